Background: an optimization exercise with open tools, aiming at small area, a short achievable clock period and few clock cycles. Do not read the settings as production practice.
RTL that was checked went through simulation tests only; none was proved equivalent to the original.
The runs stand in the order in which they began. Some may have run side by side, so a run need not build on the results above it, and the first need not be the original design.
Some runs may be left out. An edit can pass the tests and still lose a function that they never use.
For runs 6 to 12, only the layout was checked, not whether the RTL still works.

==> design/flow/design.v <==
module midi_framer (
  input  wire       clk,
  input  wire       rst,         
  input  wire       ev_valid,
  output wire       ev_ready,
  input  wire       ev_idle,     
  input  wire [7:0] ev_byte,
  output wire       wr_valid,
  input  wire       wr_ready,
  output wire [7:0] wr_addr,
  output wire [7:0] wr_data
);
  localparam [7:0] MIXER_ADDR = 8'h07;
  localparam [7:0] MIXER_VAL  = 8'h38;
  localparam [7:0] LEVEL_MAX  = 8'h0F;
  localparam [7:0] SILENCE    = 8'h00;
  localparam       TICK_W     = 16;
  localparam [TICK_W-1:0] WD_INTERVAL = 1000;
  localparam [TICK_W-1:0] WD_TIMEOUT  = 4000;
  function [7:0] level_addr(input [1:0] i);
    level_addr = 8'h08 + {6'd0, i};
  endfunction
  function [7:0] flsb_addr(input [1:0] i);
    flsb_addr = {5'd0, i, 1'b0};
  endfunction
  function [7:0] fmsb_addr(input [1:0] i);
    fmsb_addr = {5'd0, i, 1'b1};
  endfunction
  function [11:0] ftab(input [6:0] n);
    case (n)
      7'd0: ftab = 12'h000;
      7'd1: ftab = 12'h000;
      7'd2: ftab = 12'h000;
      7'd3: ftab = 12'h000;
      7'd4: ftab = 12'h000;
      7'd5: ftab = 12'h000;
      7'd6: ftab = 12'h000;
      7'd7: ftab = 12'h000;
      7'd8: ftab = 12'h000;
      7'd9: ftab = 12'h000;
      7'd10: ftab = 12'h000;
      7'd11: ftab = 12'h000;
      7'd12: ftab = 12'h000;
      7'd13: ftab = 12'h000;
      7'd14: ftab = 12'h000;
      7'd15: ftab = 12'h000;
      7'd16: ftab = 12'h000;
      7'd17: ftab = 12'h000;
      7'd18: ftab = 12'h000;
      7'd19: ftab = 12'h000;
      7'd20: ftab = 12'h000;
      7'd21: ftab = 12'h000;
      7'd22: ftab = 12'hF72;
      7'd23: ftab = 12'hE94;
      7'd24: ftab = 12'hDC3;
      7'd25: ftab = 12'hCFD;
      7'd26: ftab = 12'hC42;
      7'd27: ftab = 12'hB92;
      7'd28: ftab = 12'hAEC;
      7'd29: ftab = 12'hA4F;
      7'd30: ftab = 12'h9BB;
      7'd31: ftab = 12'h92F;
      7'd32: ftab = 12'h8AB;
      7'd33: ftab = 12'h82F;
      7'd34: ftab = 12'h7B9;
      7'd35: ftab = 12'h74A;
      7'd36: ftab = 12'h6E1;
      7'd37: ftab = 12'h67E;
      7'd38: ftab = 12'h621;
      7'd39: ftab = 12'h5C9;
      7'd40: ftab = 12'h576;
      7'd41: ftab = 12'h527;
      7'd42: ftab = 12'h4DD;
      7'd43: ftab = 12'h498;
      7'd44: ftab = 12'h456;
      7'd45: ftab = 12'h417;
      7'd46: ftab = 12'h3DC;
      7'd47: ftab = 12'h3A5;
      7'd48: ftab = 12'h371;
      7'd49: ftab = 12'h33F;
      7'd50: ftab = 12'h311;
      7'd51: ftab = 12'h2E5;
      7'd52: ftab = 12'h2BB;
      7'd53: ftab = 12'h294;
      7'd54: ftab = 12'h26F;
      7'd55: ftab = 12'h24C;
      7'd56: ftab = 12'h22B;
      7'd57: ftab = 12'h20C;
      7'd58: ftab = 12'h1EE;
      7'd59: ftab = 12'h1D3;
      7'd60: ftab = 12'h1B8;
      7'd61: ftab = 12'h1A0;
      7'd62: ftab = 12'h188;
      7'd63: ftab = 12'h172;
      7'd64: ftab = 12'h15D;
      7'd65: ftab = 12'h14A;
      7'd66: ftab = 12'h137;
      7'd67: ftab = 12'h126;
      7'd68: ftab = 12'h115;
      7'd69: ftab = 12'h106;
      7'd70: ftab = 12'h0F7;
      7'd71: ftab = 12'h0E9;
      7'd72: ftab = 12'h0DC;
      7'd73: ftab = 12'h0D0;
      7'd74: ftab = 12'h0C4;
      7'd75: ftab = 12'h0B9;
      7'd76: ftab = 12'h0AF;
      7'd77: ftab = 12'h0A5;
      7'd78: ftab = 12'h09C;
      7'd79: ftab = 12'h093;
      7'd80: ftab = 12'h08B;
      7'd81: ftab = 12'h083;
      7'd82: ftab = 12'h07C;
      7'd83: ftab = 12'h075;
      7'd84: ftab = 12'h06E;
      7'd85: ftab = 12'h068;
      7'd86: ftab = 12'h062;
      7'd87: ftab = 12'h05D;
      7'd88: ftab = 12'h057;
      7'd89: ftab = 12'h052;
      7'd90: ftab = 12'h04E;
      7'd91: ftab = 12'h049;
      7'd92: ftab = 12'h045;
      7'd93: ftab = 12'h041;
      7'd94: ftab = 12'h03E;
      7'd95: ftab = 12'h03A;
      7'd96: ftab = 12'h037;
      7'd97: ftab = 12'h034;
      7'd98: ftab = 12'h031;
      7'd99: ftab = 12'h02E;
      7'd100: ftab = 12'h02C;
      7'd101: ftab = 12'h029;
      7'd102: ftab = 12'h027;
      7'd103: ftab = 12'h025;
      7'd104: ftab = 12'h023;
      7'd105: ftab = 12'h021;
      7'd106: ftab = 12'h01F;
      7'd107: ftab = 12'h01D;
      7'd108: ftab = 12'h01C;
      7'd109: ftab = 12'h01A;
      7'd110: ftab = 12'h019;
      7'd111: ftab = 12'h017;
      7'd112: ftab = 12'h016;
      7'd113: ftab = 12'h015;
      7'd114: ftab = 12'h013;
      7'd115: ftab = 12'h012;
      7'd116: ftab = 12'h011;
      7'd117: ftab = 12'h010;
      7'd118: ftab = 12'h00F;
      7'd119: ftab = 12'h00F;
      7'd120: ftab = 12'h00E;
      7'd121: ftab = 12'h00D;
      7'd122: ftab = 12'h00C;
      7'd123: ftab = 12'h00C;
      7'd124: ftab = 12'h00B;
      7'd125: ftab = 12'h00A;
      7'd126: ftab = 12'h00A;
      7'd127: ftab = 12'h009;
      default: ftab = 12'h000;
    endcase
  endfunction
  reg              f_st_valid;
  reg  [7:0]       f_st;
  reg              f_cnt;
  reg  [6:0]       f_note;
  reg  [6:0]       f_vel;
  reg  [6:0]       v_note [0:2];
  reg  [TICK_W-1:0] v_t0   [0:2];
  reg  [TICK_W-1:0] tick;
  reg  [7:0]       q_addr [0:3];
  reg  [7:0]       q_data [0:3];
  reg  [2:0]       q_cnt;
  assign ev_ready = (q_cnt == 3'd0);
  assign wr_valid = (q_cnt != 3'd0);
  assign wr_addr  = q_addr[0];
  assign wr_data  = q_data[0];
  reg              n_st_valid;
  reg  [7:0]       n_st;
  reg              n_cnt;
  reg  [6:0]       n_note;
  reg  [6:0]       n_vel;
  reg  [6:0]       n_v_note [0:2];
  reg  [TICK_W-1:0] n_v_t0   [0:2];
  reg  [TICK_W-1:0] n_tick;
  reg  [7:0]       w_addr [0:3];
  reg  [7:0]       w_data [0:3];
  reg  [2:0]       w_cnt;
  reg  [1:0]       sel;
  reg              sel_found;
  reg  [11:0]      period;
  reg  [6:0]       d_note;
  reg  [6:0]       d_vel;
  integer          k;
  task emit(input [7:0] a, input [7:0] d);
    begin
      w_addr[w_cnt[1:0]] = a;
      w_data[w_cnt[1:0]] = d;
      w_cnt = w_cnt + 3'd1;
    end
  endtask
  task release_note(input [6:0] n);
    begin
      sel_found = 1'b0;
      sel = 2'd0;
      for (k = 2; k >= 0; k = k - 1)
        if (n_v_note[k] == n) begin
          sel_found = 1'b1;
          sel = k[1:0];
        end
      if (sel_found) begin
        emit(level_addr(sel), SILENCE);
        n_v_note[sel] = 7'd0;
        n_v_t0[sel]   = {TICK_W{1'b0}};
      end
    end
  endtask
  task allocate(input [6:0] n, input [6:0] v);
    begin
      if (v == 7'd0) begin
        release_note(n);
      end else begin
        sel_found = 1'b0;
        sel = 2'd0;
        for (k = 2; k >= 0; k = k - 1)
          if (n_v_note[k] == 7'd0) begin
            sel_found = 1'b1;
            sel = k[1:0];
          end
        for (k = 2; k >= 0; k = k - 1)
          if (n_v_note[k] == n) begin
            sel_found = 1'b1;
            sel = k[1:0];
          end
        if (sel_found) begin
          period = ftab(n);
          emit(level_addr(sel), LEVEL_MAX);
          emit(flsb_addr(sel), period[7:0]);
          emit(fmsb_addr(sel), {4'd0, period[11:8]});
          n_v_note[sel] = n;
          n_v_t0[sel]   = tick;
        end
      end
    end
  endtask
  always @* begin
    n_st_valid = f_st_valid;
    n_st       = f_st;
    n_cnt      = f_cnt;
    n_note     = f_note;
    n_vel      = f_vel;
    n_tick     = tick;
    for (k = 0; k < 3; k = k + 1) begin
      n_v_note[k] = v_note[k];
      n_v_t0[k]   = v_t0[k];
    end
    for (k = 0; k < 4; k = k + 1) begin
      w_addr[k] = 8'd0;
      w_data[k] = 8'd0;
    end
    w_cnt     = 3'd0;
    sel       = 2'd0;
    sel_found = 1'b0;
    period    = 12'd0;
    d_note    = 7'd0;
    d_vel     = 7'd0;
    if (ev_idle) begin
      n_tick = tick + 1'b1;
      if (n_tick % WD_INTERVAL == 0) begin
        for (k = 0; k < 3; k = k + 1) begin
          if (n_v_note[k] != 7'd0 && (n_tick - n_v_t0[k]) >= WD_TIMEOUT) begin
            emit(level_addr(k[1:0]), SILENCE);
            n_v_note[k] = 7'd0;
            n_v_t0[k]   = {TICK_W{1'b0}};
          end
        end
      end
    end else if (ev_byte[7]) begin
      n_st_valid = 1'b1;
      n_st       = ev_byte;
      n_cnt      = 1'b0;
      n_note     = 7'd0;
      n_vel      = 7'd0;
    end else if (!f_st_valid) begin
    end else if (!f_cnt) begin
      n_note = ev_byte[6:0];
      n_cnt  = 1'b1;
    end else begin
      d_note = f_note;
      d_vel  = ev_byte[6:0];
      emit(MIXER_ADDR, MIXER_VAL);
      if (f_st == 8'h85)
        emit({1'b0, d_note}, {1'b0, d_vel});
      else if (f_st[7:4] == 4'h9)
        allocate(d_note, d_vel);
      else if (f_st[7:4] == 4'h8)
        release_note(d_note);
      n_cnt  = 1'b0;
      n_note = 7'd0;
      n_vel  = 7'd0;
    end
  end
  wire ev_fire = ev_valid && ev_ready;
  wire wr_fire = wr_valid && wr_ready;
  always @(posedge clk) begin
    if (rst) begin
      f_st_valid <= 1'b0;
      f_st       <= 8'd0;
      f_cnt      <= 1'b0;
      f_note     <= 7'd0;
      f_vel      <= 7'd0;
      tick       <= {TICK_W{1'b0}};
      for (k = 0; k < 3; k = k + 1) begin
        v_note[k] <= 7'd0;
        v_t0[k]   <= {TICK_W{1'b0}};
      end
      for (k = 0; k < 4; k = k + 1) begin
        q_addr[k] <= 8'd0;
        q_data[k] <= 8'd0;
      end
      q_cnt <= 3'd0;
    end else if (ev_fire) begin
      f_st_valid <= n_st_valid;
      f_st       <= n_st;
      f_cnt      <= n_cnt;
      f_note     <= n_note;
      f_vel      <= n_vel;
      tick       <= n_tick;
      for (k = 0; k < 3; k = k + 1) begin
        v_note[k] <= n_v_note[k];
        v_t0[k]   <= n_v_t0[k];
      end
      for (k = 0; k < 4; k = k + 1) begin
        q_addr[k] <= w_addr[k];
        q_data[k] <= w_data[k];
      end
      q_cnt <= w_cnt;
    end else if (wr_fire) begin
      for (k = 0; k < 3; k = k + 1) begin
        q_addr[k] <= q_addr[k+1];
        q_data[k] <= q_data[k+1];
      end
      q_cnt <= q_cnt - 3'd1;
    end
  end
endmodule
==> design/flow/run.sh <==
#!/bin/bash
# synth_recipe.tcl (not shown) runs the flow's synth.tcl, then flattens the netlist and writes it again
# the make line also repeats each setting of config.mk as NAME=value (left out here)
make -C /OpenROAD-flow-scripts/flow DESIGN_CONFIG=/design/flow/config.mk WORK_HOME=/design/flow/orfs CLKGATE_MAP_FILE= SYNTH_SCRIPT=/design/flow/synth_recipe.tcl finish
==> design/flow/config.mk <==
export PLATFORM = sky130hd
export DESIGN_NAME = midi_framer
export DESIGN_NICKNAME = midi_framer
export VERILOG_FILES = /design/flow/design.v
export SDC_FILE = /design/flow/constraint.sdc
export NUM_CORES = 4
export LEC_CHECK = 0
export CAP_MARGIN = 20
export CORE_MARGIN = 2
export CORE_UTILIZATION = 40
export SLEW_MARGIN = 20
==> design/flow/constraint.sdc <==
create_clock -name core_clock -period 10.0 [get_ports {clk}]
set_input_delay 2.0000 -clock core_clock [delete_from_list [all_inputs] [get_ports {clk}]]
set_output_delay 2.0000 -clock core_clock [all_outputs]
set_load 0.01 [all_outputs]
==> metrics.cfg, run 1 <==
[worst_setup_path]
reg2reg_slack_ns = 2.16
cp_data_arrival_time_ns = 8.15
critical_path.max_stage_delay_ns = 0.59
critPathLaunchType = register
rr_startpoint = tick[7]$_SDFFE_PP0P_
critPathMaxFanout = 23
path_class = reg -> reg
worstRegToRegCells = 25
worstReg2RegEnd = v_t0[2][4]$_SDFFE_PP0P_
end_kind = register
crit_required_ns = 10.31
cpMaxStageDelayCell = dfxtp_1

[clocking]
htreeDepth = 4
cts-root-buf = clkbuf_16
post-cts-setup-buffers = 0
cts.clk_slew.worst_paths_ns = 0.08
ctsHoldBuffers = 0
cts_tree = built
cts_resized = 0
cts-buffers-inserted = 17
cts_sinks = 166
clkLatencyLatePin_ns = 0.45
clock_path_buffers = 2

[run]
cap_violations = 0

[final_layout]
seqCellArea_mm2 = 0.00332
stdcell_count = 2019
area_growth_pct = 8.31
num-fill-cells = 3181
utilization_pct = 43.9
n_antenna_cell = 0
multi_input_area_mm2 = 0.00848
final_layout_size_suffix_gt1_share_pct = 7.67
nNetsFinal = 1685

[drt]
viasPerCell = 6.16
vias = 12400
drc = 0
first_pass_iters = 6
wl_per_cell_um = 19.3
wirelength_um = 38900
drt.antenna.violating_nets = 0
drtIter0Drc = 1034

[sta]
finalSetupViolations = 0
fin_setup_tns_ns = 0
layout_min_cycle_time_ns = 7.84
slew_viol_final = 0
skew_ns = 0.0127
hold_viol = 0
fin_crit_sh_pct = 78.4
timing.fmax_ghz = 0.127
worst_pin_slew_ns = 1.13
relSlewSlack_pct = 24.4
rsz0062_at_grt = no

[floorplanning]
start_util_pct = 40.5
io_pins = 31
rows = 65
die_h_um = 183
dieArea_mm2 = 0.0334
die_w_um = 183
core_mm2 = 0.0316

[global_route]
grt_first_pass_wirelength_um = 62300
grt_util_met1_pct = 32.2
antenna_found_initial = 0
grt_max_degree = 99
grt_pass1_vias = 11500
use_met2_pct = 37.2
grt.overflow.total = 0
track_usage_pct = 23.0
met3_usage_pct = 2.64
gr-max-usage-layer = met2

[logic_synthesis]
synth_area_mm2 = 0.0128
syn_inst = 1662
synth_async_sr_flop_share_pct = 0
ys.flop_type = dfxtp_1
ys_top_cells_by_count = dfxtp_1, nor2_1, nand2_1, inv_1, clkbuf_1
yosysMostFrequentCell = dfxtp_1
synth-edff-count = 0
synthTopCellsByArea = dfxtp_1, ha_1, nor2_1, nand2_1, xnor2_1
ys_seq_area_share_pct = 26.0
synth_seq_cells = 166
synth_top_area_cell = dfxtp_1
ys.warnings.count = 9
syn_avg_cell_area_um2 = 7.70
synth_cell_types = 97
synth_nets = 1743
netlist.area_leader.share_pct = 26.0

[placed_design]
place_congestion = 0.939
dp_hpwl_um = 27400
port_buffers = 29
dp.cells = 1987

[worst_hold_path]
hold_start = f_st[2]$_SDFFE_PP0P_
worstHoldPathType = reg -> reg
holdPathEnd = f_st[2]$_SDFFE_PP0P_
holdPathStages = 2

[outcome]
status = complete, no violations

worst max path at each step:
stage / slack (ns) / depth (start not counted) / endpoint / startpoint
after CTS: 2.21 / 25 / v_t0[2][3]$_SDFFE_PP0P_ / tick[0]$_SDFFE_PP0P_
final: 2.16 / 25 / v_t0[2][4]$_SDFFE_PP0P_ / tick[7]$_SDFFE_PP0P_
after floorplan: 3.33 / 26 / v_note[2][0]$_SDFFE_PP0P_ / tick[1]$_SDFFE_PP0P_
after global routing: 1.46 / 25 / v_t0[2][3]$_SDFFE_PP0P_ / tick[0]$_SDFFE_PP0P_
after detailed placement: 2.28 / 25 / v_t0[2][4]$_SDFFE_PP0P_ / tick[0]$_SDFFE_PP0P_
after global placement: 2.46 / 25 / v_t0[2][3]$_SDFFE_PP0P_ / tick[0]$_SDFFE_PP0P_
cells in the final DEF (no fill, tap or decap), types with 14 or more instances in the layout:
| cell | instances |
|---|---|
| o31ai_2 | 21 |
| nor3_1 | 30 |
| nand3_1 | 60 |
| nand2_1 | 144 |
| ha_1 | 65 |
| a31oi_1 | 23 |
| nor4_1 | 18 |
| clkdlybuf4s50_1 | 28 |
| nand2b_1 | 14 |
| o211ai_1 | 16 |
| buf_4 | 21 |
| xnor2_1 | 58 |
| o21a_1 | 22 |
| o22ai_1 | 21 |
| a21oi_1 | 99 |
| clkbuf_16 | 17 |
| a22oi_1 | 27 |
| dfxtp_1 | 166 |
| o21ai_0 | 81 |
| a211oi_1 | 25 |
| o41ai_1 | 44 |
| inv_1 | 123 |
| nor2_1 | 155 |
| nand4_1 | 19 |
| and3_1 | 16 |
| o32a_1 | 46 |
| xor2_1 | 28 |
flip-flops by register name, summed over array words and instances (netlist names), named ones only:
| signal | count |
|---|---|
| f_cnt | 1 |
| f_note | 7 |
| f_st | 8 |
| q_addr | 22 |
| q_cnt | 3 |
| q_data | 28 |
| tick | 16 |
| v_note | 21 |
| v_t0 | 48 |
layer usage:
| metal | vias up | share of wire (%) |
|---|---|---|
| li1 | 6023 | - |
| met1 | 5950 | 47 |
| met2 | 399 | 45 |
| met3 | 61 | 5.3 |
| met4 | 0 | 2.4 |
| met5 | - | 0 |
logic make-up (layout without fill, tap and decap cells):
group	count (synthesis)	in the layout	share of synthesized area (%)
compound gates	547	547	32.2
simple gates	524	524	19.8
buf+inv	254	209	7.94
flops	166	166	26.0
xor+xnor	86	86	5.89
fa+ha+maj	71	71	7.07
mux	13	13	1.11
other cells	1	1	0.0293
per-stage QoR:
step                      hold slack (ns)  setup WS [ns]  area, um^2
final                               0.458           2.16       13900
after detailed placement            0.445           2.28       13200
after CTS                           0.458           2.21       13900
after global routing                0.477           1.46       13900
after global placement              0.444           2.46       13200
after floorplan                     0.432           3.33       12800
critical path, delay by kind of cell (launching register included):
family                   cells  cell delay (ns)
AO/OA/AOI/OAI               13             3.62
flip-flops                   1             0.59
buffers and inverters        1             0.37
XOR/XNOR                     1             0.22
adder cells (fa/ha/maj)      1             0.22
AND/OR/NAND/NOR              9             2.67
cell type report:
| type | instances | share of cell area (%) |
|---|---|---|
| inverters | 127 | 3.44 |
| well taps | 402 | 3.63 |
| clock inverters | 15 | 1.46 |
| clock buffers | 17 | 3.07 |
| multi-input cells | 1242 | 61.2 |
| repair buffers | 50 | 3.24 |
| flip-flops and latches | 166 | 24.0 |
Testbench counts, summed over its fixed seeds: cycles 254,300.
Power of run 1 is not shown: the default activity estimate is doubtful for this run.
==> inputs of run 2 (changes only) <==
==> design/flow/design.v (replaced) <==
module midi_framer (
  input  wire       clk,
  input  wire       rst,         
  input  wire       ev_valid,
  output wire       ev_ready,
  input  wire       ev_idle,     
  input  wire [7:0] ev_byte,
  output wire       wr_valid,
  input  wire       wr_ready,
  output wire [7:0] wr_addr,
  output wire [7:0] wr_data
);
  function [11:0] ftab(input [6:0] n);
    case (n)
      7'd0: ftab = 12'h000;
      7'd1: ftab = 12'h000;
      7'd2: ftab = 12'h000;
      7'd3: ftab = 12'h000;
      7'd4: ftab = 12'h000;
      7'd5: ftab = 12'h000;
      7'd6: ftab = 12'h000;
      7'd7: ftab = 12'h000;
      7'd8: ftab = 12'h000;
      7'd9: ftab = 12'h000;
      7'd10: ftab = 12'h000;
      7'd11: ftab = 12'h000;
      7'd12: ftab = 12'h000;
      7'd13: ftab = 12'h000;
      7'd14: ftab = 12'h000;
      7'd15: ftab = 12'h000;
      7'd16: ftab = 12'h000;
      7'd17: ftab = 12'h000;
      7'd18: ftab = 12'h000;
      7'd19: ftab = 12'h000;
      7'd20: ftab = 12'h000;
      7'd21: ftab = 12'h000;
      7'd22: ftab = 12'hF72;
      7'd23: ftab = 12'hE94;
      7'd24: ftab = 12'hDC3;
      7'd25: ftab = 12'hCFD;
      7'd26: ftab = 12'hC42;
      7'd27: ftab = 12'hB92;
      7'd28: ftab = 12'hAEC;
      7'd29: ftab = 12'hA4F;
      7'd30: ftab = 12'h9BB;
      7'd31: ftab = 12'h92F;
      7'd32: ftab = 12'h8AB;
      7'd33: ftab = 12'h82F;
      7'd34: ftab = 12'h7B9;
      7'd35: ftab = 12'h74A;
      7'd36: ftab = 12'h6E1;
      7'd37: ftab = 12'h67E;
      7'd38: ftab = 12'h621;
      7'd39: ftab = 12'h5C9;
      7'd40: ftab = 12'h576;
      7'd41: ftab = 12'h527;
      7'd42: ftab = 12'h4DD;
      7'd43: ftab = 12'h498;
      7'd44: ftab = 12'h456;
      7'd45: ftab = 12'h417;
      7'd46: ftab = 12'h3DC;
      7'd47: ftab = 12'h3A5;
      7'd48: ftab = 12'h371;
      7'd49: ftab = 12'h33F;
      7'd50: ftab = 12'h311;
      7'd51: ftab = 12'h2E5;
      7'd52: ftab = 12'h2BB;
      7'd53: ftab = 12'h294;
      7'd54: ftab = 12'h26F;
      7'd55: ftab = 12'h24C;
      7'd56: ftab = 12'h22B;
      7'd57: ftab = 12'h20C;
      7'd58: ftab = 12'h1EE;
      7'd59: ftab = 12'h1D3;
      7'd60: ftab = 12'h1B8;
      7'd61: ftab = 12'h1A0;
      7'd62: ftab = 12'h188;
      7'd63: ftab = 12'h172;
      7'd64: ftab = 12'h15D;
      7'd65: ftab = 12'h14A;
      7'd66: ftab = 12'h137;
      7'd67: ftab = 12'h126;
      7'd68: ftab = 12'h115;
      7'd69: ftab = 12'h106;
      7'd70: ftab = 12'h0F7;
      7'd71: ftab = 12'h0E9;
      7'd72: ftab = 12'h0DC;
      7'd73: ftab = 12'h0D0;
      7'd74: ftab = 12'h0C4;
      7'd75: ftab = 12'h0B9;
      7'd76: ftab = 12'h0AF;
      7'd77: ftab = 12'h0A5;
      7'd78: ftab = 12'h09C;
      7'd79: ftab = 12'h093;
      7'd80: ftab = 12'h08B;
      7'd81: ftab = 12'h083;
      7'd82: ftab = 12'h07C;
      7'd83: ftab = 12'h075;
      7'd84: ftab = 12'h06E;
      7'd85: ftab = 12'h068;
      7'd86: ftab = 12'h062;
      7'd87: ftab = 12'h05D;
      7'd88: ftab = 12'h057;
      7'd89: ftab = 12'h052;
      7'd90: ftab = 12'h04E;
      7'd91: ftab = 12'h049;
      7'd92: ftab = 12'h045;
      7'd93: ftab = 12'h041;
      7'd94: ftab = 12'h03E;
      7'd95: ftab = 12'h03A;
      7'd96: ftab = 12'h037;
      7'd97: ftab = 12'h034;
      7'd98: ftab = 12'h031;
      7'd99: ftab = 12'h02E;
      7'd100: ftab = 12'h02C;
      7'd101: ftab = 12'h029;
      7'd102: ftab = 12'h027;
      7'd103: ftab = 12'h025;
      7'd104: ftab = 12'h023;
      7'd105: ftab = 12'h021;
      7'd106: ftab = 12'h01F;
      7'd107: ftab = 12'h01D;
      7'd108: ftab = 12'h01C;
      7'd109: ftab = 12'h01A;
      7'd110: ftab = 12'h019;
      7'd111: ftab = 12'h017;
      7'd112: ftab = 12'h016;
      7'd113: ftab = 12'h015;
      7'd114: ftab = 12'h013;
      7'd115: ftab = 12'h012;
      7'd116: ftab = 12'h011;
      7'd117: ftab = 12'h010;
      7'd118: ftab = 12'h00F;
      7'd119: ftab = 12'h00F;
      7'd120: ftab = 12'h00E;
      7'd121: ftab = 12'h00D;
      7'd122: ftab = 12'h00C;
      7'd123: ftab = 12'h00C;
      7'd124: ftab = 12'h00B;
      7'd125: ftab = 12'h00A;
      7'd126: ftab = 12'h00A;
      7'd127: ftab = 12'h009;
      default: ftab = 12'h000;
    endcase
  endfunction
  localparam [1:0] C_OTHER = 2'd0, C_RAW = 2'd1, C_ON = 2'd2, C_OFF = 2'd3;
  localparam [1:0] P_NONE = 2'd0, P_LSB = 2'd1, P_MSB = 2'd2;
  reg  [9:0] tc;
  reg  [6:0] te;
  reg        pn;         
  reg  [6:0] vn0, vn1, vn2;
  reg  [2:0] vk0, vk1, vk2;
  reg  [2:0] due;
  reg        sv;
  reg  [1:0] cls;
  reg        cnt;
  reg  [6:0] fn;
  reg        ir_v;
  reg        iw;         
  reg        ir_idle;
  reg  [7:0] ir_b;
  reg        sr;         
  reg        mp;         
  reg        h_v;
  reg  [6:0] h_a;
  reg  [7:0] h_d;
  reg  [1:0] ph;
  reg  [1:0] hs;
  reg  [2:0] pm;         
  wire busy = mp | h_v;
  wire proc = ir_v & ~(iw & busy);
  assign ev_ready = ~(ir_v & iw & busy);
  wire   mo       = mp | sr;
  assign wr_valid = mo | h_v;
  assign wr_addr  = mo ? 8'h07 : {1'b0, h_a};
  assign wr_data  = mo ? 8'h38 : h_d;
  wire occ0 = (vn0 != 7'd0), occ1 = (vn1 != 7'd0), occ2 = (vn2 != 7'd0);
  wire [2:0] evm = due & {3{pn}};
  wire [6:0] v  = ir_b[6:0];
  wire       vz = (v == 7'd0);
  wire m0 = (vn0 == fn), m1 = (vn1 == fn), m2 = (vn2 == fn);
  wire       mf = m0 | m1 | m2;
  wire [1:0] ms = m0 ? 2'd0 : m1 ? 2'd1 : 2'd2;
  wire       ff = ~occ0 | ~occ1 | ~occ2;
  wire [1:0] fs = ~occ0 ? 2'd0 : ~occ1 ? 2'd1 : 2'd2;
  wire       do_raw   = (cls == C_RAW);
  wire       do_alloc = (cls == C_ON) & ~vz;
  wire       do_rel   = ((cls == C_ON) & vz) | (cls == C_OFF);
  wire       a_found  = mf | ff;
  wire [1:0] a_s      = mf ? ms : fs;
  wire       msg_more = do_raw | (do_alloc & a_found) | (do_rel & mf);
  wire [1:0] t_s      = do_alloc ? a_s : ms;                
  wire       touch    = (do_alloc & a_found) | (do_rel & mf);
  wire tc0   = (tc == 10'd0);
  wire late  = (te >= 7'd61) & (te <= 7'd64) & (tc >= 10'd537);
  wire [2:0] nload = tc0 ? ((te >= 7'd62) ? 3'd5 : 3'd4) : (late ? 3'd6 : 3'd5);
  wire [6:0]  hn  = (hs == 2'd0) ? vn0 : (hs == 2'd1) ? vn1 : vn2;
  wire [11:0] hft = ftab(hn);
  wire [1:0] pm_s = pm[0] ? 2'd0 : pm[1] ? 2'd1 : 2'd2;
  wire [1:0] ev_s = evm[0] ? 2'd0 : evm[1] ? 2'd1 : 2'd2;
  wire p_idle = proc & ir_idle;
  wire p_pass = p_idle & pn;
  wire p_stat = proc & ~ir_idle & ir_b[7];
  wire p_d1   = proc & ~ir_idle & ~ir_b[7] & sv & ~cnt;
  wire p_msg  = sr;
  wire p_wpass = p_pass & (|due);
  wire       sv_n  = sv | p_stat;
  wire       cnt_n = p_stat ? 1'b0 : p_d1 ? 1'b1 : p_msg ? 1'b0 : cnt;
  wire       pn_n  = p_pass ? 1'b0 :
                     p_idle ? ((tc == 10'd998) | ((te == 7'd65) & (tc == 10'd534))) : pn;
  wire [2:0] due_n;
  assign due_n[0] = p_pass ? (occ0 & (vk0 == 3'd2)) : (p_msg & touch & (t_s == 2'd0)) ? 1'b0 : due[0];
  assign due_n[1] = p_pass ? (occ1 & (vk1 == 3'd2)) : (p_msg & touch & (t_s == 2'd1)) ? 1'b0 : due[1];
  assign due_n[2] = p_pass ? (occ2 & (vk2 == 3'd2)) : (p_msg & touch & (t_s == 2'd2)) ? 1'b0 : due[2];
  wire       mp_n  = mo & ~wr_ready;
  wire       h_last = (ph == P_NONE) & (pm == 3'd0);
  wire       h_v_n = p_msg   ? msg_more :
                     p_wpass ? 1'b1 :
                     (~mp & h_v & wr_ready) ? ~h_last : h_v;
  wire       take  = ev_valid & ~(ir_v & iw & busy);
  wire       keep  = ir_v & ~proc;
  wire       iw_in = ev_idle ? (pn_n & (|due_n)) : (~ev_byte[7] & sv_n & cnt_n);
  wire       iw_n  = keep ? iw : (take & iw_in);
  wire       idle_n = keep ? ir_idle : ev_idle;
  wire       sr_n  = iw_n & ~idle_n & ~mp_n & ~h_v_n;
  always @(posedge clk) begin
    if (~keep) begin
      ir_idle <= ev_idle;
      ir_b    <= ev_byte;
    end
    if (rst) begin
      ir_v <= 1'b0;
      iw   <= 1'b0;
      sr   <= 1'b0;
      pn   <= 1'b0;
      due  <= 3'd0;
      sv   <= 1'b0;
      cnt  <= 1'b0;
      mp   <= 1'b0;
      h_v  <= 1'b0;
    end else begin
      ir_v <= keep | take;
      iw   <= iw_n;
      sr   <= sr_n;
      pn   <= pn_n;
      due  <= due_n;
      sv   <= sv_n;
      cnt  <= cnt_n;
      mp   <= mp_n;
      h_v  <= h_v_n;
    end
    if (rst) begin
      tc <= 10'd0;
      te <= 7'd0;
    end else if (p_idle) begin
      if (pn) begin
        tc <= 10'd0;
        te <= (te == 7'd65) ? 7'd0 : te + 7'd1;
      end else begin
        tc <= tc + 10'd1;
      end
    end
    if (rst) begin
      vn0 <= 7'd0;
      vn1 <= 7'd0;
      vn2 <= 7'd0;
    end else if (p_pass) begin
      if (due[0]) vn0 <= 7'd0;
      if (due[1]) vn1 <= 7'd0;
      if (due[2]) vn2 <= 7'd0;
    end else if (p_msg & touch) begin
      case (t_s)
        2'd0: vn0 <= do_alloc ? fn : 7'd0;
        2'd1: vn1 <= do_alloc ? fn : 7'd0;
        default: vn2 <= do_alloc ? fn : 7'd0;
      endcase
    end
    if (p_pass) begin
      vk0 <= vk0 - 3'd1;
      vk1 <= vk1 - 3'd1;
      vk2 <= vk2 - 3'd1;
    end else if (p_msg & touch) begin
      case (t_s)
        2'd0: vk0 <= nload;
        2'd1: vk1 <= nload;
        default: vk2 <= nload;
      endcase
    end
    if (p_stat)
      cls <= (ir_b == 8'h85)       ? C_RAW :
             (ir_b[6:4] == 3'b001) ? C_ON  :
             (ir_b[6:4] == 3'b000) ? C_OFF : C_OTHER;
    if (p_d1)
      fn <= v;
    if (p_msg) begin
      ph  <= do_alloc ? P_LSB : P_NONE;
      pm  <= 3'd0;
      hs  <= a_s;
      h_a <= do_raw ? fn : {5'd2, t_s};
      h_d <= do_raw ? {1'b0, v} : do_alloc ? 8'h0F : 8'h00;
    end else if (p_wpass) begin
      ph  <= P_NONE;
      pm  <= evm & ~(3'd1 << ev_s);
      h_a <= {5'd2, ev_s};
      h_d <= 8'h00;
    end else if (~mp & h_v & wr_ready) begin
      if (ph == P_LSB) begin
        h_a <= {4'd0, hs, 1'b0};
        h_d <= hft[7:0];
        ph  <= P_MSB;
      end else if (ph == P_MSB) begin
        h_a <= {4'd0, hs, 1'b1};
        h_d <= {4'd0, hft[11:8]};
        ph  <= P_NONE;
      end else if (pm != 3'd0) begin
        h_a <= {5'd2, pm_s};
        h_d <= 8'h00;
        pm  <= pm & ~(3'd1 << pm_s);
      end
    end
  end
endmodule
==> run 2 against run 1 <==
Clock skew down 0.0026 ns. Synthesized area decreased by 48%. Sequential share of layout area up 8.3 points. Die area is 47% lower. Critical endpoint is now wr_addr[4].
==> metrics.cfg, run 2 <==
[worst_setup_path]
end_kind = output port
critPathLaunchType = register
crit_required_ns = 8.00  ; -2.31 ns
rr_startpoint = hs[0]$_DFFE_PP_
cp_data_arrival_time_ns = 2.22  ; -5.93 ns
cp-endpoint = wr_addr[4]
worstReg2RegEnd = h_d[3]$_DFFE_PP_
worstRegToRegCells = 10  ; -60%
reg2reg_slack_ns = 6.24  ; +4.08 ns
critPathLaunch = sr$_SDFF_PP0_
critPathMaxFanout = 19  ; -17%
path_class = reg -> out

[final_layout]
final_layout_size_suffix_gt1_share_pct = 6.11  ; -1.6 points
top_register = tc
area_growth_pct = 11.6
reg_top3 = tc (10), h_d (8), ir_b (8)
n_antenna_cell = 0  ; unchanged
final_common_cell = nor2_1
layout_common_cells = nor2_1, nand2_1, dfxtp_1
nNetsFinal = 821  ; -51%
num-fill-cells = 1607  ; -49%
largest_register_ffs = 10  ; -79%

[clocking]
cts.clk_slew.worst_paths_ns = 0.06  ; -0.02 ns
htreeDepth = 3  ; -1
clock_path_buffers = 2  ; unchanged
post-cts-setup-buffers = 0  ; unchanged
cts-buffers-inserted = 9  ; -8
cts_sinks = 98  ; -41%
cts-root-buf = clkbuf_16
cts_tree = built
clkLatencyLatePin_ns = 0.34  ; -0.11 ns
cts_resized = 0  ; unchanged
ctsHoldBuffers = 0  ; unchanged

[sta]
skew_ns = 0.0101  ; -0.00261 ns
rsz0062_at_grt = no
relSlewSlack_pct = 34.7  ; +10 points
hold_viol = 0  ; unchanged
worst_pin_slew_ns = 0.973  ; -0.158 ns
layout_min_cycle_time_ns = 4.22  ; -3.63 ns
fin_setup_tns_ns = 0  ; unchanged
slew_viol_final = 0  ; unchanged
timing.fmax_ghz = 0.237  ; +86%
fin_crit_sh_pct = 42.2  ; -36 points
finalSetupViolations = 0  ; unchanged

[logic_synthesis]
synth_cell_types = 75  ; -23%
ys.warnings.count = 1  ; -8
synth_area_mm2 = 0.00670  ; -48%
synth_top_area_cell = edfxtp_1
synth_nets = 828  ; -52%
yosysMostFrequentCell = nor2_1
ys_top_cells_by_count = nor2_1, nand2_1, dfxtp_1, edfxtp_1, a21oi_1
netlist.area_leader.share_pct = 20.2  ; -5.8 points
syn_inst = 787  ; -53%
synthTopCellsByArea = edfxtp_1, dfxtp_1, ha_1, nor2_1, nand2_1
syn_avg_cell_area_um2 = 8.51  ; +11%
synth_seq_cells = 98  ; -41%
ys_seq_area_share_pct = 36.0  ; +10 points
synth-edff-count = 45  ; +45
ys.flop_type = dfxtp_1
synth_async_sr_flop_share_pct = 0  ; unchanged

[floorplanning]
rows = 47  ; -28%
die_h_um = 133  ; -27%
start_util_pct = 40.7  ; +0.12 points
core_mm2 = 0.0165  ; -48%
io_pins = 31  ; unchanged
die_w_um = 133  ; -27%
dieArea_mm2 = 0.0178  ; -47%

[global_route]
grt_pass1_vias = 5840  ; -49%
met3_usage_pct = 3.92  ; +1.3 points
antenna_found_initial = 0  ; unchanged
grt.overflow.total = 0  ; unchanged
use_met2_pct = 35.5  ; -1.7 points
grt_first_pass_wirelength_um = 31500  ; -49%
track_usage_pct = 22.2  ; -0.83 points
grt_max_degree = 48  ; -52%
grt_util_met1_pct = 30.2  ; -2.0 points
gr-max-usage-layer = met2

[drt]
drt.antenna.violating_nets = 0  ; unchanged
viasPerCell = 6.10  ; -0.90%
drc = 0  ; unchanged
wl_per_cell_um = 19.4  ; +0.76%
drtIter0Drc = 698  ; -32%
first_pass_iters = 6  ; unchanged
vias = 6133  ; -51%
wirelength_um = 19500  ; -50%

[placed_design]
dp_hpwl_um = 14300  ; -48%
place_congestion = 1.00  ; +6.6%
port_buffers = 29  ; unchanged

[outcome]
status = complete, no violations

[run]
cap_violations = 0  ; unchanged

[worst_hold_path]
worstHoldPathType = reg -> reg

## run 2: cell count changes in the layout (fill, tap and decap cells not counted), sizes merged, moves of 20 or more
| cell | change |
|---|---|
| dfxtp | -113 |
| inv | -100 |
| nand2 | -75 |
| nor2 | -73 |
| a21oi | -60 |
| o32a | -46 |
| edfxtp | +45 |
| o41ai | -43 |
| o21ai | -40 |
| nand3 | -39 |
| ha | -37 |
| xnor2 | -37 |
| a22oi | -26 |
| o22ai | -20 |
## run 2: how the worst min path moves through the flow
stage	from	to	slack, ns	cells past startpoint
final	sv$_SDFF_PP0_	sv$_SDFF_PP0_	0.50	2
after global routing	sv$_SDFF_PP0_	sv$_SDFF_PP0_	0.52	2
after detailed placement	sv$_SDFF_PP0_	sv$_SDFF_PP0_	0.48	2
after floorplan	sv$_SDFF_PP0_	sv$_SDFF_PP0_	0.45	2
after CTS	sv$_SDFF_PP0_	sv$_SDFF_PP0_	0.49	2
after global placement	sv$_SDFF_PP0_	sv$_SDFF_PP0_	0.46	2
## run 2: worst max-delay path, cell delays in order, from the launching register on
cell and delay (ns):
dfxtp_1 0.51, nor2_1 0.59, and2_1 0.24, clkdlybuf4s50_1 0.54
## run 2: routing by layer
metal / up-vias / share of wire (%)
met5: - / 0
met4: 0 / 2.9
met3: 46 / 6.7
met2: 259 / 46
met1: 2946 / 45
li1: 2882 / -
## run 2: metrics by stage
step | cells | hold slack (ns) | utilization [%] | cell area [um^2] | worst slack [ns]
floorplan | 787 | 0.446 | - | 6700 | 6.95
global placement | 989 | 0.463 | 43.2 | 7110 | 6.18
detailed placement | 989 | 0.480 | 43.2 | 7110 | 6.11
CTS | 1005 | 0.495 | 45.4 | 7470 | 5.74
global route | 1005 | 0.521 | 45.4 | 7470 | 5.64
finish | 1005 | 0.495 | 45.4 | 7470 | 5.78
## run 2: cells by family after synthesis
logic type / count (synthesis) / share of synthesized area, %
compound gates: 203 / 20.4
mux: 37 / 5.83
other cells: 1 / 0.0560
fa+ha+maj: 28 / 5.23
flops: 98 / 36.0
buf+inv: 86 / 5.01
simple gates: 295 / 22.3
xor+xnor: 39 / 5.10
## run 2: cell type report
type / instances / area [um^2] / share of cell area [%]
repair buffers: 38 / 358 / 4.79
well taps: 220 / 275 / 3.68
clock inverters: 5 / 128 / 1.71
multi-input cells: 603 / 3960 / 52.9
inverters: 30 / 113 / 1.51
flip-flops and latches: 98 / 2410 / 32.3
clock buffers: 11 / 233 / 3.11
Testbench counts for the RTL of run 2, summed over its fixed seeds: cycles 233,265.
Power of run 2 is not shown: the default activity estimate is doubtful for this run.
==> inputs of run 3 (changes only) <==
==> design/flow/flow/run.sh (new file) <==
#!/bin/bash
# Layout: the standard ORFS flow, with repair_timing aiming for extra setup slack
# and plain buffers on the ports (still one buffer per port, as the standard flow).
set -euo pipefail
bash standard.sh \
  SETUP_SLACK_MARGIN=7 \
  TNS_END_PERCENT=100 \
  MATCH_CELL_FOOTPRINT=0 \
  "BUFFER_PORTS_ARGS=-buffer_cell sky130_fd_sc_hd__buf_4" \
  finish > flow_make.log 2>&1
==> design/flow/standard.sh (new file) <==
#!/bin/bash
# synth_recipe.tcl (not shown) runs the flow's synth.tcl, then flattens the netlist and writes it again
# the make line also repeats each setting of config.mk as NAME=value (left out here)
make -C /OpenROAD-flow-scripts/flow DESIGN_CONFIG=/design/flow/config.mk WORK_HOME=/design/flow/orfs CLKGATE_MAP_FILE= SYNTH_SCRIPT=/design/flow/synth_recipe.tcl "${@:-finish}"
removed: design/flow/run.sh
==> run 3 against run 2 <==
Critical path type unchanged. Worst setup slack improved by 0.85 ns. Die area did not move. Global-route usage grew 0.98 points. Sequential share of layout area shrank 1.1 points. Fmax rose by 25%. Register-to-register slack improved by 0.80 ns. Largest cell class unchanged. Synthesized area unchanged.
==> metrics.cfg, run 3 <==
[outcome]
status = complete, no violations

[global_route]
track_usage_pct = 23.2  ; +0.98 points
grt_pass1_vias = 5929  ; +1.5%
grt_first_pass_wirelength_um = 32600  ; +3.5%
grt.overflow.total = 0  ; unchanged
grt_max_degree = 48  ; unchanged
antenna_found_initial = 2  ; +2

[final_layout]
layout_common_cells = nor2_1, nand2_1, buf_4
multi_input_area_mm2 = 0.00409  ; +3.4%
nNetsFinal = 850  ; +3.5%
area_growth_pct = 15.8
largest_register_ffs = 10  ; unchanged
final_layout_size_suffix_gt1_share_pct = 16.5  ; +10 points
seqCellArea_mm2 = 0.00242  ; +0.31%
reg_top3 = tc (10), h_d (8), ir_b (8)
final_common_cell = nor2_1
top_register = tc
num-fill-cells = 1575  ; -2.0%

[clocking]
clock_path_buffers = 2  ; unchanged
cts-root-buf = clkbuf_16
htreeDepth = 3  ; unchanged
ctsHoldBuffers = 0  ; unchanged
cts_sinks = 98  ; unchanged
clkLatencyLatePin_ns = 0.35  ; about the same
cts_tree = built
cts-buffers-inserted = 9  ; unchanged
cts.clk_slew.worst_paths_ns = 0.07  ; about the same

[sta]
slew_viol_final = 0  ; unchanged
relSlewSlack_pct = 28.3  ; -6.4 points
layout_min_cycle_time_ns = 3.36  ; -0.853 ns
worst_pin_slew_ns = 1.07  ; +0.0991 ns
hold_viol = 0  ; unchanged
timing.fmax_ghz = 0.297  ; +25%
finalSetupViolations = 0  ; unchanged
fin_setup_tns_ns = 0  ; unchanged
rsz0062_at_grt = yes
skew_ns = 0.00932  ; -0.000799 ns
fin_crit_sh_pct = 33.6  ; -8.5 points

[logic_synthesis]
syn_inst = 787  ; unchanged
synth_seq_cells = 98  ; unchanged
synth_cell_types = 75  ; unchanged
synthTopCellsByArea = edfxtp_1, dfxtp_1, ha_1, nor2_1, nand2_1
ys_top_cells_by_count = nor2_1, nand2_1, dfxtp_1, edfxtp_1, a21oi_1
syn_avg_cell_area_um2 = 8.51  ; unchanged
netlist.area_leader.share_pct = 20.2  ; unchanged
ys_seq_area_share_pct = 36.0  ; unchanged
synth_top_area_cell = edfxtp_1
ys.flop_type = dfxtp_1
synth_async_sr_flop_share_pct = 0  ; unchanged
synth_area_mm2 = 0.00670  ; unchanged
synth_nets = 828  ; unchanged
synth_compound_area_share_pct = 20.4  ; unchanged
synth_xor_area_share_pct = 5.10  ; unchanged
synth_comb_area_leader = simple AND/OR/NAND/NOR gates
yosysMostFrequentCell = nor2_1
synthAdderAreaFrac_pct = 5.23  ; unchanged
synth-simple-area-share_pct = 22.3  ; unchanged
muxShareOfSynthArea_pct = 5.83  ; unchanged
synth-edff-count = 45  ; unchanged
ys.warnings.count = 1  ; unchanged

[floorplanning]
die_h_um = 133  ; unchanged
io_pins = 31  ; unchanged
start_util_pct = 40.7  ; unchanged
dieArea_mm2 = 0.0178  ; unchanged
rows = 47  ; unchanged
core_mm2 = 0.0165  ; unchanged
die_w_um = 133  ; unchanged

[worst_setup_path]
critPathLaunchType = register
worstRegToRegCells = 11  ; +1
cp_data_arrival_time_ns = 1.36  ; -0.86 ns
reg2reg_slack_ns = 7.04  ; +0.80 ns
critical_path.cell_chain = or3_1 -> buf_6
path_class = reg -> out
end_kind = output port
critPathMaxFanout = 1  ; -18
critical_path.max_stage_delay_ns = 0.48  ; -0.11 ns
cpMaxStageDelayCell = edfxtp_1
crit_required_ns = 8.00  ; about the same

[worst_hold_path]
worstHoldPathType = reg -> reg
holdPathStages = 2  ; unchanged

[drt]
wl_per_cell_um = 20.4  ; +5.1%
drc = 0  ; unchanged
drtIter0Drc = 773  ; +11%
first_pass_iters = 5  ; -1
drt.antenna.violating_nets = 0  ; unchanged
vias = 6407  ; +4.5%
wirelength_um = 21100  ; +8.2%
viasPerCell = 6.19  ; +1.4%

[placed_design]
place_congestion = 0.978  ; -2.2%
port_buffers = 29  ; unchanged
dp_hpwl_um = 14500  ; +1.5%

[run]
cap_violations = 0  ; unchanged

run 3: cell count changes in the layout (fill, tap and decap cells not counted), moves of 4 or more:
cell	before	now
buf_4	9	59
clkdlybuf4s50_1	29	0
ha_1	28	22
bufinv_16	4	0
clkinvlp_4	1	5
ha_2	0	4
run 3: what timing repair did:
item                                    in CTS  in global routing
setup buffers                               19                  6
pin swaps                                    3                  1
endpoints found under the setup margin      31                 31
cloned                                       1                  2
gates resized for setup                     20                 30
run 3: kinds of logic after synthesis:
family	Yosys count
fa+ha+maj	28
simple gates	295
flops	98
mux	37
compound gates	203
other cells	1
buf+inv	86
xor+xnor	39
run 3: critical path, delay by kind of cell (launching register included):
family,cells,cell delay (ns)
DFF,1,0.48
and+or+nand+nor,1,0.39
buffers and inverters,1,0.13
run 3: final timing paths:
check / start / endpoint
worst max-delay path: h_d[4]$_DFFE_PP_ / wr_data[4]
worst max register to register: hs[0]$_DFFE_PP_ / h_d[1]$_DFFE_PP_
worst min-delay path: sv$_SDFF_PP0_ / sv$_SDFF_PP0_
worst min register to register: sv$_SDFF_PP0_ / sv$_SDFF_PP0_
run 3: layout make-up:
| class | instances | share of cell area, % |
|---|---|---|
| antenna | 1 | 0.0323 |
| clock buffer | 12 | 3.18 |
| tap | 220 | 3.55 |
| inverter | 30 | 1.60 |
| clock inverter | 4 | 0.371 |
| timing repair buffer | 66 | 7.31 |
| sequential | 98 | 31.2 |
| multi-input combinational | 604 | 52.8 |
run 3: routing by layer:
metal  vias up  global-route usage [%]  wire (um)
met2       339                    36.8       9520
li1       2938                       -          -
met1      3061                    31.1       9140
met5         -                       0          0
met3        69                    3.58       1530
met4         0                    10.8        947
run 3: stage by stage:
step	worst slack [ns]	instances	area [um^2]	util, %	hold slack, ns
after floorplan	7.03	787	6700	-	0.446
after global placement	6.43	990	7050	42.8	0.476
after detailed placement	6.28	990	7050	42.8	0.479
after CTS	6.69	1026	7540	45.8	0.491
after global routing	6.63	1035	7750	47.1	0.518
final	6.64	1035	7750	47.1	0.484
Power of run 3 is not shown: the default activity estimate is doubtful for this run.
==> inputs of run 4 (changes only) <==
--- a/design/flow/design.v
+++ b/design/flow/design.v
@@ -161,19 +161,21 @@
   reg  [7:0] ir_b;
   reg        sr;         
   reg        mp;         
+  reg        mo;         
   reg        h_v;
   reg  [6:0] h_a;
   reg  [7:0] h_d;
-  reg  [1:0] ph;
+  reg  [1:0] ph;         
   reg  [1:0] hs;
   reg  [2:0] pm;         
-  wire busy = mp | h_v;
-  wire proc = ir_v & ~(iw & busy);
-  assign ev_ready = ~(ir_v & iw & busy);
-  wire   mo       = mp | sr;
-  assign wr_valid = mo | h_v;
+  reg        er;
+  reg        wv;
+  assign ev_ready = er;
+  assign wr_valid = wv;
   assign wr_addr  = mo ? 8'h07 : {1'b0, h_a};
   assign wr_data  = mo ? 8'h38 : h_d;
+  wire busy  = mp | h_v;
+  wire proc  = ir_v & ~(iw & busy);
   wire occ0 = (vn0 != 7'd0), occ1 = (vn1 != 7'd0), occ2 = (vn2 != 7'd0);
   wire [2:0] evm = due & {3{pn}};
   wire [6:0] v  = ir_b[6:0];
@@ -188,9 +190,9 @@
   wire       do_rel   = ((cls == C_ON) & vz) | (cls == C_OFF);
   wire       a_found  = mf | ff;
   wire [1:0] a_s      = mf ? ms : fs;
-  wire       msg_more = do_raw | (do_alloc & a_found) | (do_rel & mf);
-  wire [1:0] t_s      = do_alloc ? a_s : ms;                
   wire       touch    = (do_alloc & a_found) | (do_rel & mf);
+  wire       msg_more = do_raw | touch;
+  wire [1:0] t_s      = do_alloc ? a_s : ms;                
   wire tc0   = (tc == 10'd0);
   wire late  = (te >= 7'd61) & (te <= 7'd64) & (tc >= 10'd537);
   wire [2:0] nload = tc0 ? ((te >= 7'd62) ? 3'd5 : 3'd4) : (late ? 3'd6 : 3'd5);
@@ -198,11 +200,11 @@
   wire [11:0] hft = ftab(hn);
   wire [1:0] pm_s = pm[0] ? 2'd0 : pm[1] ? 2'd1 : 2'd2;
   wire [1:0] ev_s = evm[0] ? 2'd0 : evm[1] ? 2'd1 : 2'd2;
-  wire p_idle = proc & ir_idle;
-  wire p_pass = p_idle & pn;
-  wire p_stat = proc & ~ir_idle & ir_b[7];
-  wire p_d1   = proc & ~ir_idle & ~ir_b[7] & sv & ~cnt;
-  wire p_msg  = sr;
+  wire p_idle  = proc & ir_idle;
+  wire p_pass  = p_idle & pn;
+  wire p_stat  = proc & ~ir_idle & ir_b[7];
+  wire p_d1    = proc & ~ir_idle & ~ir_b[7] & sv & ~cnt;
+  wire p_msg   = sr;
   wire p_wpass = p_pass & (|due);
   wire       sv_n  = sv | p_stat;
   wire       cnt_n = p_stat ? 1'b0 : p_d1 ? 1'b1 : p_msg ? 1'b0 : cnt;
@@ -212,17 +214,25 @@
   assign due_n[0] = p_pass ? (occ0 & (vk0 == 3'd2)) : (p_msg & touch & (t_s == 2'd0)) ? 1'b0 : due[0];
   assign due_n[1] = p_pass ? (occ1 & (vk1 == 3'd2)) : (p_msg & touch & (t_s == 2'd1)) ? 1'b0 : due[1];
   assign due_n[2] = p_pass ? (occ2 & (vk2 == 3'd2)) : (p_msg & touch & (t_s == 2'd2)) ? 1'b0 : due[2];
-  wire       mp_n  = mo & ~wr_ready;
-  wire       h_last = (ph == P_NONE) & (pm == 3'd0);
-  wire       h_v_n = p_msg   ? msg_more :
-                     p_wpass ? 1'b1 :
-                     (~mp & h_v & wr_ready) ? ~h_last : h_v;
-  wire       take  = ev_valid & ~(ir_v & iw & busy);
-  wire       keep  = ir_v & ~proc;
-  wire       iw_in = ev_idle ? (pn_n & (|due_n)) : (~ev_byte[7] & sv_n & cnt_n);
-  wire       iw_n  = keep ? iw : (take & iw_in);
+  wire       xfer   = ~mp & h_v & wr_ready;                  
+  wire       mp_n   = mo & ~wr_ready;
+  wire       h_v_n  = p_msg   ? msg_more :
+                      p_wpass ? 1'b1 :
+                      xfer    ? ((ph != P_NONE) | (pm != 3'd0)) : h_v;
+  wire [1:0] ph_n   = p_msg ? (do_alloc ? P_LSB : P_NONE) :
+                      p_wpass ? P_NONE :
+                      (xfer & (ph == P_LSB)) ? P_MSB :
+                      (xfer & (ph == P_MSB)) ? P_NONE : ph;
+  wire       keep   = ir_v & ~proc;
+  wire       take   = ev_valid & er;
+  wire       b_d2   = ~ev_byte[7] & sv_n & cnt_n;
+  wire       iw_in  = ev_idle ? (pn_n & (|due_n)) : b_d2;
+  wire       iw_n   = keep ? iw  : (take & iw_in);
   wire       idle_n = keep ? ir_idle : ev_idle;
-  wire       sr_n  = iw_n & ~idle_n & ~mp_n & ~h_v_n;
+  wire       sr_n   = iw_n & ~idle_n & ~mp_n & ~h_v_n;
+  wire       mo_n   = mp_n | sr_n;
+  wire       er_n   = ~(iw_n & (mp_n | h_v_n));
+  wire       wv_n   = mo_n | h_v_n;
   always @(posedge clk) begin
     if (~keep) begin
       ir_idle <= ev_idle;
@@ -237,7 +247,10 @@
       sv   <= 1'b0;
       cnt  <= 1'b0;
       mp   <= 1'b0;
+      mo   <= 1'b0;
       h_v  <= 1'b0;
+      er   <= 1'b1;
+      wv   <= 1'b0;
     end else begin
       ir_v <= keep | take;
       iw   <= iw_n;
@@ -247,8 +260,12 @@
       sv   <= sv_n;
       cnt  <= cnt_n;
       mp   <= mp_n;
+      mo   <= mo_n;
       h_v  <= h_v_n;
+      er   <= er_n;
+      wv   <= wv_n;
     end
+    ph <= ph_n;
     if (rst) begin
       tc <= 10'd0;
       te <= 7'd0;
@@ -293,25 +310,21 @@
     if (p_d1)
       fn <= v;
     if (p_msg) begin
-      ph  <= do_alloc ? P_LSB : P_NONE;
       pm  <= 3'd0;
       hs  <= a_s;
       h_a <= do_raw ? fn : {5'd2, t_s};
       h_d <= do_raw ? {1'b0, v} : do_alloc ? 8'h0F : 8'h00;
     end else if (p_wpass) begin
-      ph  <= P_NONE;
       pm  <= evm & ~(3'd1 << ev_s);
       h_a <= {5'd2, ev_s};
       h_d <= 8'h00;
-    end else if (~mp & h_v & wr_ready) begin
+    end else if (xfer) begin
       if (ph == P_LSB) begin
         h_a <= {4'd0, hs, 1'b0};
         h_d <= hft[7:0];
-        ph  <= P_MSB;
       end else if (ph == P_MSB) begin
         h_a <= {4'd0, hs, 1'b1};
         h_d <= {4'd0, hft[11:8]};
-        ph  <= P_NONE;
       end else if (pm != 3'd0) begin
         h_a <= {5'd2, pm_s};
         h_d <= 8'h00;
--- a/design/flow/flow/run.sh
+++ b/design/flow/flow/run.sh
@@ -3,7 +3,7 @@
 # and plain buffers on the ports (still one buffer per port, as the standard flow).
 set -euo pipefail
 bash standard.sh \
-  SETUP_SLACK_MARGIN=7 \
+  SETUP_SLACK_MARGIN=7.5 \
   TNS_END_PERCENT=100 \
   MATCH_CELL_FOOTPRINT=0 \
   "BUFFER_PORTS_ARGS=-buffer_cell sky130_fd_sc_hd__buf_4" \
==> run 4 against run 3 <==
Sequential share of layout area is 3.6 points lower. Largest cell class unchanged. Non-clock buffer count is 46 higher. Highest routed layer unchanged. Synthesized cell count is 0.51% lower. Final area is 16% higher. Synthesized area is 0.54% higher.
==> metrics.cfg, run 4 <==
[logic_synthesis]
ys_seq_area_share_pct = 36.7  ; +0.70 points
synth_top_area_cell = edfxtp_1
synth_async_sr_flop_share_pct = 0  ; unchanged
synth-edff-count = 45  ; unchanged
yosysMostFrequentCell = nand2_1
ys.warnings.count = 1  ; unchanged
synth_nets = 824  ; -0.48%
synth_area_mm2 = 0.00673  ; +0.54%
ys_top_cells_by_count = nand2_1, nor2_1, dfxtp_1, o21ai_0, edfxtp_1
synthTopCellsByArea = edfxtp_1, dfxtp_1, ha_1, nand2_1, nor2_1
netlist.area_leader.share_pct = 20.1  ; -0.11 points
syn_avg_cell_area_um2 = 8.60  ; +1.1%
synth_cell_types = 79  ; +5.3%
ys.flop_type = dfxtp_1
syn_inst = 783  ; -0.51%
synth_seq_cells = 101  ; +3.1%

[sta]
finalSetupViolations = 0  ; unchanged
hold_viol = 0  ; unchanged
slew_viol_final = 0  ; unchanged
fin_crit_sh_pct = 31.4  ; -2.3 points
timing.fmax_ghz = 0.319  ; +7.2%
rsz0062_at_grt = yes
layout_min_cycle_time_ns = 3.14  ; -0.226 ns
fin_setup_tns_ns = 0  ; unchanged
relSlewSlack_pct = 54.7  ; +26 points
worst_pin_slew_ns = 0.673  ; -0.399 ns
skew_ns = 0.00879  ; -0.000535 ns

[worst_setup_path]
crit_required_ns = 8.00  ; about the same
critPathLaunchType = register
end_kind = output port
cp_data_arrival_time_ns = 1.14  ; -0.22 ns
path_class = reg -> out
critPathMaxFanout = 9  ; +8

[floorplanning]
dieArea_mm2 = 0.0179  ; +0.53%
rows = 47  ; unchanged
die_h_um = 134  ; +0.26%
io_pins = 31  ; unchanged
core_mm2 = 0.0165  ; +0.36%
start_util_pct = 40.7  ; +0.075 points
die_w_um = 134  ; +0.26%

[global_route]
use_met2_pct = 39.9  ; +3.1 points
gr-max-usage-layer = met2
grt_first_pass_wirelength_um = 35500  ; +9.0%
grt_max_degree = 35  ; -27%
grt_util_met1_pct = 34.0  ; +2.9 points
grt_pass1_vias = 6390  ; +7.8%
antenna_found_initial = 0  ; -2
grt.overflow.total = 0  ; unchanged
track_usage_pct = 25.4  ; +2.2 points
met3_usage_pct = 6.16  ; +2.6 points

[drt]
wl_per_cell_um = 22.0  ; +7.6%
viasPerCell = 6.39  ; +3.3%
first_pass_iters = 6  ; +1
wirelength_um = 23800  ; +13%
drc = 0  ; unchanged
drt.antenna.violating_nets = 0  ; unchanged
vias = 6930  ; +8.2%
drtIter0Drc = 836  ; +8.2%

[final_layout]
n_antenna_cell = 0  ; -1
seqCellArea_mm2 = 0.00248  ; +2.5%
nNetsFinal = 900  ; +5.9%
top_register = tc
area_growth_pct = 33.3
num-fill-cells = 1445  ; -8.3%
multi_input_area_mm2 = 0.00471  ; +15%
largest_register_ffs = 10  ; unchanged
reg_top3 = tc (10), h_d (8), ir_b (8)
final_common_cell = buf_4
final_layout_size_suffix_gt1_share_pct = 30.3  ; +14 points
layout_common_cells = buf_4, nand2_1, nor2_1

[placed_design]
place_congestion = 0.944  ; -3.5%
dp_hpwl_um = 14500  ; +0.15%
port_buffers = 29  ; unchanged

[worst_hold_path]
worstHoldPathType = reg -> reg

[clocking]
cts_sinks = 101  ; +3.1%
cts.clk_slew.worst_paths_ns = 0.07  ; about the same
clock_path_buffers = 2  ; unchanged
cts-buffers-inserted = 9  ; unchanged
clkLatencyLatePin_ns = 0.36  ; about the same
htreeDepth = 3  ; unchanged
cts-root-buf = clkbuf_16
ctsHoldBuffers = 0  ; unchanged
cts_tree = built

[outcome]
status = complete, no violations

[run]
cap_violations = 0  ; unchanged

-- run 4: changes by cell type after synthesis, sizes merged, moves of 7 or more --
cell and delta:
mux2 -12, o31ai -7, nor3 -10, nand2 +11
or3 -10, a32oi +12, nor2b +9, a22o -7
-- run 4: metrics by stage --
step / instances / utilization, % / hold WS (ns) / setup slack, ns / cell area, um^2
final: 1084 / 54.3 / 0.508 / 6.86 / 8970
after global routing: 1084 / 54.3 / 0.531 / 6.80 / 8970
after CTS: 1063 / 51.2 / 0.511 / 6.83 / 8460
after detailed placement: 989 / 44.0 / 0.493 / 6.15 / 7260
after global placement: 989 / 44.0 / 0.490 / 6.30 / 7260
after floorplan: 783 / - / 0.451 / 6.83 / 6970
-- run 4: timing repair --
action                                  4_1_cts  5_1_grt
hold endpoints to repair                      0        0
cloned                                        6        3
endpoints found under the setup margin       89       82
pin swaps                                    32       34
setup buffers                                52       18
resized for setup                           100       65
-- run 4: area by class of cell --
cell class | count | area share [%]
clock buffers | 9 | 2.51
inverters | 26 | 1.52
repair buffers | 112 | 11.6
repair inverters | 1 | 0.126
multi-input cells | 608 | 52.5
flip-flops and latches | 101 | 27.6
well taps | 220 | 3.07
clock inverters | 7 | 1.03
-- run 4: cell families (layout without fill, tap and decap cells) --
group	after synthesis	in the layout	share of synthesized area, %
buffers and inverters	78	155	4.65
xor gates and xnor gates	40	40	5.20
muxes	26	26	3.94
AOI/OAI and AO/OA	220	222	23.2
other	1	1	0.0557
adders and majority gates	28	28	5.20
DFF	101	101	36.7
and+or+nand+nor	289	291	21.1
-- run 4: critical path, cell delays in order, from the launching register on --
cell and delay (ns):
dfxtp_4 0.42, buf_12 0.17, nor2b_4 0.04, buf_4 0.14
-- run 4: final timing paths --
kind                                         end       startpoint  depth (start not counted)  slack [ns]
worst max-delay path                  wr_data[6]    mo$_SDFF_PP0_                          3        6.86
worst min register to register   ir_v$_SDFF_PP0_    er$_SDFF_PP1_                          2        0.51
worst min-delay path             ir_v$_SDFF_PP0_    er$_SDFF_PP1_                          2        0.51
worst max register to register  h_d[4]$_DFFE_PP_  hs[0]$_DFFE_PP_                         13        7.24
-- run 4: routing by layer --
metal / vias up / part of all wire [%]
li1: 3066 / -
met1: 3318 / 41
met2: 461 / 45
met3: 85 / 10
met4: 0 / 3.6
met5: - / 0
Testbench counts for the RTL of run 4, summed over its fixed seeds: cycles 233,265.
Power of run 4 is not shown: the default activity estimate is doubtful for this run.
==> inputs of run 5 (changes only) <==
--- a/design/flow/flow/run.sh
+++ b/design/flow/flow/run.sh
@@ -3,7 +3,7 @@
 # and plain buffers on the ports (still one buffer per port, as the standard flow).
 set -euo pipefail
 bash standard.sh \
-  SETUP_SLACK_MARGIN=7.5 \
+  SETUP_SLACK_MARGIN=7 \
   TNS_END_PERCENT=100 \
   MATCH_CELL_FOOTPRINT=0 \
   "BUFFER_PORTS_ARGS=-buffer_cell sky130_fd_sc_hd__buf_4" \
==> run 5 against run 4 <==
Routed wire length decreased by 14%. Clock skew decreased by 0.0012 ns. Critical path depth decreased by 1. Core utilization decreased by 7.3 points. Critical path type unchanged. Critical endpoint is now wr_data[5].
==> metrics.cfg, run 5 <==
[sta]
holdWs_ns = 0.496  ; -0.0114 ns
rsz0062_at_grt = yes
layout_min_cycle_time_ns = 3.19  ; +0.0490 ns
timing.fmax_ghz = 0.314  ; -1.5%
finalSetupViolations = 0  ; unchanged
worst_pin_slew_ns = 0.815  ; +0.142 ns
skew_ns = 0.00755  ; -0.00124 ns
slew_viol_final = 0  ; unchanged
fin_crit_sh_pct = 31.9  ; +0.49 points
hold_viol = 0  ; unchanged
relSlewSlack_pct = 45.1  ; -9.7 points
fin_setup_tns_ns = 0  ; unchanged

[clocking]
clkLatencyLatePin_ns = 0.35  ; about the same
ctsHoldBuffers = 0  ; unchanged
cts-buffers-inserted = 9  ; unchanged
cts_sinks = 101  ; unchanged
clock_path_buffers = 2  ; unchanged
htreeDepth = 3  ; unchanged
cts.clk_slew.worst_paths_ns = 0.07  ; about the same
cts_tree = built
cts-root-buf = clkbuf_16

[placed_design]
dp_hpwl_um = 14700  ; +1.4%
port_buffers = 29  ; unchanged
dp.cells = 989  ; unchanged
place_congestion = 0.964  ; +2.1%

[drt]
first_pass_iters = 5  ; -1
drtIter0Drc = 658  ; -21%
viasPerCell = 6.12  ; -4.3%
drt.antenna.violating_nets = 0  ; unchanged
wl_per_cell_um = 19.9  ; -9.5%
vias = 6305  ; -9.0%
wirelength_um = 20500  ; -14%
drc = 0  ; unchanged

[final_layout]
final_layout_size_suffix_gt1_share_pct = 16.5  ; -14 points
area_growth_pct = 15.3
nNetsFinal = 847  ; -5.9%
n_antenna_cell = 0  ; unchanged
num-fill-cells = 1588  ; +9.9%
top_register = tc
largest_register_ffs = 10  ; unchanged
reg_top3 = tc (10), h_d (8), ir_b (8)
layout_common_cells = nand2_1, nor2_1, buf_4
stdcell_count = 1031  ; -4.9%
final_common_cell = nand2_1

[global_route]
track_usage_pct = 22.8  ; -2.6 points
grt_max_degree = 46  ; +31%
grt.overflow.total = 0  ; unchanged
grt_pass1_vias = 5949  ; -6.9%
antenna_found_initial = 0  ; unchanged
grt_first_pass_wirelength_um = 32500  ; -8.5%

[logic_synthesis]
synthTopCellsByArea = edfxtp_1, dfxtp_1, ha_1, nand2_1, nor2_1
syn_avg_cell_area_um2 = 8.60  ; unchanged
syn_inst = 783  ; unchanged
synth_nets = 824  ; unchanged
ys_top_cells_by_count = nand2_1, nor2_1, dfxtp_1, o21ai_0, edfxtp_1
synth_seq_cells = 101  ; unchanged
synth_area_mm2 = 0.00673  ; unchanged
synth_top_area_cell = edfxtp_1
netlist.area_leader.share_pct = 20.1  ; unchanged
ys.warnings.count = 1  ; unchanged
synth_async_sr_flop_share_pct = 0  ; unchanged
synth-edff-count = 45  ; unchanged
yosysMostFrequentCell = nand2_1
ys_seq_area_share_pct = 36.7  ; unchanged
synth_cell_types = 79  ; unchanged
ys.flop_type = dfxtp_1

[worst_setup_path]
worstRegToRegCells = 12  ; -1
cp_data_arrival_time_ns = 1.19  ; +0.05 ns
end_kind = output port
crit_required_ns = 8.00  ; about the same
critPathLaunchType = register
critPathMaxFanout = 12  ; +3
reg2reg_slack_ns = 7.01  ; -0.23 ns
path_class = reg -> out

[floorplanning]
core_mm2 = 0.0165  ; unchanged
io_pins = 31  ; unchanged
rows = 47  ; unchanged
die_w_um = 134  ; unchanged
dieArea_mm2 = 0.0179  ; unchanged
die_h_um = 134  ; unchanged
start_util_pct = 40.7  ; unchanged

[worst_hold_path]
holdPathStages = 2  ; unchanged
worstHoldPathType = reg -> reg

[outcome]
status = complete, no violations

[run]
cap_violations = 0  ; unchanged

## run 5: cell families after synthesis
logic type / count (synthesis) / synth area share, %
AOI/OAI and AO/OA: 220 / 23.2
xor gates and xnor gates: 40 / 5.20
DFF: 101 / 36.7
and+or+nand+nor: 289 / 21.1
adders and majority gates: 28 / 5.20
other: 1 / 0.0557
buffers and inverters: 78 / 4.65
muxes: 26 / 3.94
## run 5: layout make-up
type                    count  area, um^2  share of cell area [%]
inverters                  26         109                    1.40
repair buffers             64         526                    6.77
flip-flops and latches    101        2480                    31.9
clock inverters             7        58.8                   0.758
multi-input cells         604        4090                    52.7
well taps                 220         275                    3.55
clock buffers               9         225                    2.90
## run 5: final timing paths
path                                 startpoint          endpoint
worst max-delay path              mo$_SDFF_PP0_        wr_data[5]
worst min-delay path              sv$_SDFF_PP0_     sv$_SDFF_PP0_
worst max register to register  hs[0]$_DFFE_PP_  h_d[4]$_DFFE_PP_
worst min register to register    sv$_SDFF_PP0_     sv$_SDFF_PP0_
## run 5: repair_timing
action / CTS / global route
gates resized for setup: 17 / 25
setup buffers: 18 / 7
cloned: 0 / 1
endpoints found under the setup margin: 28 / 42
pin swaps: 3 / 13
## run 5: worst max-delay path: stages, from the launching register on
cell     delay, ns
dfxtp_4       0.39
or2_2         0.31
buf_4         0.15
## run 5: per-stage QoR
| step | worst slack [ns] | cell area, um^2 | utilization, % |
|---|---|---|---|
| after floorplan | 6.83 | 6760 | - |
| after global placement | 6.45 | 7110 | 43.0 |
| after detailed placement | 6.37 | 7110 | 43.0 |
| after CTS | 6.80 | 7580 | 45.9 |
| after global routing | 6.77 | 7760 | 47.0 |
| final | 6.81 | 7760 | 47.0 |
## run 5: routing by layer
layer	GRT usage (%)	wire [um]	part of all wire (%)
met5	0.556	0	0
met4	6.26	261	1.3
met3	5.78	1940	9.4
met2	33.7	9040	44
met1	33.0	9260	45
Power of run 5 is not shown: the default activity estimate is doubtful for this run.
==> inputs of run 6 (changes only) <==
--- a/design/flow/design.v
+++ b/design/flow/design.v
@@ -146,6 +146,7 @@
   localparam [1:0] C_OTHER = 2'd0, C_RAW = 2'd1, C_ON = 2'd2, C_OFF = 2'd3;
   localparam [1:0] P_NONE = 2'd0, P_LSB = 2'd1, P_MSB = 2'd2;
   reg  [9:0] tc;
+  reg        lf;         
   reg  [6:0] te;
   reg        pn;         
   reg  [6:0] vn0, vn1, vn2;
@@ -168,10 +169,8 @@
   reg  [1:0] ph;         
   reg  [1:0] hs;
   reg  [2:0] pm;         
-  reg        er;
-  reg        wv;
-  assign ev_ready = er;
-  assign wr_valid = wv;
+  assign ev_ready = ~(iw & (mp | h_v));
+  assign wr_valid = mo | h_v;
   assign wr_addr  = mo ? 8'h07 : {1'b0, h_a};
   assign wr_data  = mo ? 8'h38 : h_d;
   wire busy  = mp | h_v;
@@ -193,9 +192,12 @@
   wire       touch    = (do_alloc & a_found) | (do_rel & mf);
   wire       msg_more = do_raw | touch;
   wire [1:0] t_s      = do_alloc ? a_s : ms;                
+  localparam [9:0] TC_534 = 10'h05D, TC_536 = 10'h175, TC_998 = 10'h159;
+  localparam [2:0] VK_4 = 3'd5, VK_5 = 3'd6, VK_6 = 3'd3, VK_1 = 3'd4;
   wire tc0   = (tc == 10'd0);
-  wire late  = (te >= 7'd61) & (te <= 7'd64) & (tc >= 10'd537);
-  wire [2:0] nload = tc0 ? ((te >= 7'd62) ? 3'd5 : 3'd4) : (late ? 3'd6 : 3'd5);
+  wire late  = (te >= 7'd61) & (te <= 7'd64) & lf;
+  wire [2:0] nload = tc0 ? ((te >= 7'd62) ? VK_5 : VK_4) : (late ? VK_6 : VK_5);
+  wire [9:0] tc_inc = {tc[8:0], ~(tc[9] ^ tc[6])};
   wire [6:0]  hn  = (hs == 2'd0) ? vn0 : (hs == 2'd1) ? vn1 : vn2;
   wire [11:0] hft = ftab(hn);
   wire [1:0] pm_s = pm[0] ? 2'd0 : pm[1] ? 2'd1 : 2'd2;
@@ -209,11 +211,11 @@
   wire       sv_n  = sv | p_stat;
   wire       cnt_n = p_stat ? 1'b0 : p_d1 ? 1'b1 : p_msg ? 1'b0 : cnt;
   wire       pn_n  = p_pass ? 1'b0 :
-                     p_idle ? ((tc == 10'd998) | ((te == 7'd65) & (tc == 10'd534))) : pn;
+                     p_idle ? ((tc == TC_998) | ((te == 7'd65) & (tc == TC_534))) : pn;
   wire [2:0] due_n;
-  assign due_n[0] = p_pass ? (occ0 & (vk0 == 3'd2)) : (p_msg & touch & (t_s == 2'd0)) ? 1'b0 : due[0];
-  assign due_n[1] = p_pass ? (occ1 & (vk1 == 3'd2)) : (p_msg & touch & (t_s == 2'd1)) ? 1'b0 : due[1];
-  assign due_n[2] = p_pass ? (occ2 & (vk2 == 3'd2)) : (p_msg & touch & (t_s == 2'd2)) ? 1'b0 : due[2];
+  assign due_n[0] = p_pass ? (occ0 & (vk0 == VK_1)) : (p_msg & touch & (t_s == 2'd0)) ? 1'b0 : due[0];
+  assign due_n[1] = p_pass ? (occ1 & (vk1 == VK_1)) : (p_msg & touch & (t_s == 2'd1)) ? 1'b0 : due[1];
+  assign due_n[2] = p_pass ? (occ2 & (vk2 == VK_1)) : (p_msg & touch & (t_s == 2'd2)) ? 1'b0 : due[2];
   wire       xfer   = ~mp & h_v & wr_ready;                  
   wire       mp_n   = mo & ~wr_ready;
   wire       h_v_n  = p_msg   ? msg_more :
@@ -224,15 +226,13 @@
                       (xfer & (ph == P_LSB)) ? P_MSB :
                       (xfer & (ph == P_MSB)) ? P_NONE : ph;
   wire       keep   = ir_v & ~proc;
-  wire       take   = ev_valid & er;
+  wire       take   = ev_valid & ev_ready;
   wire       b_d2   = ~ev_byte[7] & sv_n & cnt_n;
   wire       iw_in  = ev_idle ? (pn_n & (|due_n)) : b_d2;
   wire       iw_n   = keep ? iw  : (take & iw_in);
   wire       idle_n = keep ? ir_idle : ev_idle;
   wire       sr_n   = iw_n & ~idle_n & ~mp_n & ~h_v_n;
   wire       mo_n   = mp_n | sr_n;
-  wire       er_n   = ~(iw_n & (mp_n | h_v_n));
-  wire       wv_n   = mo_n | h_v_n;
   always @(posedge clk) begin
     if (~keep) begin
       ir_idle <= ev_idle;
@@ -249,8 +249,6 @@
       mp   <= 1'b0;
       mo   <= 1'b0;
       h_v  <= 1'b0;
-      er   <= 1'b1;
-      wv   <= 1'b0;
     end else begin
       ir_v <= keep | take;
       iw   <= iw_n;
@@ -262,19 +260,20 @@
       mp   <= mp_n;
       mo   <= mo_n;
       h_v  <= h_v_n;
-      er   <= er_n;
-      wv   <= wv_n;
     end
     ph <= ph_n;
     if (rst) begin
       tc <= 10'd0;
       te <= 7'd0;
+      lf <= 1'b0;
     end else if (p_idle) begin
       if (pn) begin
         tc <= 10'd0;
         te <= (te == 7'd65) ? 7'd0 : te + 7'd1;
+        lf <= 1'b0;
       end else begin
-        tc <= tc + 10'd1;
+        tc <= tc_inc;
+        if (tc == TC_536) lf <= 1'b1;
       end
     end
     if (rst) begin
@@ -293,9 +292,9 @@
       endcase
     end
     if (p_pass) begin
-      vk0 <= vk0 - 3'd1;
-      vk1 <= vk1 - 3'd1;
-      vk2 <= vk2 - 3'd1;
+      vk0 <= {vk0[1:0], ~(vk0[2] ^ vk0[1])};
+      vk1 <= {vk1[1:0], ~(vk1[2] ^ vk1[1])};
+      vk2 <= {vk2[1:0], ~(vk2[2] ^ vk2[1])};
     end else if (p_msg & touch) begin
       case (t_s)
         2'd0: vk0 <= nload;
==> run 6 against run 5 <==
Sequential share of layout area is essentially flat. First-iteration DRC count grew 3.8%. Synthesized cell count shrank 0.64%. Synthesized area shrank 1.9%. Critical path depth grew 1. Final cell count shrank 0.48%. Clock-buffer cell count is the same. Global-route usage grew 1.7 points.
==> metrics.cfg, run 6 <==
[logic_synthesis]
synthTopCellsByArea = edfxtp_1, dfxtp_1, nand2_1, a21oi_1, mux2i_1
ys.warnings.count = 1  ; unchanged
ys_seq_area_share_pct = 37.1  ; +0.41 points
muxShareOfSynthArea_pct = 4.76  ; +0.82 points
synth_comb_area_leader = compound AO/OA/AOI/OAI gates
synth_area_mm2 = 0.00660  ; -1.9%
synthAdderAreaFrac_pct = 3.41  ; -1.8 points
ys.flop_type = dfxtp_1
synth_cell_types = 77  ; -2.5%
synth-simple-area-share_pct = 22.1  ; +1.0 points
synth_seq_cells = 100  ; -0.99%
yosysMostFrequentCell = nand2_1
netlist.area_leader.share_pct = 20.5  ; +0.39 points
synth_top_area_cell = edfxtp_1
synth_async_sr_flop_share_pct = 0  ; unchanged
synth_nets = 809  ; -1.8%
ys_top_cells_by_count = nand2_1, a21oi_1, nor2_1, dfxtp_1, o21ai_0
synth_xor_area_share_pct = 4.11  ; -1.1 points
synth_compound_area_share_pct = 23.4  ; +0.22 points
syn_inst = 778  ; -0.64%
syn_avg_cell_area_um2 = 8.49  ; -1.3%
synth-edff-count = 45  ; unchanged

[drt]
drt.antenna.violating_nets = 0  ; unchanged
viasPerCell = 6.17  ; +0.90%
wl_per_cell_um = 21.3  ; +7.4%
wirelength_um = 21900  ; +6.8%
drtIter0Drc = 683  ; +3.8%
drc = 0  ; unchanged
vias = 6331  ; +0.41%
first_pass_iters = 6  ; +1

[worst_hold_path]
worstHoldPathType = reg -> reg

[sta]
finalSetupViolations = 0  ; unchanged
layout_min_cycle_time_ns = 3.25  ; +0.0650 ns
worst_pin_slew_ns = 0.900  ; +0.0843 ns
fin_setup_tns_ns = 0  ; unchanged
relSlewSlack_pct = 39.8  ; -5.3 points
fin_crit_sh_pct = 32.5  ; +0.65 points
skew_ns = 0.00790  ; +0.000348 ns
slew_viol_final = 0  ; unchanged
rsz0062_at_grt = yes
timing.fmax_ghz = 0.307  ; -2.0%
hold_viol = 0  ; unchanged

[final_layout]
final_common_cell = nand2_1
area_growth_pct = 16.8
layout_common_cells = nand2_1, a21oi_1, nor2_1
largest_register_ffs = 10  ; unchanged
num-fill-cells = 1562  ; -1.6%
n_antenna_cell = 0  ; unchanged
final_layout_size_suffix_gt1_share_pct = 17.2  ; +0.64 points
top_register = tc
nNetsFinal = 836  ; -1.3%
reg_top3 = tc (10), h_d (8), ir_b (8)

[floorplanning]
core_mm2 = 0.0160  ; -3.2%
die_h_um = 132  ; -0.93%
die_w_um = 132  ; -0.93%
dieArea_mm2 = 0.0175  ; -1.9%
rows = 46  ; -2.1%
io_pins = 31  ; unchanged
start_util_pct = 41.3  ; +0.53 points

[outcome]
status = complete, no violations

[global_route]
antenna_found_initial = 0  ; unchanged
grt_pass1_vias = 5960  ; +0.18%
grt_max_degree = 46  ; unchanged
grt.overflow.total = 0  ; unchanged
grt_first_pass_wirelength_um = 34000  ; +4.6%
met3_usage_pct = 3.33  ; -2.5 points
use_met2_pct = 39.9  ; +6.2 points
gr-max-usage-layer = met2
grt_util_met1_pct = 33.3  ; +0.24 points
track_usage_pct = 24.5  ; +1.7 points

[worst_setup_path]
crit_required_ns = 8.00  ; about the same
cp_data_arrival_time_ns = 1.25  ; +0.06 ns
critPathLaunchType = register
critPathMaxFanout = 7  ; -5
end_kind = output port
path_class = reg -> out

[clocking]
cts_tree = built
clock_path_buffers = 2  ; unchanged
cts-root-buf = clkbuf_16
cts_sinks = 100  ; -0.99%
htreeDepth = 3  ; unchanged
ctsHoldBuffers = 0  ; unchanged
cts-buffers-inserted = 9  ; unchanged
clkLatencyLatePin_ns = 0.34  ; about the same
cts.clk_slew.worst_paths_ns = 0.07  ; about the same

[placed_design]
port_buffers = 29  ; unchanged
place_congestion = 0.950  ; -1.5%
dp_hpwl_um = 15200  ; +3.1%

[run]
cap_violations = 0  ; unchanged

==> run 6: through the flow <==
stage                     worst slack (ns)  util [%]  instance area, um^2  hold WS [ns]  cells
after CTS                             6.75      46.8                 7480         0.480   1015
after global routing                  6.71      48.2                 7710         0.511   1026
after detailed placement              6.07      43.2                 6910         0.462    975
after floorplan                       6.97         -                 6640         0.440    778
after global placement                6.11      43.2                 6910         0.457    975
final                                 6.75      48.2                 7710         0.476   1026
==> run 6: cell families after synthesis <==
family                   Yosys count
AO/OA/AOI/OAI                    233
XOR/XNOR                          31
adder cells (fa/ha/maj)           18
buffers and inverters             73
flip-flops                       100
multiplexers                      30
other                              1
AND/OR/NAND/NOR                  292
==> run 6: metal layers <==
metal,routed length [um],share of wire [%],vias up
met4,605,2.8,0
met1,9390,43,3060
met3,1450,6.6,53
met5,0,0,-
met2,10500,48,303
li1,-,-,2915
==> run 6: final timing paths <==
| check | depth (start not counted) | slack (ns) | to | from |
|---|---|---|---|---|
| setup / recovery | 3 | 6.75 | wr_addr[6] | mo$_SDFF_PP0_ |
| hold / removal | 1 | 0.48 | lf$_SDFFE_PP0P_ | lf$_SDFFE_PP0P_ |
| setup reg to reg | 10 | 6.99 | h_d[0]$_DFFE_PP_ | hs[0]$_DFFE_PP_ |
| hold reg to reg | 1 | 0.48 | lf$_SDFFE_PP0P_ | lf$_SDFFE_PP0P_ |
==> run 6: repair_timing <==
action / 4_1_cts / 5_1_grt
setup endpoints to repair: 28 / 37
setup buffers: 23 / 11
gates resized for setup: 24 / 36
endpoints found under the hold margin: 0 / 0
cloned: 1 / 0
pin swaps: 2 / 12
==> run 6: layout make-up <==
cell class                 count  area (um^2)  share of cell area (%)
clock buffer                   9          225                    2.92
clock inverter                 7         65.1                   0.844
inverter                      20         91.3                    1.18
multi-input combinational    606         4000                    51.9
sequential                   100         2460                    31.9
tap                          216          270                    3.50
timing repair buffer          68          596                    7.72
==> run 6: critical path, stage by stage, from the launching register on <==
cell and delay [ns]:
dfxtp_4 0.38, buf_8 0.15, nor2b_1 0.21, buf_4 0.17
Power of run 6 is not shown: the default activity estimate is doubtful for this run.
==> inputs of run 7 (changes only) <==
--- a/design/flow/config.mk
+++ b/design/flow/config.mk
@@ -5,6 +5,7 @@
 export SDC_FILE = /design/flow/constraint.sdc
 export NUM_CORES = 4
 export LEC_CHECK = 0
+export ABC_AREA = 1
 export CAP_MARGIN = 20
 export CORE_MARGIN = 2
 export CORE_UTILIZATION = 40
==> run 7 against run 6 <==
Critical path depth is the same. Via count down 1.8%. Worst setup slack better by 0.083 ns. Largest cell class unchanged. Clock-buffer cell count is 3 higher. Highest routed layer unchanged. First-iteration DRC count is 0.73% higher.
==> metrics.cfg, run 7 <==
[outcome]
status = complete, no violations

[worst_setup_path]
end_kind = output port
cp-endpoint = wr_data[5]
rr_startpoint = hs[1]$_DFFE_PP_
critPathMaxFanout = 5  ; -2
critical_path.cell_chain = buf_6 -> or2_4 -> buf_6
worst-path-stages = 3  ; unchanged
critPathLaunchType = register
critical_path.max_stage_delay_ns = 0.35  ; -0.03 ns
critPathLaunch = mo$_SDFF_PP0_
cp_data_arrival_time_ns = 1.17  ; -0.08 ns
critical_path.top_delay_family = flip-flops
crit_required_ns = 8.00  ; about the same
cpMaxStageDelayCell = dfxtp_4
reg2reg_slack_ns = 7.07  ; +0.08 ns
cp_common_cell = buf_6
worstReg2RegEnd = h_d[1]$_DFFE_PP_
worstRegToRegCells = 15  ; +5
path_buf_inv = 2  ; unchanged
path_class = reg -> out

[final_layout]
fin_area_mm2 = 0.00736  ; -4.6%
layout_common_cells = nand2_1, inv_1, nor2_1
final_layout_size_suffix_gt1_share_pct = 12.5  ; -4.7 points
area_growth_pct = 15.4
nNetsFinal = 973  ; +16%
reg_top3 = tc (10), h_d (8), ir_b (8)
stdcell_count = 1163  ; +13%
largest_register_ffs = 10  ; unchanged
top_register = tc
final_common_cell = nand2_1
n_antenna_cell = 0  ; unchanged

[logic_synthesis]
synthTopCellsByArea = edfxtp_1, dfxtp_1, nand2_1, nor2_1, inv_1
synth_cell_types = 52  ; -32%
ys_top_cells_by_count = nand2_1, nor2_1, inv_1, a21oi_1, o21ai_0
synth_top_area_cell = edfxtp_1
ys.warnings.count = 1  ; unchanged
yosysMostFrequentCell = nand2_1
syn_inst = 912  ; +17%
synth_xor_area_share_pct = 1.24  ; -2.9 points
synth_comb_area_leader = simple AND/OR/NAND/NOR gates
ys_seq_area_share_pct = 38.5  ; +1.3 points
synth-simple-area-share_pct = 28.0  ; +5.9 points
synth_compound_area_share_pct = 18.8  ; -4.6 points
ys.flop_type = dfxtp_1
synth-edff-count = 45  ; unchanged
synth_async_sr_flop_share_pct = 0  ; unchanged
netlist.area_leader.share_pct = 21.2  ; +0.73 points
muxShareOfSynthArea_pct = 0  ; -4.8 points
synth_area_mm2 = 0.00638  ; -3.4%
synth_seq_cells = 100  ; unchanged
synthAdderAreaFrac_pct = 3.53  ; +0.12 points
syn_avg_cell_area_um2 = 6.99  ; -18%
synth_nets = 943  ; +17%

[global_route]
grt.overflow.total = 0  ; unchanged
grt_pass1_vias = 5431  ; -8.9%
track_usage_pct = 21.9  ; -2.5 points
antenna_found_initial = 0  ; unchanged
grt_first_pass_wirelength_um = 28500  ; -16%
grt_max_degree = 35  ; -24%

[clocking]
clock_path_buffers = 2  ; unchanged
cts_sinks = 100  ; unchanged
clkLatencyLatePin_ns = 0.36  ; +0.02 ns
cts.clk_slew.worst_paths_ns = 0.06  ; about the same
cts-buffers-inserted = 9  ; unchanged
cts_tree = built
htreeDepth = 3  ; unchanged
cts-root-buf = clkbuf_16

[drt]
viasPerCell = 5.35  ; -13%
drc = 0  ; unchanged
wl_per_cell_um = 15.8  ; -26%
wirelength_um = 18300  ; -16%
vias = 6217  ; -1.8%
drtIter0Drc = 688  ; +0.73%
first_pass_iters = 5  ; -1
drt.antenna.violating_nets = 0  ; unchanged

[floorplanning]
start_util_pct = 40.6  ; -0.69 points
dieArea_mm2 = 0.0170  ; -3.3%
io_pins = 31  ; unchanged
core_mm2 = 0.0157  ; -1.8%
die_w_um = 130  ; -1.7%
die_h_um = 130  ; -1.7%
rows = 46  ; unchanged

[sta]
hold_viol = 0  ; unchanged
slew_viol_final = 0  ; unchanged
timing.fmax_ghz = 0.316  ; +2.6%
rsz0062_at_grt = yes
relSlewSlack_pct = 61.1  ; +21 points
fin_setup_tns_ns = 0  ; unchanged
finalSetupViolations = 0  ; unchanged
skew_ns = 0.00912  ; +0.00123 ns
fin_crit_sh_pct = 31.7  ; -0.83 points
worst_pin_slew_ns = 0.584  ; -0.316 ns
layout_min_cycle_time_ns = 3.17  ; -0.0830 ns

[placed_design]
port_buffers = 29  ; unchanged
place_congestion = 0.946  ; -0.45%
placed_area_mm2 = 0.00676  ; -2.2%
dp.cells = 1133  ; +16%
dp_hpwl_um = 13800  ; -9.2%

[worst_hold_path]
worstHoldPathType = reg -> reg

[run]
cap_violations = 0  ; unchanged

-- run 7: cell count changes in the layout (fill, tap and decap cells not counted), sizes merged, moves of 15 or more --
cell / delta
buf: -22
inv: +108
mux2i: -28
nand2: +125
nand2b: -22
nand3: +23
nor2: +68
o21a: -20
o21ai: +29
xor2: -15
-- run 7: area by class of cell --
cell class / count / area (um^2)
fill: 1605 / 8350
sequential: 100 / 2460
multi-input combinational: 653 / 3400
tap: 216 / 270
inverter: 132 / 502
clock buffer: 12 / 268
timing repair buffer: 46 / 427
clock inverter: 4 / 30.0
-- run 7: what timing repair did --
action / in CTS / in global routing
setup buffers: 4 / 10
pin swaps: 16 / 4
hold buffers: 0 / 0
setup endpoints to repair: 39 / 26
gates resized for setup: 30 / 21
-- run 7: metal layers --
| metal | vias to the layer above | global-route usage [%] | wire [um] |
|---|---|---|---|
| met5 | - | 0 | 0 |
| met4 | 0 | 7.59 | 500 |
| met3 | 49 | 4.22 | 1520 |
| met2 | 305 | 32.7 | 7860 |
| met1 | 2792 | 31.8 | 8470 |
| li1 | 3071 | - | - |
-- run 7: worst min-delay path by stage --
stage,from,to,slack (ns),cells after the start
detailed placement,ir_b[6]$_DFFE_PN_,fn[6]$_DFFE_PP_,0.43,0
global route,ir_b[5]$_DFFE_PN_,fn[5]$_DFFE_PP_,0.47,0
floorplan,ir_b[1]$_DFFE_PN_,fn[1]$_DFFE_PP_,0.43,0
CTS,ir_b[6]$_DFFE_PN_,fn[6]$_DFFE_PP_,0.45,0
finish,ir_b[6]$_DFFE_PN_,fn[6]$_DFFE_PP_,0.45,0
global placement,ir_b[6]$_DFFE_PN_,fn[6]$_DFFE_PP_,0.43,0
-- run 7: kinds of logic after synthesis --
family | after synthesis
xor+xnor | 9
fa+ha+maj | 18
buf+inv | 159
flops | 100
other cells | 1
compound gates | 204
simple gates | 421
-- run 7: through the flow --
step           setup slack, ns  hold slack [ns]  utilization (%)
3_5_place_dp              6.78            0.432             43.0
2_1_floorplan             7.07            0.426                -
6_report                  6.83            0.448             46.8
3_3_place_gp              6.77            0.432             43.0
4_1_cts                   6.82            0.448             45.8
5_1_grt                   6.79            0.466             46.8
-- run 7: worst register-to-register path, delay by kind of cell (launching register included) --
family	cells	cell delay (ns)
flops	1	0.47
compound gates	4	0.47
buf+inv	4	0.88
simple gates	7	0.85
Power of run 7 is not shown: the default activity estimate is doubtful for this run.
==> inputs of run 8 (changes only) <==
--- a/design/flow/flow/run.sh
+++ b/design/flow/flow/run.sh
@@ -3,7 +3,7 @@
 # and plain buffers on the ports (still one buffer per port, as the standard flow).
 set -euo pipefail
 bash standard.sh \
-  SETUP_SLACK_MARGIN=7 \
+  SETUP_SLACK_MARGIN=6.5 \
   TNS_END_PERCENT=100 \
   MATCH_CELL_FOOTPRINT=0 \
   "BUFFER_PORTS_ARGS=-buffer_cell sky130_fd_sc_hd__buf_4" \
--- a/design/flow/config.mk
+++ b/design/flow/config.mk
@@ -5,7 +5,6 @@
 export SDC_FILE = /design/flow/constraint.sdc
 export NUM_CORES = 4
 export LEC_CHECK = 0
-export ABC_AREA = 1
 export CAP_MARGIN = 20
 export CORE_MARGIN = 2
 export CORE_UTILIZATION = 40
==> run 8 against run 7 <==
Register-to-register slack lost 0.41 ns. Via count shrank 0.14%. Routed wire length grew 9.5%. Hold slack gained 0.031 ns.
==> metrics.cfg, run 8 <==
[floorplanning]
rows = 46  ; unchanged
die_h_um = 132  ; +1.7%
io_pins = 31  ; unchanged
die_w_um = 132  ; +1.7%
core_mm2 = 0.0160  ; +1.8%
start_util_pct = 41.3  ; +0.69 points
dieArea_mm2 = 0.0175  ; +3.4%

[clocking]
cts_tree = built
cts-buffers-inserted = 9  ; unchanged
clkLatencyLatePin_ns = 0.35  ; about the same
clock_path_buffers = 2  ; unchanged
cts_sinks = 100  ; unchanged
htreeDepth = 3  ; unchanged
cts-root-buf = clkbuf_16
cts.clk_slew.worst_paths_ns = 0.07  ; about the same

[logic_synthesis]
synth-edff-count = 45  ; unchanged
synthTopCellsByArea = edfxtp_1, dfxtp_1, nand2_1, a21oi_1, mux2i_1
syn_inst = 778  ; -15%
ys_seq_area_share_pct = 37.1  ; -1.3 points
synth_area_mm2 = 0.00660  ; +3.6%
yosysMostFrequentCell = nand2_1
ys.flop_type = dfxtp_1
ys_top_cells_by_count = nand2_1, a21oi_1, nor2_1, dfxtp_1, o21ai_0
synth_nets = 809  ; -14%
synth_seq_cells = 100  ; unchanged
ys.warnings.count = 1  ; unchanged
netlist.area_leader.share_pct = 20.5  ; -0.73 points
synth_cell_types = 77  ; +48%
synth_top_area_cell = edfxtp_1
syn_avg_cell_area_um2 = 8.49  ; +21%
synth_async_sr_flop_share_pct = 0  ; unchanged

[worst_setup_path]
crit_required_ns = 10.19  ; +2.19 ns
rr_startpoint = hs[1]$_DFFE_PP_
reg2reg_slack_ns = 6.66  ; -0.41 ns
worstReg2RegEnd = h_d[1]$_DFFE_PP_
path_buf_inv = 1  ; -1
cp_data_arrival_time_ns = 3.53  ; +2.36 ns
critical_path.cell_chain = nand2_1 -> o21a_2 -> inv_1 -> ha_1 -> mux4_2 -> nand2_1 -> a21oi_1 -> or4_1 -> a32oi_1
critPathMaxFanout = 19  ; +14
critPathLaunchType = register
worstRegToRegCells = 9  ; -6
critical_path.max_stage_delay_ns = 0.60  ; +0.25 ns
cp_common_cell = nand2_1
critical_path.top_delay_family = simple AND/OR/NAND/NOR gates
path_class = reg -> reg
cpMaxStageDelayCell = edfxtp_1
end_kind = register

[placed_design]
place_congestion = 0.906  ; -4.2%
dp_hpwl_um = 14500  ; +4.7%
port_buffers = 29  ; unchanged

[worst_hold_path]
worstHoldPathType = reg -> reg
hold_start = lf$_SDFFE_PP0P_
holdPathStages = 1  ; +1
holdPathEnd = lf$_SDFFE_PP0P_

[drt]
first_pass_iters = 6  ; +1
vias = 6208  ; -0.14%
viasPerCell = 6.21  ; +16%
drtIter0Drc = 831  ; +21%
drt.antenna.violating_nets = 0  ; unchanged
wl_per_cell_um = 20.1  ; +28%
wirelength_um = 20100  ; +9.5%
drc = 0  ; unchanged

[run]
cap_violations = 0  ; unchanged

[outcome]
status = complete, no violations

[sta]
layout_min_cycle_time_ns = 3.34  ; +0.167 ns
worst_pin_slew_ns = 0.933  ; +0.350 ns
fin_crit_sh_pct = 33.4  ; +1.7 points
timing.fmax_ghz = 0.300  ; -5.0%
fin_setup_tns_ns = 0  ; unchanged
slew_viol_final = 0  ; unchanged
relSlewSlack_pct = 37.6  ; -24 points
finalSetupViolations = 0  ; unchanged
rsz0062_at_grt = no
skew_ns = 0.00657  ; -0.00255 ns
hold_viol = 0  ; unchanged

[final_layout]
largest_register_ffs = 10  ; unchanged
seqCellArea_mm2 = 0.00245  ; -0.20%
final_common_cell = nand2_1
layout_common_cells = nand2_1, a21oi_1, nor2_1
multi_input_area_mm2 = 0.00383  ; +13%
final_layout_size_suffix_gt1_share_pct = 11.4  ; -1.1 points
nNetsFinal = 809  ; -17%
n_antenna_cell = 0  ; unchanged
area_growth_pct = 9.61
top_register = tc
reg_top3 = tc (10), h_d (8), ir_b (8)
num-fill-cells = 1599  ; -0.37%

[global_route]
grt_pass1_vias = 5688  ; +4.7%
antenna_found_initial = 0  ; unchanged
grt_first_pass_wirelength_um = 32000  ; +12%
track_usage_pct = 22.7  ; +0.80 points
grt_max_degree = 46  ; +31%
grt.overflow.total = 0  ; unchanged

==> run 8: changes by cell type in the layout (fill, tap and decap cells not counted), moves of 13 or more <==
cell	change
inv_1	-99
mux2i_1	+28
xor2_1	+15
o21a_1	+17
nand2_1	-122
nand3_1	-22
nor2_1	-54
buf_6	-13
o21ai_0	-16
nand2b_1	+22
==> run 8: metal layers <==
| metal | global-route usage [%] | vias to the layer above | routed length [um] |
|---|---|---|---|
| met5 | 0 | - | 0 |
| met4 | 9.62 | 0 | 723 |
| met3 | 2.91 | 53 | 1330 |
| met2 | 35.4 | 314 | 9170 |
| met1 | 31.8 | 2974 | 8860 |
| li1 | - | 2867 | - |
==> run 8: cells by family after synthesis <==
family          Yosys count  synth area share, %
xor+xnor                 31                 4.11
simple gates            292                 22.1
mux                      30                 4.76
buf+inv                  73                 5.04
flops                   100                 37.1
other cells               1               0.0568
fa+ha+maj                18                 3.41
compound gates          233                 23.4
==> run 8: what timing repair did <==
| item | 4_1_cts | 5_1_grt |
|---|---|---|
| endpoints found under the setup margin | 8 | 5 |
| resized for setup | 3 | 2 |
| setup buffers | 4 | 2 |
| hold buffers | 0 | 0 |
==> run 8: cell type report <==
cell class / instances / area share (%)
clock inverter: 7 / 0.813
inverter: 20 / 1.12
tap: 216 / 3.73
timing repair buffer: 42 / 4.36
multi-input combinational: 605 / 53.0
sequential: 100 / 33.9
clock buffer: 9 / 3.11
==> run 8: metrics by stage <==
step           utilization (%)  std cells  area (um^2)  hold slack, ns  setup slack (ns)
2_1_floorplan                -        778         6610           0.440              6.68
3_3_place_gp              43.1        977         6890           0.455              6.27
3_5_place_dp              43.1        977         6890           0.457              6.22
4_1_cts                   45.1        997         7210           0.476              6.54
5_1_grt                   45.2        999         7240           0.486              6.52
6_report                  45.2        999         7240           0.479              6.66
==> run 8: worst max path at each step <==
stage / from / end / depth (start not counted)
after floorplan: wr_ready / h_a[0]$_DFFE_PP_ / 4
after global placement: hs[1]$_DFFE_PP_ / h_d[0]$_DFFE_PP_ / 7
after detailed placement: hs[0]$_DFFE_PP_ / h_d[1]$_DFFE_PP_ / 9
after CTS: mo$_SDFF_PP0_ / wr_addr[5] / 2
after global routing: hs[1]$_DFFE_PP_ / h_d[1]$_DFFE_PP_ / 8
final: hs[1]$_DFFE_PP_ / h_d[1]$_DFFE_PP_ / 9
Power of run 8 is not shown: the default activity estimate is doubtful for this run.
==> inputs of run 9 (changes only) <==
--- a/design/flow/design.v
+++ b/design/flow/design.v
@@ -10,139 +10,6 @@
   output wire [7:0] wr_addr,
   output wire [7:0] wr_data
 );
-  function [11:0] ftab(input [6:0] n);
-    case (n)
-      7'd0: ftab = 12'h000;
-      7'd1: ftab = 12'h000;
-      7'd2: ftab = 12'h000;
-      7'd3: ftab = 12'h000;
-      7'd4: ftab = 12'h000;
-      7'd5: ftab = 12'h000;
-      7'd6: ftab = 12'h000;
-      7'd7: ftab = 12'h000;
-      7'd8: ftab = 12'h000;
-      7'd9: ftab = 12'h000;
-      7'd10: ftab = 12'h000;
-      7'd11: ftab = 12'h000;
-      7'd12: ftab = 12'h000;
-      7'd13: ftab = 12'h000;
-      7'd14: ftab = 12'h000;
-      7'd15: ftab = 12'h000;
-      7'd16: ftab = 12'h000;
-      7'd17: ftab = 12'h000;
-      7'd18: ftab = 12'h000;
-      7'd19: ftab = 12'h000;
-      7'd20: ftab = 12'h000;
-      7'd21: ftab = 12'h000;
-      7'd22: ftab = 12'hF72;
-      7'd23: ftab = 12'hE94;
-      7'd24: ftab = 12'hDC3;
-      7'd25: ftab = 12'hCFD;
-      7'd26: ftab = 12'hC42;
-      7'd27: ftab = 12'hB92;
-      7'd28: ftab = 12'hAEC;
-      7'd29: ftab = 12'hA4F;
-      7'd30: ftab = 12'h9BB;
-      7'd31: ftab = 12'h92F;
-      7'd32: ftab = 12'h8AB;
-      7'd33: ftab = 12'h82F;
-      7'd34: ftab = 12'h7B9;
-      7'd35: ftab = 12'h74A;
-      7'd36: ftab = 12'h6E1;
-      7'd37: ftab = 12'h67E;
-      7'd38: ftab = 12'h621;
-      7'd39: ftab = 12'h5C9;
-      7'd40: ftab = 12'h576;
-      7'd41: ftab = 12'h527;
-      7'd42: ftab = 12'h4DD;
-      7'd43: ftab = 12'h498;
-      7'd44: ftab = 12'h456;
-      7'd45: ftab = 12'h417;
-      7'd46: ftab = 12'h3DC;
-      7'd47: ftab = 12'h3A5;
-      7'd48: ftab = 12'h371;
-      7'd49: ftab = 12'h33F;
-      7'd50: ftab = 12'h311;
-      7'd51: ftab = 12'h2E5;
-      7'd52: ftab = 12'h2BB;
-      7'd53: ftab = 12'h294;
-      7'd54: ftab = 12'h26F;
-      7'd55: ftab = 12'h24C;
-      7'd56: ftab = 12'h22B;
-      7'd57: ftab = 12'h20C;
-      7'd58: ftab = 12'h1EE;
-      7'd59: ftab = 12'h1D3;
-      7'd60: ftab = 12'h1B8;
-      7'd61: ftab = 12'h1A0;
-      7'd62: ftab = 12'h188;
-      7'd63: ftab = 12'h172;
-      7'd64: ftab = 12'h15D;
-      7'd65: ftab = 12'h14A;
-      7'd66: ftab = 12'h137;
-      7'd67: ftab = 12'h126;
-      7'd68: ftab = 12'h115;
-      7'd69: ftab = 12'h106;
-      7'd70: ftab = 12'h0F7;
-      7'd71: ftab = 12'h0E9;
-      7'd72: ftab = 12'h0DC;
-      7'd73: ftab = 12'h0D0;
-      7'd74: ftab = 12'h0C4;
-      7'd75: ftab = 12'h0B9;
-      7'd76: ftab = 12'h0AF;
-      7'd77: ftab = 12'h0A5;
-      7'd78: ftab = 12'h09C;
-      7'd79: ftab = 12'h093;
-      7'd80: ftab = 12'h08B;
-      7'd81: ftab = 12'h083;
-      7'd82: ftab = 12'h07C;
-      7'd83: ftab = 12'h075;
-      7'd84: ftab = 12'h06E;
-      7'd85: ftab = 12'h068;
-      7'd86: ftab = 12'h062;
-      7'd87: ftab = 12'h05D;
-      7'd88: ftab = 12'h057;
-      7'd89: ftab = 12'h052;
-      7'd90: ftab = 12'h04E;
-      7'd91: ftab = 12'h049;
-      7'd92: ftab = 12'h045;
-      7'd93: ftab = 12'h041;
-      7'd94: ftab = 12'h03E;
-      7'd95: ftab = 12'h03A;
-      7'd96: ftab = 12'h037;
-      7'd97: ftab = 12'h034;
-      7'd98: ftab = 12'h031;
-      7'd99: ftab = 12'h02E;
-      7'd100: ftab = 12'h02C;
-      7'd101: ftab = 12'h029;
-      7'd102: ftab = 12'h027;
-      7'd103: ftab = 12'h025;
-      7'd104: ftab = 12'h023;
-      7'd105: ftab = 12'h021;
-      7'd106: ftab = 12'h01F;
-      7'd107: ftab = 12'h01D;
-      7'd108: ftab = 12'h01C;
-      7'd109: ftab = 12'h01A;
-      7'd110: ftab = 12'h019;
-      7'd111: ftab = 12'h017;
-      7'd112: ftab = 12'h016;
-      7'd113: ftab = 12'h015;
-      7'd114: ftab = 12'h013;
-      7'd115: ftab = 12'h012;
-      7'd116: ftab = 12'h011;
-      7'd117: ftab = 12'h010;
-      7'd118: ftab = 12'h00F;
-      7'd119: ftab = 12'h00F;
-      7'd120: ftab = 12'h00E;
-      7'd121: ftab = 12'h00D;
-      7'd122: ftab = 12'h00C;
-      7'd123: ftab = 12'h00C;
-      7'd124: ftab = 12'h00B;
-      7'd125: ftab = 12'h00A;
-      7'd126: ftab = 12'h00A;
-      7'd127: ftab = 12'h009;
-      default: ftab = 12'h000;
-    endcase
-  endfunction
   localparam [1:0] C_OTHER = 2'd0, C_RAW = 2'd1, C_ON = 2'd2, C_OFF = 2'd3;
   localparam [1:0] P_NONE = 2'd0, P_LSB = 2'd1, P_MSB = 2'd2;
   reg  [9:0] tc;
@@ -199,7 +66,8 @@
   wire [2:0] nload = tc0 ? ((te >= 7'd62) ? VK_5 : VK_4) : (late ? VK_6 : VK_5);
   wire [9:0] tc_inc = {tc[8:0], ~(tc[9] ^ tc[6])};
   wire [6:0]  hn  = (hs == 2'd0) ? vn0 : (hs == 2'd1) ? vn1 : vn2;
-  wire [11:0] hft = ftab(hn);
+  wire [11:0] hft;                       
+  ftab_rom u_ftab (.n(hn), .y(hft));
   wire [1:0] pm_s = pm[0] ? 2'd0 : pm[1] ? 2'd1 : 2'd2;
   wire [1:0] ev_s = evm[0] ? 2'd0 : evm[1] ? 2'd1 : 2'd2;
   wire p_idle  = proc & ir_idle;
@@ -332,3 +200,421 @@
     end
   end
 endmodule
+module ftab_rom(n, y);
+  input [6:0] n;
+  wire [6:0] n;
+  output [11:0] y;
+  wire [11:0] y;
+  wire _000_;
+  wire _001_;
+  wire _002_;
+  wire _003_;
+  wire _004_;
+  wire _005_;
+  wire _006_;
+  wire _007_;
+  wire _008_;
+  wire _009_;
+  wire _010_;
+  wire _011_;
+  wire _012_;
+  wire _013_;
+  wire _014_;
+  wire _015_;
+  wire _016_;
+  wire _017_;
+  wire _018_;
+  wire _019_;
+  wire _020_;
+  wire _021_;
+  wire _022_;
+  wire _023_;
+  wire _024_;
+  wire _025_;
+  wire _026_;
+  wire _027_;
+  wire _028_;
+  wire _029_;
+  wire _030_;
+  wire _031_;
+  wire _032_;
+  wire _033_;
+  wire _034_;
+  wire _035_;
+  wire _036_;
+  wire _037_;
+  wire _038_;
+  wire _039_;
+  wire _040_;
+  wire _041_;
+  wire _042_;
+  wire _043_;
+  wire _044_;
+  wire _045_;
+  wire _046_;
+  wire _047_;
+  wire _048_;
+  wire _049_;
+  wire _050_;
+  wire _051_;
+  wire _052_;
+  wire _053_;
+  wire _054_;
+  wire _055_;
+  wire _056_;
+  wire _057_;
+  wire _058_;
+  wire _059_;
+  wire _060_;
+  wire _061_;
+  wire _062_;
+  wire _063_;
+  wire _064_;
+  wire _065_;
+  wire _066_;
+  wire _067_;
+  wire _068_;
+  wire _069_;
+  wire _070_;
+  wire _071_;
+  wire _072_;
+  wire _073_;
+  wire _074_;
+  wire _075_;
+  wire _076_;
+  wire _077_;
+  wire _078_;
+  wire _079_;
+  wire _080_;
+  wire _081_;
+  wire _082_;
+  wire _083_;
+  wire _084_;
+  wire _085_;
+  wire _086_;
+  wire _087_;
+  wire _088_;
+  wire _089_;
+  wire _090_;
+  wire _091_;
+  wire _092_;
+  wire _093_;
+  wire _094_;
+  wire _095_;
+  wire _096_;
+  wire _097_;
+  wire _098_;
+  wire _099_;
+  wire _100_;
+  wire _101_;
+  wire _102_;
+  wire _103_;
+  wire _104_;
+  wire _105_;
+  wire _106_;
+  wire _107_;
+  wire _108_;
+  wire _109_;
+  wire _110_;
+  wire _111_;
+  wire _112_;
+  wire _113_;
+  wire _114_;
+  wire _115_;
+  wire _116_;
+  wire _117_;
+  wire _118_;
+  wire _119_;
+  wire _120_;
+  wire _121_;
+  wire _122_;
+  wire _123_;
+  wire _124_;
+  wire _125_;
+  wire _126_;
+  wire _127_;
+  wire _128_;
+  wire _129_;
+  wire _130_;
+  wire _131_;
+  wire _132_;
+  wire _133_;
+  wire _134_;
+  wire _135_;
+  wire _136_;
+  wire _137_;
+  wire _138_;
+  wire _139_;
+  wire _140_;
+  wire _141_;
+  wire _142_;
+  wire _143_;
+  wire _144_;
+  wire _145_;
+  wire _146_;
+  wire _147_;
+  wire _148_;
+  wire _149_;
+  wire _150_;
+  wire _151_;
+  wire _152_;
+  wire _153_;
+  wire _154_;
+  wire _155_;
+  wire _156_;
+  wire _157_;
+  wire _158_;
+  wire _159_;
+  wire _160_;
+  wire _161_;
+  wire _162_;
+  wire _163_;
+  wire _164_;
+  wire _165_;
+  wire _166_;
+  wire _167_;
+  wire _168_;
+  wire _169_;
+  wire _170_;
+  wire _171_;
+  wire _172_;
+  wire _173_;
+  wire _174_;
+  wire _175_;
+  wire _176_;
+  wire _177_;
+  wire _178_;
+  wire _179_;
+  wire _180_;
+  wire _181_;
+  wire _182_;
+  wire _183_;
+  wire _184_;
+  wire _185_;
+  wire _186_;
+  wire _187_;
+  wire _188_;
+  wire _189_;
+  wire _190_;
+  wire _191_;
+  wire _192_;
+  wire _193_;
+  wire _194_;
+  wire _195_;
+  wire _196_;
+  wire _197_;
+  wire _198_;
+  wire _199_;
+  assign _096_ = ~n[6];
+  assign _106_ = n[2] & n[1];
+  assign _117_ = ~(n[2] | n[1]);
+  assign _127_ = n[3] ? _106_ : _117_;
+  assign _129_ = _127_ | n[4];
+  assign _130_ = ~n[4];
+  assign _131_ = ~n[3];
+  assign _132_ = ~(n[2] & n[1]);
+  assign _133_ = n[0] & n[1];
+  assign _134_ = _133_ | n[2];
+  assign _135_ = _131_ ? _132_ : _134_;
+  assign _136_ = _135_ | _130_;
+  assign _137_ = n[5] ? _129_ : _136_;
+  assign y[10] = _096_ & ~(_137_);
+  assign _138_ = n[3] & ~(_117_);
+  assign _139_ = ~(n[2] ^ n[1]);
+  assign _140_ = n[2] & ~(n[0]);
+  assign _141_ = _139_ & ~(_140_);
+  assign _142_ = n[3] ? _132_ : _141_;
+  assign _143_ = n[4] ? _138_ : _142_;
+  assign _144_ = ~(n[0] | n[2]);
+  assign _145_ = _139_ | _144_;
+  assign _146_ = _131_ ? _132_ : _145_;
+  assign _147_ = _146_ | _130_;
+  assign _148_ = n[5] ? _143_ : _147_;
+  assign y[9] = _096_ & ~(_148_);
+  assign _149_ = ~n[5];
+  assign _150_ = ~n[1];
+  assign _151_ = n[0] ^ n[1];
+  assign _152_ = n[2] ? _150_ : _151_;
+  assign _153_ = _132_ | n[0];
+  assign _154_ = n[3] ? _152_ : _153_;
+  assign _155_ = n[4] & ~(_154_);
+  assign _156_ = ~n[2];
+  assign _157_ = _156_ ? n[1] : _133_;
+  assign _158_ = n[3] ? _139_ : _157_;
+  assign _159_ = n[2] | n[1];
+  assign _160_ = _156_ & ~(_133_);
+  assign _161_ = n[3] ? _159_ : _160_;
+  assign _162_ = _130_ ? _158_ : _161_;
+  assign _163_ = _149_ ? _155_ : _162_;
+  assign _164_ = _106_ | n[3];
+  assign _165_ = _164_ | n[4];
+  assign _166_ = _149_ & ~(_165_);
+  assign y[8] = _096_ ? _163_ : _166_;
+  assign _167_ = ~n[0];
+  assign _168_ = _132_ | _167_;
+  assign _169_ = n[1] & ~(n[0]);
+  assign _170_ = n[2] ? n[0] : _169_;
+  assign _171_ = _131_ ? _168_ : _170_;
+  assign _172_ = n[4] & ~(_171_);
+  assign _173_ = _167_ ? n[3] : _156_;
+  assign _174_ = _150_ ? n[2] : _173_;
+  assign _175_ = ~(n[0] ^ n[1]);
+  assign _176_ = _156_ ? _167_ : _175_;
+  assign _177_ = n[3] ? n[1] : _176_;
+  assign _178_ = n[4] ? _174_ : _177_;
+  assign _179_ = _149_ ? _172_ : _178_;
+  assign _180_ = _131_ & ~(_106_);
+  assign _181_ = _159_ | n[3];
+  assign _182_ = _130_ ? _180_ : _181_;
+  assign _183_ = _149_ & ~(_182_);
+  assign y[7] = _096_ ? _179_ : _183_;
+  assign _184_ = n[1] & ~(_144_);
+  assign _185_ = _131_ ? _153_ : _184_;
+  assign _186_ = n[4] & ~(_185_);
+  assign _187_ = n[1] ? n[0] : n[2];
+  assign _188_ = n[3] ? _167_ : _187_;
+  assign _189_ = n[2] ? n[1] : _175_;
+  assign _190_ = _131_ ? _189_ : _157_;
+  assign _191_ = _130_ ? _188_ : _190_;
+  assign _192_ = _149_ ? _186_ : _191_;
+  assign _193_ = n[2] ^ n[1];
+  assign _194_ = n[3] ? _134_ : _193_;
+  assign _195_ = n[4] ? _127_ : _194_;
+  assign _196_ = _149_ & ~(_195_);
+  assign y[6] = _096_ ? _192_ : _196_;
+  assign _197_ = _130_ & ~(_138_);
+  assign _198_ = _140_ | _193_;
+  assign _199_ = n[3] ? _106_ : _198_;
+  assign _000_ = _193_ & ~(_144_);
+  assign _001_ = _131_ ? n[1] : _000_;
+  assign _002_ = n[4] ? _199_ : _001_;
+  assign _003_ = n[5] ? _197_ : _002_;
+  assign _004_ = n[0] | ~(n[1]);
+  assign _005_ = n[2] ? _167_ : _004_;
+  assign _006_ = _156_ ? _167_ : _004_;
+  assign _007_ = _131_ ? _005_ : _006_;
+  assign _008_ = ~(n[0] & n[1]);
+  assign _009_ = _131_ ? _008_ : _141_;
+  assign _010_ = n[4] ? _007_ : _009_;
+  assign _011_ = _167_ ? _156_ : _193_;
+  assign _012_ = _131_ ? _153_ : _011_;
+  assign _013_ = n[4] & ~(_012_);
+  assign _014_ = n[5] ? _010_ : _013_;
+  assign y[5] = n[6] ? _003_ : _014_;
+  assign _015_ = n[4] ? _180_ : _161_;
+  assign _016_ = n[2] ? n[1] : _004_;
+  assign _017_ = _131_ ? _167_ : _016_;
+  assign _018_ = n[4] ? _158_ : _017_;
+  assign _019_ = n[5] ? _015_ : _018_;
+  assign _020_ = n[0] & ~(n[1]);
+  assign _021_ = n[2] ? _020_ : _169_;
+  assign _022_ = _193_ | _167_;
+  assign _023_ = _131_ ? _021_ : _022_;
+  assign _024_ = _144_ | _150_;
+  assign _025_ = _156_ ? _133_ : _175_;
+  assign _026_ = _131_ ? _024_ : _025_;
+  assign _027_ = _130_ ? _023_ : _026_;
+  assign _028_ = _131_ ? _132_ : _006_;
+  assign _029_ = n[4] & ~(_028_);
+  assign _030_ = n[5] ? _027_ : _029_;
+  assign y[4] = n[6] ? _019_ : _030_;
+  assign _031_ = _117_ | _167_;
+  assign _032_ = _167_ ? n[2] : _139_;
+  assign _033_ = n[3] ? _031_ : _032_;
+  assign _034_ = n[0] | ~(n[2]);
+  assign _035_ = _156_ ? n[1] : _169_;
+  assign _036_ = _131_ ? _034_ : _035_;
+  assign _037_ = n[4] ? _033_ : _036_;
+  assign _038_ = _156_ & ~(_020_);
+  assign _039_ = _038_ | _131_;
+  assign _040_ = n[4] & ~(_039_);
+  assign _041_ = n[5] ? _037_ : _040_;
+  assign _042_ = n[4] ? _164_ : _174_;
+  assign _043_ = n[3] ? n[1] : _006_;
+  assign _044_ = n[2] ? _167_ : _175_;
+  assign _045_ = _131_ ? _141_ : _044_;
+  assign _046_ = n[4] ? _043_ : _045_;
+  assign _047_ = n[5] ? _042_ : _046_;
+  assign y[3] = _096_ ? _041_ : _047_;
+  assign _048_ = n[1] | ~(n[0]);
+  assign _049_ = _156_ ? _048_ : _169_;
+  assign _050_ = _131_ ? _168_ : _049_;
+  assign _051_ = n[4] & ~(_050_);
+  assign _052_ = _008_ | n[2];
+  assign _053_ = _131_ & ~(_020_);
+  assign _054_ = _052_ & ~(_053_);
+  assign _055_ = _156_ & ~(_175_);
+  assign _056_ = n[0] | n[1];
+  assign _057_ = _156_ ? n[0] : _056_;
+  assign _058_ = n[3] ? _055_ : _057_;
+  assign _059_ = _130_ ? _054_ : _058_;
+  assign _060_ = _149_ ? _051_ : _059_;
+  assign _061_ = n[2] ? _048_ : _004_;
+  assign _062_ = _156_ ? n[1] : _175_;
+  assign _063_ = _131_ ? _061_ : _062_;
+  assign _064_ = n[3] ? _156_ : _139_;
+  assign _065_ = _130_ ? _063_ : _064_;
+  assign _066_ = n[1] | ~(n[2]);
+  assign _067_ = ~(_066_ & n[0]);
+  assign _068_ = _131_ ? _022_ : _067_;
+  assign _069_ = n[3] ? _167_ : _062_;
+  assign _070_ = _130_ ? _068_ : _069_;
+  assign _071_ = n[5] ? _065_ : _070_;
+  assign y[2] = _096_ ? _060_ : _071_;
+  assign _072_ = ~(n[0] | n[1]);
+  assign _073_ = _156_ ? _020_ : _072_;
+  assign _074_ = _131_ ? _153_ : _073_;
+  assign _075_ = n[4] & ~(_074_);
+  assign _076_ = n[2] ? _167_ : _020_;
+  assign _077_ = _133_ | _144_;
+  assign _078_ = _131_ ? _076_ : _077_;
+  assign _079_ = n[2] ? _020_ : _004_;
+  assign _080_ = n[3] ? _150_ : _079_;
+  assign _081_ = n[4] ? _078_ : _080_;
+  assign _082_ = _149_ ? _075_ : _081_;
+  assign _083_ = n[0] & n[2];
+  assign _084_ = _083_ | _144_;
+  assign _085_ = n[2] ? _169_ : _175_;
+  assign _086_ = n[3] ? _084_ : _085_;
+  assign _087_ = _144_ | n[1];
+  assign _088_ = n[2] ? _008_ : _072_;
+  assign _089_ = _131_ ? _087_ : _088_;
+  assign _090_ = _130_ ? _086_ : _089_;
+  assign _091_ = n[2] & n[3];
+  assign _092_ = _167_ ? n[1] : _132_;
+  assign _093_ = _092_ ? _131_ : _091_;
+  assign _094_ = _140_ | _117_;
+  assign _095_ = n[3] ? _145_ : _094_;
+  assign _097_ = _130_ ? _093_ : _095_;
+  assign _098_ = n[5] ? _090_ : _097_;
+  assign y[1] = _096_ ? _082_ : _098_;
+  assign _099_ = _139_ | _167_;
+  assign _100_ = n[2] ? n[0] : _151_;
+  assign _101_ = _131_ ? _099_ : _100_;
+  assign _102_ = _175_ & ~(n[2]);
+  assign _103_ = _131_ & ~(_083_);
+  assign _104_ = _103_ | _102_;
+  assign _105_ = _130_ ? _101_ : _104_;
+  assign _107_ = _193_ & ~(_020_);
+  assign _108_ = _107_ | _131_;
+  assign _109_ = n[4] & ~(_108_);
+  assign _110_ = n[5] ? _105_ : _109_;
+  assign _111_ = _156_ ? _167_ : _048_;
+  assign _112_ = n[3] ? _187_ : _111_;
+  assign _113_ = _133_ | _117_;
+  assign _114_ = n[2] ? _150_ : _175_;
+  assign _115_ = _131_ ? _113_ : _114_;
+  assign _116_ = _130_ ? _112_ : _115_;
+  assign _118_ = n[2] ? _048_ : _151_;
+  assign _119_ = _156_ ? _020_ : _175_;
+  assign _120_ = _131_ ? _118_ : _119_;
+  assign _121_ = _156_ ? _167_ : _056_;
+  assign _122_ = n[3] ? _066_ : _121_;
+  assign _123_ = n[4] ? _120_ : _122_;
+  assign _124_ = _149_ ? _116_ : _123_;
+  assign y[0] = _096_ ? _110_ : _124_;
+  assign _125_ = n[4] & ~(_180_);
+  assign _126_ = _130_ & ~(_181_);
+  assign _128_ = _149_ ? _125_ : _126_;
+  assign y[11] = _128_ & ~(n[6]);
+endmodule
--- a/design/flow/flow/run.sh
+++ b/design/flow/flow/run.sh
@@ -3,7 +3,7 @@
 # and plain buffers on the ports (still one buffer per port, as the standard flow).
 set -euo pipefail
 bash standard.sh \
-  SETUP_SLACK_MARGIN=6.5 \
+  SETUP_SLACK_MARGIN=7 \
   TNS_END_PERCENT=100 \
   MATCH_CELL_FOOTPRINT=0 \
   "BUFFER_PORTS_ARGS=-buffer_cell sky130_fd_sc_hd__buf_4" \
--- a/design/flow/config.mk
+++ b/design/flow/config.mk
@@ -5,6 +5,7 @@
 export SDC_FILE = /design/flow/constraint.sdc
 export NUM_CORES = 4
 export LEC_CHECK = 0
+export ABC_AREA = 1
 export CAP_MARGIN = 20
 export CORE_MARGIN = 2
 export CORE_UTILIZATION = 40
==> run 9 against run 8 <==
Still clean. Routed wire length is 6.1% lower. Synthesized cell count is 17% higher. Sequential share of layout area is 0.58 points lower. Register-to-register slack better by 0.43 ns.
==> metrics.cfg, run 9 <==
[outcome]
status = complete, no violations

[sta]
fin_setup_tns_ns = 0  ; unchanged
fin_crit_sh_pct = 32.1  ; -1.3 points
slew_viol_final = 0  ; unchanged
worst_pin_slew_ns = 0.647  ; -0.287 ns
hold_viol = 0  ; unchanged
skew_ns = 0.0107  ; +0.00408 ns
timing.fmax_ghz = 0.312  ; +4.0%
layout_min_cycle_time_ns = 3.21  ; -0.129 ns
rsz0062_at_grt = yes
finalSetupViolations = 0  ; unchanged
relSlewSlack_pct = 56.9  ; +19 points

[drt]
drt.antenna.violating_nets = 0  ; unchanged
wl_per_cell_um = 16.2  ; -19%
first_pass_iters = 7  ; +1
drtIter0Drc = 789  ; -5.1%
wirelength_um = 18900  ; -6.1%
viasPerCell = 5.38  ; -13%
vias = 6255  ; +0.76%
drc = 0  ; unchanged

[floorplanning]
io_pins = 31  ; unchanged
rows = 46  ; unchanged
core_mm2 = 0.0158  ; -1.1%
start_util_pct = 40.8  ; -0.43 points
die_w_um = 131  ; -1.0%
dieArea_mm2 = 0.0172  ; -2.0%
die_h_um = 131  ; -1.0%

[final_layout]
final_layout_size_suffix_gt1_share_pct = 14.8  ; +3.4 points
area_growth_pct = 14.2
num-fill-cells = 1651  ; +3.3%
reg_top3 = tc (10), h_d (8), ir_b (8)
final_common_cell = nand2_1
largest_register_ffs = 10  ; unchanged
nNetsFinal = 970  ; +20%
layout_common_cells = nand2_1, inv_1, nor2_1
n_antenna_cell = 0  ; unchanged
top_register = tc

[run]
cap_violations = 0  ; unchanged

[logic_synthesis]
synth-edff-count = 45  ; unchanged
synth_top_area_cell = edfxtp_1
ys.flop_type = dfxtp_1
ys_seq_area_share_pct = 37.9  ; +0.80 points
ys.warnings.count = 1  ; unchanged
syn_inst = 908  ; +17%
synthTopCellsByArea = edfxtp_1, dfxtp_1, nand2_1, inv_1, nor2_1
synth_nets = 937  ; +16%
synth_async_sr_flop_share_pct = 0  ; unchanged
synth_area_mm2 = 0.00646  ; -2.1%
ys_top_cells_by_count = nand2_1, inv_1, nor2_1, o21ai_0, a21oi_1
syn_avg_cell_area_um2 = 7.12  ; -16%
netlist.area_leader.share_pct = 20.9  ; +0.44 points
yosysMostFrequentCell = nand2_1
synth_seq_cells = 100  ; unchanged
synth_cell_types = 54  ; -30%

[worst_setup_path]
critPathMaxFanout = 8  ; -11
path_class = reg -> out
cp_data_arrival_time_ns = 1.21  ; -2.32 ns
crit_required_ns = 8.00  ; -2.19 ns
end_kind = output port
worstRegToRegCells = 17  ; +8
critPathLaunchType = register
reg2reg_slack_ns = 7.09  ; +0.43 ns

[placed_design]
dp_hpwl_um = 13600  ; -6.0%
place_congestion = 0.900  ; -0.65%
port_buffers = 29  ; unchanged

[clocking]
clock_path_buffers = 2  ; unchanged
cts_sinks = 100  ; unchanged
cts.clk_slew.worst_paths_ns = 0.07  ; about the same
cts-buffers-inserted = 9  ; unchanged
htreeDepth = 3  ; unchanged
cts-root-buf = clkbuf_16
ctsHoldBuffers = 0  ; unchanged
cts_tree = built
clkLatencyLatePin_ns = 0.36  ; about the same

[global_route]
track_usage_pct = 21.6  ; -1.2 points
grt_first_pass_wirelength_um = 29600  ; -7.5%
grt_pass1_vias = 5707  ; +0.33%
grt_max_degree = 36  ; -22%
antenna_found_initial = 0  ; unchanged
grt.overflow.total = 0  ; unchanged

[worst_hold_path]
holdPathStages = 2  ; +1
worstHoldPathType = reg -> reg

==> run 9: layout make-up <==
type | count | area, um^2 | area share (%)
clock inverters | 6 | 72.6 | 0.983
inverters | 133 | 517 | 7.00
repair buffers | 51 | 433 | 5.86
clock buffers | 10 | 229 | 3.10
flip-flops and latches | 100 | 2460 | 33.3
multi-input cells | 646 | 3400 | 46.1
well taps | 216 | 270 | 3.66
==> run 9: timing repair <==
| item | 4_1_cts | 5_1_grt |
|---|---|---|
| resized for setup | 26 | 21 |
| pin swaps | 4 | 8 |
| setup buffers | 5 | 16 |
| setup endpoints to repair | 59 | 35 |
| cloned | 1 | 0 |
==> run 9: worst paths after layout <==
| check | endpoint | from |
|---|---|---|
| setup / recovery | wr_addr[4] | mo$_SDFF_PP0_ |
| hold / removal | ir_idle$_DFF_P_ | ir_idle$_DFF_P_ |
| hold reg to reg | ir_idle$_DFF_P_ | ir_idle$_DFF_P_ |
| setup reg to reg | h_d[3]$_DFFE_PP_ | hs[1]$_DFFE_PP_ |
==> run 9: logic make-up after synthesis <==
family | after synthesis | share of synthesized area, %
fa+ha+maj | 16 | 3.10
flops | 100 | 37.9
other cells | 1 | 0.0580
xor+xnor | 11 | 1.49
compound gates | 197 | 17.8
simple gates | 420 | 28.6
buf+inv | 163 | 11.1
==> run 9: worst max-delay path, cell delays in order (launching register included) <==
cell	delay, ns
dfxtp_4	0.38
buf_8	0.15
nor2_2	0.17
buf_4	0.15
==> run 9: layer usage <==
metal  wire length [um]  track usage [%]  vias to the layer above
met5                  0                0                        -
met4                507             7.91                        0
met1               8030             28.7                     2856
li1                   -                -                     3084
met3               1360             3.74                       50
met2               8980             35.3                      265
==> run 9: per-stage QoR <==
| step | instance area [um^2] | util (%) | setup WS [ns] | hold WS [ns] | cells |
|---|---|---|---|---|---|
| after floorplan | 6470 | - | 7.06 | 0.426 | 908 |
| after global placement | 6750 | 42.6 | 6.53 | 0.471 | 1124 |
| after detailed placement | 6750 | 42.6 | 6.50 | 0.472 | 1124 |
| after CTS | 7190 | 45.5 | 6.81 | 0.488 | 1146 |
| after global routing | 7380 | 46.7 | 6.77 | 0.527 | 1162 |
| final | 7380 | 46.7 | 6.79 | 0.485 | 1162 |
Power of run 9 is not shown: the default activity estimate is doubtful for this run.
==> inputs of run 10 (changes only) <==
--- a/design/flow/config.mk
+++ b/design/flow/config.mk
@@ -9,4 +9,6 @@
 export CAP_MARGIN = 20
 export CORE_MARGIN = 2
 export CORE_UTILIZATION = 40
+export CTS_BUF_LIST = sky130_fd_sc_hd__clkbuf_8
+export CTS_CLUSTER_SIZE = 40
 export SLEW_MARGIN = 20
==> run 10 against run 9 <==
Sequential cell count is the same. Final cell count barely moved. Die area unchanged. Final area shrank 1.2%. Clock skew up 0.0056 ns. Worst setup slack worse by 0.014 ns. Routed wire length about the same. Fmax down 0.43%. Sequential share of layout area up 0.39 points. Non-clock buffer count decreased by 1. Global-route usage fell by 0.066 points.
==> metrics.cfg, run 10 <==
[logic_synthesis]
synth_seq_cells = 100  ; unchanged
yosysMostFrequentCell = nand2_1
synth_async_sr_flop_share_pct = 0  ; unchanged
synth-simple-area-share_pct = 28.6  ; unchanged
syn_inst = 908  ; unchanged
synth_cell_types = 54  ; unchanged
synth_nets = 937  ; unchanged
synth_xor_area_share_pct = 1.49  ; unchanged
ys_seq_area_share_pct = 37.9  ; unchanged
ys_top_cells_by_count = nand2_1, inv_1, nor2_1, o21ai_0, a21oi_1
synthAdderAreaFrac_pct = 3.10  ; unchanged
synth_compound_area_share_pct = 17.8  ; unchanged
synth-edff-count = 45  ; unchanged
synth_comb_area_leader = simple AND/OR/NAND/NOR gates
synthTopCellsByArea = edfxtp_1, dfxtp_1, nand2_1, inv_1, nor2_1
netlist.area_leader.share_pct = 20.9  ; unchanged
syn_avg_cell_area_um2 = 7.12  ; unchanged
ys.flop_type = dfxtp_1
ys.warnings.count = 1  ; unchanged
synth_area_mm2 = 0.00646  ; unchanged
muxShareOfSynthArea_pct = 0  ; unchanged
synth_top_area_cell = edfxtp_1

[sta]
slew_viol_final = 0  ; unchanged
fin_setup_tns_ns = 0  ; unchanged
finalSetupViolations = 0  ; unchanged
fin_crit_sh_pct = 32.2  ; +0.14 points
rsz0062_at_grt = yes
layout_setup_ws_ns = 6.78  ; -0.0139 ns
relSlewSlack_pct = 58.4  ; +1.5 points
hold_viol = 0  ; unchanged
timing.fmax_ghz = 0.311  ; -0.43%
worst_pin_slew_ns = 0.622  ; -0.0245 ns
layout_min_cycle_time_ns = 3.22  ; +0.0139 ns
skew_ns = 0.0162  ; +0.00559 ns

[clocking]
cts_tree = built
htreeDepth = 3  ; unchanged
ctsHoldBuffers = 0  ; unchanged
cts-buffers-inserted = 9  ; unchanged
cts_sinks = 100  ; unchanged
clock_path_buffers = 2  ; unchanged
clkLatencyLatePin_ns = 0.38  ; +0.02 ns
cts.clk_slew.worst_paths_ns = 0.09  ; +0.02 ns
cts-root-buf = clkbuf_8

[floorplanning]
die_w_um = 131  ; unchanged
die_h_um = 131  ; unchanged
core_mm2 = 0.0158  ; unchanged
dieArea_mm2 = 0.0172  ; unchanged
io_pins = 31  ; unchanged
rows = 46  ; unchanged
start_util_pct = 40.8  ; unchanged

[global_route]
grt_max_degree = 36  ; unchanged
track_usage_pct = 21.5  ; -0.066 points
grt_first_pass_wirelength_um = 29600  ; -0.11%
antenna_found_initial = 0  ; unchanged
grt_pass1_vias = 5700  ; -0.12%
grt.overflow.total = 0  ; unchanged

[worst_setup_path]
critPathMaxFanout = 8  ; unchanged
critical_path.top_delay_family = flip-flops
critical_path.max_stage_delay_ns = 0.39  ; about the same
crit_required_ns = 8.00  ; about the same
end_kind = output port
path_class = reg -> out
cpMaxStageDelayCell = dfxtp_4
cp_data_arrival_time_ns = 1.22  ; about the same
critPathLaunchType = register
reg2reg_slack_ns = 7.14  ; +0.05 ns
rr_startpoint = hs[1]$_DFFE_PP_
critical_path.cell_chain = buf_8 -> buf_6 -> nor2_2 -> buf_4
worstReg2RegEnd = h_d[3]$_DFFE_PP_
path_buf_inv = 3  ; +1
worstRegToRegCells = 17  ; unchanged

[final_layout]
n_antenna_cell = 0  ; unchanged
reg_top3 = tc (10), h_d (8), ir_b (8)
largest_register_ffs = 10  ; unchanged
nNetsFinal = 969  ; -0.10%
final_layout_size_suffix_gt1_share_pct = 14.8  ; +0.016 points
final_common_cell = nand2_1
utilization_pct = 46.1  ; -0.55 points
top_register = tc
area_growth_pct = 12.9
fin_area_mm2 = 0.00730  ; -1.2%
layout_common_cells = nand2_1, inv_1, nor2_1
num-fill-cells = 1665  ; +0.85%

[placed_design]
place_congestion = 0.900  ; unchanged
dp_hpwl_um = 13600  ; unchanged
pre_cts_ws_ns = 6.50  ; unchanged
port_buffers = 29  ; unchanged
placed_area_mm2 = 0.00675  ; unchanged

[outcome]
status = complete, no violations

[drt]
wl_per_cell_um = 16.3  ; +0.13%
vias = 6168  ; -1.4%
drc = 0  ; unchanged
first_pass_iters = 6  ; -1
viasPerCell = 5.31  ; -1.3%
drtIter0Drc = 825  ; +4.6%
wirelength_um = 18900  ; about the same
drt.antenna.violating_nets = 0  ; unchanged

[worst_hold_path]
worstHoldPathType = reg -> reg
holdPathEnd = ir_idle$_DFF_P_
holdPathStages = 2  ; unchanged
hold_start = ir_idle$_DFF_P_

[run]
cap_violations = 0  ; unchanged

[run 10: how the worst max path moves through the flow]
stage                                endpoint      startpoint  slack, ns  cells past startpoint
after CTS                          wr_data[7]   mo$_SDFF_PP0_       6.76                      4
after detailed placement  vn1[1]$_SDFFE_PP0P_   mp$_SDFF_PP0_       6.50                     10
final                              wr_data[6]   mo$_SDFF_PP0_       6.78                      4
after global placement    vn1[5]$_SDFFE_PP0P_  h_v$_SDFF_PP0_       6.53                     10
after floorplan              h_a[0]$_DFFE_PP_        wr_ready       7.06                      6
after global routing               wr_data[7]   mo$_SDFF_PP0_       6.73                      4
[run 10: logic make-up (layout without fill, tap and decap cells)]
| logic type | after synthesis | count (layout) |
|---|---|---|
| other | 1 | 1 |
| XOR/XNOR | 11 | 11 |
| buffers and inverters | 163 | 199 |
| AND/OR/NAND/NOR | 420 | 420 |
| AO/OA/AOI/OAI | 197 | 198 |
| adder cells (fa/ha/maj) | 16 | 16 |
| flip-flops | 100 | 100 |
[run 10: through the flow]
stage / cells / hold slack (ns)
finish: 1161 / 0.491
global route: 1161 / 0.532
CTS: 1146 / 0.495
detailed placement: 1124 / 0.472
global placement: 1124 / 0.471
floorplan: 908 / 0.426
[run 10: repair_timing]
action | CTS | global route
gates cloned | 1 | 0
setup endpoints to repair | 59 | 36
pin swaps | 4 | 7
endpoints found under the hold margin | 0 | 0
setup buffers | 5 | 15
resized for setup | 27 | 21
[run 10: cell type report]
cell class	instances	area, um^2	share of cell area (%)
sequential	100	2460	33.7
clock buffer	9	124	1.70
tap	216	270	3.70
inverter	133	514	7.05
clock inverter	7	76.3	1.05
multi-input combinational	646	3410	46.8
timing repair buffer	50	438	6.00
[run 10: worst reg2reg max path: stages (launching register included)]
cell      delay [ns]
edfxtp_1        0.47
buf_4           0.18
nor2_4          0.16
inv_2           0.06
nor2_1          0.08
nor2_1          0.07
nand2_4         0.12
inv_2           0.11
ha_1            0.25
or2_2           0.32
o22ai_1         0.15
nand2_1         0.07
o211ai_1        0.09
o311ai_1        0.13
inv_1           0.11
o21ai_1         0.09
nand2_1         0.13
nand2_1         0.06
[run 10: metal layers]
| layer | track usage [%] | wire length, um |
|---|---|---|
| met1 | 28.6 | 8180 |
| met2 | 35.6 | 8980 |
| met3 | 3.51 | 1350 |
| met4 | 7.25 | 363 |
| met5 | 0 | 0 |
Power of run 10 is not shown: the default activity estimate is doubtful for this run.
==> inputs of run 11 (changes only) <==
==> design/flow/design.v: back to that of run 6 <==
==> run 11 against run 10 <==
Still clean. Clock-buffer cell count rose by 1. Hold slack lost 0.039 ns. First-iteration DRC count decreased by 13%. Final area fell by 0.17%. Worst setup slack improved by 0.015 ns. Critical path depth shrank 1. Routed wire length is 3.0% lower. Sequential share of layout area barely moved. Synthesized area shrank 1.4%. Sequential cell count unchanged. Final cell count rose by 0.34%. Via count increased by 1.2%. Critical endpoint is now wr_data[5].
==> metrics.cfg, run 11 <==
[logic_synthesis]
yosysMostFrequentCell = nand2_1
synth-edff-count = 45  ; unchanged
synth_async_sr_flop_share_pct = 0  ; unchanged
netlist.area_leader.share_pct = 21.2  ; +0.29 points
ys.flop_type = dfxtp_1
synth_cell_types = 52  ; -3.7%
synthTopCellsByArea = edfxtp_1, dfxtp_1, nand2_1, nor2_1, inv_1
syn_inst = 912  ; +0.44%
synth_top_area_cell = edfxtp_1
synth_nets = 943  ; +0.64%
ys_top_cells_by_count = nand2_1, nor2_1, inv_1, a21oi_1, o21ai_0
ys_seq_area_share_pct = 38.5  ; +0.52 points
synth_seq_cells = 100  ; unchanged
ys.warnings.count = 1  ; unchanged
synth_area_mm2 = 0.00638  ; -1.4%
syn_avg_cell_area_um2 = 6.99  ; -1.8%

[sta]
timing.fmax_ghz = 0.312  ; +0.48%
slew_viol_final = 0  ; unchanged
finalSetupViolations = 0  ; unchanged
layout_setup_ws_ns = 6.80  ; +0.0155 ns
layout_min_cycle_time_ns = 3.20  ; -0.0155 ns
relSlewSlack_pct = 59.7  ; +1.3 points
worst_pin_slew_ns = 0.605  ; -0.0170 ns
fin_crit_sh_pct = 32.0  ; -0.15 points
fin_setup_tns_ns = 0  ; unchanged
rsz0062_at_grt = yes
hold_viol = 0  ; unchanged
skew_ns = 0.0147  ; -0.00151 ns

[global_route]
antenna_found_initial = 0  ; unchanged
track_usage_pct = 21.9  ; +0.45 points
grt_first_pass_wirelength_um = 28500  ; -3.7%
grt_max_degree = 35  ; -2.8%
grt_pass1_vias = 5410  ; -5.1%
grt.overflow.total = 0  ; unchanged

[worst_hold_path]
worstHoldPathType = reg -> reg
holdPathStages = 0  ; -2

[final_layout]
layout_common_cells = nand2_1, inv_1, nor2_1
n_antenna_cell = 0  ; unchanged
reg_top3 = tc (10), h_d (8), ir_b (8)
final_layout_size_suffix_gt1_share_pct = 12.8  ; -2.1 points
nNetsFinal = 975  ; +0.62%
area_growth_pct = 14.3
largest_register_ffs = 10  ; unchanged
final_common_cell = nand2_1
utilization_pct = 46.4  ; +0.26 points
top_register = tc

[worst_setup_path]
critical_path.max_stage_delay_ns = 0.36  ; -0.03 ns
critical_path.cell_chain = buf_6 -> or2_4 -> buf_6
cp_data_arrival_time_ns = 1.20  ; -0.02 ns
crit_required_ns = 8.00  ; about the same
reg2reg_slack_ns = 7.14  ; about the same
cp_common_cell = buf_6
critPathLaunchType = register
path_class = reg -> out
cpMaxStageDelayCell = dfxtp_4
worstRegToRegCells = 16  ; -1
path_buf_inv = 2  ; -1
critPathMaxFanout = 5  ; -3
critical_path.top_delay_family = flip-flops
end_kind = output port
worst-path-stages = 3  ; -1

[run]
cap_violations = 0  ; unchanged

[drt]
viasPerCell = 5.36  ; +0.80%
drt.antenna.violating_nets = 0  ; unchanged
vias = 6239  ; +1.2%
drtIter0Drc = 720  ; -13%
first_pass_iters = 7  ; +1
drc = 0  ; unchanged
wl_per_cell_um = 15.7  ; -3.3%
wirelength_um = 18300  ; -3.0%

[clocking]
clock_path_buffers = 2  ; unchanged
cts.clk_slew.worst_paths_ns = 0.09  ; about the same
cts-root-buf = clkbuf_8
cts-buffers-inserted = 9  ; unchanged
cts_sinks = 100  ; unchanged
htreeDepth = 3  ; unchanged
cts_tree = built
clkLatencyLatePin_ns = 0.39  ; about the same

[placed_design]
place_congestion = 0.946  ; +5.1%
pre_cts_ws_ns = 6.78  ; +0.275 ns
port_buffers = 29  ; unchanged
dp_hpwl_um = 13800  ; +1.6%

[floorplanning]
core_mm2 = 0.0157  ; -0.73%
io_pins = 31  ; unchanged
rows = 46  ; unchanged
start_util_pct = 40.6  ; -0.26 points
dieArea_mm2 = 0.0170  ; -1.3%
die_h_um = 130  ; -0.66%
die_w_um = 130  ; -0.66%

[outcome]
status = complete, no violations

## run 11: changes by cell type after synthesis, moves of 4 or more
cell and change:
nand3_1 -5, buf_2 +4, buf_6 -7, nand2_2 -9
inv_2 -5, inv_1 +4, nand2_1 +19, a21oi_1 +5
nor2_1 +11, nand4_1 -7
## run 11: what timing repair did
item | 4_1_cts | 5_1_grt
endpoints found under the setup margin | 39 | 26
gates resized for setup | 30 | 25
pin swaps | 16 | 4
hold buffers | 0 | 0
setup buffers | 4 | 12
gates cloned | 0 | 0
## run 11: routing by layer
metal / share of wire, % / global-route usage (%) / vias to the layer above
met5: 0 / 0 / -
met4: 2.7 / 7.59 / 0
met3: 8.2 / 4.10 / 48
met2: 43 / 32.8 / 298
met1: 46 / 31.8 / 2816
li1: - / - / 3077
## run 11: stage by stage
step                      area [um^2]  cells  hold slack, ns
final                            7290   1165           0.453
after global routing             7290   1165           0.475
after CTS                        7090   1153           0.455
after detailed placement         6760   1133           0.432
after global placement           6760   1133           0.432
after floorplan                  6390    912           0.426
## run 11: cells by family (layout without fill, tap and decap cells)
kind of cell,count (synthesis),in the layout,share of synthesized area (%)
compound gates,204,204,18.8
xor+xnor,9,9,1.24
fa+ha+maj,18,18,3.53
buf+inv,159,196,9.93
flops,100,100,38.5
other cells,1,1,0.0588
simple gates,421,421,28.0
## run 11: area by class of cell
cell class	instances	area, um^2
inverter	132	504
multi-input combinational	653	3410
sequential	100	2460
fill	1616	8430
clock buffer	10	138
clock inverter	6	63.8
tap	216	270
timing repair buffer	48	445
## run 11: final timing paths
kind / start / to
max: mo$_SDFF_PP0_ / wr_data[5]
min: ir_b[6]$_DFFE_PN_ / fn[6]$_DFFE_PP_
max reg2reg: hs[1]$_DFFE_PP_ / h_d[0]$_DFFE_PP_
min reg2reg: ir_b[6]$_DFFE_PN_ / fn[6]$_DFFE_PP_
Power of run 11 is not shown: the default activity estimate is doubtful for this run.
==> inputs of run 12 (changes only) <==
==> design/flow/design.v (replaced) <==
module midi_framer (
  input  wire       clk,
  input  wire       rst,         
  input  wire       ev_valid,
  output wire       ev_ready,
  input  wire       ev_idle,     
  input  wire [7:0] ev_byte,
  output wire       wr_valid,
  input  wire       wr_ready,
  output wire [7:0] wr_addr,
  output wire [7:0] wr_data
);
  localparam [1:0] C_OTHER = 2'd0, C_RAW = 2'd1, C_ON = 2'd2, C_OFF = 2'd3;
  localparam [1:0] P_NONE = 2'd0, P_LSB = 2'd1, P_MSB = 2'd2;
  reg  [9:0] tc;
  reg        lf;         
  reg  [6:0] te;
  reg        pn;         
  reg  [6:0] vn0, vn1, vn2;
  reg  [2:0] vk0, vk1, vk2;
  reg  [2:0] due;
  reg        sv;
  reg  [1:0] cls;
  reg        cnt;
  reg  [6:0] fn;
  reg        ir_v;
  reg        iw;         
  reg        id1;        
  reg        ir_idle;
  reg  [7:0] ir_b;
  reg        sr;         
  reg        mp;         
  reg        mo;         
  reg        h_v;
  reg  [6:0] h_a;
  reg  [7:0] h_d;
  reg  [1:0] ph;         
  reg        ap;         
  reg  [1:0] hs;
  reg  [2:0] pm;         
  assign ev_ready = ~((iw & (mp | h_v)) | (id1 & ap));
  assign wr_valid = mo | h_v;
  assign wr_addr  = mo ? 8'h07 : {1'b0, h_a};
  assign wr_data  = mo ? 8'h38 : h_d;
  wire busy  = mp | h_v;
  wire proc  = ir_v & ~(iw & busy) & ~(id1 & ap);
  wire occ0 = (vn0 != 7'd0), occ1 = (vn1 != 7'd0), occ2 = (vn2 != 7'd0);
  wire [2:0] evm = due & {3{pn}};
  wire [6:0] v  = ir_b[6:0];
  wire       vz = (v == 7'd0);
  wire m0 = (vn0 == fn), m1 = (vn1 == fn), m2 = (vn2 == fn);
  wire       mf = m0 | m1 | m2;
  wire [1:0] ms = m0 ? 2'd0 : m1 ? 2'd1 : 2'd2;
  wire       ff = ~occ0 | ~occ1 | ~occ2;
  wire [1:0] fs = ~occ0 ? 2'd0 : ~occ1 ? 2'd1 : 2'd2;
  wire       do_raw   = (cls == C_RAW);
  wire       do_alloc = (cls == C_ON) & ~vz;
  wire       do_rel   = ((cls == C_ON) & vz) | (cls == C_OFF);
  wire       a_found  = mf | ff;
  wire [1:0] a_s      = mf ? ms : fs;
  wire       touch    = (do_alloc & a_found) | (do_rel & mf);
  wire       msg_more = do_raw | touch;
  wire [1:0] t_s      = do_alloc ? a_s : ms;                
  localparam [9:0] TC_534 = 10'h05D, TC_536 = 10'h175, TC_998 = 10'h159;
  localparam [2:0] VK_4 = 3'd5, VK_5 = 3'd6, VK_6 = 3'd3, VK_1 = 3'd4;
  wire tc0   = (tc == 10'd0);
  wire late  = (te >= 7'd61) & (te <= 7'd64) & lf;
  wire [2:0] nload = tc0 ? ((te >= 7'd62) ? VK_5 : VK_4) : (late ? VK_6 : VK_5);
  wire [9:0] tc_inc = {tc[8:0], ~(tc[9] ^ tc[6])};
  wire [11:0] hft;                       
  ftab_rom u_ftab (.n(fn), .y(hft));
  wire [1:0] pm_s = pm[0] ? 2'd0 : pm[1] ? 2'd1 : 2'd2;
  wire [1:0] ev_s = evm[0] ? 2'd0 : evm[1] ? 2'd1 : 2'd2;
  wire p_idle  = proc & ir_idle;
  wire p_pass  = p_idle & pn;
  wire p_stat  = proc & ~ir_idle & ir_b[7];
  wire p_d1    = proc & id1;
  wire p_msg   = sr;
  wire p_wpass = p_pass & (|due);
  wire       sv_n  = sv | p_stat;
  wire       cnt_n = p_stat ? 1'b0 : p_d1 ? 1'b1 : p_msg ? 1'b0 : cnt;
  wire       pn_n  = p_pass ? 1'b0 :
                     p_idle ? ((tc == TC_998) | ((te == 7'd65) & (tc == TC_534))) : pn;
  wire [2:0] due_n;
  assign due_n[0] = p_pass ? (occ0 & (vk0 == VK_1)) : (p_msg & touch & (t_s == 2'd0)) ? 1'b0 : due[0];
  assign due_n[1] = p_pass ? (occ1 & (vk1 == VK_1)) : (p_msg & touch & (t_s == 2'd1)) ? 1'b0 : due[1];
  assign due_n[2] = p_pass ? (occ2 & (vk2 == VK_1)) : (p_msg & touch & (t_s == 2'd2)) ? 1'b0 : due[2];
  wire       xfer   = ~mp & h_v & wr_ready;                  
  wire       mp_n   = mo & ~wr_ready;
  wire       h_v_n  = p_msg   ? msg_more :
                      p_wpass ? 1'b1 :
                      xfer    ? ((ph != P_NONE) | (pm != 3'd0)) : h_v;
  wire [1:0] ph_n   = p_msg ? (do_alloc ? P_LSB : P_NONE) :
                      p_wpass ? P_NONE :
                      (xfer & (ph == P_LSB)) ? P_MSB :
                      (xfer & (ph == P_MSB)) ? P_NONE : ph;
  wire       keep   = ir_v & ~proc;
  wire       take   = ev_valid & ev_ready;
  wire       b_d2   = ~ev_byte[7] & sv_n & cnt_n;
  wire       iw_in  = ev_idle ? (pn_n & (|due_n)) : b_d2;
  wire       iw_n   = keep ? iw  : (take & iw_in);
  wire       id1_n  = keep ? id1 : (take & ~ev_idle & ~ev_byte[7] & sv_n & ~cnt_n);
  wire       idle_n = keep ? ir_idle : ev_idle;
  wire       sr_n   = iw_n & ~idle_n & ~mp_n & ~h_v_n;
  wire       mo_n   = mp_n | sr_n;
  always @(posedge clk) begin
    if (~keep) begin
      ir_idle <= ev_idle;
      ir_b    <= ev_byte;
    end
    if (rst) begin
      ir_v <= 1'b0;
      iw   <= 1'b0;
      id1  <= 1'b0;
      sr   <= 1'b0;
      pn   <= 1'b0;
      due  <= 3'd0;
      sv   <= 1'b0;
      cnt  <= 1'b0;
      mp   <= 1'b0;
      mo   <= 1'b0;
      h_v  <= 1'b0;
    end else begin
      ir_v <= keep | take;
      iw   <= iw_n;
      id1  <= id1_n;
      sr   <= sr_n;
      pn   <= pn_n;
      due  <= due_n;
      sv   <= sv_n;
      cnt  <= cnt_n;
      mp   <= mp_n;
      mo   <= mo_n;
      h_v  <= h_v_n;
    end
    ph <= ph_n;
    ap <= h_v_n & (ph_n != P_NONE);
    if (rst) begin
      tc <= 10'd0;
      te <= 7'd0;
      lf <= 1'b0;
    end else if (p_idle) begin
      if (pn) begin
        tc <= 10'd0;
        te <= (te == 7'd65) ? 7'd0 : te + 7'd1;
        lf <= 1'b0;
      end else begin
        tc <= tc_inc;
        if (tc == TC_536) lf <= 1'b1;
      end
    end
    if (rst) begin
      vn0 <= 7'd0;
      vn1 <= 7'd0;
      vn2 <= 7'd0;
    end else if (p_pass) begin
      if (due[0]) vn0 <= 7'd0;
      if (due[1]) vn1 <= 7'd0;
      if (due[2]) vn2 <= 7'd0;
    end else if (p_msg & touch) begin
      case (t_s)
        2'd0: vn0 <= do_alloc ? fn : 7'd0;
        2'd1: vn1 <= do_alloc ? fn : 7'd0;
        default: vn2 <= do_alloc ? fn : 7'd0;
      endcase
    end
    if (p_pass) begin
      vk0 <= {vk0[1:0], ~(vk0[2] ^ vk0[1])};
      vk1 <= {vk1[1:0], ~(vk1[2] ^ vk1[1])};
      vk2 <= {vk2[1:0], ~(vk2[2] ^ vk2[1])};
    end else if (p_msg & touch) begin
      case (t_s)
        2'd0: vk0 <= nload;
        2'd1: vk1 <= nload;
        default: vk2 <= nload;
      endcase
    end
    if (p_stat)
      cls <= (ir_b == 8'h85)       ? C_RAW :
             (ir_b[6:4] == 3'b001) ? C_ON  :
             (ir_b[6:4] == 3'b000) ? C_OFF : C_OTHER;
    if (p_d1)
      fn <= v;
    if (p_msg) begin
      pm  <= 3'd0;
      hs  <= a_s;
      h_a <= do_raw ? fn : {5'd2, t_s};
      h_d <= do_raw ? {1'b0, v} : do_alloc ? 8'h0F : 8'h00;
    end else if (p_wpass) begin
      pm  <= evm & ~(3'd1 << ev_s);
      h_a <= {5'd2, ev_s};
      h_d <= 8'h00;
    end else if (xfer) begin
      if (ph == P_LSB) begin
        h_a <= {4'd0, hs, 1'b0};
        h_d <= hft[7:0];
      end else if (ph == P_MSB) begin
        h_a <= {4'd0, hs, 1'b1};
        h_d <= {4'd0, hft[11:8]};
      end else if (pm != 3'd0) begin
        h_a <= {5'd2, pm_s};
        h_d <= 8'h00;
        pm  <= pm & ~(3'd1 << pm_s);
      end
    end
  end
endmodule
module ftab_rom(n, y);
  input [6:0] n;
  wire [6:0] n;
  output [11:0] y;
  wire [11:0] y;
  wire _000_;
  wire _001_;
  wire _002_;
  wire _003_;
  wire _004_;
  wire _005_;
  wire _006_;
  wire _007_;
  wire _008_;
  wire _009_;
  wire _010_;
  wire _011_;
  wire _012_;
  wire _013_;
  wire _014_;
  wire _015_;
  wire _016_;
  wire _017_;
  wire _018_;
  wire _019_;
  wire _020_;
  wire _021_;
  wire _022_;
  wire _023_;
  wire _024_;
  wire _025_;
  wire _026_;
  wire _027_;
  wire _028_;
  wire _029_;
  wire _030_;
  wire _031_;
  wire _032_;
  wire _033_;
  wire _034_;
  wire _035_;
  wire _036_;
  wire _037_;
  wire _038_;
  wire _039_;
  wire _040_;
  wire _041_;
  wire _042_;
  wire _043_;
  wire _044_;
  wire _045_;
  wire _046_;
  wire _047_;
  wire _048_;
  wire _049_;
  wire _050_;
  wire _051_;
  wire _052_;
  wire _053_;
  wire _054_;
  wire _055_;
  wire _056_;
  wire _057_;
  wire _058_;
  wire _059_;
  wire _060_;
  wire _061_;
  wire _062_;
  wire _063_;
  wire _064_;
  wire _065_;
  wire _066_;
  wire _067_;
  wire _068_;
  wire _069_;
  wire _070_;
  wire _071_;
  wire _072_;
  wire _073_;
  wire _074_;
  wire _075_;
  wire _076_;
  wire _077_;
  wire _078_;
  wire _079_;
  wire _080_;
  wire _081_;
  wire _082_;
  wire _083_;
  wire _084_;
  wire _085_;
  wire _086_;
  wire _087_;
  wire _088_;
  wire _089_;
  wire _090_;
  wire _091_;
  wire _092_;
  wire _093_;
  wire _094_;
  wire _095_;
  wire _096_;
  wire _097_;
  wire _098_;
  wire _099_;
  wire _100_;
  wire _101_;
  wire _102_;
  wire _103_;
  wire _104_;
  wire _105_;
  wire _106_;
  wire _107_;
  wire _108_;
  wire _109_;
  wire _110_;
  wire _111_;
  wire _112_;
  wire _113_;
  wire _114_;
  wire _115_;
  wire _116_;
  wire _117_;
  wire _118_;
  wire _119_;
  wire _120_;
  wire _121_;
  wire _122_;
  wire _123_;
  wire _124_;
  wire _125_;
  wire _126_;
  wire _127_;
  wire _128_;
  wire _129_;
  wire _130_;
  wire _131_;
  wire _132_;
  wire _133_;
  wire _134_;
  wire _135_;
  wire _136_;
  wire _137_;
  wire _138_;
  wire _139_;
  wire _140_;
  wire _141_;
  wire _142_;
  wire _143_;
  wire _144_;
  wire _145_;
  wire _146_;
  wire _147_;
  wire _148_;
  wire _149_;
  wire _150_;
  wire _151_;
  wire _152_;
  wire _153_;
  wire _154_;
  wire _155_;
  wire _156_;
  wire _157_;
  wire _158_;
  wire _159_;
  wire _160_;
  wire _161_;
  wire _162_;
  wire _163_;
  wire _164_;
  wire _165_;
  wire _166_;
  wire _167_;
  wire _168_;
  wire _169_;
  wire _170_;
  wire _171_;
  wire _172_;
  wire _173_;
  wire _174_;
  wire _175_;
  wire _176_;
  wire _177_;
  wire _178_;
  wire _179_;
  wire _180_;
  wire _181_;
  wire _182_;
  wire _183_;
  wire _184_;
  wire _185_;
  wire _186_;
  wire _187_;
  wire _188_;
  wire _189_;
  wire _190_;
  wire _191_;
  wire _192_;
  wire _193_;
  wire _194_;
  wire _195_;
  wire _196_;
  wire _197_;
  wire _198_;
  wire _199_;
  assign _096_ = ~n[6];
  assign _106_ = n[2] & n[1];
  assign _117_ = ~(n[2] | n[1]);
  assign _127_ = n[3] ? _106_ : _117_;
  assign _129_ = _127_ | n[4];
  assign _130_ = ~n[4];
  assign _131_ = ~n[3];
  assign _132_ = ~(n[2] & n[1]);
  assign _133_ = n[0] & n[1];
  assign _134_ = _133_ | n[2];
  assign _135_ = _131_ ? _132_ : _134_;
  assign _136_ = _135_ | _130_;
  assign _137_ = n[5] ? _129_ : _136_;
  assign y[10] = _096_ & ~(_137_);
  assign _138_ = n[3] & ~(_117_);
  assign _139_ = ~(n[2] ^ n[1]);
  assign _140_ = n[2] & ~(n[0]);
  assign _141_ = _139_ & ~(_140_);
  assign _142_ = n[3] ? _132_ : _141_;
  assign _143_ = n[4] ? _138_ : _142_;
  assign _144_ = ~(n[0] | n[2]);
  assign _145_ = _139_ | _144_;
  assign _146_ = _131_ ? _132_ : _145_;
  assign _147_ = _146_ | _130_;
  assign _148_ = n[5] ? _143_ : _147_;
  assign y[9] = _096_ & ~(_148_);
  assign _149_ = ~n[5];
  assign _150_ = ~n[1];
  assign _151_ = n[0] ^ n[1];
  assign _152_ = n[2] ? _150_ : _151_;
  assign _153_ = _132_ | n[0];
  assign _154_ = n[3] ? _152_ : _153_;
  assign _155_ = n[4] & ~(_154_);
  assign _156_ = ~n[2];
  assign _157_ = _156_ ? n[1] : _133_;
  assign _158_ = n[3] ? _139_ : _157_;
  assign _159_ = n[2] | n[1];
  assign _160_ = _156_ & ~(_133_);
  assign _161_ = n[3] ? _159_ : _160_;
  assign _162_ = _130_ ? _158_ : _161_;
  assign _163_ = _149_ ? _155_ : _162_;
  assign _164_ = _106_ | n[3];
  assign _165_ = _164_ | n[4];
  assign _166_ = _149_ & ~(_165_);
  assign y[8] = _096_ ? _163_ : _166_;
  assign _167_ = ~n[0];
  assign _168_ = _132_ | _167_;
  assign _169_ = n[1] & ~(n[0]);
  assign _170_ = n[2] ? n[0] : _169_;
  assign _171_ = _131_ ? _168_ : _170_;
  assign _172_ = n[4] & ~(_171_);
  assign _173_ = _167_ ? n[3] : _156_;
  assign _174_ = _150_ ? n[2] : _173_;
  assign _175_ = ~(n[0] ^ n[1]);
  assign _176_ = _156_ ? _167_ : _175_;
  assign _177_ = n[3] ? n[1] : _176_;
  assign _178_ = n[4] ? _174_ : _177_;
  assign _179_ = _149_ ? _172_ : _178_;
  assign _180_ = _131_ & ~(_106_);
  assign _181_ = _159_ | n[3];
  assign _182_ = _130_ ? _180_ : _181_;
  assign _183_ = _149_ & ~(_182_);
  assign y[7] = _096_ ? _179_ : _183_;
  assign _184_ = n[1] & ~(_144_);
  assign _185_ = _131_ ? _153_ : _184_;
  assign _186_ = n[4] & ~(_185_);
  assign _187_ = n[1] ? n[0] : n[2];
  assign _188_ = n[3] ? _167_ : _187_;
  assign _189_ = n[2] ? n[1] : _175_;
  assign _190_ = _131_ ? _189_ : _157_;
  assign _191_ = _130_ ? _188_ : _190_;
  assign _192_ = _149_ ? _186_ : _191_;
  assign _193_ = n[2] ^ n[1];
  assign _194_ = n[3] ? _134_ : _193_;
  assign _195_ = n[4] ? _127_ : _194_;
  assign _196_ = _149_ & ~(_195_);
  assign y[6] = _096_ ? _192_ : _196_;
  assign _197_ = _130_ & ~(_138_);
  assign _198_ = _140_ | _193_;
  assign _199_ = n[3] ? _106_ : _198_;
  assign _000_ = _193_ & ~(_144_);
  assign _001_ = _131_ ? n[1] : _000_;
  assign _002_ = n[4] ? _199_ : _001_;
  assign _003_ = n[5] ? _197_ : _002_;
  assign _004_ = n[0] | ~(n[1]);
  assign _005_ = n[2] ? _167_ : _004_;
  assign _006_ = _156_ ? _167_ : _004_;
  assign _007_ = _131_ ? _005_ : _006_;
  assign _008_ = ~(n[0] & n[1]);
  assign _009_ = _131_ ? _008_ : _141_;
  assign _010_ = n[4] ? _007_ : _009_;
  assign _011_ = _167_ ? _156_ : _193_;
  assign _012_ = _131_ ? _153_ : _011_;
  assign _013_ = n[4] & ~(_012_);
  assign _014_ = n[5] ? _010_ : _013_;
  assign y[5] = n[6] ? _003_ : _014_;
  assign _015_ = n[4] ? _180_ : _161_;
  assign _016_ = n[2] ? n[1] : _004_;
  assign _017_ = _131_ ? _167_ : _016_;
  assign _018_ = n[4] ? _158_ : _017_;
  assign _019_ = n[5] ? _015_ : _018_;
  assign _020_ = n[0] & ~(n[1]);
  assign _021_ = n[2] ? _020_ : _169_;
  assign _022_ = _193_ | _167_;
  assign _023_ = _131_ ? _021_ : _022_;
  assign _024_ = _144_ | _150_;
  assign _025_ = _156_ ? _133_ : _175_;
  assign _026_ = _131_ ? _024_ : _025_;
  assign _027_ = _130_ ? _023_ : _026_;
  assign _028_ = _131_ ? _132_ : _006_;
  assign _029_ = n[4] & ~(_028_);
  assign _030_ = n[5] ? _027_ : _029_;
  assign y[4] = n[6] ? _019_ : _030_;
  assign _031_ = _117_ | _167_;
  assign _032_ = _167_ ? n[2] : _139_;
  assign _033_ = n[3] ? _031_ : _032_;
  assign _034_ = n[0] | ~(n[2]);
  assign _035_ = _156_ ? n[1] : _169_;
  assign _036_ = _131_ ? _034_ : _035_;
  assign _037_ = n[4] ? _033_ : _036_;
  assign _038_ = _156_ & ~(_020_);
  assign _039_ = _038_ | _131_;
  assign _040_ = n[4] & ~(_039_);
  assign _041_ = n[5] ? _037_ : _040_;
  assign _042_ = n[4] ? _164_ : _174_;
  assign _043_ = n[3] ? n[1] : _006_;
  assign _044_ = n[2] ? _167_ : _175_;
  assign _045_ = _131_ ? _141_ : _044_;
  assign _046_ = n[4] ? _043_ : _045_;
  assign _047_ = n[5] ? _042_ : _046_;
  assign y[3] = _096_ ? _041_ : _047_;
  assign _048_ = n[1] | ~(n[0]);
  assign _049_ = _156_ ? _048_ : _169_;
  assign _050_ = _131_ ? _168_ : _049_;
  assign _051_ = n[4] & ~(_050_);
  assign _052_ = _008_ | n[2];
  assign _053_ = _131_ & ~(_020_);
  assign _054_ = _052_ & ~(_053_);
  assign _055_ = _156_ & ~(_175_);
  assign _056_ = n[0] | n[1];
  assign _057_ = _156_ ? n[0] : _056_;
  assign _058_ = n[3] ? _055_ : _057_;
  assign _059_ = _130_ ? _054_ : _058_;
  assign _060_ = _149_ ? _051_ : _059_;
  assign _061_ = n[2] ? _048_ : _004_;
  assign _062_ = _156_ ? n[1] : _175_;
  assign _063_ = _131_ ? _061_ : _062_;
  assign _064_ = n[3] ? _156_ : _139_;
  assign _065_ = _130_ ? _063_ : _064_;
  assign _066_ = n[1] | ~(n[2]);
  assign _067_ = ~(_066_ & n[0]);
  assign _068_ = _131_ ? _022_ : _067_;
  assign _069_ = n[3] ? _167_ : _062_;
  assign _070_ = _130_ ? _068_ : _069_;
  assign _071_ = n[5] ? _065_ : _070_;
  assign y[2] = _096_ ? _060_ : _071_;
  assign _072_ = ~(n[0] | n[1]);
  assign _073_ = _156_ ? _020_ : _072_;
  assign _074_ = _131_ ? _153_ : _073_;
  assign _075_ = n[4] & ~(_074_);
  assign _076_ = n[2] ? _167_ : _020_;
  assign _077_ = _133_ | _144_;
  assign _078_ = _131_ ? _076_ : _077_;
  assign _079_ = n[2] ? _020_ : _004_;
  assign _080_ = n[3] ? _150_ : _079_;
  assign _081_ = n[4] ? _078_ : _080_;
  assign _082_ = _149_ ? _075_ : _081_;
  assign _083_ = n[0] & n[2];
  assign _084_ = _083_ | _144_;
  assign _085_ = n[2] ? _169_ : _175_;
  assign _086_ = n[3] ? _084_ : _085_;
  assign _087_ = _144_ | n[1];
  assign _088_ = n[2] ? _008_ : _072_;
  assign _089_ = _131_ ? _087_ : _088_;
  assign _090_ = _130_ ? _086_ : _089_;
  assign _091_ = n[2] & n[3];
  assign _092_ = _167_ ? n[1] : _132_;
  assign _093_ = _092_ ? _131_ : _091_;
  assign _094_ = _140_ | _117_;
  assign _095_ = n[3] ? _145_ : _094_;
  assign _097_ = _130_ ? _093_ : _095_;
  assign _098_ = n[5] ? _090_ : _097_;
  assign y[1] = _096_ ? _082_ : _098_;
  assign _099_ = _139_ | _167_;
  assign _100_ = n[2] ? n[0] : _151_;
  assign _101_ = _131_ ? _099_ : _100_;
  assign _102_ = _175_ & ~(n[2]);
  assign _103_ = _131_ & ~(_083_);
  assign _104_ = _103_ | _102_;
  assign _105_ = _130_ ? _101_ : _104_;
  assign _107_ = _193_ & ~(_020_);
  assign _108_ = _107_ | _131_;
  assign _109_ = n[4] & ~(_108_);
  assign _110_ = n[5] ? _105_ : _109_;
  assign _111_ = _156_ ? _167_ : _048_;
  assign _112_ = n[3] ? _187_ : _111_;
  assign _113_ = _133_ | _117_;
  assign _114_ = n[2] ? _150_ : _175_;
  assign _115_ = _131_ ? _113_ : _114_;
  assign _116_ = _130_ ? _112_ : _115_;
  assign _118_ = n[2] ? _048_ : _151_;
  assign _119_ = _156_ ? _020_ : _175_;
  assign _120_ = _131_ ? _118_ : _119_;
  assign _121_ = _156_ ? _167_ : _056_;
  assign _122_ = n[3] ? _066_ : _121_;
  assign _123_ = n[4] ? _120_ : _122_;
  assign _124_ = _149_ ? _116_ : _123_;
  assign y[0] = _096_ ? _110_ : _124_;
  assign _125_ = n[4] & ~(_180_);
  assign _126_ = _130_ & ~(_181_);
  assign _128_ = _149_ ? _125_ : _126_;
  assign y[11] = _128_ & ~(n[6]);
endmodule
==> run 12 against run 11 <==
Final area is essentially flat. First-iteration DRC count shrank 23%. Worst setup slack lost 0.014 ns. Die area grew 0.53%. Final cell count shrank 1.3%. Synthesized cell count shrank 2.0%. Global-route usage shrank 0.71 points. Critical path type unchanged. Critical endpoint is now wr_data[1]. Largest cell class unchanged.
==> metrics.cfg, run 12 <==
[outcome]
status = complete, no violations

[final_layout]
final_layout_size_suffix_gt1_share_pct = 15.0  ; +2.2 points
layout_common_cells = nand2_1, nor2_1, inv_1
area_growth_pct = 13.7
nNetsFinal = 958  ; -1.7%
seqCellArea_mm2 = 0.00248  ; +0.92%
top_register = tc
num-fill-cells = 1655  ; +2.4%
final_common_cell = nand2_1
largest_register_ffs = 10  ; unchanged
n_antenna_cell = 0  ; unchanged
reg_top3 = tc (10), h_d (8), ir_b (8)
multi_input_area_mm2 = 0.00335  ; -1.5%
utilization_pct = 46.2  ; -0.16 points

[worst_setup_path]
cp_data_arrival_time_ns = 1.22  ; +0.02 ns
end_kind = output port
critical_path.cell_chain = buf_6 -> buf_12 -> nor2_4 -> buf_6
critPathMaxFanout = 8  ; +3
critPathLaunchType = register
reg2reg_slack_ns = 6.99  ; -0.15 ns
worstReg2RegEnd = mo$_SDFF_PP0_
critical_path.top_delay_family = buffers and inverters
rr_startpoint = iw$_SDFF_PP0_
cp_common_cell = buf_6
critical_path.max_stage_delay_ns = 0.36  ; about the same
path_class = reg -> out
crit_required_ns = 8.00  ; about the same
path_buf_inv = 3  ; +1
worstRegToRegCells = 23  ; +7
cpMaxStageDelayCell = dfxtp_4

[logic_synthesis]
ys_seq_area_share_pct = 38.6  ; +0.10 points
synth_nets = 923  ; -2.1%
yosysMostFrequentCell = nand2_1
ys_top_cells_by_count = nand2_1, nor2_1, inv_1, o21ai_0, dfxtp_1
syn_avg_cell_area_um2 = 7.17  ; +2.6%
synth_top_area_cell = edfxtp_1
synth_async_sr_flop_share_pct = 0  ; unchanged
ys.warnings.count = 1  ; unchanged
synthTopCellsByArea = edfxtp_1, dfxtp_1, nand2_1, nor2_1, inv_1
synth_area_mm2 = 0.00641  ; +0.55%
synth-edff-count = 43  ; -4.4%
ys.flop_type = dfxtp_1
synth_cell_types = 56  ; +7.7%
netlist.area_leader.share_pct = 20.1  ; -1.1 points
synth_seq_cells = 102  ; +2.0%
syn_inst = 894  ; -2.0%

[worst_hold_path]
worstHoldPathType = reg -> reg
holdPathStages = 2  ; +2
hold_start = lf$_SDFFE_PP0P_
holdPathEnd = lf$_SDFFE_PP0P_

[drt]
viasPerCell = 5.32  ; -0.73%
drtIter0Drc = 554  ; -23%
drc = 0  ; unchanged
vias = 6114  ; -2.0%
wirelength_um = 18300  ; -0.19%
first_pass_iters = 5  ; -2
wl_per_cell_um = 15.9  ; +1.1%
drt.antenna.violating_nets = 0  ; unchanged

[global_route]
grt_pass1_vias = 5588  ; +3.3%
grt_first_pass_wirelength_um = 28300  ; -0.53%
antenna_found_initial = 0  ; unchanged
grt.overflow.total = 0  ; unchanged
track_usage_pct = 21.2  ; -0.71 points
grt_max_degree = 33  ; -5.7%

[floorplanning]
die_w_um = 131  ; +0.26%
core_mm2 = 0.0158  ; +0.37%
io_pins = 31  ; unchanged
rows = 46  ; unchanged
die_h_um = 131  ; +0.26%
start_util_pct = 40.7  ; +0.074 points
dieArea_mm2 = 0.0171  ; +0.53%

[clocking]
ctsHoldBuffers = 0  ; unchanged
htreeDepth = 3  ; unchanged
cts.clk_slew.worst_paths_ns = 0.10  ; about the same
cts-buffers-inserted = 9  ; unchanged
clock_path_buffers = 2  ; unchanged
cts-root-buf = clkbuf_8
cts_tree = built
cts_sinks = 102  ; +2.0%
clkLatencyLatePin_ns = 0.38  ; about the same

[sta]
worst_pin_slew_ns = 0.722  ; +0.116 ns
rsz0062_at_grt = yes
layout_setup_ws_ns = 6.78  ; -0.0137 ns
hold_viol = 0  ; unchanged
relSlewSlack_pct = 51.8  ; -7.8 points
skew_ns = 0.0114  ; -0.00334 ns
timing.fmax_ghz = 0.311  ; -0.43%
layout_min_cycle_time_ns = 3.22  ; +0.0137 ns
slew_viol_final = 0  ; unchanged
finalSetupViolations = 0  ; unchanged
fin_crit_sh_pct = 32.2  ; +0.14 points
fin_setup_tns_ns = 0  ; unchanged

[placed_design]
dp_hpwl_um = 12500  ; -9.6%
place_congestion = 0.921  ; -2.6%
port_buffers = 29  ; unchanged
pre_cts_ws_ns = 6.37  ; -0.407 ns

[run]
cap_violations = 0  ; unchanged

==> run 12: cell types whose count changed after synthesis, moves of 8 or more <==
cell / delta
nor3_1: +8
nand2_1: -51
o21ai_0: +8
clkbuf_1: +10
nor2_1: +16
a21oi_1: -12
==> run 12: timing repair <==
| item | in CTS | in global routing |
|---|---|---|
| endpoints found under the hold margin | 0 | 0 |
| pin swaps | 1 | 16 |
| setup endpoints to repair | 36 | 67 |
| setup buffers | 16 | 14 |
| gates resized for setup | 7 | 61 |
==> run 12: how the worst max path moves through the flow <==
| stage | start | cells past startpoint | end | slack, ns |
|---|---|---|---|---|
| floorplan | wr_ready | 6 | h_a[0]$_DFFE_PP_ | 7.04 |
| global placement | rst | 5 | te[5]$_SDFFE_PP0P_ | 6.34 |
| finish | mo$_SDFF_PP0_ | 4 | wr_data[1] | 6.78 |
| CTS | mo$_SDFF_PP0_ | 2 | wr_data[4] | 6.77 |
| global route | mo$_SDFF_PP0_ | 4 | wr_data[1] | 6.73 |
| detailed placement | rst | 5 | te[5]$_SDFFE_PP0P_ | 6.37 |
==> run 12: layout make-up <==
cell class | count | area share (%)
clock buffers | 9 | 1.70
clock inverters | 7 | 0.481
inverters | 123 | 6.51
multi-input cells | 630 | 46.0
flip-flops and latches | 102 | 34.0
well taps | 216 | 3.71
repair buffers | 63 | 7.54
==> run 12: logic make-up after synthesis <==
logic type,synth area share [%]
simple gates,27.0
fa+ha+maj,3.12
flops,38.6
xor+xnor,1.64
compound gates,18.8
buf+inv,10.8
other cells,0.0585
==> run 12: stage by stage <==
stage,hold WS (ns),instance area (um^2),cells
2_1_floorplan,0.426,6410,894
3_3_place_gp,0.455,6700,1104
3_5_place_dp,0.462,6700,1104
4_1_cts,0.476,7000,1136
5_1_grt,0.495,7290,1150
6_report,0.476,7290,1150
==> run 12: per-layer routing <==
metal  global-route usage [%]  routed length [um]
met1                     29.1                8440
met2                     34.2                8580
met3                     3.05                 937
met4                     7.88                 331
met5                        0                   0
==> run 12: worst min-delay path, delay by kind of cell, from the launching register on <==
kind | cells | cell delay [ns]
buffers and inverters | 1 | 0.07
AOI/OAI and AO/OA | 1 | 0.06
DFF | 1 | 0.31
Power of run 12 is not shown: the default activity estimate is doubtful for this run.
==> inputs of run 13 (changes only) <==
--- a/design/flow/design.v
+++ b/design/flow/design.v
@@ -11,14 +11,14 @@
   output wire [7:0] wr_data
 );
   localparam [1:0] C_OTHER = 2'd0, C_RAW = 2'd1, C_ON = 2'd2, C_OFF = 2'd3;
-  localparam [1:0] P_NONE = 2'd0, P_LSB = 2'd1, P_MSB = 2'd2;
+  localparam [9:0] TC_534 = 10'h05D, TC_536 = 10'h175, TC_998 = 10'h159;
+  localparam [2:0] VK_4 = 3'd5, VK_5 = 3'd6, VK_6 = 3'd3, VK_0 = 3'd0;
   reg  [9:0] tc;
-  reg        lf;         
   reg  [6:0] te;
+  reg        lf;         
   reg        pn;         
   reg  [6:0] vn0, vn1, vn2;
   reg  [2:0] vk0, vk1, vk2;
-  reg  [2:0] due;
   reg        sv;
   reg  [1:0] cls;
   reg        cnt;
@@ -31,21 +31,20 @@
   reg        sr;         
   reg        mp;         
   reg        mo;         
-  reg        h_v;
+  reg        h_v;        
   reg  [6:0] h_a;
   reg  [7:0] h_d;
-  reg  [1:0] ph;         
-  reg        ap;         
-  reg  [1:0] hs;
+  reg        hr;         
   reg  [2:0] pm;         
+  reg        ap;         
   assign ev_ready = ~((iw & (mp | h_v)) | (id1 & ap));
   assign wr_valid = mo | h_v;
   assign wr_addr  = mo ? 8'h07 : {1'b0, h_a};
   assign wr_data  = mo ? 8'h38 : h_d;
-  wire busy  = mp | h_v;
-  wire proc  = ir_v & ~(iw & busy) & ~(id1 & ap);
+  wire busy = mp | h_v;
+  wire proc = ir_v & ~(iw & busy) & ~(id1 & ap);
   wire occ0 = (vn0 != 7'd0), occ1 = (vn1 != 7'd0), occ2 = (vn2 != 7'd0);
-  wire [2:0] evm = due & {3{pn}};
+  wire [2:0] evm = {occ2 & (vk2 == VK_0), occ1 & (vk1 == VK_0), occ0 & (vk0 == VK_0)};
   wire [6:0] v  = ir_b[6:0];
   wire       vz = (v == 7'd0);
   wire m0 = (vn0 == fn), m1 = (vn1 == fn), m2 = (vn2 == fn);
@@ -57,12 +56,9 @@
   wire       do_alloc = (cls == C_ON) & ~vz;
   wire       do_rel   = ((cls == C_ON) & vz) | (cls == C_OFF);
   wire       a_found  = mf | ff;
-  wire [1:0] a_s      = mf ? ms : fs;
   wire       touch    = (do_alloc & a_found) | (do_rel & mf);
   wire       msg_more = do_raw | touch;
-  wire [1:0] t_s      = do_alloc ? a_s : ms;                
-  localparam [9:0] TC_534 = 10'h05D, TC_536 = 10'h175, TC_998 = 10'h159;
-  localparam [2:0] VK_4 = 3'd5, VK_5 = 3'd6, VK_6 = 3'd3, VK_1 = 3'd4;
+  wire [1:0] t_s      = (do_alloc & ~mf) ? fs : ms;         
   wire tc0   = (tc == 10'd0);
   wire late  = (te >= 7'd61) & (te <= 7'd64) & lf;
   wire [2:0] nload = tc0 ? ((te >= 7'd62) ? VK_5 : VK_4) : (late ? VK_6 : VK_5);
@@ -76,28 +72,23 @@
   wire p_stat  = proc & ~ir_idle & ir_b[7];
   wire p_d1    = proc & id1;
   wire p_msg   = sr;
-  wire p_wpass = p_pass & (|due);
+  wire p_wpass = p_pass & (|evm);
+  wire k_on  = ~hr &  h_a[3] & h_d[0];
+  wire k_lsb = ~hr & ~h_a[3] & ~h_a[0];
   wire       sv_n  = sv | p_stat;
   wire       cnt_n = p_stat ? 1'b0 : p_d1 ? 1'b1 : p_msg ? 1'b0 : cnt;
   wire       pn_n  = p_pass ? 1'b0 :
                      p_idle ? ((tc == TC_998) | ((te == 7'd65) & (tc == TC_534))) : pn;
-  wire [2:0] due_n;
-  assign due_n[0] = p_pass ? (occ0 & (vk0 == VK_1)) : (p_msg & touch & (t_s == 2'd0)) ? 1'b0 : due[0];
-  assign due_n[1] = p_pass ? (occ1 & (vk1 == VK_1)) : (p_msg & touch & (t_s == 2'd1)) ? 1'b0 : due[1];
-  assign due_n[2] = p_pass ? (occ2 & (vk2 == VK_1)) : (p_msg & touch & (t_s == 2'd2)) ? 1'b0 : due[2];
   wire       xfer   = ~mp & h_v & wr_ready;                  
   wire       mp_n   = mo & ~wr_ready;
   wire       h_v_n  = p_msg   ? msg_more :
                       p_wpass ? 1'b1 :
-                      xfer    ? ((ph != P_NONE) | (pm != 3'd0)) : h_v;
-  wire [1:0] ph_n   = p_msg ? (do_alloc ? P_LSB : P_NONE) :
-                      p_wpass ? P_NONE :
-                      (xfer & (ph == P_LSB)) ? P_MSB :
-                      (xfer & (ph == P_MSB)) ? P_NONE : ph;
+                      xfer    ? (k_on | k_lsb | (pm != 3'd0)) : h_v;
+  wire       ap_n   = p_msg   ? (do_alloc & a_found) :
+                      xfer    ? k_on : ap;
   wire       keep   = ir_v & ~proc;
   wire       take   = ev_valid & ev_ready;
-  wire       b_d2   = ~ev_byte[7] & sv_n & cnt_n;
-  wire       iw_in  = ev_idle ? (pn_n & (|due_n)) : b_d2;
+  wire       iw_in  = ev_idle ? pn_n : (~ev_byte[7] & sv_n & cnt_n);
   wire       iw_n   = keep ? iw  : (take & iw_in);
   wire       id1_n  = keep ? id1 : (take & ~ev_idle & ~ev_byte[7] & sv_n & ~cnt_n);
   wire       idle_n = keep ? ir_idle : ev_idle;
@@ -114,27 +105,25 @@
       id1  <= 1'b0;
       sr   <= 1'b0;
       pn   <= 1'b0;
-      due  <= 3'd0;
       sv   <= 1'b0;
       cnt  <= 1'b0;
       mp   <= 1'b0;
       mo   <= 1'b0;
       h_v  <= 1'b0;
+      ap   <= 1'b0;
     end else begin
       ir_v <= keep | take;
       iw   <= iw_n;
       id1  <= id1_n;
       sr   <= sr_n;
       pn   <= pn_n;
-      due  <= due_n;
       sv   <= sv_n;
       cnt  <= cnt_n;
       mp   <= mp_n;
       mo   <= mo_n;
       h_v  <= h_v_n;
+      ap   <= ap_n;
     end
-    ph <= ph_n;
-    ap <= h_v_n & (ph_n != P_NONE);
     if (rst) begin
       tc <= 10'd0;
       te <= 7'd0;
@@ -154,9 +143,9 @@
       vn1 <= 7'd0;
       vn2 <= 7'd0;
     end else if (p_pass) begin
-      if (due[0]) vn0 <= 7'd0;
-      if (due[1]) vn1 <= 7'd0;
-      if (due[2]) vn2 <= 7'd0;
+      if (evm[0]) vn0 <= 7'd0;
+      if (evm[1]) vn1 <= 7'd0;
+      if (evm[2]) vn2 <= 7'd0;
     end else if (p_msg & touch) begin
       case (t_s)
         2'd0: vn0 <= do_alloc ? fn : 7'd0;
@@ -182,20 +171,21 @@
     if (p_d1)
       fn <= v;
     if (p_msg) begin
+      hr  <= do_raw;
       pm  <= 3'd0;
-      hs  <= a_s;
       h_a <= do_raw ? fn : {5'd2, t_s};
       h_d <= do_raw ? {1'b0, v} : do_alloc ? 8'h0F : 8'h00;
     end else if (p_wpass) begin
+      hr  <= 1'b0;
       pm  <= evm & ~(3'd1 << ev_s);
       h_a <= {5'd2, ev_s};
       h_d <= 8'h00;
     end else if (xfer) begin
-      if (ph == P_LSB) begin
-        h_a <= {4'd0, hs, 1'b0};
+      if (k_on) begin
+        h_a <= {4'd0, h_a[1:0], 1'b0};
         h_d <= hft[7:0];
-      end else if (ph == P_MSB) begin
-        h_a <= {4'd0, hs, 1'b1};
+      end else if (k_lsb) begin
+        h_a <= {h_a[6:1], 1'b1};
         h_d <= {4'd0, hft[11:8]};
       end else if (pm != 3'd0) begin
         h_a <= {5'd2, pm_s};
==> run 13 against run 12 <==
Synthesized area shrank 1.9%. Final cell count shrank 1.3%. Register-to-register slack gained 0.29 ns. Core utilization shrank 0.85 points. Sequential share of layout area shrank 0.11 points. First-iteration DRC count shrank 0.72%.
==> metrics.cfg, run 13 <==
[final_layout]
nNetsFinal = 945  ; -1.4%
num-fill-cells = 1657  ; +0.12%
reg_top3 = tc (10), h_d (8), ir_b (8)
multi_input_area_mm2 = 0.00334  ; -0.49%
largest_register_ffs = 10  ; unchanged
area_growth_pct = 10.1
top_register = tc
final_layout_size_suffix_gt1_share_pct = 13.7  ; -1.2 points
final_common_cell = nand2_1
layout_common_cells = nand2_1, nor2_1, inv_1
seqCellArea_mm2 = 0.00235  ; -5.3%
stdcell_count = 1135  ; -1.3%
n_antenna_cell = 0  ; unchanged

[placed_design]
dp_hpwl_um = 12000  ; -3.6%
dp.cells = 1110  ; +0.54%
place_congestion = 0.908  ; -1.5%
port_buffers = 29  ; unchanged

[clocking]
cts_sinks = 96  ; -5.9%
ctsHoldBuffers = 0  ; unchanged
clkLatencyLatePin_ns = 0.38  ; about the same
cts.clk_slew.worst_paths_ns = 0.10  ; about the same
htreeDepth = 3  ; unchanged
cts-root-buf = clkbuf_8
clock_path_buffers = 2  ; unchanged
cts-buffers-inserted = 9  ; unchanged
cts_tree = built

[sta]
slew_viol_final = 0  ; unchanged
hold_viol = 0  ; unchanged
skew_ns = 0.00927  ; -0.00212 ns
fin_crit_sh_pct = 31.3  ; -0.85 points
worst_pin_slew_ns = 0.761  ; +0.0397 ns
relSlewSlack_pct = 49.2  ; -2.7 points
timing.fmax_ghz = 0.319  ; +2.7%
fin_setup_tns_ns = 0  ; unchanged
rsz0062_at_grt = yes
finalSetupViolations = 0  ; unchanged
layout_min_cycle_time_ns = 3.13  ; -0.0854 ns

[floorplanning]
dieArea_mm2 = 0.0167  ; -1.9%
start_util_pct = 41.2  ; +0.55 points
rows = 45  ; -2.2%
die_w_um = 129  ; -0.94%
core_mm2 = 0.0153  ; -3.2%
die_h_um = 129  ; -0.94%
io_pins = 31  ; unchanged

[logic_synthesis]
synthTopCellsByArea = edfxtp_1, dfxtp_1, nand2_1, nor2_1, inv_1
synth_seq_cells = 96  ; -5.9%
synth_top_area_cell = edfxtp_1
synth_async_sr_flop_share_pct = 0  ; unchanged
synth_nets = 928  ; +0.54%
synth-edff-count = 42  ; -2.3%
syn_inst = 902  ; +0.89%
ys_seq_area_share_pct = 37.3  ; -1.3 points
ys_top_cells_by_count = nand2_1, nor2_1, inv_1, nand3_1, dfxtp_1
ys.flop_type = dfxtp_1
ys.warnings.count = 1  ; unchanged
synth_cell_types = 52  ; -7.1%
synth_area_mm2 = 0.00629  ; -1.9%
yosysMostFrequentCell = nand2_1
netlist.area_leader.share_pct = 20.1  ; -0.081 points
syn_avg_cell_area_um2 = 6.97  ; -2.8%

[drt]
wl_per_cell_um = 15.0  ; -5.4%
drt.antenna.violating_nets = 0  ; unchanged
first_pass_iters = 8  ; +3
viasPerCell = 5.21  ; -1.9%
wirelength_um = 17100  ; -6.7%
vias = 5919  ; -3.2%
drtIter0Drc = 550  ; -0.72%
drc = 0  ; unchanged

[worst_setup_path]
worstRegToRegCells = 10  ; -57%
end_kind = output port
critPathLaunchType = register
critPathLaunch = mo$_SDFF_PP0_
path_class = reg -> out
crit_required_ns = 8.00  ; about the same
cp_data_arrival_time_ns = 1.13  ; -0.09 ns
critPathMaxFanout = 8  ; unchanged
worstReg2RegEnd = h_a[4]$_DFFE_PP_
reg2reg_slack_ns = 7.28  ; +0.29 ns
rr_startpoint = mp$_SDFF_PP0_

[outcome]
status = complete, no violations

[global_route]
grt.overflow.total = 0  ; unchanged
grt_pass1_vias = 5447  ; -2.5%
grt_first_pass_wirelength_um = 27500  ; -3.0%
antenna_found_initial = 0  ; unchanged
track_usage_pct = 20.9  ; -0.38 points
grt_max_degree = 37  ; +12%

[worst_hold_path]
holdPathEnd = lf$_SDFFE_PP0P_
worstHoldPathType = reg -> reg
holdPathStages = 2  ; unchanged
hold_start = lf$_SDFFE_PP0P_

[run]
cap_violations = 0  ; unchanged

run 13: cell count changes after synthesis, sizes merged, moves of 6 or more:
cell	delta
xnor2	+6
nor2	-16
inv	-7
nor3	-6
nand3	+35
o21ai	-31
nand2	+54
o311ai	-6
run 13: per-stage QoR:
step                      hold WS (ns)  setup slack, ns  area [um^2]  util, %
after global routing             0.501             6.82         6920     45.4
after global placement           0.461             6.81         6590     43.2
after detailed placement         0.466             6.75         6590     43.2
final                            0.477             6.87         6920     45.4
after floorplan                  0.436             7.18         6290        -
after CTS                        0.480             6.85         6840     44.8
run 13: cell families after synthesis:
logic type | Yosys count | synth area share [%]
AOI/OAI and AO/OA | 156 | 14.8
xor gates and xnor gates | 15 | 2.09
adders and majority gates | 13 | 2.59
buffers and inverters | 153 | 10.4
DFF | 96 | 37.3
other | 1 | 0.0596
and+or+nand+nor | 468 | 32.8
run 13: worst max-delay path by stage:
| stage | end | slack, ns | cells after the start |
|---|---|---|---|
| 2_1_floorplan | wr_data[5] | 7.18 | 2 |
| 3_3_place_gp | te[5]$_SDFFE_PP0N_ | 6.81 | 4 |
| 3_5_place_dp | te[5]$_SDFFE_PP0N_ | 6.75 | 4 |
| 4_1_cts | ev_ready | 6.85 | 4 |
| 5_1_grt | wr_data[3] | 6.82 | 2 |
| 6_report | wr_data[2] | 6.87 | 3 |
run 13: final cells by class:
class / count / area share, %
clock inverters: 7 / 0.796
clock buffers: 9 / 1.79
flip-flops and latches: 96 / 33.9
multi-input cells: 654 / 48.2
well taps: 211 / 3.81
inverters: 116 / 6.35
repair buffers: 42 / 5.10
run 13: what timing repair did:
| item | in CTS | in global routing |
|---|---|---|
| gates cloned | 0 | 1 |
| pin swaps | 12 | 3 |
| setup endpoints to repair | 17 | 36 |
| setup buffers | 2 | 6 |
| resized for setup | 23 | 8 |
run 13: routing by layer:
| layer | wire, um | vias to the layer above | GRT usage (%) |
|---|---|---|---|
| met5 | 0 | - | 0 |
| met4 | 369 | 0 | 6.39 |
| met3 | 1000 | 34 | 3.92 |
| met2 | 7890 | 196 | 33.6 |
| met1 | 7810 | 2691 | 28.5 |
| li1 | - | 2998 | - |
run 13: worst max-delay path: stages (launching register included):
cell     delay, ns
dfxtp_4       0.39
buf_8         0.15
nor2_2        0.09
buf_4         0.12
Testbench counts for the RTL of run 13, summed over its fixed seeds: cycles 233,299.
Power of run 13 is not shown: the default activity estimate is doubtful for this run.
==> inputs of run 14 (changes only) <==
==> design/flow/flow/run.sh (replaced) <==
#!/bin/bash
# Layout: the standard ORFS flow (standard.sh), with two changes:
#  1. after the standard synthesis, the combinational logic is mapped again by Yosys's
#     default ABC script (flip-flops, their names and cell types are kept as they are);
#  2. repair_timing aims for extra setup slack, and the ports get plain buffers (still
#     one buffer per port, as in the standard flow).
set -euo pipefail
KNOBS=(SETUP_SLACK_MARGIN=7.3 TNS_END_PERCENT=100 MATCH_CELL_FOOTPRINT=0
       "BUFFER_PORTS_ARGS=-buffer_cell sky130_fd_sc_hd__buf_4")
RES=orfs/results/${FLOW_PLATFORM}/midi_framer/base
bash standard.sh "${KNOBS[@]}" synth > flow_synth.log 2>&1
cp $RES/1_2_yosys.v $RES/1_2_yosys_standard.v
LIB=$FLOW_HOME/platforms/${FLOW_PLATFORM}/lib/sky130_fd_sc_hd__tt_025C_1v80.lib
DONT_USE=""
for c in $(grep -o 'sky130_fd_sc_hd__\(probe\|probec\|lpflow\)[a-z0-9_]*' $FLOW_HOME/platforms/${FLOW_PLATFORM}/config.mk); do
  DONT_USE="$DONT_USE -dont_use $c"
done
cat > remap.ys <<EOY
read_liberty -ignore_miss_func $LIB
read_verilog $RES/1_2_yosys_standard.v
hierarchy -top $FLOW_TOP
setattr -mod -set keep_hierarchy 1 sky130_fd_sc_hd__dfxtp_* sky130_fd_sc_hd__edfxtp_* sky130_fd_sc_hd__dfrtp_* sky130_fd_sc_hd__conb_1
flatten
opt_clean -purge
abc -liberty $LIB $DONT_USE
opt_clean -purge
hilomap -singleton -hicell sky130_fd_sc_hd__conb_1 HI -locell sky130_fd_sc_hd__conb_1 LO
opt_clean -purge
select $FLOW_TOP
tee -o remap_stat.txt stat -liberty $LIB
write_verilog -noattr -nohex -nodec -selected $RES/1_2_yosys.v
EOY
yosys -s remap.ys > flow_remap.log 2>&1
rm -f $RES/1_synth.odb $RES/1_synth.sdc
bash standard.sh "${KNOBS[@]}" finish > flow_layout.log 2>&1
==> design/flow/config.mk (replaced) <==
export PLATFORM = sky130hd
export DESIGN_NAME = midi_framer
export DESIGN_NICKNAME = midi_framer
export VERILOG_FILES = /design/flow/design.v
export SDC_FILE = /design/flow/constraint.sdc
export NUM_CORES = 4
export LEC_CHECK = 0
export CAP_MARGIN = 20
export CORE_MARGIN = 2
export CORE_UTILIZATION = 40
export SLEW_MARGIN = 20
==> run 14 against run 13 <==
Clock-buffer cell count is 3 higher. Worst setup slack worse by 0.0046 ns. Die area is 14% lower.
==> metrics.cfg, run 14 <==
[final_layout]
utilization_pct = 53.1  ; +7.7 points
largest_register_ffs = 10  ; unchanged
final_layout_size_suffix_gt1_share_pct = 21.4  ; +7.6 points
top_register = tc
final_common_cell = nor2_1
n_antenna_cell = 0  ; unchanged
nNetsFinal = 714  ; -24%
num-fill-cells = 1160  ; -30%
multi_input_area_mm2 = 0.00331  ; -0.71%
reg_top3 = tc (10), h_d (8), ir_b (8)
area_growth_pct = 30.3
seqCellArea_mm2 = 0.00236  ; +0.37%
layout_common_cells = nor2_1, buf_4, nand2_1

[clocking]
cts-buffers-inserted = 9  ; unchanged
htreeDepth = 3  ; unchanged
clkLatencyLatePin_ns = 0.36  ; -0.02 ns
cts-root-buf = clkbuf_16
cts_sinks = 96  ; unchanged
cts.clk_slew.worst_paths_ns = 0.07  ; -0.03 ns
cts_tree = built
ctsHoldBuffers = 0  ; unchanged
clock_path_buffers = 2  ; unchanged

[logic_synthesis]
syn_inst = 607  ; -33%
synth_area_mm2 = 0.00537  ; -15%
syn_avg_cell_area_um2 = 8.85  ; +27%
synth_nets = 620  ; -33%
ys.warnings.count = 1  ; unchanged

[floorplanning]
io_pins = 31  ; unchanged
start_util_pct = 40.7  ; -0.47 points
rows = 42  ; -6.7%
die_h_um = 120  ; -7.3%
core_mm2 = 0.0132  ; -14%
die_w_um = 120  ; -7.3%
dieArea_mm2 = 0.0144  ; -14%

[sta]
fin_setup_tns_ns = 0  ; unchanged
skew_ns = 0.0117  ; +0.00243 ns
relSlewSlack_pct = 34.4  ; -15 points
rsz0062_at_grt = yes
slew_viol_final = 0  ; unchanged
fin_crit_sh_pct = 31.4  ; +0.046 points
timing.fmax_ghz = 0.319  ; -0.15%
finalSetupViolations = 0  ; unchanged
worst_pin_slew_ns = 0.976  ; +0.215 ns
layout_min_cycle_time_ns = 3.14  ; +0.00460 ns
hold_viol = 0  ; unchanged

[drt]
first_pass_iters = 6  ; -2
drt.antenna.violating_nets = 0  ; unchanged
wl_per_cell_um = 18.9  ; +26%
wirelength_um = 16700  ; -2.1%
drc = 0  ; unchanged
viasPerCell = 6.17  ; +18%
drtIter0Drc = 633  ; +15%
vias = 5446  ; -8.0%

[global_route]
grt_max_degree = 44  ; +19%
grt_first_pass_wirelength_um = 25900  ; -5.9%
track_usage_pct = 22.7  ; +1.8 points
grt.overflow.total = 0  ; unchanged
antenna_found_initial = 0  ; unchanged
grt_pass1_vias = 5185  ; -4.8%

[placed_design]
place_congestion = 0.951  ; +4.8%
dp_hpwl_um = 10800  ; -9.9%
port_buffers = 29  ; unchanged

[run]
cap_violations = 0  ; unchanged

[worst_setup_path]
critical_path.max_stage_delay_ns = 0.42  ; +0.03 ns
critPathLaunchType = register
critPathMaxFanout = 2  ; -6
cp_data_arrival_time_ns = 1.14  ; about the same
path_class = reg -> out
end_kind = output port
critical_path.cell_chain = or2_0 -> buf_4
crit_required_ns = 8.00  ; about the same
cpMaxStageDelayCell = edfxtp_1

[outcome]
status = complete, no violations

[worst_hold_path]
worstHoldPathType = reg -> reg

## run 14: layer usage
metal	global-route usage, %	vias up	routed length (um)
met5	0	-	0
met4	9.34	0	565
met3	4.23	54	1120
met2	37.9	286	7920
met1	28.8	2576	7090
li1	-	2530	-
## run 14: what timing repair did
| item | CTS | global route |
|---|---|---|
| resized for setup | 30 | 51 |
| cloned | 0 | 1 |
| endpoints found under the setup margin | 79 | 62 |
| pin swaps | 8 | 15 |
| setup buffers | 27 | 17 |
## run 14: metrics by stage
step / area (um^2) / std cells / hold WS [ns] / setup WS [ns]
6_report: 7000 / 882 / 0.478 / 6.86
5_1_grt: 7000 / 882 / 0.506 / 6.81
4_1_cts: 6650 / 864 / 0.480 / 6.85
3_5_place_dp: 5990 / 821 / 0.468 / 6.61
3_3_place_gp: 5980 / 820 / 0.450 / 6.65
2_1_floorplan: 5480 / 607 / 0.429 / 6.86
## run 14: layout make-up
type | instances | area share [%]
Multi-Input combinational cell | 500 | 47.3
Sequential cell | 96 | 33.7
Timing Repair Buffer | 82 | 10.1
Clock buffer | 12 | 3.83
Tap cell | 176 | 3.15
Clock inverter | 4 | 1.04
Inverter | 12 | 0.840
## run 14: path summary, 6_finish.rpt
kind | start | endpoint | slack, ns | depth (start not counted)
max | h_a[1]$_DFFE_PP_ | wr_addr[1] | 6.86 | 2
min | tc[7]$_SDFFE_PP0N_ | tc[7]$_SDFFE_PP0N_ | 0.48 | 2
max reg2reg | mp$_SDFF_PP0_ | mo$_SDFF_PP0_ | 7.02 | 20
min reg2reg | tc[7]$_SDFFE_PP0N_ | tc[7]$_SDFFE_PP0N_ | 0.48 | 2
## run 14: critical path: cells and delay by family, from the launching register on
family                 cells  cell delay [ns]
flip-flops                 1             0.42
AND/OR/NAND/NOR            1             0.22
buffers and inverters      1             0.14
Power of run 14 is not shown: the default activity estimate is doubtful for this run.
==> inputs of run 15 (changes only) <==
--- a/design/flow/flow/run.sh
+++ b/design/flow/flow/run.sh
@@ -5,7 +5,7 @@
 #  2. repair_timing aims for extra setup slack, and the ports get plain buffers (still
 #     one buffer per port, as in the standard flow).
 set -euo pipefail
-KNOBS=(SETUP_SLACK_MARGIN=7.3 TNS_END_PERCENT=100 MATCH_CELL_FOOTPRINT=0
+KNOBS=(SETUP_SLACK_MARGIN=7 TNS_END_PERCENT=100 MATCH_CELL_FOOTPRINT=0
        "BUFFER_PORTS_ARGS=-buffer_cell sky130_fd_sc_hd__buf_4")
 RES=orfs/results/${FLOW_PLATFORM}/midi_framer/base
 bash standard.sh "${KNOBS[@]}" synth > flow_synth.log 2>&1
==> run 15 against run 14 <==
Highest routed layer unchanged. Still clean. Critical path depth increased by 1. Critical endpoint is now wr_addr[0]. Hold slack lost 0.0058 ns. Clock skew decreased by 0.00098 ns. Final area down 7.0%.
==> metrics.cfg, run 15 <==
[outcome]
status = complete, no violations

[floorplanning]
io_pins = 31  ; unchanged
die_w_um = 120  ; unchanged
core_mm2 = 0.0132  ; unchanged
die_h_um = 120  ; unchanged
rows = 42  ; unchanged
start_util_pct = 40.7  ; unchanged
dieArea_mm2 = 0.0144  ; unchanged

[clocking]
cts.clk_slew.worst_paths_ns = 0.07  ; about the same
clkLatencyLatePin_ns = 0.35  ; about the same
htreeDepth = 3  ; unchanged
ctsHoldBuffers = 0  ; unchanged
cts_tree = built
clock_path_buffers = 2  ; unchanged
cts_sinks = 96  ; unchanged
cts-root-buf = clkbuf_16
cts-buffers-inserted = 9  ; unchanged

[final_layout]
final_common_cell = nor2_1
seqCellArea_mm2 = 0.00235  ; -0.11%
largest_register_ffs = 10  ; unchanged
num-fill-cells = 1256  ; +8.3%
n_antenna_cell = 0  ; unchanged
top_register = tc
final_layout_size_suffix_gt1_share_pct = 15.2  ; -6.2 points
reg_top3 = tc (10), h_d (8), ir_b (8)
layout_common_cells = nor2_1, nand2_1, dfxtp_1
area_growth_pct = 21.2
multi_input_area_mm2 = 0.00314  ; -5.4%
nNetsFinal = 687  ; -3.8%

[global_route]
grt.overflow.total = 0  ; unchanged
grt_max_degree = 44  ; unchanged
grt_pass1_vias = 4836  ; -6.7%
grt_first_pass_wirelength_um = 25000  ; -3.4%
track_usage_pct = 21.9  ; -0.80 points
antenna_found_initial = 0  ; unchanged

[drt]
drt.antenna.violating_nets = 0  ; unchanged
wl_met2_um = 7600  ; -4.0%
vias = 5261  ; -3.4%
met1_length_um = 6800  ; -4.2%
wirelength_um = 15700  ; -5.9%
top_layer = met4
first_pass_iters = 5  ; -1
viasPerCell = 6.15  ; -0.35%
drc = 0  ; unchanged
dr_wl_met3_um = 917  ; -18%
wl_per_cell_um = 18.4  ; -2.9%
drtIter0Drc = 566  ; -11%

[sta]
layout_min_cycle_time_ns = 3.20  ; +0.0606 ns
relSlewSlack_pct = 37.9  ; +3.5 points
rsz0062_at_grt = yes
skew_ns = 0.0107  ; -0.000978 ns
fin_setup_tns_ns = 0  ; unchanged
finalSetupViolations = 0  ; unchanged
worst_pin_slew_ns = 0.921  ; -0.0549 ns
fin_crit_sh_pct = 32.0  ; +0.61 points
hold_viol = 0  ; unchanged
timing.fmax_ghz = 0.313  ; -1.9%
slew_viol_final = 0  ; unchanged

[worst_setup_path]
critPathLaunchType = register
end_kind = output port
critPathMaxFanout = 4  ; +2
path_class = reg -> out
cp_data_arrival_time_ns = 1.20  ; +0.06 ns
reg2reg_slack_ns = 7.12  ; +0.10 ns
crit_required_ns = 8.00  ; about the same

[logic_synthesis]
syn_inst = 607  ; unchanged
ys.warnings.count = 1  ; unchanged
synth_nets = 620  ; unchanged
syn_avg_cell_area_um2 = 8.85  ; unchanged
synth_area_mm2 = 0.00537  ; unchanged

[placed_design]
port_buffers = 29  ; unchanged
dp_hpwl_um = 10800  ; -0.11%
place_congestion = 0.942  ; -0.99%

[run]
cap_violations = 0  ; unchanged

[worst_hold_path]
worstHoldPathType = reg -> reg

==> run 15: metal layers <==
metal  vias up  global-route usage [%]
li1       2480                       -
met1      2512                    28.9
met2       234                    35.8
met3        35                    3.85
met4         0                    8.38
met5         -                       0
==> run 15: path summary, 6_finish.rpt <==
kind / startpoint / to / cells after the start
min reg2reg: lf$_SDFFE_PP0P_ / lf$_SDFFE_PP0P_ / 2
max reg2reg: fn[1]$_DFFE_PP_ / h_d[1]$_DFFE_PP_ / 8
min: lf$_SDFFE_PP0P_ / lf$_SDFFE_PP0P_ / 2
max: mo$_SDFF_PP0_ / wr_addr[0] / 3
==> run 15: cell type report <==
| type | instances | share of cell area (%) |
|---|---|---|
| clock inverter | 5 | 0.596 |
| inverter | 12 | 0.807 |
| multi-input combinational | 499 | 48.1 |
| clock buffer | 11 | 3.75 |
| tap | 176 | 3.38 |
| sequential | 96 | 36.2 |
| timing repair buffer | 56 | 7.17 |
==> run 15: stage by stage <==
step           cell area [um^2]  setup slack [ns]  hold WS (ns)  std cells  util (%)
3_3_place_gp               5970              6.58         0.458        821      45.2
2_1_floorplan              5460              6.85         0.429        607         -
3_5_place_dp               5970              6.56         0.455        821      45.3
6_report                   6510              6.80         0.472        855      49.4
4_1_cts                    6420              6.74         0.473        848      48.7
5_1_grt                    6510              6.76         0.513        855      49.4
==> run 15: worst max-delay path, stage by stage (launching register included) <==
cell and delay [ns]:
dfxtp_4 0.37, buf_12 0.13, or2_4 0.24, buf_6 0.12
==> run 15: timing repair <==
item / 4_1_cts / 5_1_grt
pin swaps: 7 / 9
setup buffers: 11 / 7
resized for setup: 25 / 15
setup endpoints to repair: 65 / 45
Power of run 15 is not shown: the default activity estimate is doubtful for this run.
==> inputs of run 16 (changes only) <==
--- a/design/flow/flow/run.sh
+++ b/design/flow/flow/run.sh
@@ -6,7 +6,7 @@
 #     one buffer per port, as in the standard flow).
 set -euo pipefail
 KNOBS=(SETUP_SLACK_MARGIN=7 TNS_END_PERCENT=100 MATCH_CELL_FOOTPRINT=0
-       "BUFFER_PORTS_ARGS=-buffer_cell sky130_fd_sc_hd__buf_4")
+       "BUFFER_PORTS_ARGS=-buffer_cell sky130_fd_sc_hd__buf_2")
 RES=orfs/results/${FLOW_PLATFORM}/midi_framer/base
 bash standard.sh "${KNOBS[@]}" synth > flow_synth.log 2>&1
 cp $RES/1_2_yosys.v $RES/1_2_yosys_standard.v
--- a/design/flow/config.mk
+++ b/design/flow/config.mk
@@ -8,4 +8,5 @@
 export CAP_MARGIN = 20
 export CORE_MARGIN = 2
 export CORE_UTILIZATION = 40
+export CTS_BUF_LIST = sky130_fd_sc_hd__clkbuf_8
 export SLEW_MARGIN = 20
==> run 16 against run 15 <==
Sequential share of layout area increased by 1.3 points. First-iteration DRC count up 1.2%. Die area unchanged. Critical path depth rose by 1. Still clean. Global-route usage shrank 0.39 points. Final cell count shrank 0.94%. Fmax shrank 0.10%. Final area fell by 3.8%.
==> metrics.cfg, run 16 <==
[global_route]
grt_first_pass_wirelength_um = 24600  ; -1.6%
met3_usage_pct = 3.99  ; +0.14 points
grt_max_degree = 44  ; unchanged
antenna_found_initial = 0  ; unchanged
grt.overflow.total = 0  ; unchanged
track_usage_pct = 21.5  ; -0.39 points
use_met2_pct = 33.9  ; -1.9 points
grt_util_met1_pct = 29.0  ; +0.19 points
gr-max-usage-layer = met2
grt_pass1_vias = 4777  ; -1.2%

[logic_synthesis]
syn_inst = 607  ; unchanged
synth_area_mm2 = 0.00537  ; unchanged
syn_avg_cell_area_um2 = 8.85  ; unchanged
ys.warnings.count = 1  ; unchanged
synth_nets = 620  ; unchanged

[floorplanning]
start_util_pct = 40.7  ; unchanged
io_pins = 31  ; unchanged
rows = 42  ; unchanged
die_w_um = 120  ; unchanged
core_mm2 = 0.0132  ; unchanged
die_h_um = 120  ; unchanged
dieArea_mm2 = 0.0144  ; unchanged

[worst_setup_path]
end_kind = output port
reg2reg_slack_ns = 7.13  ; about the same
worstReg2RegEnd = h_d[1]$_DFFE_PP_
critPathMaxFanout = 4  ; unchanged
critPathLaunchType = register
path_class = reg -> out
rr_startpoint = fn[1]$_DFFE_PP_
crit_required_ns = 8.00  ; about the same
worstRegToRegCells = 8  ; unchanged
cp_data_arrival_time_ns = 1.20  ; about the same

[final_layout]
num-fill-cells = 1257  ; +0.080%
reg_top3 = tc (10), h_d (8), ir_b (8)
largest_register_ffs = 10  ; unchanged
stdcell_count = 847  ; -0.94%
utilization_pct = 47.5  ; -1.9 points
top_register = tc
final_common_cell = nor2_1
nNetsFinal = 679  ; -1.2%
final_layout_size_suffix_gt1_share_pct = 13.4  ; -1.8 points
area_growth_pct = 16.7
layout_common_cells = nor2_1, nand2_1, dfxtp_1
n_antenna_cell = 0  ; unchanged

[sta]
slew_viol_final = 0  ; unchanged
finalSetupViolations = 0  ; unchanged
timing.fmax_ghz = 0.312  ; -0.10%
fin_setup_tns_ns = 0  ; unchanged
skew_ns = 0.00889  ; -0.00184 ns
worst_pin_slew_ns = 0.900  ; -0.0215 ns
fin_crit_sh_pct = 32.0  ; +0.033 points
layout_min_cycle_time_ns = 3.20  ; +0.00328 ns
rsz0062_at_grt = yes
hold_viol = 0  ; unchanged
relSlewSlack_pct = 39.4  ; +1.4 points

[run]
cap_violations = 0  ; unchanged

[clocking]
clock_path_buffers = 2  ; unchanged
cts-buffers-inserted = 9  ; unchanged
cts-root-buf = clkbuf_8
cts_tree = built
cts_sinks = 96  ; unchanged
cts.clk_slew.worst_paths_ns = 0.10  ; +0.03 ns
htreeDepth = 3  ; unchanged
clkLatencyLatePin_ns = 0.38  ; +0.03 ns

[drt]
wl_per_cell_um = 18.1  ; -1.7%
drt.antenna.violating_nets = 0  ; unchanged
wirelength_um = 15300  ; -2.6%
vias = 5084  ; -3.4%
first_pass_iters = 6  ; +1
viasPerCell = 6.00  ; -2.5%
drtIter0Drc = 573  ; +1.2%
drc = 0  ; unchanged

[placed_design]
port_buffers = 29  ; unchanged
dp.cells = 821  ; unchanged
dp_hpwl_um = 10700  ; -1.1%
place_congestion = 0.969  ; +2.9%

[outcome]
status = complete, no violations

[worst_hold_path]
hold_start = lf$_SDFFE_PP0P_
worstHoldPathType = reg -> reg
holdPathEnd = lf$_SDFFE_PP0P_
holdPathStages = 2  ; unchanged

[run 16: final cells by class]
type | instances | area (um^2) | share of cell area (%)
Multi-Input combinational cell | 499 | 3120 | 49.8
Sequential cell | 96 | 2350 | 37.5
Timing Repair Buffer | 48 | 292 | 4.65
Tap cell | 176 | 220 | 3.51
Clock buffer | 10 | 138 | 2.20
Clock inverter | 6 | 90.1 | 1.44
Inverter | 12 | 56.3 | 0.898
[run 16: timing repair]
| item | CTS | global route |
|---|---|---|
| hold buffers | 0 | 0 |
| endpoints found under the setup margin | 58 | 27 |
| pin swaps | 3 | 0 |
| endpoints found under the hold margin | 0 | 0 |
| setup buffers | 8 | 2 |
| cloned | 0 | 0 |
| resized for setup | 12 | 6 |
[run 16: worst max-delay path, cell delays in order, from the launching register on]
cell and delay, ns:
dfxtp_2 0.37, o21ai_4 0.20, nand2_2 0.08, clkinv_1 0.05, buf_2 0.12
[run 16: metal layers]
layer  part of all wire, %  vias up
met5                     0        -
met4                   2.8        0
met3                   5.6       42
met2                    47      207
met1                    45     2382
li1                      -     2453
[run 16: worst max path at each step]
stage,from,end,slack [ns],depth (start not counted)
finish,mp$_SDFF_PP0_,ev_ready,6.80,4
global route,mp$_SDFF_PP0_,ev_ready,6.76,4
CTS,mp$_SDFF_PP0_,ev_ready,6.79,4
detailed placement,wr_ready,mo$_SDFF_PP0_,6.57,8
global placement,h_v$_SDFF_PP0_,h_d[1]$_DFFE_PP_,6.56,8
floorplan,wr_ready,mo$_SDFF_PP0_,6.85,7
[run 16: stage by stage]
stage	setup slack, ns	hold slack (ns)	area, um^2
after floorplan	6.85	0.429	5460
after global placement	6.56	0.456	5890
after detailed placement	6.57	0.462	5900
after CTS	6.79	0.489	6230
after global routing	6.76	0.513	6270
final	6.80	0.487	6270
Power of run 16 is not shown: the default activity estimate is doubtful for this run.
==> inputs of run 17 (changes only) <==
--- a/design/flow/flow/run.sh
+++ b/design/flow/flow/run.sh
@@ -5,8 +5,8 @@
 #  2. repair_timing aims for extra setup slack, and the ports get plain buffers (still
 #     one buffer per port, as in the standard flow).
 set -euo pipefail
-KNOBS=(SETUP_SLACK_MARGIN=7 TNS_END_PERCENT=100 MATCH_CELL_FOOTPRINT=0
-       "BUFFER_PORTS_ARGS=-buffer_cell sky130_fd_sc_hd__buf_2")
+KNOBS=(SETUP_SLACK_MARGIN=6.8 TNS_END_PERCENT=100 MATCH_CELL_FOOTPRINT=0
+       "BUFFER_PORTS_ARGS=-buffer_cell sky130_fd_sc_hd__buf_4")
 RES=orfs/results/${FLOW_PLATFORM}/midi_framer/base
 bash standard.sh "${KNOBS[@]}" synth > flow_synth.log 2>&1
 cp $RES/1_2_yosys.v $RES/1_2_yosys_standard.v
--- a/design/flow/config.mk
+++ b/design/flow/config.mk
@@ -8,5 +8,4 @@
 export CAP_MARGIN = 20
 export CORE_MARGIN = 2
 export CORE_UTILIZATION = 40
-export CTS_BUF_LIST = sky130_fd_sc_hd__clkbuf_8
 export SLEW_MARGIN = 20
==> run 17 against run 16 <==
Final cell count did not move. Final area increased by 1.4%. Routed wire length is 0.91% higher. Critical path type unchanged. Fmax about the same. Synthesized cell count unchanged. Hold slack improved by 0.0022 ns. Critical endpoint unchanged. Sequential cell count did not move. Highest routed layer unchanged. Register-to-register slack got worse by 0.18 ns. First-iteration DRC count shrank 4.0%. Clock-buffer cell count up 1. Synthesized area unchanged.
==> metrics.cfg, run 17 <==
[outcome]
status = complete, no violations

[clocking]
cts_tree = built
ctsHoldBuffers = 0  ; unchanged
htreeDepth = 3  ; unchanged
clock_path_buffers = 2  ; unchanged
cts-root-buf = clkbuf_16
cts.clk_slew.worst_paths_ns = 0.06  ; -0.04 ns
clkLatencyLatePin_ns = 0.35  ; -0.03 ns
cts-buffers-inserted = 9  ; unchanged
cts_sinks = 96  ; unchanged

[final_layout]
area_growth_pct = 18.2
n_antenna_cell = 0  ; unchanged
layout_common_cells = nor2_1, nand2_1, dfxtp_1, buf_4, edfxtp_1
top_register = tc
nNetsFinal = 679  ; unchanged
reg_top3 = tc (10), h_d (8), ir_b (8)
final_common_cell = nor2_1
largest_register_ffs = 10  ; unchanged
final_layout_size_suffix_gt1_share_pct = 12.1  ; -1.3 points

[drt]
drc = 0  ; unchanged
vias = 5140  ; +1.1%
wl_per_cell_um = 18.2  ; +0.91%
viasPerCell = 6.07  ; +1.1%
drtIter0Drc = 550  ; -4.0%
first_pass_iters = 5  ; -1
wirelength_um = 15500  ; +0.91%
drt.antenna.violating_nets = 0  ; unchanged

[sta]
finalSetupViolations = 0  ; unchanged
skew_ns = 0.00440  ; -0.00449 ns
fin_setup_tns_ns = 0  ; unchanged
timing.fmax_ghz = 0.312  ; about the same
layout_setup_ws_ns = 6.80  ; -0.0000300 ns
layout_min_cycle_time_ns = 3.20  ; +0.0000300 ns
worst_pin_slew_ns = 0.837  ; -0.0626 ns
fin_crit_sh_pct = 32.0  ; about the same
slew_viol_final = 0  ; unchanged
hold_viol = 0  ; unchanged
relSlewSlack_pct = 43.6  ; +4.2 points
rsz0062_at_grt = yes

[logic_synthesis]
ys.warnings.count = 1  ; unchanged
synth_area_mm2 = 0.00537  ; unchanged
syn_inst = 607  ; unchanged
synth_nets = 620  ; unchanged
syn_avg_cell_area_um2 = 8.85  ; unchanged

[global_route]
grt_first_pass_wirelength_um = 24300  ; -1.3%
grt_pass1_vias = 4683  ; -2.0%
grt.overflow.total = 0  ; unchanged
antenna_found_initial = 0  ; unchanged
grt_max_degree = 44  ; unchanged
track_usage_pct = 21.3  ; -0.16 points

[placed_design]
place_congestion = 0.957  ; -1.3%
dp_hpwl_um = 10700  ; +0.30%
pre_cts_ws_ns = 6.38  ; -0.190 ns
port_buffers = 29  ; unchanged

[floorplanning]
die_w_um = 120  ; unchanged
start_util_pct = 40.7  ; unchanged
die_h_um = 120  ; unchanged
io_pins = 31  ; unchanged
rows = 42  ; unchanged
dieArea_mm2 = 0.0144  ; unchanged
core_mm2 = 0.0132  ; unchanged

[worst_setup_path]
end_kind = output port
reg2reg_slack_ns = 6.95  ; -0.18 ns
critPathMaxFanout = 6  ; +2
crit_required_ns = 8.00  ; about the same
path_class = reg -> out
cp_data_arrival_time_ns = 1.20  ; about the same
critPathLaunchType = register

[run]
cap_violations = 0  ; unchanged

[worst_hold_path]
worstHoldPathType = reg -> reg

==> run 17: final cells by class <==
cell class              count  area, um^2
well taps                 176         220
clock inverters             5        53.8
clock buffers              11         243
inverters                  12        52.6
flip-flops and latches     96        2350
fillers                  1240        6840
repair buffers             48         360
multi-input cells         499        3070
==> run 17: what timing repair did <==
action / CTS / global route
resized for setup: 6 / 18
setup buffers: 1 / 9
endpoints found under the setup margin: 62 / 29
pin swaps: 1 / 4
==> run 17: path summary, 6_finish.rpt <==
| kind | from | endpoint | depth (start not counted) |
|---|---|---|---|
| min reg2reg | sv$_SDFF_PP0_ | sv$_SDFF_PP0_ | 1 |
| max | mp$_SDFF_PP0_ | ev_ready | 4 |
| max reg2reg | fn[4]$_DFFE_PP_ | vn2[0]$_SDFFE_PP0P_ | 8 |
| min | sv$_SDFF_PP0_ | sv$_SDFF_PP0_ | 1 |
==> run 17: critical path, cell delays in order, from the launching register on <==
cell and delay (ns):
dfxtp_2 0.35, o21ai_4 0.21, nand2_4 0.10, clkinv_1 0.07, buf_4 0.11
==> run 17: through the flow <==
step	area, um^2	util (%)	std cells	hold slack, ns
after global placement	5890	44.7	821	0.460
after floorplan	5390	-	607	0.429
final	6350	48.2	847	0.489
after global routing	6350	48.2	847	0.518
after CTS	6220	47.2	838	0.490
after detailed placement	5900	44.7	821	0.475
==> run 17: routing by layer <==
metal  vias to the layer above  routed length [um]  part of all wire [%]  GRT usage [%]
met5                         -                   0                     0              0
met4                         0                 343                   2.2           8.09
met3                        31                1060                   6.9           4.47
met2                       225                7240                    47           34.2
met1                      2436                6810                    44           28.3
li1                       2448                   -                     -              -
Power of run 17 is not shown: the default activity estimate is doubtful for this run.
==> inputs of run 18 (changes only) <==
--- a/design/flow/design.v
+++ b/design/flow/design.v
@@ -28,8 +28,6 @@
   reg        id1;        
   reg        ir_idle;
   reg  [7:0] ir_b;
-  reg        sr;         
-  reg        mp;         
   reg        mo;         
   reg        h_v;        
   reg  [6:0] h_a;
@@ -37,11 +35,11 @@
   reg        hr;         
   reg  [2:0] pm;         
   reg        ap;         
-  assign ev_ready = ~((iw & (mp | h_v)) | (id1 & ap));
+  assign ev_ready = ~((iw & (mo | h_v)) | (id1 & ap));
   assign wr_valid = mo | h_v;
   assign wr_addr  = mo ? 8'h07 : {1'b0, h_a};
   assign wr_data  = mo ? 8'h38 : h_d;
-  wire busy = mp | h_v;
+  wire busy = mo | h_v;
   wire proc = ir_v & ~(iw & busy) & ~(id1 & ap);
   wire occ0 = (vn0 != 7'd0), occ1 = (vn1 != 7'd0), occ2 = (vn2 != 7'd0);
   wire [2:0] evm = {occ2 & (vk2 == VK_0), occ1 & (vk1 == VK_0), occ0 & (vk0 == VK_0)};
@@ -71,7 +69,7 @@
   wire p_pass  = p_idle & pn;
   wire p_stat  = proc & ~ir_idle & ir_b[7];
   wire p_d1    = proc & id1;
-  wire p_msg   = sr;
+  wire p_msg   = proc & iw & ~ir_idle;
   wire p_wpass = p_pass & (|evm);
   wire k_on  = ~hr &  h_a[3] & h_d[0];
   wire k_lsb = ~hr & ~h_a[3] & ~h_a[0];
@@ -79,8 +77,7 @@
   wire       cnt_n = p_stat ? 1'b0 : p_d1 ? 1'b1 : p_msg ? 1'b0 : cnt;
   wire       pn_n  = p_pass ? 1'b0 :
                      p_idle ? ((tc == TC_998) | ((te == 7'd65) & (tc == TC_534))) : pn;
-  wire       xfer   = ~mp & h_v & wr_ready;                  
-  wire       mp_n   = mo & ~wr_ready;
+  wire       xfer   = ~mo & h_v & wr_ready;                  
   wire       h_v_n  = p_msg   ? msg_more :
                       p_wpass ? 1'b1 :
                       xfer    ? (k_on | k_lsb | (pm != 3'd0)) : h_v;
@@ -91,9 +88,7 @@
   wire       iw_in  = ev_idle ? pn_n : (~ev_byte[7] & sv_n & cnt_n);
   wire       iw_n   = keep ? iw  : (take & iw_in);
   wire       id1_n  = keep ? id1 : (take & ~ev_idle & ~ev_byte[7] & sv_n & ~cnt_n);
-  wire       idle_n = keep ? ir_idle : ev_idle;
-  wire       sr_n   = iw_n & ~idle_n & ~mp_n & ~h_v_n;
-  wire       mo_n   = mp_n | sr_n;
+  wire       mo_n   = p_msg | (mo & ~wr_ready);
   always @(posedge clk) begin
     if (~keep) begin
       ir_idle <= ev_idle;
@@ -103,11 +98,9 @@
       ir_v <= 1'b0;
       iw   <= 1'b0;
       id1  <= 1'b0;
-      sr   <= 1'b0;
       pn   <= 1'b0;
       sv   <= 1'b0;
       cnt  <= 1'b0;
-      mp   <= 1'b0;
       mo   <= 1'b0;
       h_v  <= 1'b0;
       ap   <= 1'b0;
@@ -115,11 +108,9 @@
       ir_v <= keep | take;
       iw   <= iw_n;
       id1  <= id1_n;
-      sr   <= sr_n;
       pn   <= pn_n;
       sv   <= sv_n;
       cnt  <= cnt_n;
-      mp   <= mp_n;
       mo   <= mo_n;
       h_v  <= h_v_n;
       ap   <= ap_n;
--- a/design/flow/flow/run.sh
+++ b/design/flow/flow/run.sh
@@ -5,8 +5,8 @@
 #  2. repair_timing aims for extra setup slack, and the ports get plain buffers (still
 #     one buffer per port, as in the standard flow).
 set -euo pipefail
-KNOBS=(SETUP_SLACK_MARGIN=6.8 TNS_END_PERCENT=100 MATCH_CELL_FOOTPRINT=0
-       "BUFFER_PORTS_ARGS=-buffer_cell sky130_fd_sc_hd__buf_4")
+KNOBS=(SETUP_SLACK_MARGIN=7 TNS_END_PERCENT=100 MATCH_CELL_FOOTPRINT=0
+       "BUFFER_PORTS_ARGS=-buffer_cell sky130_fd_sc_hd__buf_2")
 RES=orfs/results/${FLOW_PLATFORM}/midi_framer/base
 bash standard.sh "${KNOBS[@]}" synth > flow_synth.log 2>&1
 cp $RES/1_2_yosys.v $RES/1_2_yosys_standard.v
--- a/design/flow/config.mk
+++ b/design/flow/config.mk
@@ -8,4 +8,5 @@
 export CAP_MARGIN = 20
 export CORE_MARGIN = 2
 export CORE_UTILIZATION = 40
+export CTS_BUF_LIST = sky130_fd_sc_hd__clkbuf_8
 export SLEW_MARGIN = 20
==> run 18 against run 17 <==
Sequential cell count is 2 lower. Sequential share of layout area is 0.37 points higher. Synthesized cell count is 0.33% higher. Fmax is 1.9% lower. Synthesized area is 0.44% higher. Final area is 2.4% lower. Non-clock buffer count stayed put. Largest cell class unchanged. Highest routed layer unchanged.
==> metrics.cfg, run 18 <==
[clocking]
cts_sinks = 94  ; -2.1%
clock_path_buffers = 2  ; unchanged
cts-buffers-inserted = 9  ; unchanged
cts_tree = built
htreeDepth = 3  ; unchanged
ctsHoldBuffers = 0  ; unchanged
clkLatencyLatePin_ns = 0.37  ; +0.02 ns
cts.clk_slew.worst_paths_ns = 0.09  ; +0.03 ns
cts-root-buf = clkbuf_8

[worst_setup_path]
reg2reg_slack_ns = 7.10  ; +0.15 ns
path_class = reg -> out
rr_startpoint = ir_v$_SDFF_PP0_
cp_data_arrival_time_ns = 1.26  ; +0.06 ns
critPathLaunchType = register
crit_required_ns = 8.00  ; about the same
worstReg2RegEnd = h_d[3]$_DFFE_PP_
critPathMaxFanout = 8  ; +2
end_kind = output port
worstRegToRegCells = 5  ; -3

[worst_hold_path]
holdPathStages = 2  ; +1
worstHoldPathType = reg -> reg
holdPathEnd = sv$_SDFF_PP0_
hold_start = sv$_SDFF_PP0_

[sta]
finalSetupViolations = 0  ; unchanged
rsz0062_at_grt = yes
timing.fmax_ghz = 0.306  ; -1.9%
fin_crit_sh_pct = 32.6  ; +0.62 points
skew_ns = 0.0135  ; +0.00906 ns
fin_setup_tns_ns = 0  ; unchanged
worst_pin_slew_ns = 0.771  ; -0.0665 ns
hold_viol = 0  ; unchanged
relSlewSlack_pct = 47.9  ; +4.3 points
layout_min_cycle_time_ns = 3.26  ; +0.0617 ns
holdWs_ns = 0.483  ; -0.00560 ns
slew_viol_final = 0  ; unchanged

[placed_design]
dp_hpwl_um = 11400  ; +6.4%
place_congestion = 0.959  ; +0.27%
dp.cells = 825  ; +0.49%
port_buffers = 29  ; unchanged

[drt]
viasPerCell = 6.37  ; +5.0%
vias = 5416  ; +5.4%
drtIter0Drc = 718  ; +31%
wl_per_cell_um = 20.2  ; +11%
wirelength_um = 17200  ; +11%
drc = 0  ; unchanged
first_pass_iters = 6  ; +1
drt.antenna.violating_nets = 0  ; unchanged

[run]
cap_violations = 0  ; unchanged

[global_route]
antenna_found_initial = 0  ; unchanged
grt_max_degree = 51  ; +16%
grt.overflow.total = 0  ; unchanged
grt_first_pass_wirelength_um = 26200  ; +8.1%
grt_pass1_vias = 4844  ; +3.4%
track_usage_pct = 23.1  ; +1.8 points

[logic_synthesis]
syn_inst = 609  ; +0.33%
synth_area_mm2 = 0.00540  ; +0.44%
synth_nets = 622  ; +0.32%
ys.warnings.count = 1  ; unchanged
syn_avg_cell_area_um2 = 8.86  ; +0.11%

[final_layout]
stdcell_count = 850  ; +0.35%
final_common_cell = nor2_1
num-fill-cells = 1256  ; +1.3%
reg_top3 = tc (10), h_d (8), ir_b (8)
n_antenna_cell = 0  ; unchanged
largest_register_ffs = 10  ; unchanged
nNetsFinal = 682  ; +0.44%
layout_common_cells = nor2_1, nand2_1, dfxtp_1
area_growth_pct = 14.9
final_layout_size_suffix_gt1_share_pct = 11.7  ; -0.35 points
top_register = tc

[floorplanning]
io_pins = 31  ; unchanged
start_util_pct = 40.9  ; +0.18 points
die_w_um = 120  ; +0.21%
rows = 42  ; unchanged
core_mm2 = 0.0132  ; unchanged
die_h_um = 120  ; +0.21%
dieArea_mm2 = 0.0144  ; +0.43%

[outcome]
status = complete, no violations

[run 18: per-stage QoR]
step,area [um^2],util [%],setup WS [ns]
floorplan,5420,-,7.01
global placement,5870,44.5,6.67
detailed placement,5870,44.5,6.62
CTS,6140,46.5,6.72
global route,6200,47.0,6.69
finish,6200,47.0,6.74
[run 18: critical path: stages (launching register included)]
cell	delay [ns]
dfxtp_4	0.40
o21ai_4	0.20
nand2_2	0.09
inv_2	0.08
buf_2	0.13
[run 18: final cells by class]
cell class,instances,area [um^2],area share (%)
Timing Repair Buffer,48,295,4.76
Sequential cell,94,2320,37.4
Inverter,15,56.3,0.908
Tap cell,176,220,3.55
Multi-Input combinational cell,501,3100,50.1
Clock inverter,6,66.3,1.07
Clock buffer,10,138,2.22
[run 18: worst max path at each step]
stage	startpoint	end	slack (ns)	depth (start not counted)
CTS	mo$_SDFF_PP0_	wr_addr[1]	6.72	3
global placement	rst	iw$_SDFFE_PP0N_	6.67	4
finish	mo$_SDFF_PP0_	ev_ready	6.74	4
global route	mo$_SDFF_PP0_	ev_ready	6.69	4
floorplan	wr_ready	h_a[0]$_DFFE_PP_	7.01	4
detailed placement	rst	iw$_SDFFE_PP0N_	6.62	4
[run 18: repair_timing]
action	in CTS	in global routing
setup buffers	4	4
cloned	0	1
pin swaps	3	6
setup endpoints to repair	43	65
resized for setup	11	7
[run 18: per-layer routing]
metal  part of all wire, %  track usage (%)
met1                    44             31.4
met2                    45             36.0
met3                   8.6             5.80
met5                     0                0
met4                   2.5             7.79
Testbench counts for the RTL of run 18, summed over its fixed seeds: cycles 233,847.
Power of run 18 is not shown: the default activity estimate is doubtful for this run.
==> inputs of run 19 (changes only) <==
--- a/design/flow/flow/run.sh
+++ b/design/flow/flow/run.sh
@@ -5,7 +5,7 @@
 #  2. repair_timing aims for extra setup slack, and the ports get plain buffers (still
 #     one buffer per port, as in the standard flow).
 set -euo pipefail
-KNOBS=(SETUP_SLACK_MARGIN=7 TNS_END_PERCENT=100 MATCH_CELL_FOOTPRINT=0
+KNOBS=(SETUP_SLACK_MARGIN=6.8 TNS_END_PERCENT=100 MATCH_CELL_FOOTPRINT=0
        "BUFFER_PORTS_ARGS=-buffer_cell sky130_fd_sc_hd__buf_2")
 RES=orfs/results/${FLOW_PLATFORM}/midi_framer/base
 bash standard.sh "${KNOBS[@]}" synth > flow_synth.log 2>&1
--- a/design/flow/config.mk
+++ b/design/flow/config.mk
@@ -7,6 +7,6 @@
 export LEC_CHECK = 0
 export CAP_MARGIN = 20
 export CORE_MARGIN = 2
-export CORE_UTILIZATION = 40
+export CORE_UTILIZATION = 60
 export CTS_BUF_LIST = sky130_fd_sc_hd__clkbuf_8
 export SLEW_MARGIN = 20
==> run 19 against run 18 <==
Largest cell class unchanged. Highest routed layer unchanged. Routed wire length down 5.3%. Synthesized area unchanged. Die area down 32%. Critical path type unchanged. Still clean on timing, DRC and antenna.
==> metrics.cfg, run 19 <==
[clocking]
cts_sinks = 94  ; unchanged
cts_tree = built
clock_path_buffers = 2  ; unchanged
htreeDepth = 3  ; unchanged
cts.clk_slew.worst_paths_ns = 0.09  ; about the same
clkLatencyLatePin_ns = 0.37  ; about the same
cts-root-buf = clkbuf_8
cts-buffers-inserted = 9  ; unchanged

[worst_setup_path]
critPathMaxFanout = 7  ; -1
worstRegToRegCells = 7  ; +2
path_class = reg -> out
cp_data_arrival_time_ns = 1.22  ; -0.04 ns
rr_startpoint = vn1[0]$_SDFFE_PP0P_
critPathLaunchType = register
end_kind = output port
crit_required_ns = 8.00  ; about the same
path_buf_inv = 2  ; unchanged
worst-path-stages = 3  ; -1
critical_path.top_delay_family = flip-flops
critPathLaunch = mo$_SDFF_PP0_
critical_path.max_stage_delay_ns = 0.39  ; about the same
critical_path.cell_chain = buf_6 -> or2_0 -> buf_2
cpMaxStageDelayCell = dfxtp_4

[sta]
fin_setup_tns_ns = 0  ; unchanged
worst_pin_slew_ns = 0.904  ; +0.133 ns
holdWs_ns = 0.480  ; -0.00317 ns
relSlewSlack_pct = 39.1  ; -8.8 points
layout_min_cycle_time_ns = 3.22  ; -0.0407 ns
rsz0062_at_grt = yes
finalSetupViolations = 0  ; unchanged
hold_viol = 0  ; unchanged
slew_viol_final = 0  ; unchanged
timing.fmax_ghz = 0.310  ; +1.3%
fin_crit_sh_pct = 32.2  ; -0.41 points
skew_ns = 0.0137  ; +0.000252 ns

[global_route]
grt_pass1_vias = 4946  ; +2.1%
antenna_found_initial = 0  ; unchanged
grt_first_pass_wirelength_um = 25600  ; -2.6%
track_usage_pct = 32.8  ; +9.7 points
grt.overflow.total = 0  ; unchanged
grt_max_degree = 51  ; unchanged

[final_layout]
multi_input_area_mm2 = 0.00309  ; -0.44%
num-fill-cells = 676  ; -46%
largest_register_ffs = 10  ; unchanged
utilization_pct = 70.0  ; +23 points
layout_common_cells = nor2_1, nand2_1, dfxtp_1
area_growth_pct = 13.2
nNetsFinal = 684  ; +0.29%
reg_top3 = tc (10), h_d (8), ir_b (8)
top_register = tc
final_layout_size_suffix_gt1_share_pct = 12.6  ; +0.85 points
seqCellArea_mm2 = 0.00232  ; +0.22%
final_common_cell = nor2_1
n_antenna_cell = 0  ; unchanged

[drt]
vias = 5415  ; -0.018%
first_pass_iters = 7  ; +1
top_layer = met4
viasPerCell = 6.91  ; +8.4%
wl_met2_um = 7440  ; -4.0%
dr_wl_met3_um = 1670  ; +13%
drc = 0  ; unchanged
wl_per_cell_um = 20.7  ; +2.6%
drtIter0Drc = 522  ; -27%
met1_length_um = 6690  ; -11%
wirelength_um = 16300  ; -5.3%
drt.antenna.violating_nets = 0  ; unchanged

[placed_design]
port_buffers = 29  ; unchanged
place_congestion = 1.01  ; +4.8%
dp_hpwl_um = 11200  ; -1.6%

[floorplanning]
start_util_pct = 61.9  ; +21 points
rows = 34  ; -19%
io_pins = 31  ; unchanged
dieArea_mm2 = 0.00977  ; -32%
die_w_um = 98.8  ; -18%
die_h_um = 98.8  ; -18%
core_mm2 = 0.00872  ; -34%

[logic_synthesis]
syn_inst = 609  ; unchanged
synth_area_mm2 = 0.00540  ; unchanged
ys.warnings.count = 1  ; unchanged
syn_avg_cell_area_um2 = 8.86  ; unchanged
synth_nets = 622  ; unchanged

[run]
cap_violations = 0  ; unchanged

[worst_hold_path]
hold_start = sv$_SDFF_PP0_
worstHoldPathType = reg -> reg
holdPathStages = 2  ; unchanged

[outcome]
status = complete, no violations

run 19: cell type report:
type | count | area share [%]
multi-input combinational | 500 | 50.6
sequential | 94 | 38.0
timing repair buffer | 51 | 5.31
tap | 108 | 2.21
clock buffer | 9 | 2.03
inverter | 15 | 0.922
clock inverter | 7 | 0.901
run 19: per-stage QoR:
step                      instance area [um^2]  worst slack (ns)  std cells
after floorplan                           5400              6.80        609
after CTS                                 6000              6.69        776
after detailed placement                  5760              6.39        756
after global routing                      6110              6.68        784
final                                     6110              6.78        784
after global placement                    5760              6.49        756
run 19: path summary, 6_finish.rpt:
kind                      end  slack [ns]
max                wr_data[5]        6.78
min             sv$_SDFF_PP0_        0.48
max reg2reg  vk1[0]$_DFFE_PP_        6.91
min reg2reg     sv$_SDFF_PP0_        0.48
run 19: per-layer routing:
| layer | vias up | global-route usage, % |
|---|---|---|
| li1 | 2489 | - |
| met1 | 2511 | 46.2 |
| met2 | 367 | 49.7 |
| met3 | 48 | 7.30 |
| met4 | 0 | 12.4 |
| met5 | - | 0 |
run 19: worst reg2reg max path: stages, from the launching register on:
cell and delay [ns]:
dfxtp_1 0.34, or4_1 0.57, nor4_1 0.64, nand2b_1 0.14
nor4_1 0.57, o21ai_0 0.16, buf_4 0.22, nand2_1 0.14
run 19: repair_timing:
action / CTS / global route
gates resized for setup: 9 / 17
pin swaps: 0 / 8
hold buffers: 0 / 0
setup endpoints to repair: 45 / 36
setup buffers: 4 / 8
Power of run 19 is not shown: the default activity estimate is doubtful for this run.
==> inputs of run 20 (changes only) <==
--- a/design/flow/flow/run.sh
+++ b/design/flow/flow/run.sh
@@ -5,7 +5,7 @@
 #  2. repair_timing aims for extra setup slack, and the ports get plain buffers (still
 #     one buffer per port, as in the standard flow).
 set -euo pipefail
-KNOBS=(SETUP_SLACK_MARGIN=6.8 TNS_END_PERCENT=100 MATCH_CELL_FOOTPRINT=0
+KNOBS=(SETUP_SLACK_MARGIN=6.6 TNS_END_PERCENT=100 MATCH_CELL_FOOTPRINT=0
        "BUFFER_PORTS_ARGS=-buffer_cell sky130_fd_sc_hd__buf_2")
 RES=orfs/results/${FLOW_PLATFORM}/midi_framer/base
 bash standard.sh "${KNOBS[@]}" synth > flow_synth.log 2>&1
--- a/design/flow/config.mk
+++ b/design/flow/config.mk
@@ -7,6 +7,6 @@
 export LEC_CHECK = 0
 export CAP_MARGIN = 20
 export CORE_MARGIN = 2
-export CORE_UTILIZATION = 60
+export CORE_UTILIZATION = 40
 export CTS_BUF_LIST = sky130_fd_sc_hd__clkbuf_8
 export SLEW_MARGIN = 20
==> run 20 against run 19 <==
Largest cell class unchanged. Still clean on timing, DRC and antenna. Routed wire length increased by 0.12%. Final cell count increased by 7.5%. Hold slack improved by 0.011 ns. Global-route usage decreased by 10 points. First-iteration DRC count increased by 12%. Sequential cell count unchanged. Sequential share of layout area decreased by 0.10 points. Worst setup slack got worse by 0.087 ns. Synthesized area unchanged. Clock skew decreased by 0.0087 ns. Synthesized cell count unchanged. Critical path depth increased by 1.
==> metrics.cfg, run 20 <==
[final_layout]
largest_register_ffs = 10  ; unchanged
layout_common_cells = nor2_1, dfxtp_1, nand2_1
top_register = tc
final_common_cell = nor2_1
reg_top3 = tc (10), h_d (8), ir_b (8)
area_growth_pct = 13.1  ; about the same
utilization_pct = 46.3  ; -24 points
nNetsFinal = 675  ; -1.3%
n_antenna_cell = 0  ; unchanged
final_layout_size_suffix_gt1_share_pct = 9.30  ; -3.3 points

[global_route]
track_usage_pct = 22.4  ; -10 points
antenna_found_initial = 0  ; unchanged
grt_first_pass_wirelength_um = 25400  ; -0.76%
grt_max_degree = 51  ; unchanged
grt.overflow.total = 0  ; unchanged
grt_pass1_vias = 4769  ; -3.6%

[logic_synthesis]
syn_inst = 609  ; unchanged
syn_avg_cell_area_um2 = 8.86  ; unchanged
synth_area_mm2 = 0.00540  ; unchanged
synth_nets = 622  ; unchanged
ys.warnings.count = 1  ; unchanged

[clocking]
clkLatencyLatePin_ns = 0.37  ; about the same
cts.clk_slew.worst_paths_ns = 0.09  ; about the same
cts-buffers-inserted = 9  ; unchanged
htreeDepth = 3  ; unchanged
clock_path_buffers = 2  ; unchanged
cts_sinks = 94  ; unchanged
cts_tree = built
cts-root-buf = clkbuf_8

[sta]
relSlewSlack_pct = 39.8  ; +0.66 points
layout_min_cycle_time_ns = 3.31  ; +0.0871 ns
slew_viol_final = 0  ; unchanged
layout_setup_ws_ns = 6.69  ; -0.0871 ns
fin_setup_tns_ns = 0  ; unchanged
rsz0062_at_grt = no
worst_pin_slew_ns = 0.901  ; -0.00340 ns
timing.fmax_ghz = 0.302  ; -2.6%
hold_viol = 0  ; unchanged
fin_crit_sh_pct = 33.1  ; +0.87 points
finalSetupViolations = 0  ; unchanged
skew_ns = 0.00506  ; -0.00865 ns

[drt]
drt.antenna.violating_nets = 0  ; unchanged
drc = 0  ; unchanged
vias = 5302  ; -2.1%
first_pass_iters = 6  ; -1
drtIter0Drc = 586  ; +12%
wl_per_cell_um = 19.3  ; -6.9%
wirelength_um = 16300  ; +0.12%
viasPerCell = 6.29  ; -8.9%

[floorplanning]
rows = 42  ; +24%
die_w_um = 120  ; +22%
dieArea_mm2 = 0.0144  ; +48%
io_pins = 31  ; unchanged
core_mm2 = 0.0132  ; +51%
start_util_pct = 40.9  ; -21 points
die_h_um = 120  ; +22%

[worst_setup_path]
critPathLaunchType = register
cp_data_arrival_time_ns = 1.31  ; +0.09 ns
crit_required_ns = 8.00  ; about the same
end_kind = output port
critPathMaxFanout = 11  ; +4
path_class = reg -> out

[worst_hold_path]
worstHoldPathType = reg -> reg

[placed_design]
pre_cts_ws_ns = 6.42  ; +0.0263 ns
dp_hpwl_um = 11600  ; +3.1%
place_congestion = 0.969  ; -3.6%
port_buffers = 29  ; unchanged

[outcome]
status = complete, no violations

[run]
cap_violations = 0  ; unchanged

==> run 20: final cells by class <==
class | instances | area [um^2]
clock buffers | 9 | 124
inverters | 15 | 56.3
repair buffers | 42 | 243
clock inverters | 7 | 105
flip-flops and latches | 94 | 2320
well taps | 176 | 220
fillers | 1302 | 7090
multi-input cells | 500 | 3040
==> run 20: worst paths after layout <==
check,from,end,slack [ns],cells after the start
setup / recovery,mo$_SDFF_PP0_,ev_ready,6.69,4
hold / removal,sv$_SDFF_PP0_,sv$_SDFF_PP0_,0.49,2
setup reg to reg,vn0[0]$_SDFFE_PP0P_,h_a[2]$_DFFE_PP_,6.86,5
hold reg to reg,sv$_SDFF_PP0_,sv$_SDFF_PP0_,0.49,2
==> run 20: worst max-delay path, stage by stage (launching register included) <==
cell,delay (ns)
dfxtp_4,0.41
o21ai_2,0.22
nand2_2,0.10
clkinv_1,0.09
buf_2,0.13
==> run 20: metrics by stage <==
stage | cell area [um^2] | instances | hold slack [ns]
6_report | 6100 | 843 | 0.491
5_1_grt | 6100 | 843 | 0.522
4_1_cts | 6090 | 842 | 0.494
3_5_place_dp | 5860 | 826 | 0.474
3_3_place_gp | 5860 | 826 | 0.465
2_1_floorplan | 5400 | 609 | 0.441
==> run 20: what timing repair did <==
item | in CTS | in global routing
setup endpoints to repair | 16 | 1
hold buffers | 0 | 0
cloned | 0 | 0
hold endpoints to repair | 0 | 0
setup buffers | 0 | 1
resized for setup | 4 | 1
==> run 20: layer usage <==
layer  GRT usage (%)  up-vias  part of all wire, %
met4            9.56        0                  3.4
li1                -     2483                    -
met1            30.5     2505                   43
met5               0        -                    0
met3            5.70       43                  9.1
met2            33.7      271                   45
Power of run 20 is not shown: the default activity estimate is doubtful for this run.
==> inputs of run 21 (changes only) <==
--- a/design/flow/flow/run.sh
+++ b/design/flow/flow/run.sh
@@ -5,7 +5,7 @@
 #  2. repair_timing aims for extra setup slack, and the ports get plain buffers (still
 #     one buffer per port, as in the standard flow).
 set -euo pipefail
-KNOBS=(SETUP_SLACK_MARGIN=6.6 TNS_END_PERCENT=100 MATCH_CELL_FOOTPRINT=0
+KNOBS=(SETUP_SLACK_MARGIN=6.8 TNS_END_PERCENT=100 MATCH_CELL_FOOTPRINT=0
        "BUFFER_PORTS_ARGS=-buffer_cell sky130_fd_sc_hd__buf_2")
 RES=orfs/results/${FLOW_PLATFORM}/midi_framer/base
 bash standard.sh "${KNOBS[@]}" synth > flow_synth.log 2>&1
==> run 21 against run 20 <==
Synthesized cell count is the same. Register-to-register slack improved by 0.16 ns. Routed wire length up 0.13%. Sequential share of layout area is 0.32 points lower. First-iteration DRC count shrank 14%. Final cell count is 0.24% higher. Final area increased by 1.1%. Non-clock buffer count grew 2. Still clean. Highest routed layer unchanged. Sequential cell count is the same. Hold slack barely moved.
==> metrics.cfg, run 21 <==
[clocking]
ctsHoldBuffers = 0  ; unchanged
cts.clk_slew.worst_paths_ns = 0.09  ; about the same
htreeDepth = 3  ; unchanged
cts-root-buf = clkbuf_8
clkLatencyLatePin_ns = 0.37  ; about the same
cts_sinks = 94  ; unchanged
cts_tree = built
cts-buffers-inserted = 9  ; unchanged
clock_path_buffers = 2  ; unchanged

[sta]
rsz0062_at_grt = yes
layout_min_cycle_time_ns = 3.25  ; -0.0571 ns
skew_ns = 0.00567  ; +0.000611 ns
worst_pin_slew_ns = 0.900  ; -0.000791 ns
relSlewSlack_pct = 39.8  ; +0.053 points
hold_viol = 0  ; unchanged
fin_setup_tns_ns = 0  ; unchanged
fin_crit_sh_pct = 32.5  ; -0.57 points
slew_viol_final = 0  ; unchanged
finalSetupViolations = 0  ; unchanged
timing.fmax_ghz = 0.307  ; +1.8%

[placed_design]
port_buffers = 29  ; unchanged
dp_hpwl_um = 11600  ; unchanged
place_congestion = 0.969  ; unchanged
placed_area_mm2 = 0.00586  ; unchanged

[drt]
drtIter0Drc = 506  ; -14%
wirelength_um = 16300  ; +0.13%
viasPerCell = 6.24  ; -0.80%
wl_per_cell_um = 19.3  ; -0.11%
first_pass_iters = 5  ; -1
vias = 5272  ; -0.57%
drc = 0  ; unchanged
drt.antenna.violating_nets = 0  ; unchanged

[final_layout]
fin_area_mm2 = 0.00617  ; +1.1%
multi_input_area_mm2 = 0.00308  ; +1.4%
seqCellArea_mm2 = 0.00232  ; +0.22%
largest_register_ffs = 10  ; unchanged
nNetsFinal = 677  ; +0.30%
area_growth_pct = 14.3
final_layout_size_suffix_gt1_share_pct = 11.2  ; +1.9 points
num-fill-cells = 1301  ; -0.077%
layout_common_cells = nor2_1, nand2_1, dfxtp_1
reg_top3 = tc (10), h_d (8), ir_b (8)
final_common_cell = nor2_1
top_register = tc
n_antenna_cell = 0  ; unchanged

[global_route]
grt_util_met1_pct = 30.7  ; +0.18 points
gr-max-usage-layer = met2
grt.overflow.total = 0  ; unchanged
antenna_found_initial = 0  ; unchanged
grt_pass1_vias = 4798  ; +0.61%
use_met2_pct = 34.3  ; +0.60 points
met3_usage_pct = 5.61  ; -0.095 points
grt_first_pass_wirelength_um = 25600  ; +0.90%
grt_max_degree = 51  ; unchanged
track_usage_pct = 22.7  ; +0.25 points

[worst_setup_path]
critPathLaunch = mo$_SDFF_PP0_
critical_path.cell_chain = buf_6 -> or2_1 -> buf_2
rr_startpoint = vn0[0]$_SDFFE_PP0P_
path_buf_inv = 2  ; unchanged
cpMaxStageDelayCell = dfxtp_4
worstRegToRegCells = 7  ; +2
critPathLaunchType = register
crit_required_ns = 8.00  ; about the same
critical_path.max_stage_delay_ns = 0.40  ; about the same
cp_data_arrival_time_ns = 1.25  ; -0.06 ns
path_class = reg -> out
critPathMaxFanout = 6  ; -5
end_kind = output port
reg2reg_slack_ns = 7.02  ; +0.16 ns
worst-path-stages = 3  ; -1
cp-endpoint = wr_addr[1]
worstReg2RegEnd = vk0[2]$_DFFE_PP_
critical_path.top_delay_family = flip-flops

[floorplanning]
core_mm2 = 0.0132  ; unchanged
rows = 42  ; unchanged
start_util_pct = 40.9  ; unchanged
io_pins = 31  ; unchanged
die_w_um = 120  ; unchanged
dieArea_mm2 = 0.0144  ; unchanged
die_h_um = 120  ; unchanged

[run]
cap_violations = 0  ; unchanged

[logic_synthesis]
synth_nets = 622  ; unchanged
synth_area_mm2 = 0.00540  ; unchanged
syn_inst = 609  ; unchanged
ys.warnings.count = 1  ; unchanged
syn_avg_cell_area_um2 = 8.86  ; unchanged

[worst_hold_path]
worstHoldPathType = reg -> reg

[outcome]
status = complete, no violations

==> run 21: final cells by class <==
cell class | count | area share [%]
Multi-Input combinational cell | 500 | 49.9
Sequential cell | 94 | 37.6
Timing Repair Buffer | 44 | 4.24
Tap cell | 176 | 3.57
Clock buffer | 9 | 2.01
Clock inverter | 7 | 1.70
Inverter | 15 | 0.913
==> run 21: what timing repair did <==
action	in CTS	in global routing
gates resized for setup	14	10
setup endpoints to repair	17	36
pin swaps	4	2
setup buffers	3	0
==> run 21: worst min path at each step <==
stage,from,endpoint,cells after the start
5_1_grt,vn2[6]$_SDFFE_PP0P_,vn2[6]$_SDFFE_PP0P_,2
4_1_cts,vn0[0]$_SDFFE_PP0P_,vn0[0]$_SDFFE_PP0P_,2
3_5_place_dp,sv$_SDFF_PP0_,sv$_SDFF_PP0_,2
2_1_floorplan,sv$_SDFF_PP0_,sv$_SDFF_PP0_,2
6_report,vn1[1]$_SDFFE_PP0P_,vn1[1]$_SDFFE_PP0P_,2
3_3_place_gp,sv$_SDFF_PP0_,sv$_SDFF_PP0_,2
==> run 21: routing by layer <==
layer	part of all wire [%]	routed length, um
met5	0	0
met4	3.8	620
met3	7.5	1230
met2	44	7140
met1	45	7300
==> run 21: stage by stage <==
step	worst slack (ns)	hold slack, ns	std cells	utilization, %
after floorplan	6.80	0.441	609	-
after global placement	6.46	0.465	826	44.4
after detailed placement	6.42	0.474	826	44.4
after CTS	6.74	0.494	845	46.5
after global routing	6.71	0.522	845	46.8
final	6.75	0.491	845	46.8
==> run 21: tightest hold or removal path, cell delays in order, from the launching register on <==
cell	delay, ns
dfxtp_1	0.34
nand2_1	0.06
mux2i_1	0.05
Power of run 21 is not shown: the default activity estimate is doubtful for this run.
==> inputs of run 22 (changes only) <==
--- a/design/flow/design.v
+++ b/design/flow/design.v
@@ -29,17 +29,19 @@
   reg        ir_idle;
   reg  [7:0] ir_b;
   reg        mo;         
+  reg        md;         
+  reg        bz;         
   reg        h_v;        
   reg  [6:0] h_a;
   reg  [7:0] h_d;
   reg        hr;         
   reg  [2:0] pm;         
   reg        ap;         
-  assign ev_ready = ~((iw & (mo | h_v)) | (id1 & ap));
-  assign wr_valid = mo | h_v;
+  assign ev_ready = ~((iw & bz) | (id1 & ap));
+  assign wr_valid = bz;
   assign wr_addr  = mo ? 8'h07 : {1'b0, h_a};
-  assign wr_data  = mo ? 8'h38 : h_d;
-  wire busy = mo | h_v;
+  assign wr_data  = md ? 8'h38 : h_d;
+  wire busy = bz;
   wire proc = ir_v & ~(iw & busy) & ~(id1 & ap);
   wire occ0 = (vn0 != 7'd0), occ1 = (vn1 != 7'd0), occ2 = (vn2 != 7'd0);
   wire [2:0] evm = {occ2 & (vk2 == VK_0), occ1 & (vk1 == VK_0), occ0 & (vk0 == VK_0)};
@@ -102,6 +104,8 @@
       sv   <= 1'b0;
       cnt  <= 1'b0;
       mo   <= 1'b0;
+      md   <= 1'b1;
+      bz   <= 1'b0;
       h_v  <= 1'b0;
       ap   <= 1'b0;
     end else begin
@@ -112,6 +116,8 @@
       sv   <= sv_n;
       cnt  <= cnt_n;
       mo   <= mo_n;
+      md   <= mo_n | ~h_v_n;
+      bz   <= mo_n | h_v_n;
       h_v  <= h_v_n;
       ap   <= ap_n;
     end
--- a/design/flow/flow/run.sh
+++ b/design/flow/flow/run.sh
@@ -5,7 +5,7 @@
 #  2. repair_timing aims for extra setup slack, and the ports get plain buffers (still
 #     one buffer per port, as in the standard flow).
 set -euo pipefail
-KNOBS=(SETUP_SLACK_MARGIN=6.8 TNS_END_PERCENT=100 MATCH_CELL_FOOTPRINT=0
+KNOBS=(SETUP_SLACK_MARGIN=7 TNS_END_PERCENT=100 MATCH_CELL_FOOTPRINT=0
        "BUFFER_PORTS_ARGS=-buffer_cell sky130_fd_sc_hd__buf_2")
 RES=orfs/results/${FLOW_PLATFORM}/midi_framer/base
 bash standard.sh "${KNOBS[@]}" synth > flow_synth.log 2>&1
==> run 22 against run 21 <==
Final cell count grew 1.2%. Core utilization up 0.20 points. Fmax is 4.3% higher. Via count fell by 0.46%. Hold slack got worse by 0.022 ns. Clock skew rose by 0.00069 ns. Global-route usage is 0.85 points lower. Synthesized area rose by 0.53%. Highest routed layer unchanged.
==> metrics.cfg, run 22 <==
[drt]
wl_per_cell_um = 18.3  ; -5.1%
viasPerCell = 6.14  ; -1.6%
vias = 5248  ; -0.46%
drc = 0  ; unchanged
drt.antenna.violating_nets = 0  ; unchanged
drtIter0Drc = 667  ; +32%
first_pass_iters = 6  ; +1
wirelength_um = 15700  ; -4.0%

[sta]
relSlewSlack_pct = 55.7  ; +16 points
fin_crit_sh_pct = 31.2  ; -1.3 points
worst_pin_slew_ns = 0.662  ; -0.238 ns
fin_setup_tns_ns = 0  ; unchanged
slew_viol_final = 0  ; unchanged
rsz0062_at_grt = yes
finalSetupViolations = 0  ; unchanged
skew_ns = 0.00636  ; +0.000694 ns
layout_min_cycle_time_ns = 3.12  ; -0.135 ns
timing.fmax_ghz = 0.321  ; +4.3%
hold_viol = 0  ; unchanged

[worst_setup_path]
critical_path.cell_chain = or2_0 -> buf_2
path_class = reg -> out
rr_startpoint = fn[2]$_DFFE_PP_
critPathLaunchType = register
worstRegToRegCells = 8  ; +1
critical_path.max_stage_delay_ns = 0.38  ; -0.02 ns
cpMaxStageDelayCell = edfxtp_1
reg2reg_slack_ns = 7.10  ; +0.08 ns
worstReg2RegEnd = h_d[2]$_DFFE_PP_
cp_data_arrival_time_ns = 1.12  ; -0.13 ns
end_kind = output port
crit_required_ns = 8.00  ; about the same
critPathMaxFanout = 2  ; -4
critPathLaunch = h_a[0]$_DFFE_PP_

[clocking]
clock_path_buffers = 2  ; unchanged
cts-root-buf = clkbuf_8
cts-buffers-inserted = 9  ; unchanged
cts.clk_slew.worst_paths_ns = 0.09  ; about the same
cts_tree = built
clkLatencyLatePin_ns = 0.37  ; about the same
htreeDepth = 3  ; unchanged
cts_sinks = 96  ; +2.1%

[final_layout]
n_antenna_cell = 0  ; unchanged
reg_top3 = tc (10), h_d (8), ir_b (8)
nNetsFinal = 687  ; +1.5%
final_layout_size_suffix_gt1_share_pct = 11.8  ; +0.57 points
area_growth_pct = 14.7
final_common_cell = nor2_1
num-fill-cells = 1303  ; +0.15%
top_register = tc
layout_common_cells = nor2_1, nand2_1, dfxtp_1
largest_register_ffs = 10  ; unchanged

[global_route]
grt_first_pass_wirelength_um = 25200  ; -1.6%
grt_max_degree = 47  ; -7.8%
antenna_found_initial = 0  ; unchanged
track_usage_pct = 21.8  ; -0.85 points
grt.overflow.total = 0  ; unchanged
grt_pass1_vias = 4928  ; +2.7%

[logic_synthesis]
synth_nets = 627  ; +0.80%
synth_area_mm2 = 0.00543  ; +0.53%
syn_avg_cell_area_um2 = 8.84  ; -0.29%
syn_inst = 614  ; +0.82%
ys.warnings.count = 1  ; unchanged

[placed_design]
place_congestion = 0.955  ; -1.5%
port_buffers = 29  ; unchanged
dp_hpwl_um = 10900  ; -6.1%

[floorplanning]
die_w_um = 120  ; +0.26%
io_pins = 31  ; unchanged
die_h_um = 120  ; +0.26%
dieArea_mm2 = 0.0145  ; +0.52%
core_mm2 = 0.0132  ; +0.40%
rows = 42  ; unchanged
start_util_pct = 41.0  ; +0.055 points

[run]
cap_violations = 0  ; unchanged

[worst_hold_path]
worstHoldPathType = reg -> reg
holdPathStages = 2  ; unchanged
holdPathEnd = sv$_SDFF_PP0_
hold_start = sv$_SDFF_PP0_

[outcome]
status = complete, no violations

## run 22: worst max-delay path by stage
stage | endpoint
floorplan | h_a[0]$_DFFE_PP_
global placement | h_d[1]$_DFFE_PP_
detailed placement | h_d[4]$_DFFE_PP_
CTS | wr_addr[0]
global route | wr_addr[0]
finish | wr_addr[0]
## run 22: layout make-up
class	instances	area (um^2)	area share [%]
Sequential cell	96	2360	38.0
Multi-Input combinational cell	508	3130	50.2
Clock buffer	10	138	2.21
Inverter	10	45.0	0.724
Clock inverter	6	35.0	0.563
Tap cell	176	220	3.54
Timing Repair Buffer	49	295	4.75
## run 22: worst max-delay path, delay by kind of cell (launching register included)
family,cells,cell delay (ns)
flip-flops,1,0.38
AND/OR/NAND/NOR,1,0.23
buffers and inverters,1,0.14
## run 22: routing by layer
| metal | wire length (um) | track usage (%) |
|---|---|---|
| met5 | 0 | 0 |
| met2 | 7050 | 33.9 |
| met3 | 1240 | 4.81 |
| met4 | 485 | 8.79 |
| met1 | 6880 | 29.5 |
## run 22: repair_timing
item / CTS / global route
hold buffers: 0 / 0
resized for setup: 16 / 8
pin swaps: 5 / 2
setup buffers: 8 / 5
endpoints found under the setup margin: 85 / 41
gates cloned: 0 / 0
## run 22: stage by stage
| stage | instance area (um^2) | hold slack [ns] | cells | setup slack (ns) | util, % |
|---|---|---|---|---|---|
| after global placement | 5850 | 0.450 | 826 | 6.43 | 44.2 |
| after detailed placement | 5850 | 0.452 | 826 | 6.18 | 44.2 |
| final | 6220 | 0.470 | 855 | 6.88 | 47.0 |
| after CTS | 6160 | 0.475 | 850 | 6.86 | 46.5 |
| after floorplan | 5430 | 0.427 | 614 | 7.01 | - |
| after global routing | 6220 | 0.524 | 855 | 6.84 | 47.0 |
Testbench counts for the RTL of run 22, summed over its fixed seeds: cycles 233,847.
Power of run 22 is not shown: the default activity estimate is doubtful for this run.
==> inputs of run 23 (changes only) <==
--- a/design/flow/flow/run.sh
+++ b/design/flow/flow/run.sh
@@ -5,7 +5,7 @@
 #  2. repair_timing aims for extra setup slack, and the ports get plain buffers (still
 #     one buffer per port, as in the standard flow).
 set -euo pipefail
-KNOBS=(SETUP_SLACK_MARGIN=7 TNS_END_PERCENT=100 MATCH_CELL_FOOTPRINT=0
+KNOBS=(SETUP_SLACK_MARGIN=6.8 TNS_END_PERCENT=100 MATCH_CELL_FOOTPRINT=0
        "BUFFER_PORTS_ARGS=-buffer_cell sky130_fd_sc_hd__buf_2")
 RES=orfs/results/${FLOW_PLATFORM}/midi_framer/base
 bash standard.sh "${KNOBS[@]}" synth > flow_synth.log 2>&1
==> run 23 against run 22 <==
First-iteration DRC count down 17%. Sequential cell count unchanged. Via count down 1.6%. Sequential share of layout area up 0.44 points. Register-to-register slack worse by 0.13 ns. Synthesized area unchanged. Clock-buffer cell count down 1. Fmax down 0.84%. Clock skew up 0.0028 ns. Synthesized cell count unchanged. Critical endpoint is now ev_ready. Largest cell class unchanged.
==> metrics.cfg, run 23 <==
[final_layout]
largest_register_ffs = 10  ; unchanged
layout_common_cells = nor2_1, nand2_1, dfxtp_1
area_growth_pct = 13.0
n_antenna_cell = 0  ; unchanged
utilization_pct = 46.3  ; -0.68 points
seqCellArea_mm2 = 0.00235  ; -0.32%
final_common_cell = nor2_1
top_register = tc
reg_top3 = tc (10), h_d (8), ir_b (8)
num-fill-cells = 1323  ; +1.5%
final_layout_size_suffix_gt1_share_pct = 10.2  ; -1.5 points
multi_input_area_mm2 = 0.00306  ; -2.0%
nNetsFinal = 682  ; -0.73%

[outcome]
status = complete, no violations

[drt]
drtIter0Drc = 555  ; -17%
drt.antenna.violating_nets = 0  ; unchanged
vias = 5165  ; -1.6%
wirelength_um = 15900  ; +1.7%
first_pass_iters = 5  ; -1
wl_per_cell_um = 18.7  ; +2.3%
viasPerCell = 6.08  ; -1.0%
drc = 0  ; unchanged

[worst_setup_path]
critPathMaxFanout = 4  ; +2
cpMaxStageDelayCell = dfxtp_2
critical_path.top_delay_family = flip-flops
critical_path.max_stage_delay_ns = 0.35  ; -0.03 ns
critPathLaunchType = register
crit_required_ns = 8.00  ; about the same
end_kind = output port
cp_data_arrival_time_ns = 1.14  ; +0.02 ns
critical_path.cell_chain = a22oi_2 -> buf_2
path_buf_inv = 1  ; unchanged
path_class = reg -> out

[logic_synthesis]
synth_area_mm2 = 0.00543  ; unchanged
syn_avg_cell_area_um2 = 8.84  ; unchanged
syn_inst = 614  ; unchanged
synth_nets = 627  ; unchanged
ys.warnings.count = 1  ; unchanged

[worst_hold_path]
worstHoldPathType = reg -> reg

[sta]
finalSetupViolations = 0  ; unchanged
layout_setup_ws_ns = 6.86  ; -0.0266 ns
worst_pin_slew_ns = 0.779  ; +0.116 ns
timing.fmax_ghz = 0.318  ; -0.84%
hold_viol = 0  ; unchanged
fin_setup_tns_ns = 0  ; unchanged
slew_viol_final = 0  ; unchanged
fin_crit_sh_pct = 31.4  ; +0.27 points
skew_ns = 0.00918  ; +0.00281 ns
rsz0062_at_grt = yes
holdWs_ns = 0.470  ; +0.000396 ns
layout_min_cycle_time_ns = 3.14  ; +0.0266 ns
relSlewSlack_pct = 47.7  ; -8.0 points

[global_route]
track_usage_pct = 22.1  ; +0.28 points
grt_first_pass_wirelength_um = 25400  ; +0.96%
grt_pass1_vias = 4829  ; -2.0%
grt_max_degree = 47  ; unchanged
grt.overflow.total = 0  ; unchanged
antenna_found_initial = 0  ; unchanged

[clocking]
cts-root-buf = clkbuf_8
cts_sinks = 96  ; unchanged
htreeDepth = 3  ; unchanged
cts.clk_slew.worst_paths_ns = 0.09  ; about the same
clkLatencyLatePin_ns = 0.36  ; about the same
cts-buffers-inserted = 9  ; unchanged
ctsHoldBuffers = 0  ; unchanged
clock_path_buffers = 2  ; unchanged
cts_tree = built

[placed_design]
place_congestion = 0.918  ; -3.8%
pre_cts_ws_ns = 6.33  ; +0.155 ns
port_buffers = 29  ; unchanged
dp_hpwl_um = 11200  ; +2.9%

[floorplanning]
io_pins = 31  ; unchanged
die_h_um = 120  ; unchanged
dieArea_mm2 = 0.0145  ; unchanged
rows = 42  ; unchanged
start_util_pct = 41.0  ; unchanged
die_w_um = 120  ; unchanged
core_mm2 = 0.0132  ; unchanged

[run]
cap_violations = 0  ; unchanged

==> run 23: what timing repair did <==
item                       in CTS  in global routing
setup buffers                   2                  5
setup endpoints to repair      43                 48
pin swaps                       1                  2
resized for setup               3                  7
==> run 23: tightest hold or removal path, delay by kind of cell (launching register included) <==
family	cells	cell delay [ns]
and+or+nand+nor	2	0.12
DFF	1	0.32
==> run 23: area by class of cell <==
type,count,area share (%)
Timing Repair Buffer,44,4.20
Inverter,10,0.673
Clock inverter,7,1.14
Clock buffer,9,2.02
Multi-Input combinational cell,508,50.0
Tap cell,176,3.59
Sequential cell,96,38.4
==> run 23: worst paths after layout <==
check,cells past startpoint,to,startpoint,slack (ns)
hold reg to reg,2,sv$_SDFF_PP0_,sv$_SDFF_PP0_,0.47
setup / recovery,2,ev_ready,ap$_SDFFE_PP0P_,6.86
hold / removal,2,sv$_SDFF_PP0_,sv$_SDFF_PP0_,0.47
setup reg to reg,7,vk0[2]$_DFFE_PP_,ir_b[5]$_DFFE_PN_,6.97
==> run 23: through the flow <==
step / instances / instance area, um^2
after floorplan: 614 / 5430
after global placement: 827 / 5850
after detailed placement: 827 / 5850
after CTS: 845 / 6080
after global routing: 850 / 6130
final: 850 / 6130
==> run 23: metal layers <==
metal | global-route usage (%) | vias up | part of all wire, %
met5 | 0 | - | 0
li1 | - | 2443 | -
met2 | 34.0 | 210 | 45
met3 | 4.81 | 45 | 7.0
met4 | 8.58 | 0 | 3.1
met1 | 30.3 | 2467 | 45
Power of run 23 is not shown: the default activity estimate is doubtful for this run.
==> inputs of run 24 (changes only) <==
--- a/design/flow/config.mk
+++ b/design/flow/config.mk
@@ -7,6 +7,6 @@
 export LEC_CHECK = 0
 export CAP_MARGIN = 20
 export CORE_MARGIN = 2
-export CORE_UTILIZATION = 40
+export CORE_UTILIZATION = 60
 export CTS_BUF_LIST = sky130_fd_sc_hd__clkbuf_8
 export SLEW_MARGIN = 20
==> run 24 against run 23 <==
Synthesized area did not move. Register-to-register slack got worse by 0.09 ns. Core utilization rose by 23 points. Final cell count fell by 7.6%. Highest routed layer unchanged. Hold slack improved by 0.0053 ns. Worst setup slack improved by 0.0014 ns. Sequential share of layout area rose by 0.34 points.
==> metrics.cfg, run 24 <==
[global_route]
grt_pass1_vias = 4796  ; -0.68%
grt.overflow.total = 0  ; unchanged
track_usage_pct = 31.1  ; +9.0 points
grt_max_degree = 47  ; unchanged
grt_first_pass_wirelength_um = 24600  ; -3.4%
antenna_found_initial = 0  ; unchanged

[floorplanning]
core_mm2 = 0.00876  ; -34%
start_util_pct = 61.9  ; +21 points
io_pins = 31  ; unchanged
die_h_um = 99.1  ; -18%
rows = 34  ; -19%
die_w_um = 99.1  ; -18%
dieArea_mm2 = 0.00982  ; -32%

[final_layout]
top_register = tc
n_antenna_cell = 0  ; unchanged
final_layout_size_suffix_gt1_share_pct = 10.3  ; +0.10 points
reg_top3 = tc (10), h_d (8), ir_b (8)
nNetsFinal = 685  ; +0.44%
num-fill-cells = 723  ; -45%
area_growth_pct = 12.1
multi_input_area_mm2 = 0.00307  ; +0.12%
layout_common_cells = nor2_1, nand2_1, dfxtp_1
largest_register_ffs = 10  ; unchanged
final_common_cell = nor2_1
seqCellArea_mm2 = 0.00236  ; about the same

[clocking]
cts_sinks = 96  ; unchanged
ctsHoldBuffers = 0  ; unchanged
cts-root-buf = clkbuf_8
cts.clk_slew.worst_paths_ns = 0.11  ; +0.02 ns
cts_tree = built
clock_path_buffers = 2  ; unchanged
htreeDepth = 3  ; unchanged
cts-buffers-inserted = 9  ; unchanged
clkLatencyLatePin_ns = 0.37  ; about the same

[logic_synthesis]
synth_area_mm2 = 0.00543  ; unchanged
synth_nets = 627  ; unchanged
syn_avg_cell_area_um2 = 8.84  ; unchanged
syn_inst = 614  ; unchanged
ys.warnings.count = 1  ; unchanged

[sta]
worst_pin_slew_ns = 0.833  ; +0.0548 ns
finalSetupViolations = 0  ; unchanged
timing.fmax_ghz = 0.318  ; about the same
skew_ns = 0.0175  ; +0.00836 ns
hold_viol = 0  ; unchanged
fin_crit_sh_pct = 31.4  ; about the same
layout_min_cycle_time_ns = 3.14  ; -0.00140 ns
relSlewSlack_pct = 44.1  ; -3.7 points
slew_viol_final = 0  ; unchanged
fin_setup_tns_ns = 0  ; unchanged
rsz0062_at_grt = yes

[drt]
wl_per_cell_um = 19.0  ; +1.5%
drtIter0Drc = 484  ; -13%
drt.antenna.violating_nets = 0  ; unchanged
drc = 0  ; unchanged
first_pass_iters = 6  ; +1
wirelength_um = 14900  ; -6.3%
viasPerCell = 6.62  ; +8.9%
vias = 5195  ; +0.58%

[worst_hold_path]
holdPathEnd = sv$_SDFF_PP0_
hold_start = sv$_SDFF_PP0_
holdPathStages = 2  ; unchanged
worstHoldPathType = reg -> reg

[worst_setup_path]
path_class = reg -> out
critPathLaunchType = register
path_buf_inv = 1  ; unchanged
reg2reg_slack_ns = 6.88  ; -0.09 ns
worstReg2RegEnd = h_d[4]$_DFFE_PP_
crit_required_ns = 8.00  ; about the same
critical_path.top_delay_family = flip-flops
end_kind = output port
critPathMaxFanout = 9  ; +5
worstRegToRegCells = 8  ; +1
critical_path.cell_chain = or2_0 -> buf_2
rr_startpoint = fn[2]$_DFFE_PP_
cpMaxStageDelayCell = dfxtp_4
cp_data_arrival_time_ns = 1.14  ; about the same
critical_path.max_stage_delay_ns = 0.39  ; +0.04 ns

[outcome]
status = complete, no violations

[placed_design]
place_congestion = 1.02  ; +11%
port_buffers = 29  ; unchanged
dp_hpwl_um = 10300  ; -7.9%

[run]
cap_violations = 0  ; unchanged

[run 24: what timing repair did]
item	CTS	global route
endpoints found under the setup margin	35	34
cloned	0	0
pin swaps	1	0
setup buffers	3	8
hold endpoints to repair	0	0
resized for setup	4	4
[run 24: cell type report]
cell class                      count  area share [%]
Clock inverter                      7            1.34
Tap cell                          108            2.22
Timing Repair Buffer               47            4.61
Inverter                           10           0.617
Sequential cell                    96            38.7
Multi-Input combinational cell    508            50.4
Clock buffer                        9            2.04
[run 24: tightest hold or removal path, delay by kind of cell (launching register included)]
kind,cells,cell delay (ns)
flip-flops,1,0.33
AND/OR/NAND/NOR,2,0.12
[run 24: metrics by stage]
stage          hold slack (ns)  area, um^2  util (%)  cells  worst slack (ns)
2_1_floorplan            0.427        5430         -    614              6.97
3_3_place_gp             0.440        5760      65.7    758              6.50
3_5_place_dp             0.452        5760      65.7    758              6.45
4_1_cts                  0.478        6010      68.5    777              6.81
5_1_grt                  0.508        6080      69.4    785              6.78
6_report                 0.475        6080      69.4    785              6.86
[run 24: worst max-delay path by stage]
stage                        startpoint                  end  slack (ns)  cells after the start
CTS                    h_a[0]$_DFFE_PP_           wr_addr[0]        6.81                      2
floorplan           vn1[1]$_SDFFE_PP0P_     h_a[0]$_DFFE_PP_        6.97                      5
detailed placement                  rst  vn2[1]$_SDFFE_PP0P_        6.45                      5
global placement                    rst  vn2[5]$_SDFFE_PP0P_        6.50                      5
finish                    mo$_SDFF_PP0_           wr_addr[0]        6.86                      2
global route          ir_b[2]$_DFFE_PN_     vk0[2]$_DFFE_PP_        6.78                      6
[run 24: metal layers]
layer	wire, um	GRT usage, %	part of all wire [%]	vias to the layer above
met3	1370	4.64	9.2	60
met1	6240	43.6	42	2378
met2	6740	48.7	45	302
li1	-	-	-	2455
met5	0	0	0	-
met4	563	12.9	3.8	0
Power of run 24 is not shown: the default activity estimate is doubtful for this run.

[re-timing with driven ports]
Ports are ideal in the flow. The routed layouts listed here were re-timed in OpenROAD. Step 1 sets driving cells, clkbuf_16 on the clock port and buf_2 on the other inputs (assumed; they add their load-dependent delay and slew). Step 2, shift: input delay + t, output delay - t, t = (earliest + latest rising clock arrival at the registers) / 2. This alone moves slack from input paths to output paths. Three values: ideal, step 1, step 2; two values: the first two.
| run | shift t [ns] | setup WS [ns] | latest minus earliest clock arrival (ns) |
|---|---|---|---|
| run 1 | 0.490 | 2.157 / 2.157 / 2.157 | 0.013 / 0.013 |
| run 2 | 0.381 | 5.782 / 5.738 / 6.119 | 0.010 / 0.010 |
| run 3 | 0.389 | 6.636 / 6.596 / 6.737 | 0.009 / 0.009 |
| run 4 | 0.399 | 6.862 / 6.816 / 6.624 | 0.009 / 0.009 |
| run 5 | 0.389 | 6.813 / 6.767 / 6.555 | 0.008 / 0.008 |
| run 6 | 0.379 | 6.748 / 6.709 / 6.713 | 0.008 / 0.008 |
| run 7 | 0.395 | 6.831 / 6.788 / 6.769 | 0.009 / 0.009 |
| run 8 | 0.386 | 6.664 / 6.664 / 6.334 | 0.008 / 0.007 |
| run 9 | 0.391 | 6.793 / 6.753 / 6.731 | 0.010 / 0.010 |
| run 10 | 0.410 | 6.780 / 6.744 / 6.730 | 0.016 / 0.016 |
| run 11 | 0.421 | 6.795 / 6.757 / 6.787 | 0.015 / 0.015 |
| run 12 | 0.407 | 6.781 / 6.746 / 6.739 | 0.011 / 0.011 |
| run 13 | 0.415 | 6.867 / 6.831 / 6.743 | 0.010 / 0.009 |
| run 14 | 0.389 | 6.862 / 6.823 / 6.590 | 0.012 / 0.012 |
| run 15 | 0.387 | 6.802 / 6.759 / 6.468 | 0.012 / 0.012 |
| run 16 | 0.404 | 6.798 / 6.766 / 6.561 | 0.009 / 0.009 |
| run 17 | 0.392 | 6.798 / 6.755 / 6.463 | 0.004 / 0.005 |
| run 18 | 0.398 | 6.737 / 6.701 / 6.676 | 0.015 / 0.015 |
| run 19 | 0.400 | 6.777 / 6.743 / 6.429 | 0.014 / 0.014 |
| run 20 | 0.403 | 6.690 / 6.654 / 6.382 | 0.005 / 0.005 |
| run 21 | 0.399 | 6.747 / 6.711 / 6.633 | 0.005 / 0.006 |
| run 22 | 0.395 | 6.882 / 6.849 / 6.704 | 0.007 / 0.007 |
| run 23 | 0.392 | 6.855 / 6.822 / 6.624 | 0.009 / 0.009 |
| run 24 | 0.397 | 6.857 / 6.825 / 6.616 | 0.017 / 0.017 |
After both steps every run listed still meets setup and hold. For run 19, which loses most, drivers alone change the setup slack by -0.034 ns; drivers and shift together by -0.348 ns.
